This is an optimization exercise on Yosys and OpenROAD, whose aim is small area, a short achievable clock period and few clock cycles, not a production implementation.
RTL that was checked went through simulation tests only; none was proved equivalent to the original.
Order is by start time. A run may have started before the one above it ended, and the first run may already hold edits.
Not every run is shown, and edits may drop behaviour that the tests do not exercise.
Function not checked in runs 13, 21 and 24: the RTL went through the layout flow alone.
No activity file was given, so power comes from the tool's default toggle rates.

### run.sh
#!/bin/bash
# synth_recipe.tcl (not shown) runs the flow's synth.tcl, then flattens the netlist and writes it again
# the make line also repeats each setting of config.mk as NAME=value (left out here)
make -C /OpenROAD-flow-scripts/flow DESIGN_CONFIG=/design/flow/config.mk WORK_HOME=/design/flow/orfs CLKGATE_MAP_FILE= SYNTH_SCRIPT=/design/flow/synth_recipe.tcl finish
### config.mk
export PLATFORM = sky130hd
export DESIGN_NAME = openlst_rf_codec
export DESIGN_NICKNAME = openlst_rf_codec
export VERILOG_FILES = /design/flow/design.v
export SDC_FILE = /design/flow/constraint.sdc
export NUM_CORES = 4
export LEC_CHECK = 0
export CAP_MARGIN = 20
export CORE_MARGIN = 2
export CORE_UTILIZATION = 40
export PLACE_DENSITY = 0.6
export SLEW_MARGIN = 20
### constraint.sdc
create_clock -name core_clock -period 5.0 [get_ports {clk}]
set_input_delay 1.0000 -clock core_clock [delete_from_list [all_inputs] [get_ports {clk}]]
set_output_delay 1.0000 -clock core_clock [all_outputs]
set_load 0.01 [all_outputs]
### design.v
module openlst_crc16 (
    input  wire [15:0] crc_in,
    input  wire [7:0]  data,
    output reg  [15:0] crc_out
);
    integer k;
    always @(*) begin
        crc_out = crc_in ^ {data, 8'h00};
        for (k = 0; k < 8; k = k + 1) begin
            if (crc_out[15])
                crc_out = {crc_out[14:0], 1'b0} ^ 16'h8005;
            else
                crc_out = {crc_out[14:0], 1'b0};
        end
    end
endmodule
module openlst_rf_rx #(
    parameter [7:0] SUBSYS_RADIO = 8'h01
) (
    input  wire        clk,
    input  wire        rst,
    input  wire [15:0] self_id,
    input  wire        fwd_en,
    input  wire        rx_valid,
    input  wire [7:0]  rx_data,
    output wire        rx_ready,
    output reg         pay_valid,
    output reg  [7:0]  pay_data,
    output reg         res_valid,
    output reg  [1:0]  res_status,
    output reg  [1:0]  res_route,
    output reg  [7:0]  res_len,
    output reg  [15:0] res_dev_id,
    output reg  [15:0] res_seq,
    output reg  [7:0]  res_subsys,
    output reg  [7:0]  res_opcode,
    output reg         res_fbit,
    output reg  [31:0] cnt_good,
    output reg  [31:0] cnt_rej_crc,
    output reg  [31:0] cnt_rej_other
);
    localparam [1:0] ST_GOOD  = 2'd0;
    localparam [1:0] ST_CRC   = 2'd1;
    localparam [1:0] ST_SHORT = 2'd2;
    localparam [1:0] RT_DROP  = 2'd0;
    localparam [1:0] RT_LOCAL = 2'd1;
    localparam [1:0] RT_FWD   = 2'd2;
    reg  [7:0]  idx;         
    reg  [7:0]  len;         
    reg  [15:0] crc;         
    reg         fbit;
    reg  [15:0] seq;
    reg  [7:0]  subsys;
    reg  [7:0]  opcode;
    reg  [15:0] dev_id;
    reg  [7:0]  crc_lo;      
    wire        take = rx_valid && rx_ready;
    wire        first = (idx == 8'd0);
    wire [7:0]  cur_len = first ? rx_data : len;
    wire        last = (idx == cur_len);
    wire        long_enough = (cur_len >= 8'd9);
    wire [15:0] crc_base = first ? 16'hFFFF : crc;
    wire [15:0] crc_step;
    openlst_crc16 u_crc (.crc_in(crc_base), .data(rx_data), .crc_out(crc_step));
    wire        in_crc_range = first || ({1'b0, idx} + 9'd3 < {1'b0, len});
    wire [15:0] footer_crc = {rx_data, crc_lo};
    wire        crc_ok = (crc == footer_crc);
    wire        addr_match = (subsys == SUBSYS_RADIO) &&
                             ((dev_id == self_id) || (dev_id == 16'hFFFF));
    assign rx_ready = 1'b1;
    always @(posedge clk) begin
        if (rst) begin
            idx           <= 8'd0;
            len           <= 8'd0;
            crc           <= 16'hFFFF;
            fbit          <= 1'b0;
            seq           <= 16'd0;
            subsys        <= 8'd0;
            opcode        <= 8'd0;
            dev_id        <= 16'd0;
            crc_lo        <= 8'd0;
            pay_valid     <= 1'b0;
            pay_data      <= 8'd0;
            res_valid     <= 1'b0;
            res_status    <= ST_GOOD;
            res_route     <= RT_DROP;
            res_len       <= 8'd0;
            res_dev_id    <= 16'd0;
            res_seq       <= 16'd0;
            res_subsys    <= 8'd0;
            res_opcode    <= 8'd0;
            res_fbit      <= 1'b0;
            cnt_good      <= 32'd0;
            cnt_rej_crc   <= 32'd0;
            cnt_rej_other <= 32'd0;
        end else begin
            pay_valid <= 1'b0;
            res_valid <= 1'b0;
            if (take) begin
                if (first)
                    len <= rx_data;
                if (in_crc_range)
                    crc <= crc_step;
                if (idx == 8'd1) fbit        <= rx_data[6];
                if (idx == 8'd2) seq[7:0]    <= rx_data;
                if (idx == 8'd3) seq[15:8]   <= rx_data;
                if (idx == 8'd4) subsys      <= rx_data;
                if (idx == 8'd5) opcode      <= rx_data;
                if (!first && idx == len - 8'd3) dev_id[7:0]  <= rx_data;
                if (!first && idx == len - 8'd2) dev_id[15:8] <= rx_data;
                if (!first && idx == len - 8'd1) crc_lo       <= rx_data;
                if (long_enough && idx >= 8'd6 && ({1'b0, idx} + 9'd3 < {1'b0, len})) begin
                    pay_valid <= 1'b1;
                    pay_data  <= rx_data;
                end
                if (last) begin
                    idx        <= 8'd0;
                    res_valid  <= 1'b1;
                    res_len    <= cur_len - 8'd3;
                    res_dev_id <= dev_id;
                    res_seq    <= seq;
                    res_subsys <= subsys;
                    res_opcode <= opcode;
                    res_fbit   <= fbit;
                    if (addr_match)
                        res_route <= RT_LOCAL;
                    else if (fwd_en)
                        res_route <= RT_FWD;
                    else
                        res_route <= RT_DROP;
                    if (!long_enough) begin
                        res_status    <= ST_SHORT;
                        cnt_rej_other <= cnt_rej_other + 32'd1;
                    end else if (!crc_ok) begin
                        res_status  <= ST_CRC;
                        cnt_rej_crc <= cnt_rej_crc + 32'd1;
                    end else begin
                        res_status <= ST_GOOD;
                        cnt_good   <= cnt_good + 32'd1;
                    end
                end else begin
                    idx <= idx + 8'd1;
                end
            end
        end
    end
endmodule
module openlst_rf_tx (
    input  wire        clk,
    input  wire        rst,
    input  wire        tx_valid,
    input  wire [7:0]  tx_data,
    input  wire        tx_fbit,
    output reg         tx_ready,
    output reg         pkt_valid,
    output reg  [7:0]  pkt_data,
    input  wire        pkt_ready,
    output reg  [31:0] cnt_sent
);
    localparam [3:0] T_IDLE  = 4'd0;    
    localparam [3:0] T_LEN   = 4'd1;    
    localparam [3:0] T_FLAGS = 4'd2;    
    localparam [3:0] T_DEV0  = 4'd3;    
    localparam [3:0] T_DEV1  = 4'd4;    
    localparam [3:0] T_BODY  = 4'd5;    
    localparam [3:0] T_FDEV0 = 4'd6;    
    localparam [3:0] T_FDEV1 = 4'd7;    
    localparam [3:0] T_CRC0  = 4'd8;    
    localparam [3:0] T_CRC1  = 4'd9;    
    localparam [3:0] T_DROP  = 4'd10;   
    reg  [3:0]  state;
    reg  [7:0]  msg_len;
    reg  [7:0]  remain;      
    reg         fbit;
    reg  [15:0] dev_id;
    reg  [15:0] crc;
    reg         pkt_last;    
    wire        out_free = !pkt_valid || pkt_ready;
    reg  [7:0]  out_byte;
    always @(*) begin
        case (state)
            T_LEN:   out_byte = msg_len + 8'd3;
            T_FLAGS: out_byte = {1'b0, fbit, 6'b0};
            T_FDEV0: out_byte = dev_id[7:0];
            T_FDEV1: out_byte = dev_id[15:8];
            T_CRC0:  out_byte = crc[7:0];
            T_CRC1:  out_byte = crc[15:8];
            default: out_byte = tx_data;
        endcase
    end
    always @(*) begin
        case (state)
            T_IDLE, T_DEV0, T_DEV1, T_DROP: tx_ready = 1'b1;
            T_BODY:                         tx_ready = out_free;
            default:                        tx_ready = 1'b0;
        endcase
    end
    wire [15:0] crc_base = (state == T_LEN) ? 16'hFFFF : crc;
    wire [15:0] crc_step;
    openlst_crc16 u_crc (.crc_in(crc_base), .data(out_byte), .crc_out(crc_step));
    wire take = tx_valid && tx_ready;
    always @(posedge clk) begin
        if (rst) begin
            state     <= T_IDLE;
            msg_len   <= 8'd0;
            remain    <= 8'd0;
            fbit      <= 1'b0;
            dev_id    <= 16'd0;
            crc       <= 16'hFFFF;
            pkt_valid <= 1'b0;
            pkt_data  <= 8'd0;
            pkt_last  <= 1'b0;
            cnt_sent  <= 32'd0;
        end else begin
            if (pkt_valid && pkt_ready) begin
                pkt_valid <= 1'b0;
                if (pkt_last)
                    cnt_sent <= cnt_sent + 32'd1;
            end
            case (state)
                T_IDLE: begin
                    if (take) begin
                        msg_len <= tx_data;
                        remain  <= tx_data;
                        fbit    <= tx_fbit;
                        if (tx_data > 8'd252)
                            state <= T_DROP;
                        else
                            state <= T_LEN;
                    end
                end
                T_DROP: begin
                    if (take) begin
                        remain <= remain - 8'd1;
                        if (remain == 8'd1)
                            state <= T_IDLE;
                    end
                end
                T_DEV0: begin
                    if (take) begin
                        dev_id[7:0] <= tx_data;
                        state       <= T_DEV1;
                    end
                end
                T_DEV1: begin
                    if (take) begin
                        dev_id[15:8] <= tx_data;
                        remain       <= msg_len - 8'd2;
                        state        <= T_BODY;
                    end
                end
                T_BODY: begin
                    if (take) begin
                        pkt_valid <= 1'b1;
                        pkt_data  <= out_byte;
                        pkt_last  <= 1'b0;
                        crc       <= crc_step;
                        remain    <= remain - 8'd1;
                        if (remain == 8'd1)
                            state <= T_FDEV0;
                    end
                end
                default: begin
                    if (out_free) begin
                        pkt_valid <= 1'b1;
                        pkt_data  <= out_byte;
                        pkt_last  <= (state == T_CRC1);
                        if (state == T_LEN || state == T_FLAGS)
                            crc <= crc_step;
                        case (state)
                            T_LEN:   state <= T_FLAGS;
                            T_FLAGS: state <= T_DEV0;
                            T_FDEV0: state <= T_FDEV1;
                            T_FDEV1: state <= T_CRC0;
                            T_CRC0:  state <= T_CRC1;
                            default: state <= T_IDLE;
                        endcase
                    end
                end
            endcase
        end
    end
endmodule
module openlst_rf_codec (
    input  wire        clk,
    input  wire        rst,
    input  wire [15:0] self_id,
    input  wire        fwd_en,
    input  wire        rx_valid,
    input  wire [7:0]  rx_data,
    output wire        rx_ready,
    output wire        pay_valid,
    output wire [7:0]  pay_data,
    output wire        res_valid,
    output wire [1:0]  res_status,
    output wire [1:0]  res_route,
    output wire [7:0]  res_len,
    output wire [15:0] res_dev_id,
    output wire [15:0] res_seq,
    output wire [7:0]  res_subsys,
    output wire [7:0]  res_opcode,
    output wire        res_fbit,
    input  wire        tx_valid,
    input  wire [7:0]  tx_data,
    input  wire        tx_fbit,
    output wire        tx_ready,
    output wire        pkt_valid,
    output wire [7:0]  pkt_data,
    input  wire        pkt_ready,
    output wire [31:0] cnt_good,
    output wire [31:0] cnt_rej_crc,
    output wire [31:0] cnt_rej_other,
    output wire [31:0] cnt_sent
);
    openlst_rf_rx #(.SUBSYS_RADIO(8'h01)) u_rx (
        .clk(clk), .rst(rst), .self_id(self_id), .fwd_en(fwd_en),
        .rx_valid(rx_valid), .rx_data(rx_data), .rx_ready(rx_ready),
        .pay_valid(pay_valid), .pay_data(pay_data),
        .res_valid(res_valid), .res_status(res_status), .res_route(res_route),
        .res_len(res_len), .res_dev_id(res_dev_id), .res_seq(res_seq),
        .res_subsys(res_subsys), .res_opcode(res_opcode), .res_fbit(res_fbit),
        .cnt_good(cnt_good), .cnt_rej_crc(cnt_rej_crc), .cnt_rej_other(cnt_rej_other)
    );
    openlst_rf_tx u_tx (
        .clk(clk), .rst(rst),
        .tx_valid(tx_valid), .tx_data(tx_data), .tx_fbit(tx_fbit), .tx_ready(tx_ready),
        .pkt_valid(pkt_valid), .pkt_data(pkt_data), .pkt_ready(pkt_ready),
        .cnt_sent(cnt_sent)
    );
endmodule
==> results.yml, run 1 <==
route:
  vias: 15684
  postRouteAntennaNets: 0
  drt_first_pass_iters: 5
  drc: 0
  routed_wl_mm: 50.3
  viasPerCell: 5.37
  drt-initial-drc-count: 1020
  wl_per_cell_um: 17.2
sta:
  rsz0062_at_grt: "no"
  fin_crit_sh: 0.857
  setup_viol: 0
  final.setup.tns_ns: 0
  fmax_ghz: 0.233
  clock_skew_ns: 0.00907
  tightestPinTransition_ns: 1.02
  finalWorstSetupSlack_ns: 0.715
  hold_viol: 0
  whs_ns: 0.452
  slew_viol_final: 0
  max-slew-margin-rel: 0.316
  period_needed_ns: 4.29
cts:
  clock_sinks: 351
  ctsHoldBuffers: 0
  clk_pin_slew_ns: 0.06
  clk_latency_ns: 0.56
  cts_resized: 0
  cts_made_buffers: 41
  htreeDepth: 2
  clock_path_buffers: 3
  postCtsSetupRepairBufs: 0
  cts_tree: "done"
  root_buffer: "clkbuf_16"
final_layout:
  final_nets: 2372
  syn2layout_area_growth_pct: 26.1
  multi_input_area_um2: 9590
  fillers: 4082
  final_common_cell: "dfxtp_1"
  final_cells: 2919
  layout-drive-gt1-share: 0.0583
  final_cell_mix: "dfxtp_1 (351), nor2_1 (272), clkdlybuf4s50_1 (246)"
  ff_latch_area_um2: 7030
power_and_ir_drop:
  ir_drop_uv: 320
  p_leak_nw: 7.73
  p_per_area_nw_per_um2: 403
yosys:
  yosys-top-cells-area: "dfxtp_1 (41%), xnor2_1 (7.0%), nor2_1 (5.9%)"
  synth-seq-cells: 351
  post_synth_instance_area_um2: 17300
  async_reset_ff_frac: 0
  synth_edf_count: 0
  netlist.area_leader.share: 0.406
  synth_flop_cell: "dfxtp_1"
  syn-num-nets: 2181
  netlist_instances: 2111
  syn-mean-instance-area_um2: 8.21
  seq_area_frac_synth: 0.406
  ys_types: 69
  yosysWarnings: 3
  yosysTopAreaCell: "dfxtp_1"
worst_hold_path:
  whs_path_depth: 2
  hp-class: "reg -> reg"
  min_to: "u_rx.res_opcode[2]"
  hp-start: "u_rx.res_opcode[2]"
critical_path:
  path_delay_family: "simple AND/OR/NAND/NOR gates"
  path_cells: "or4_1 > nor4_2 > buf_4 > mux2i_1 > ha_1 > inv_1 > o2111ai_1 > a21oi_1 > buf_4 > nor3_1 > nand3_1 > nor4_1 > xnor2_1 > nor2_1"
  cp_slowest_cell: "or4_1"
  cpMostUsedCell: "buf_4"
  crit_type: "reg -> reg"
  crit_required_ns: 5.43
  r2r_setup_slack_ns: 0.71
  critPathLaunchType: "flop"
  max_stage_delay_ns: 0.66
  crit_fanout: 14
  worstPathArrival_ns: 4.71
  r2r-start: "u_rx.idx[3]"
  reg2reg_to: "u_rx.cnt_rej_crc[31]"
  path_buf_inv: 3
  end_kind: "flop"
  ff2ff_path_depth: 14
global_routing:
  grt_pass1_wl_mm: 80.4
  antenna_found_initial: 3
  grt_max_degree: 140
  track_usage: 0.221
  gr-total-overflow: 0
  grt_pass1_vias: 14775
floorplanning:
  initial_core_util: 0.404
  coreArea_um2: 42900
  die_w_um: 212
  die-area_um2: 45000
  num_rows: 76
  ioPinCount: 249
  die_h_um: 212
placement:
  io_buffers: 247
  dpl_worst_slack_ns: 0.797
  post-place-cells: 2844
  hpwl_mm: 34.4
  globalplace.congestion: 0.894
flow_run:
  max_cap_violations: 0
outcome:
  outcome: "complete, no violations"
-- cell usage after synthesis, drive strengths merged, types with 17 or more instances --
master	count
dfxtp	351
nor2	272
nand2	230
a21oi	156
xnor2	139
clkbuf	123
mux2i	78
nor3	72
nand3	71
xor2	67
o21ai	63
inv	55
nand4	54
nor4	48
or3	36
ha	31
and3	22
a211o	20
a211oi	17
-- per-stage QoR --
| step | power, mW | util | instance area (um^2) |
|---|---|---|---|
| 2_1_floorplan | 4.99 | - | 17300 |
| 4_1_cts | 8.88 | 0.509 | 21800 |
| 3_3_place_gp | 5.55 | 0.475 | 20300 |
| 3_5_place_dp | 5.57 | 0.475 | 20300 |
| 6_report | 8.81 | 0.509 | 21800 |
| 5_1_grt | 9.30 | 0.509 | 21800 |
-- logic make-up after synthesis --
logic type / Yosys count / synth area share
multiplexers: 88 / 0.0523
flip-flops: 351 / 0.406
other: 1 / 0.000216
adder cells (fa/ha/maj): 31 / 0.0224
AND/OR/NAND/NOR: 872 / 0.238
buffers and inverters: 193 / 0.0422
AO/OA/AOI/OAI: 365 / 0.130
XOR/XNOR: 210 / 0.109
-- report_power, final --
part | internal (mW) | leakage, nW | switching [mW] | total [mW]
logic | 1.10 | 4.16 | 1.28 | 2.37
registers | 2.95 | 2.84 | 0.214 | 3.16
clock network | 2.05 | 0.726 | 1.22 | 3.27
total | 6.09 | 7.73 | 2.71 | 8.81
-- sequential cells by signal (all words and copies together), names as in the netlist, 16 cells and up --
| name | cells |
|---|---|
| u_rx.cnt_good | 32 |
| u_rx.cnt_rej_crc | 32 |
| u_rx.cnt_rej_other | 32 |
| u_tx.cnt_sent | 32 |
| u_rx.crc | 16 |
| u_rx.dev_id | 16 |
| u_rx.res_dev_id | 16 |
| u_rx.res_seq | 16 |
| u_rx.seq | 16 |
| u_tx.crc | 16 |
| u_tx.dev_id | 16 |
-- area by class of cell --
cell class / instances / share of cell area
multi-input combinational: 1567 / 0.439
clock buffer: 57 / 0.0553
inverter: 55 / 0.00945
sequential: 351 / 0.322
tap: 585 / 0.0335
timing repair buffer: 286 / 0.128
antenna: 1 / 0.000115
clock inverter: 17 / 0.0125
-- worst max path at each step --
stage / from / endpoint / slack (ns) / cells after the start
after floorplan: u_rx.idx[6] / u_rx.cnt_rej_other[12] / 1.06 / 16
after global placement: u_rx.idx[3] / u_rx.cnt_rej_crc[31] / 0.94 / 14
after detailed placement: u_rx.idx[3] / u_rx.cnt_rej_crc[31] / 0.80 / 14
after CTS: u_rx.idx[3] / u_rx.cnt_rej_crc[19] / 0.76 / 13
after global routing: u_rx.idx[3] / u_rx.cnt_rej_crc[31] / 0.35 / 14
final: u_rx.idx[3] / u_rx.cnt_rej_crc[31] / 0.71 / 14
-- layer usage --
layer	up-vias	track usage	share of wire
met2	418	0.352	0.45
met3	79	0.0449	0.060
met1	7469	0.297	0.46
met4	4	0.0775	0.025
li1	7714	-	-
met5	-	0	0.00050
-- worst register-to-register path: cells and delay by family (launching register included) --
| family | cells | cell delay, ns |
|---|---|---|
| simple gates | 6 | 2.05 |
| buf+inv | 3 | 0.51 |
| mux | 1 | 0.51 |
| flops | 1 | 0.48 |
| fa+ha+maj | 1 | 0.24 |
| compound gates | 2 | 0.22 |
| xor+xnor | 1 | 0.16 |
Testbench counts, summed over its fixed seeds: cycles 103,930.
==> run 2, diff against run 1 <==
==> design.v (replaced) <==
module openlst_crc16 (
    input  wire [15:0] crc_in,
    input  wire [7:0]  data,
    output reg  [15:0] crc_out
);
    integer k;
    always @(*) begin
        crc_out = crc_in ^ {data, 8'h00};
        for (k = 0; k < 8; k = k + 1) begin
            if (crc_out[15])
                crc_out = {crc_out[14:0], 1'b0} ^ 16'h8005;
            else
                crc_out = {crc_out[14:0], 1'b0};
        end
    end
endmodule
module openlst_rf_rx #(
    parameter [7:0] SUBSYS_RADIO = 8'h01
) (
    input  wire        clk,
    input  wire        rst,
    input  wire [15:0] self_id,
    input  wire        fwd_en,
    input  wire        rx_valid,
    input  wire [7:0]  rx_data,
    output wire        rx_ready,
    output reg         pay_valid,
    output wire [7:0]  pay_data,
    output reg         res_valid,
    output reg  [1:0]  res_status,
    output reg  [1:0]  res_route,
    output wire [7:0]  res_len,
    output wire [15:0] res_dev_id,
    output wire [15:0] res_seq,
    output wire [7:0]  res_subsys,
    output wire [7:0]  res_opcode,
    output wire        res_fbit,
    output reg  [31:0] cnt_good,
    output reg  [31:0] cnt_rej_crc,
    output reg  [31:0] cnt_rej_other
);
    localparam [1:0] ST_GOOD  = 2'd0;
    localparam [1:0] ST_CRC   = 2'd1;
    localparam [1:0] ST_SHORT = 2'd2;
    localparam [1:0] RT_DROP  = 2'd0;
    localparam [1:0] RT_LOCAL = 2'd1;
    localparam [1:0] RT_FWD   = 2'd2;
    reg  [7:0]  rem;         
    reg  [2:0]  hdr;         
    reg  [7:0]  rd;          
    reg         f_first;     
    reg         f_crc;       
    reg         f_clo;       
    reg         f_last;      
    reg         fbit;
    reg  [15:0] seq;
    reg  [7:0]  subsys;
    reg  [7:0]  opcode;
    reg  [15:0] dev_id;
    wire        first = (rem == 8'd0);
    wire        r_ge5 = (rem[7:3] != 5'd0) || (rem[2:0] >= 3'd5);
    assign rx_ready = 1'b1;
    assign pay_data = rd;
    always @(posedge clk) begin
        rd <= rx_data;
        if (rst) begin
            rem       <= 8'd0;
            pay_valid <= 1'b0;
            f_first   <= 1'b0;
            f_crc     <= 1'b0;
            f_clo     <= 1'b0;
            f_last    <= 1'b0;
        end else begin
            pay_valid <= rx_valid && !first && (hdr == 3'd6) && r_ge5;
            f_first   <= rx_valid && first;
            f_crc     <= rx_valid && !first && r_ge5;
            f_clo     <= rx_valid && !first && (rem == 8'd2);
            f_last    <= rx_valid && (first ? (rx_data == 8'd0) : (rem == 8'd1));
            if (rx_valid) begin
                if (first) begin
                    rem <= rx_data;
                    hdr <= 3'd1;
                end else begin
                    rem <= rem - 8'd1;
                    if (hdr != 3'd6)
                        hdr <= hdr + 3'd1;
                    if (hdr == 3'd1) fbit        <= rx_data[6];
                    if (hdr == 3'd2) seq[7:0]    <= rx_data;
                    if (hdr == 3'd3) seq[15:8]   <= rx_data;
                    if (hdr == 3'd4) subsys      <= rx_data;
                    if (hdr == 3'd5) opcode      <= rx_data;
                    if (rem == 8'd4) dev_id[7:0]  <= rx_data;
                    if (rem == 8'd3) dev_id[15:8] <= rx_data;
                end
            end
        end
    end
    reg  [15:0] crc;         
    reg  [7:0]  lm3;         
    reg         long_pkt;    
    reg         lo_ok;       
    wire [15:0] crc_step;
    openlst_crc16 u_crc (.crc_in(crc | {16{f_first}}), .data(rd), .crc_out(crc_step));
    wire        short_pkt = f_first || !long_pkt;
    wire        crc_ok    = lo_ok && (rd == crc[15:8]);
    wire        addr_match = (subsys == SUBSYS_RADIO) &&
                             ((dev_id == self_id) || (dev_id == 16'hFFFF));
    assign res_len    = lm3;
    assign res_dev_id = dev_id;
    assign res_seq    = seq;
    assign res_subsys = subsys;
    assign res_opcode = opcode;
    assign res_fbit   = fbit;
    always @(posedge clk) begin
        if (f_first || f_crc)
            crc <= crc_step;
        if (f_first) begin
            lm3      <= rd - 8'd3;
            long_pkt <= (rd >= 8'd9);
        end
        if (f_clo)
            lo_ok <= (rd == crc[7:0]);
        if (f_last) begin
            res_status <= short_pkt ? ST_SHORT : (crc_ok ? ST_GOOD : ST_CRC);
            res_route  <= addr_match ? RT_LOCAL : (fwd_en ? RT_FWD : RT_DROP);
        end
        if (rst) begin
            res_valid     <= 1'b0;
            cnt_good      <= 32'd0;
            cnt_rej_crc   <= 32'd0;
            cnt_rej_other <= 32'd0;
        end else begin
            res_valid <= f_last;
            if (f_last) begin
                if (short_pkt)
                    cnt_rej_other <= cnt_rej_other + 32'd1;
                else if (!crc_ok)
                    cnt_rej_crc <= cnt_rej_crc + 32'd1;
                else
                    cnt_good <= cnt_good + 32'd1;
            end
        end
    end
endmodule
module openlst_rf_tx (
    input  wire        clk,
    input  wire        rst,
    input  wire        tx_valid,
    input  wire [7:0]  tx_data,
    input  wire        tx_fbit,
    output reg         tx_ready,
    output reg         pkt_valid,
    output reg  [7:0]  pkt_data,
    input  wire        pkt_ready,
    output reg  [31:0] cnt_sent
);
    localparam [3:0] T_M    = 4'd0;    
    localparam [3:0] T_D0   = 4'd1;    
    localparam [3:0] T_D1   = 4'd2;    
    localparam [3:0] T_BODY = 4'd3;    
    localparam [3:0] T_FD0  = 4'd4;    
    localparam [3:0] T_FD1  = 4'd5;    
    localparam [3:0] T_CL   = 4'd6;    
    localparam [3:0] T_CH   = 4'd7;    
    localparam [3:0] T_DROP = 4'd8;    
    reg  [3:0]  state;
    reg         have_m;      
    reg  [7:0]  remain;      
    reg         fbit;
    reg  [15:0] dev_id;
    reg  [15:0] crc;
    reg         c_init;      
    reg         c_step;      
    reg         pkt_last;    
    reg         s_full;      
    reg  [7:0]  s_data;
    reg         s_fbit;
    wire        out_free = !pkt_valid || pkt_ready;
    wire        take     = tx_valid && tx_ready;
    wire        h_valid  = s_full || take;
    wire [7:0]  h_data   = s_full ? s_data : tx_data;
    wire        h_fbit   = s_full ? s_fbit : tx_fbit;
    wire        big      = (remain > 8'd252);
    reg         pop;         
    reg         load;        
    reg  [7:0]  out_byte;
    always @(*) begin
        pop      = 1'b0;
        load     = 1'b0;
        out_byte = h_data;
        case (state)
            T_M, T_DROP: pop = h_valid;
            T_D0: begin
                pop      = h_valid && out_free;
                load     = pop;
                out_byte = remain + 8'd3;
            end
            T_D1: begin
                pop      = h_valid && out_free;
                load     = pop;
                out_byte = {1'b0, fbit, 6'b0};
            end
            T_BODY: begin
                pop      = h_valid && out_free;
                load     = pop;
            end
            T_FD0: begin
                pop      = h_valid && !have_m;
                load     = out_free;
                out_byte = dev_id[7:0];
            end
            T_FD1: begin
                pop      = h_valid && !have_m;
                load     = out_free;
                out_byte = dev_id[15:8];
            end
            T_CL: begin
                pop      = h_valid && !have_m;
                load     = out_free;
                out_byte = crc[7:0];
            end
            default: begin    
                load     = out_free;
                out_byte = crc[15:8];
            end
        endcase
    end
    wire [15:0] crc_step;
    openlst_crc16 u_crc (.crc_in(crc | {16{c_init}}), .data(pkt_data), .crc_out(crc_step));
    always @(posedge clk) begin
        if (c_init || c_step)
            crc <= crc_step;
        c_init <= load && (state == T_D0);
        c_step <= load && (state == T_D1 || state == T_BODY);
        if (load) begin
            pkt_data <= out_byte;
            pkt_last <= (state == T_CH);
        end
        if (!s_full)
            s_data <= tx_data;
        if (!s_full)
            s_fbit <= tx_fbit;
        if (rst) begin
            state     <= T_M;
            have_m    <= 1'b0;
            pkt_valid <= 1'b0;
            s_full    <= 1'b0;
            tx_ready  <= 1'b1;
            cnt_sent  <= 32'd0;
        end else begin
            if (pkt_valid && pkt_ready && pkt_last)
                cnt_sent <= cnt_sent + 32'd1;
            if (load)
                pkt_valid <= 1'b1;
            else if (pkt_ready)
                pkt_valid <= 1'b0;
            s_full   <= h_valid && !pop;
            tx_ready <= !(h_valid && !pop);
            case (state)
                T_M: begin
                    if (pop) begin
                        remain <= h_data;
                        fbit   <= h_fbit;
                        state  <= (h_data > 8'd252) ? T_DROP : T_D0;
                    end
                end
                T_DROP, T_D0, T_D1, T_BODY: begin
                    if (pop) begin
                        remain <= remain - 8'd1;
                        if (state == T_D0) dev_id[7:0]  <= h_data;
                        if (state == T_D1) dev_id[15:8] <= h_data;
                        if (state == T_D0) state <= T_D1;
                        if (state == T_D1) state <= T_BODY;
                        if ((state == T_BODY || state == T_DROP) && remain == 8'd1)
                            state <= (state == T_BODY) ? T_FD0 : T_M;
                    end
                end
                default: begin    
                    if (pop) begin
                        remain <= h_data;
                        fbit   <= h_fbit;
                        have_m <= 1'b1;
                    end
                    if (load) begin
                        case (state)
                            T_FD0: state <= T_FD1;
                            T_FD1: state <= T_CL;
                            T_CL:  state <= T_CH;
                            default: begin
                                have_m <= 1'b0;
                                state  <= !have_m ? T_M : (big ? T_DROP : T_D0);
                            end
                        endcase
                    end
                end
            endcase
        end
    end
endmodule
module openlst_rf_codec (
    input  wire        clk,
    input  wire        rst,
    input  wire [15:0] self_id,
    input  wire        fwd_en,
    input  wire        rx_valid,
    input  wire [7:0]  rx_data,
    output wire        rx_ready,
    output wire        pay_valid,
    output wire [7:0]  pay_data,
    output wire        res_valid,
    output wire [1:0]  res_status,
    output wire [1:0]  res_route,
    output wire [7:0]  res_len,
    output wire [15:0] res_dev_id,
    output wire [15:0] res_seq,
    output wire [7:0]  res_subsys,
    output wire [7:0]  res_opcode,
    output wire        res_fbit,
    input  wire        tx_valid,
    input  wire [7:0]  tx_data,
    input  wire        tx_fbit,
    output wire        tx_ready,
    output wire        pkt_valid,
    output wire [7:0]  pkt_data,
    input  wire        pkt_ready,
    output wire [31:0] cnt_good,
    output wire [31:0] cnt_rej_crc,
    output wire [31:0] cnt_rej_other,
    output wire [31:0] cnt_sent
);
    openlst_rf_rx #(.SUBSYS_RADIO(8'h01)) u_rx (
        .clk(clk), .rst(rst), .self_id(self_id), .fwd_en(fwd_en),
        .rx_valid(rx_valid), .rx_data(rx_data), .rx_ready(rx_ready),
        .pay_valid(pay_valid), .pay_data(pay_data),
        .res_valid(res_valid), .res_status(res_status), .res_route(res_route),
        .res_len(res_len), .res_dev_id(res_dev_id), .res_seq(res_seq),
        .res_subsys(res_subsys), .res_opcode(res_opcode), .res_fbit(res_fbit),
        .cnt_good(cnt_good), .cnt_rej_crc(cnt_rej_crc), .cnt_rej_other(cnt_rej_other)
    );
    openlst_rf_tx u_tx (
        .clk(clk), .rst(rst),
        .tx_valid(tx_valid), .tx_data(tx_data), .tx_fbit(tx_fbit), .tx_ready(tx_ready),
        .pkt_valid(pkt_valid), .pkt_data(pkt_data), .pkt_ready(pkt_ready),
        .cnt_sent(cnt_sent)
    );
endmodule
==> run 2 against run 1 <==
- cell count shrank 29%
- sequential power fell by 3%
- combinational power shrank 44%
- clock power decreased by 24%
- still clean on timing, DRC and antenna
- clock skew grew 0.021 ns
- hold slack better by 0.024 ns
- wire length decreased by 29%
- first-iteration DRC count shrank 38%
==> results.yml, run 2 <==
floorplanning:
  die_w_um: 190
  die_h_um: 190
  num_rows: 68
  coreArea_um2: 34400
  die-area_um2: 36200
  initial_core_util: 0.403
  ioPinCount: 249
power_and_ir_drop:
  ir_drop_uv: 251
  p_leak_nw: 6.03
  p_per_area_nw_per_um2: 387
  finalPower_mw: 6.89
route:
  wl_per_cell_um: 17.2
  routed_wl_mm: 35.5
  viasPerCell: 5.12
  drc: 0
  drt-initial-drc-count: 630
  drt_first_pass_iters: 7
  vias: 10578
  postRouteAntennaNets: 0
final_layout:
  final_nets: 1645
  syn2layout_area_growth_pct: 28.4
  final_cell_mix: "clkdlybuf4s50_1 (246), nor2_1 (189), dfxtp_1 (169)"
  layout-drive-gt1-share: 0.0646
  final_common_cell: "clkdlybuf4s50_1"
  utilization: 0.518
  diodes: 0
yosys:
  syn-mean-instance-area_um2: 10.2
  synth_common_cells: "nor2_1 (189), dfxtp_1 (169), xnor2_1 (141)"
  synth-seq-cells: 301
  yosysWarnings: 3
  yosysTopAreaCell: "edfxtp_1"
  synth_flop_cell: "dfxtp_1"
  post_synth_instance_area_um2: 13900
  seq_area_frac_synth: 0.530
  synth_edf_count: 132
  yosys-top-cells-area: "edfxtp_1 (29%), dfxtp_1 (24%), xnor2_1 (8.9%)"
  syn-num-nets: 1411
  netlist.area_leader.share: 0.286
  async_reset_ff_frac: 0
  ys_types: 64
  synth_most_common_cell: "nor2_1"
  netlist_instances: 1353
cts:
  cts_resized: 0
  root_buffer: "clkbuf_16"
  clock_sinks: 301
  ctsHoldBuffers: 0
  clk_pin_slew_ns: 0.06
  clk_latency_ns: 0.51
  cts_tree: "done"
  htreeDepth: 2
  clock_path_buffers: 3
  postCtsSetupRepairBufs: 0
  cts_made_buffers: 35
critical_path:
  end_kind: "output pin"
  r2r_setup_slack_ns: 2.36
  path_cells: "clkdlybuf4s50_1"
  crit_type: "reg -> out"
  ff2ff_path_depth: 6
  worstPathArrival_ns: 1.84
  crit_required_ns: 4.00
  path_buf_inv: 1
  path_delay_family: "flip-flops"
  cp_slowest_cell: "dfxtp_1"
  reg2reg_to: "u_tx.dev_id[0]"
  max_stage_delay_ns: 0.67
  cp.depth: 1
  critPathLaunchType: "flop"
  r2r-start: "u_tx.state[1]"
  crit_fanout: 8
sta:
  whs_ns: 0.476
  clock_skew_ns: 0.0296
  max-slew-margin-rel: 0.279
  tightestPinTransition_ns: 1.08
  rsz0062_at_grt: "no"
  fmax_ghz: 0.353
  slew_viol_final: 0
  period_needed_ns: 2.84
  finalWorstSetupSlack_ns: 2.16
  hold_viol: 0
  fin_crit_sh: 0.567
  setup_viol: 0
  final.setup.tns_ns: 0
worst_hold_path:
  hp-class: "reg -> reg"
  whs_path_depth: 2
  hp-start: "u_rx.rem[4]"
  min_to: "u_rx.rem[4]"
placement:
  hpwl_mm: 25.7
  io_buffers: 247
  globalplace.congestion: 0.855
  dpl_worst_slack_ns: 1.82
global_routing:
  grt_max_degree: 100
  grt_pass1_vias: 9918
  track_usage: 0.193
  grt_pass1_wl_mm: 55.5
  antenna_found_initial: 0
  gr-total-overflow: 0
outcome:
  outcome: "complete, no violations"
flow_run:
  max_cap_violations: 0
run 2: report_power, final:
part | switching, mW | leakage [nW] | internal [mW]
Sequential | 0.210 | 2.57 | 2.86
Clock | 0.996 | 0.539 | 1.50
Combinational | 0.656 | 2.92 | 0.671
run 2: cells by family after synthesis:
kind of cell    synth area share
mux                       0.0152
compound gates            0.0629
fa+ha+maj                 0.0171
other cells             0.000271
flops                      0.530
simple gates               0.202
xor+xnor                   0.140
buf+inv                   0.0323
run 2: worst max path at each step:
stage               startpoint                end  slack, ns
floorplan            pkt_ready  u_tx.cnt_sent[31]       2.46
detailed placement    rx_valid     u_rx.dev_id[4]       1.82
CTS                 u_rx.rd[6]        pay_data[6]       2.14
finish              u_rx.rd[6]        pay_data[6]       2.16
global route        u_rx.rd[6]        pay_data[6]       2.12
global placement     pkt_ready  u_tx.cnt_sent[31]       1.91
run 2: per-layer routing:
| metal | GRT usage | routed length [um] | part of all wire | vias to the layer above |
|---|---|---|---|---|
| met1 | 0.262 | 16200 | 0.46 | 5020 |
| met4 | 0.0534 | 792 | 0.022 | 0 |
| li1 | - | - | - | 5194 |
| met2 | 0.307 | 16000 | 0.45 | 311 |
| met5 | 0 | 0 | 0 | - |
| met3 | 0.0461 | 2530 | 0.071 | 53 |
run 2: final cells by class:
cell class                 instances  area, um^2
multi-input combinational        953        6090
fill                            3135       16600
timing repair buffer             254        2520
inverter                          42         158
sequential                       301        7350
tap                              455         569
clock inverter                    17         170
clock buffer                      44         951
run 2: metrics by stage:
stage                     cell area [um^2]  instances
after floorplan                      13900       1353
after global placement               16700       2005
after detailed placement             16700       2005
after CTS                            17800       2066
after global routing                 17800       2066
final                                17800       2066
Testbench counts for the RTL of run 2, summed over its fixed seeds: cycles 102,794.
==> run 3, diff against run 2 <==
--- a/config.mk
+++ b/config.mk
@@ -11,2 +11,3 @@
 export PLACE_DENSITY = 0.6
+export SETUP_SLACK_MARGIN = 3
 export SLEW_MARGIN = 20
==> run 3 against run 2 <==
- cell count up 11%
- worst setup slack better by 0.62 ns
- sequential power down 2%
- combinational power up 23%
- maximum frequency up 28%
- synthesized cell count unchanged
- total power up 5.3%
- first-iteration DRC count up 4.3%
- critical path depth up 5
- non-clock buffer count up 223
- largest cell class unchanged
==> results.yml, run 3 <==
global_routing:
  grt_max_degree: 76
  antenna_found_initial: 0
  grt_pass1_wl_mm: 61.3
  gr-total-overflow: 0
  grt_pass1_vias: 11263
  track_usage: 0.211
critical_path:
  crit_type: "reg -> reg"
  crit_end: "u_rx.cnt_good[5]"
  reg2reg_to: "u_rx.cnt_good[5]"
  r2r-start: "u_rx.crc[10]"
  critPathLaunch: "u_rx.crc[10]"
  end_kind: "flop"
  r2r_setup_slack_ns: 2.79
  crit_fanout: 7
  worstPathArrival_ns: 2.63
  crit_required_ns: 5.42
  ff2ff_path_depth: 6
  critPathLaunchType: "flop"
yosys:
  netlist_instances: 1353
  syn-mean-instance-area_um2: 10.2
  synth_common_cells: "nor2_1 (189), dfxtp_1 (169), xnor2_1 (141)"
  syn-num-nets: 1411
  yosysWarnings: 3
  async_reset_ff_frac: 0
  synth_flop_cell: "dfxtp_1"
  synth_most_common_cell: "nor2_1"
  synth-seq-cells: 301
  synth_edf_count: 132
  ys_types: 64
  seq_area_frac_synth: 0.530
  yosysTopAreaCell: "edfxtp_1"
  post_synth_instance_area_um2: 13900
  yosys-top-cells-area: "edfxtp_1 (29%), dfxtp_1 (24%), xnor2_1 (8.9%)"
  netlist.area_leader.share: 0.286
sta:
  clock_skew_ns: 0.0167
  fin_crit_sh: 0.442
  final.setup.tns_ns: 0
  setup_viol: 0
  rsz0062_at_grt: "yes"
  slew_viol_final: 0
  fmax_ghz: 0.452
  period_needed_ns: 2.21
  hold_viol: 0
  tightestPinTransition_ns: 0.920
  max-slew-margin-rel: 0.385
cts:
  clock_sinks: 301
  cts_tree: "done"
  clk_latency_ns: 0.51
  clock_path_buffers: 3
  cts_made_buffers: 36
  htreeDepth: 2
  clk_pin_slew_ns: 0.06
  ctsHoldBuffers: 0
  root_buffer: "clkbuf_16"
route:
  drt-initial-drc-count: 657
  postRouteAntennaNets: 0
  routed_wl_mm: 39.4
  drc: 0
  drt_first_pass_iters: 5
  wl_per_cell_um: 17.2
  vias: 11615
  viasPerCell: 5.07
final_layout:
  final_nets: 1870
  syn2layout_area_growth_pct: 49.2
  final_cell_mix: "buf_4 (200), nor2_1 (180), buf_6 (148)"
  final_common_cell: "buf_4"
  diodes: 0
  layout-drive-gt1-share: 0.434
power_and_ir_drop:
  p_leak_nw: 8.27
  finalPower_mw: 7.26
  p_per_area_nw_per_um2: 351
  ir_drop_uv: 316
outcome:
  outcome: "complete, no violations"
floorplanning:
  die_h_um: 190
  die-area_um2: 36200
  initial_core_util: 0.403
  coreArea_um2: 34400
  ioPinCount: 249
  num_rows: 68
  die_w_um: 190
placement:
  globalplace.congestion: 0.855
  hpwl_mm: 24.3
  io_buffers: 247
flow_run:
  max_cap_violations: 0
worst_hold_path:
  hp-class: "reg -> reg"
## run 3: cell counts after synthesis
Identical to the previous run, type by type.
## run 3: cells by family (layout without fill, tap and decap cells)
group                      count (synthesis)  count (layout)  synth area share
and+or+nand+nor                          554             555             0.202
xor gates and xnor gates                 207             207             0.140
AOI/OAI and AO/OA                        152             152            0.0629
buffers and inverters                     99             583            0.0323
adders and majority gates                 19              19            0.0171
DFF                                      301             301             0.530
other                                      1               1          0.000271
muxes                                     20              20            0.0152
## run 3: timing repair
item                                    4_1_cts  5_1_grt
endpoints found under the setup margin      457      322
gates cloned                                  2        2
hold endpoints to repair                      0        0
setup buffers                               174       49
pin swaps                                    48       51
gates resized for setup                    1220      143
## run 3: how the worst min path moves through the flow
| stage | depth (start not counted) | from | to | slack [ns] |
|---|---|---|---|---|
| after global routing | 0 | u_rx.f_clo | u_rx.lo_ok | 0.47 |
| after CTS | 0 | u_rx.f_clo | u_rx.lo_ok | 0.47 |
| after floorplan | 0 | u_rx.f_clo | u_rx.lo_ok | 0.41 |
| final | 0 | u_rx.f_clo | u_rx.lo_ok | 0.46 |
| after detailed placement | 0 | u_rx.f_clo | u_rx.lo_ok | 0.46 |
| after global placement | 2 | u_rx.rem[4] | u_rx.rem[4] | 0.46 |
## run 3: worst max-delay path, stage by stage (launching register included)
cell,delay (ns)
edfxtp_1,0.48
xnor2_2,0.22
nand3_4,0.14
or4_4,0.63
buf_12,0.19
or3_1,0.34
a21oi_1,0.12
## run 3: power by group
part           internal, mW  switching [mW]  leakage, nW
combinational         0.842           0.786         5.01
sequential             2.83           0.185         2.66
clock                  1.61            1.01        0.592
## run 3: metrics by stage
| stage | cells | hold WS (ns) | worst slack (ns) | utilization | cell area [um^2] |
|---|---|---|---|---|---|
| global placement | 2002 | 0.462 | 1.70 | 0.494 | 17000 |
| detailed placement | 2002 | 0.455 | 1.63 | 0.494 | 17000 |
| CTS | 2242 | 0.471 | 2.80 | 0.573 | 19700 |
| finish | 2293 | 0.457 | 2.79 | 0.602 | 20700 |
| floorplan | 1353 | 0.413 | 2.56 | - | 14200 |
| global route | 2293 | 0.470 | 2.73 | 0.602 | 20700 |
## run 3: area by class of cell
| type | instances | area, um^2 |
|---|---|---|
| Inverter | 42 | 168 |
| Multi-Input combinational cell | 954 | 6940 |
| Tap cell | 455 | 569 |
| Fill cell | 2879 | 13700 |
| Timing Repair Buffer | 477 | 4120 |
| Clock buffer | 53 | 1090 |
| Sequential cell | 301 | 7690 |
| Clock inverter | 11 | 110 |
## run 3: routing by layer
layer	global-route usage	routed length, um	vias to the layer above
met5	0	0	-
met1	0.280	17100	5593
met2	0.358	19500	289
li1	-	-	5665
met3	0.0341	1920	68
met4	0.0590	867	0
==> run 4, diff against run 3 <==
==> flow/run.sh (new file) <==
#!/bin/bash
# Standard layout, with the port buffers made from buf_2 cells.
set -euo pipefail
export BUFFER_PORTS_ARGS="-buffer_cell sky130_fd_sc_hd__buf_2"
bash standard.sh > flow_standard.log 2>&1
==> standard.sh (new file) <==
#!/bin/bash
# synth_recipe.tcl (not shown) runs the flow's synth.tcl, then flattens the netlist and writes it again
# the make line also repeats each setting of config.mk as NAME=value (left out here)
make -C /OpenROAD-flow-scripts/flow DESIGN_CONFIG=/design/flow/config.mk WORK_HOME=/design/flow/orfs CLKGATE_MAP_FILE= SYNTH_SCRIPT=/design/flow/synth_recipe.tcl "${@:-finish}"
--- a/config.mk
+++ b/config.mk
@@ -11,3 +11,2 @@
 export PLACE_DENSITY = 0.6
-export SETUP_SLACK_MARGIN = 3
 export SLEW_MARGIN = 20
removed: run.sh
==> run 4 against run 3 <==
- area after synthesis stayed put
- worst setup slack worse by 0.58 ns
- synthesized cell count stayed put
- wire length is 12% lower
- register-to-register slack worse by 0.58 ns
- non-clock buffer count is 225 lower
- critical path type unchanged
- clock skew is 0.0062 ns higher
==> results.yml, run 4 <==
cts:
  htreeDepth: 2
  cts_tree: "done"
  postCtsSetupRepairBufs: 0
  clk_latency_ns: 0.51
  cts_made_buffers: 35
  clk_pin_slew_ns: 0.06
  ctsHoldBuffers: 0
  root_buffer: "clkbuf_16"
  clock_sinks: 301
  cts_resized: 0
  clock_path_buffers: 3
worst_hold_path:
  hp-class: "reg -> reg"
yosys:
  yosysTopAreaCell: "edfxtp_1"
  synth_common_cells: "nor2_1 (189), dfxtp_1 (169), xnor2_1 (141)"
  netlist.area_leader.share: 0.286
  synth_flop_cell: "dfxtp_1"
  syn-num-nets: 1411
  netlist_instances: 1353
  synth-seq-cells: 301
  synth_most_common_cell: "nor2_1"
  ys_types: 64
  yosys-top-cells-area: "edfxtp_1 (29%), dfxtp_1 (24%), xnor2_1 (8.9%)"
  post_synth_instance_area_um2: 13900
  yosysWarnings: 3
  async_reset_ff_frac: 0
  synth_edf_count: 132
  syn-mean-instance-area_um2: 10.2
  seq_area_frac_synth: 0.530
global_routing:
  gr-total-overflow: 0
  grt_pass1_wl_mm: 54.2
  track_usage: 0.188
  antenna_found_initial: 1
  grt_max_degree: 91
  grt_pass1_vias: 9739
critical_path:
  path_buf_inv: 1
  path_delay_family: "compound AO/OA/AOI/OAI gates"
  path_cells: "clkinv_1 > a21oi_1 > nand2_1 > a32oi_1 > nor2_1"
  end_kind: "flop"
  cp_slowest_cell: "a21oi_1"
  r2r_setup_slack_ns: 2.21
  worstPathArrival_ns: 3.16
  crit_required_ns: 5.37
  max_stage_delay_ns: 0.94
  crit_type: "reg -> reg"
  crit_fanout: 25
  critPathLaunchType: "flop"
final_layout:
  diodes: 0
  ff_latch_area_um2: 7350
  final_cell_mix: "buf_2 (246), nor2_1 (189), dfxtp_1 (169)"
  syn2layout_area_growth_pct: 19.2
  final_nets: 1643
  multi_input_area_um2: 6080
  fillers: 3262
  utilization: 0.481
  final_common_cell: "buf_2"
  layout-drive-gt1-share: 0.215
power_and_ir_drop:
  p_leak_nw: 6.30
  ir_drop_uv: 237
  p_per_area_nw_per_um2: 410
outcome:
  outcome: "complete, no violations"
sta:
  fmax_ghz: 0.358
  hold_viol: 0
  fin_crit_sh: 0.559
  tightestPinTransition_ns: 1.06
  setup_viol: 0
  max-slew-margin-rel: 0.295
  rsz0062_at_grt: "no"
  period_needed_ns: 2.79
  slew_viol_final: 0
  final.setup.tns_ns: 0
  clock_skew_ns: 0.0228
  whs_ns: 0.442
floorplanning:
  initial_core_util: 0.403
  die_h_um: 190
  coreArea_um2: 34400
  die_w_um: 190
  num_rows: 68
  die-area_um2: 36200
  ioPinCount: 249
route:
  drt_first_pass_iters: 5
  postRouteAntennaNets: 0
  drc: 0
  drt-initial-drc-count: 540
  routed_wl_mm: 34.7
  wl_per_cell_um: 16.8
  viasPerCell: 5.11
  vias: 10545
placement:
  io_buffers: 247
  hpwl_mm: 24.9
  globalplace.congestion: 0.884
flow_run:
  max_cap_violations: 0
run 4: cell counts after synthesis:
Identical to the previous run, type by type.
run 4: worst paths after layout:
check	startpoint	end	depth (start not counted)
worst max-delay path	u_tx.state[2]	u_tx.have_m	5
worst min-delay path	u_rx.f_clo	u_rx.lo_ok	0
worst max register to register	u_tx.state[2]	u_tx.have_m	5
worst min register to register	u_rx.f_clo	u_rx.lo_ok	0
run 4: final cells by class:
class,count,area share
clock buffers,48,0.0578
clock inverters,14,0.00833
inverters,42,0.00954
multi-input cells,953,0.368
flip-flops and latches,301,0.445
well taps,455,0.0345
repair buffers,252,0.0772
run 4: worst register-to-register path: stages (launching register included):
cell and delay [ns]:
dfxtp_1 0.84, clkinv_1 0.52, a21oi_1 0.94, nand2_1 0.10, a32oi_1 0.18, nor2_1 0.06
run 4: logic make-up after synthesis:
group                      share of synthesized area
AOI/OAI and AO/OA                             0.0629
xor gates and xnor gates                       0.140
adders and majority gates                     0.0171
buffers and inverters                         0.0323
DFF                                            0.530
muxes                                         0.0152
other                                       0.000271
and+or+nand+nor                                0.202
run 4: power breakdown:
part | leakage [nW] | total [mW] | switching [mW] | internal, mW
combinational | 3.20 | 1.27 | 0.645 | 0.625
sequential | 2.57 | 3.06 | 0.205 | 2.86
clock | 0.535 | 2.45 | 1.00 | 1.45
total | 6.30 | 6.78 | 1.85 | 4.93
run 4: metrics by stage:
step           instances  power, mW  worst slack, ns  area [um^2]
4_1_cts             2065       6.86             2.25        16500
3_5_place_dp        2003       4.37             2.13        15400
6_report            2065       6.78             2.21        16500
5_1_grt             2065       7.10             1.95        16500
3_3_place_gp        2003       4.35             2.16        15400
2_1_floorplan       1353       4.08             2.46        13900
run 4: metal layers:
layer  part of all wire  track usage  wire [um]
met3              0.060       0.0400       2100
met2               0.46        0.300      16000
met5            0.00037            0         13
met4              0.018       0.0450        627
met1               0.46        0.260      15900
==> run 5, diff against run 4 <==
--- a/config.mk
+++ b/config.mk
@@ -11,2 +11,3 @@
 export PLACE_DENSITY = 0.6
+export SETUP_SLACK_MARGIN = 3
 export SLEW_MARGIN = 20
==> run 5 against run 4 <==
- still clean
- global-route usage grew 1.2 points
- sequential share of layout area shrank 5.9 points
- die area is the same
- sequential power shrank 2%
- total power grew 5.4%
- clock power grew 2%
- critical endpoint is now u_rx.cnt_good[16]
- largest cell class unchanged
- largest power group unchanged
==> results.yml, run 5 <==
critical_path:
  r2r_setup_slack_ns: 2.79
  reg2reg_to: "u_rx.cnt_good[16]"
  path_cells: "xnor2_2 > nand3_4 > or4_4 > buf_12 > nor4_4 > xnor2_1 > nor2_1"
  worstPathArrival_ns: 2.55
  cp_slowest_cell: "or4_4"
  crit_type: "reg -> reg"
  r2r-start: "u_rx.crc[14]"
  path_delay_family: "simple AND/OR/NAND/NOR gates"
  critPathLaunch: "u_rx.crc[14]"
  crit_fanout: 14
  path_buf_inv: 1
  crit_required_ns: 5.35
  ff2ff_path_depth: 7
  max_stage_delay_ns: 0.57
  end_kind: "flop"
  critPathLaunchType: "flop"
placement:
  globalplace.congestion: 0.835
  hpwl_mm: 23.7
  dpl_worst_slack_ns: 2.04
  io_buffers: 247
worst_hold_path:
  hp-start: "u_rx.f_clo"
  hp-class: "reg -> reg"
  whs_path_depth: 0
  min_to: "u_rx.lo_ok"
global_routing:
  gr-total-overflow: 0
  track_usage: 0.200
  grt_pass1_vias: 11030
  antenna_found_initial: 0
  grt_max_degree: 84
  grt_pass1_wl_mm: 58.0
sta:
  whs_ns: 0.464
  tightestPinTransition_ns: 0.920
  finalWorstSetupSlack_ns: 2.79
  fmax_ghz: 0.453
  hold_viol: 0
  max-slew-margin-rel: 0.385
  slew_viol_final: 0
  period_needed_ns: 2.21
  clock_skew_ns: 0.0167
  fin_crit_sh: 0.441
  rsz0062_at_grt: "yes"
  final.setup.tns_ns: 0
  setup_viol: 0
yosys:
  netlist_instances: 1353
  post_synth_instance_area_um2: 13900
  synth_common_cells: "nor2_1 (189), dfxtp_1 (169), xnor2_1 (141)"
  ys_types: 64
  yosysTopAreaCell: "edfxtp_1"
  yosysWarnings: 3
  synth-seq-cells: 301
  syn-num-nets: 1411
  async_reset_ff_frac: 0
  synth_edf_count: 132
  seq_area_frac_synth: 0.530
  synth_most_common_cell: "nor2_1"
  syn-mean-instance-area_um2: 10.2
  synth_flop_cell: "dfxtp_1"
  netlist.area_leader.share: 0.286
  yosys-top-cells-area: "edfxtp_1 (29%), dfxtp_1 (24%), xnor2_1 (8.9%)"
floorplanning:
  coreArea_um2: 34400
  initial_core_util: 0.403
  ioPinCount: 249
  die-area_um2: 36200
  die_w_um: 190
  num_rows: 68
  die_h_um: 190
final_layout:
  diodes: 0
  final_nets: 1855
  syn2layout_area_growth_pct: 43.8
  final_common_cell: "buf_4"
  layout-drive-gt1-share: 0.436
  final_cell_mix: "buf_4 (195), nor2_1 (182), buf_2 (151)"
route:
  wl_per_cell_um: 16.7
  drt-initial-drc-count: 745
  postRouteAntennaNets: 0
  viasPerCell: 5.05
  vias: 11507
  drc: 0
  routed_wl_mm: 38.0
  drt_first_pass_iters: 7
cts:
  cts_made_buffers: 35
  clock_path_buffers: 3
  root_buffer: "clkbuf_16"
  cts_tree: "done"
  htreeDepth: 2
  clock_sinks: 301
  clk_latency_ns: 0.50
  clk_pin_slew_ns: 0.06
  ctsHoldBuffers: 0
power_and_ir_drop:
  ir_drop_uv: 270
  p_leak_nw: 7.98
  p_per_area_nw_per_um2: 359
outcome:
  outcome: "complete, no violations"
flow_run:
  max_cap_violations: 0
run 5: worst register-to-register path, stage by stage (launching register included):
cell and delay, ns:
edfxtp_1 0.44, xnor2_2 0.22, nand3_4 0.15, or4_4 0.57, buf_12 0.18, nor4_4 0.27
xnor2_1 0.16, nor2_1 0.06
run 5: timing repair:
| item | in CTS | in global routing |
|---|---|---|
| gates resized for setup | 306 | 123 |
| pin swaps | 15 | 43 |
| setup buffers | 139 | 71 |
| endpoints found under the setup margin | 433 | 297 |
| gates cloned | 0 | 3 |
run 5: logic make-up (layout without fill, tap and decap cells):
group           after synthesis  in the layout  share of synthesized area
compound gates              152            152                     0.0629
xor+xnor                    207            207                      0.140
fa+ha+maj                    19             19                     0.0171
buf+inv                      99            567                     0.0323
flops                       301            301                      0.530
mux                          20             20                     0.0152
other cells                   1              1                   0.000271
simple gates                554            555                      0.202
run 5: routing by layer:
| layer | part of all wire | global-route usage | wire length, um |
|---|---|---|---|
| met1 | 0.43 | 0.255 | 16300 |
| met2 | 0.50 | 0.344 | 19000 |
| met3 | 0.049 | 0.0358 | 1860 |
| met4 | 0.024 | 0.0611 | 903 |
| met5 | 0 | 0 | 0 |
run 5: stage by stage:
stage / util / cell area, um^2 / power [mW] / std cells
after floorplan: - / 14200 / 4.07 / 1353
after global placement: 0.458 / 15800 / 4.34 / 2002
after detailed placement: 0.458 / 15800 / 4.37 / 2002
after CTS: 0.548 / 18800 / 7.09 / 2203
after global routing: 0.580 / 19900 / 7.49 / 2277
final: 0.580 / 19900 / 7.15 / 2277
run 5: layout make-up:
class,instances,area (um^2)
clock buffers,49,978
clock inverters,13,139
fillers,2937,14400
inverters,42,165
multi-input cells,954,6800
flip-flops and latches,301,7690
well taps,455,569
repair buffers,463,3590
run 5: worst max-delay path by stage:
stage	slack [ns]	to	cells after the start
after floorplan	2.56	u_tx.cnt_sent[19]	7
after global placement	2.09	u_tx.cnt_sent[27]	7
after detailed placement	2.04	u_tx.cnt_sent[29]	7
after CTS	2.80	u_rx.cnt_good[16]	7
after global routing	2.71	u_rx.cnt_good[23]	7
final	2.79	u_rx.cnt_good[16]	7
run 5: power by group:
| part | internal (mW) | switching [mW] |
|---|---|---|
| Sequential | 2.83 | 0.183 |
| Combinational | 0.839 | 0.789 |
| Clock | 1.52 | 0.997 |
==> run 6, diff against run 5 <==
--- a/config.mk
+++ b/config.mk
@@ -11,3 +11,3 @@
 export PLACE_DENSITY = 0.6
-export SETUP_SLACK_MARGIN = 3
+export SETUP_SLACK_MARGIN = 3.3
 export SLEW_MARGIN = 20
==> run 6 against run 5 <==
- die area stayed put
- wire length is 14% higher
- synthesized cell count stayed put
- critical path type unchanged
- largest cell class unchanged
==> results.yml, run 6 <==
outcome:
  outcome: "complete, no violations"
route:
  viasPerCell: 5.16
  drt_first_pass_iters: 7
  drt-initial-drc-count: 697
  vias: 12467
  wl_per_cell_um: 18.0
  routed_wl_mm: 43.4
  postRouteAntennaNets: 0
  drc: 0
yosys:
  synth-seq-cells: 301
  post_synth_instance_area_um2: 13900
  netlist.area_leader.share: 0.286
  synth_common_cells: "nor2_1 (189), dfxtp_1 (169), xnor2_1 (141)"
  syn-mean-instance-area_um2: 10.2
  synth_edf_count: 132
  yosysWarnings: 3
  synth_flop_cell: "dfxtp_1"
  netlist_instances: 1353
  seq_area_frac_synth: 0.530
  async_reset_ff_frac: 0
  yosys-top-cells-area: "edfxtp_1 (29%), dfxtp_1 (24%), xnor2_1 (8.9%)"
  syn-num-nets: 1411
  synth_most_common_cell: "nor2_1"
  yosysTopAreaCell: "edfxtp_1"
  ys_types: 64
floorplanning:
  num_rows: 68
  die_w_um: 190
  die_h_um: 190
  ioPinCount: 249
  coreArea_um2: 34400
  die-area_um2: 36200
  initial_core_util: 0.403
power_and_ir_drop:
  p_per_area_nw_per_um2: 329
  p_leak_nw: 9.13
  ir_drop_uv: 247
  finalPower_mw: 7.30
critical_path:
  path_cells: "xnor2_2 > nand4_4 > or4_4 > buf_12 > nor4_4 > xnor2_1 > nor2_1"
  path_delay_family: "simple AND/OR/NAND/NOR gates"
  worstPathArrival_ns: 2.56
  end_kind: "flop"
  path_buf_inv: 1
  crit_type: "reg -> reg"
  crit_required_ns: 5.39
  max_stage_delay_ns: 0.52
  cp_slowest_cell: "or4_4"
  critPathLaunchType: "flop"
  crit_fanout: 5
final_layout:
  syn2layout_area_growth_pct: 60.0
  layout-drive-gt1-share: 0.520
  final_common_cell: "buf_4"
  final_nets: 1990
  multi_input_area_um2: 7510
  ff_latch_area_um2: 7700
  diodes: 0
  final_cell_mix: "buf_4 (283), buf_6 (198), nor2_1 (171)"
  fillers: 2552
sta:
  clock_skew_ns: 0.0203
  tightestPinTransition_ns: 0.750
  rsz0062_at_grt: "yes"
  max-slew-margin-rel: 0.499
  hold_viol: 0
  fmax_ghz: 0.459
  setup_viol: 0
  period_needed_ns: 2.18
  slew_viol_final: 0
  final.setup.tns_ns: 0
  fin_crit_sh: 0.435
global_routing:
  grt_max_degree: 68
  antenna_found_initial: 0
  grt_pass1_wl_mm: 63.4
  track_usage: 0.219
  gr-total-overflow: 0
  grt_pass1_vias: 11736
cts:
  clk_pin_slew_ns: 0.06
  ctsHoldBuffers: 0
  htreeDepth: 2
  root_buffer: "clkbuf_16"
  cts_made_buffers: 36
  clk_latency_ns: 0.52
  cts_tree: "done"
  clock_path_buffers: 3
  clock_sinks: 301
flow_run:
  max_cap_violations: 0
placement:
  io_buffers: 247
  hpwl_mm: 25.1
  globalplace.congestion: 0.854
worst_hold_path:
  hp-class: "reg -> reg"
run 6: metrics by stage:
| step | std cells | setup WS (ns) | utilization | hold slack [ns] | area [um^2] |
|---|---|---|---|---|---|
| 4_1_cts | 2315 | 2.85 | 0.604 | 0.478 | 20800 |
| 2_1_floorplan | 1353 | 2.56 | - | 0.413 | 14600 |
| 6_report | 2414 | 2.82 | 0.645 | 0.478 | 22200 |
| 3_3_place_gp | 2001 | 2.31 | 0.467 | 0.465 | 16000 |
| 3_5_place_dp | 2001 | 2.27 | 0.467 | 0.470 | 16000 |
| 5_1_grt | 2414 | 2.70 | 0.645 | 0.497 | 22200 |
run 6: final cells by class:
type | count | share of cell area
repair buffers | 595 | 0.231
clock inverters | 15 | 0.00530
flip-flops and latches | 301 | 0.347
well taps | 455 | 0.0257
inverters | 42 | 0.00767
multi-input cells | 956 | 0.339
clock buffers | 50 | 0.0443
run 6: worst min-delay path, delay by kind of cell (launching register included):
family / cells / cell delay, ns
compound gates: 2 / 0.13
flops: 1 / 0.30
run 6: cell families after synthesis:
family,share of synthesized area
DFF,0.530
adders and majority gates,0.0171
xor gates and xnor gates,0.140
and+or+nand+nor,0.202
buffers and inverters,0.0323
other,0.000271
AOI/OAI and AO/OA,0.0629
muxes,0.0152
run 6: report_power, final:
part,total [mW],switching (mW),leakage [nW],internal [mW]
Clock,2.46,1.03,0.532,1.43
Combinational,1.83,0.881,5.93,0.950
Sequential,3.00,0.173,2.66,2.83
Total,7.30,2.08,9.13,5.22
run 6: final timing paths:
path	cells past startpoint	endpoint	slack [ns]	from
worst max-delay path	7	u_rx.cnt_good[23]	2.82	u_rx.crc[12]
worst min-delay path	2	u_rx.rem[4]	0.48	u_rx.rem[4]
worst max register to register	7	u_rx.cnt_good[23]	2.82	u_rx.crc[12]
worst min register to register	2	u_rx.rem[4]	0.48	u_rx.rem[4]
run 6: timing repair:
| action | in CTS | in global routing |
|---|---|---|
| pin swaps | 70 | 117 |
| cloned | 4 | 4 |
| gates resized for setup | 483 | 147 |
| setup buffers | 245 | 95 |
| endpoints found under the setup margin | 457 | 390 |
run 6: metal layers:
layer	up-vias	GRT usage	part of all wire
li1	5916	-	-
met1	6081	0.288	0.42
met2	402	0.370	0.50
met3	68	0.0446	0.062
met4	0	0.0522	0.021
met5	-	0	0
==> run 7, diff against run 6 <==
--- a/design.v
+++ b/design.v
@@ -52,4 +52,8 @@
     reg         f_crc;       
-    reg         f_clo;       
-    reg         f_last;      
+    reg         f_good;      
+    reg         f_bad;       
+    reg         f_short;     
+    reg         long_pkt;    
+    reg  [15:0] crc;         
+    reg         lo_ok;       
     reg         fbit;
@@ -60,2 +64,3 @@
     wire        first = (rem == 8'd0);
+    wire        crc_ok = lo_ok && (rx_data == crc[15:8]);
     wire        r_ge5 = (rem[7:3] != 5'd0) || (rem[2:0] >= 3'd5);
@@ -70,4 +75,5 @@
             f_crc     <= 1'b0;
-            f_clo     <= 1'b0;
-            f_last    <= 1'b0;
+            f_good    <= 1'b0;
+            f_bad     <= 1'b0;
+            f_short   <= 1'b0;
         end else begin
@@ -76,4 +82,5 @@
             f_crc     <= rx_valid && !first && r_ge5;
-            f_clo     <= rx_valid && !first && (rem == 8'd2);
-            f_last    <= rx_valid && (first ? (rx_data == 8'd0) : (rem == 8'd1));
+            f_short   <= rx_valid && (first ? (rx_data == 8'd0) : (rem == 8'd1) && !long_pkt);
+            f_good    <= rx_valid && !first && (rem == 8'd1) && long_pkt && crc_ok;
+            f_bad     <= rx_valid && !first && (rem == 8'd1) && long_pkt && !crc_ok;
             if (rx_valid) begin
@@ -81,2 +88,3 @@
                     rem <= rx_data;
+                    long_pkt <= (rx_data >= 8'd9);
                     hdr <= 3'd1;
@@ -93,2 +101,3 @@
                     if (rem == 8'd3) dev_id[15:8] <= rx_data;
+                    if (rem == 8'd2) lo_ok        <= (rx_data == crc[7:0]);
                 end
@@ -97,10 +106,6 @@
     end
-    reg  [15:0] crc;         
     reg  [7:0]  lm3;         
-    reg         long_pkt;    
-    reg         lo_ok;       
     wire [15:0] crc_step;
     openlst_crc16 u_crc (.crc_in(crc | {16{f_first}}), .data(rd), .crc_out(crc_step));
-    wire        short_pkt = f_first || !long_pkt;
-    wire        crc_ok    = lo_ok && (rd == crc[15:8]);
+    wire        f_last = f_good || f_bad || f_short;
     wire        addr_match = (subsys == SUBSYS_RADIO) &&
@@ -116,10 +121,6 @@
             crc <= crc_step;
-        if (f_first) begin
-            lm3      <= rd - 8'd3;
-            long_pkt <= (rd >= 8'd9);
-        end
-        if (f_clo)
-            lo_ok <= (rd == crc[7:0]);
+        if (f_first)
+            lm3 <= rd - 8'd3;
         if (f_last) begin
-            res_status <= short_pkt ? ST_SHORT : (crc_ok ? ST_GOOD : ST_CRC);
+            res_status <= {f_short, f_bad};
             res_route  <= addr_match ? RT_LOCAL : (fwd_en ? RT_FWD : RT_DROP);
@@ -133,10 +134,5 @@
             res_valid <= f_last;
-            if (f_last) begin
-                if (short_pkt)
-                    cnt_rej_other <= cnt_rej_other + 32'd1;
-                else if (!crc_ok)
-                    cnt_rej_crc <= cnt_rej_crc + 32'd1;
-                else
-                    cnt_good <= cnt_good + 32'd1;
-            end
+            if (f_short) cnt_rej_other <= cnt_rej_other + 32'd1;
+            if (f_bad)   cnt_rej_crc   <= cnt_rej_crc + 32'd1;
+            if (f_good)  cnt_good      <= cnt_good + 32'd1;
         end
--- a/config.mk
+++ b/config.mk
@@ -11,3 +11,3 @@
 export PLACE_DENSITY = 0.6
-export SETUP_SLACK_MARGIN = 3.3
+export SETUP_SLACK_MARGIN = 2.8
 export SLEW_MARGIN = 20
==> run 7 against run 6 <==
- still clean on timing, DRC and antenna
- maximum frequency is 0.36% higher
- sequential share of layout area up 9.6 points
- register-to-register slack hardly changed
- synthesized cell count is 3.6% lower
- hold slack worse by 0.017 ns
- clock skew shrank 0.011 ns
- core utilization shrank 15 points
- via count fell by 18%
- die area down 2.5%
- critical path type unchanged
- largest cell class unchanged
==> results.yml, run 7 <==
critical_path:
  crit_required_ns: 5.25
  critPathLaunchType: "flop"
  crit_type: "reg -> reg"
  end_kind: "flop"
  worstPathArrival_ns: 2.42
  crit_fanout: 4
cts:
  cts_tree: "done"
  clk_pin_slew_ns: 0.06
  cts_made_buffers: 35
  clock_path_buffers: 3
  clock_sinks: 302
  clk_latency_ns: 0.50
  ctsHoldBuffers: 0
  root_buffer: "clkbuf_16"
  htreeDepth: 2
sta:
  hold_viol: 0
  period_needed_ns: 2.17
  fin_crit_sh: 0.434
  slew_viol_final: 0
  fmax_ghz: 0.461
  clock_skew_ns: 0.00887
  rsz0062_at_grt: "yes"
  max-slew-margin-rel: 0.539
  tightestPinTransition_ns: 0.691
  final.setup.tns_ns: 0
  setup_viol: 0
  finalWorstSetupSlack_ns: 2.83
final_layout:
  final_common_cell: "buf_2"
  syn2layout_area_growth_pct: 23.5
  ff_latch_area_um2: 7390
  final_cells: 2036
  final_cell_mix: "buf_2 (246), nor2_1 (193), dfxtp_1 (150)"
  utilization: 0.500
  layout-drive-gt1-share: 0.253
  final_nets: 1618
  diodes: 0
  fillers: 3116
  multi_input_area_um2: 6040
floorplanning:
  coreArea_um2: 33400
  die-area_um2: 35300
  num_rows: 67
  die_h_um: 188
  initial_core_util: 0.405
  die_w_um: 188
  ioPinCount: 249
yosys:
  yosysTopAreaCell: "edfxtp_1"
  yosysWarnings: 3
  netlist_instances: 1304
  ys_types: 64
  synth_flop_cell: "dfxtp_1"
  synth-seq-cells: 302
  syn-mean-instance-area_um2: 10.4
  synth_common_cells: "nor2_1 (200), dfxtp_1 (170), xnor2_1 (143)"
  async_reset_ff_frac: 0
  synth_edf_count: 132
  netlist.area_leader.share: 0.293
  synth_most_common_cell: "nor2_1"
  post_synth_instance_area_um2: 13500
  seq_area_frac_synth: 0.545
  yosys-top-cells-area: "edfxtp_1 (29%), dfxtp_1 (25%), xnor2_1 (9.3%)"
  syn-num-nets: 1360
outcome:
  outcome: "complete, no violations"
route:
  vias: 10284
  viasPerCell: 5.05
  routed_wl_mm: 32.3
  wl_per_cell_um: 15.9
  drt_first_pass_iters: 5
  postRouteAntennaNets: 0
  drc: 0
  drt-initial-drc-count: 602
flow_run:
  max_cap_violations: 0
global_routing:
  met3_usage: 0.0331
  grt_pass1_vias: 9608
  gr-max-usage-layer: "met2"
  gr-total-overflow: 0
  antenna_found_initial: 0
  gr-usage-met2: 0.291
  grt_max_degree: 86
  track_usage: 0.179
  grt_util_met1: 0.245
  grt_pass1_wl_mm: 51.8
power_and_ir_drop:
  p_leak_nw: 6.49
  ir_drop_uv: 319
  p_per_area_nw_per_um2: 444
  finalPower_mw: 7.40
placement:
  io_buffers: 247
  globalplace.congestion: 0.814
  dpl_worst_slack_ns: 2.04
  post-place-cells: 1956
  hpwl_mm: 22.7
worst_hold_path:
  hp-class: "reg -> reg"
[run 7: layout make-up]
type | count | area share
multi-input cells | 923 | 0.362
clock buffers | 50 | 0.0614
clock inverters | 13 | 0.00698
flip-flops and latches | 302 | 0.443
well taps | 448 | 0.0336
inverters | 32 | 0.00720
repair buffers | 268 | 0.0849
[run 7: worst paths after layout]
| check | startpoint | end | slack (ns) | cells past startpoint |
|---|---|---|---|---|
| worst max-delay path | u_rx.crc[15] | u_rx.crc[0] | 2.83 | 6 |
| worst min-delay path | u_rx.long_pkt | u_rx.f_short | 0.46 | 1 |
| worst max register to register | u_rx.crc[15] | u_rx.crc[0] | 2.83 | 6 |
| worst min register to register | u_rx.long_pkt | u_rx.f_short | 0.46 | 1 |
[run 7: power by group]
group	switching (mW)	internal, mW
combinational	0.888	0.810
clock	0.979	1.53
sequential	0.229	2.97
total	2.10	5.31
[run 7: logic make-up after synthesis]
| family | share of synthesized area |
|---|---|
| AND/OR/NAND/NOR | 0.194 |
| XOR/XNOR | 0.144 |
| buffers and inverters | 0.0225 |
| flip-flops | 0.545 |
| multiplexers | 0.0141 |
| other | 0.000278 |
| AO/OA/AOI/OAI | 0.0636 |
| adder cells (fa/ha/maj) | 0.0157 |
[run 7: stage by stage]
| stage | area (um^2) | hold slack, ns |
|---|---|---|
| CTS | 16500 | 0.464 |
| global route | 16700 | 0.485 |
| floorplan | 13500 | 0.403 |
| finish | 16700 | 0.461 |
| global placement | 15200 | 0.445 |
| detailed placement | 15200 | 0.453 |
[run 7: critical path: stages, from the launching register on]
cell,delay [ns]
edfxtp_1,0.50
xnor2_2,0.24
nor2_1,0.10
xnor2_2,0.31
xor2_2,0.22
xnor3_1,0.38
xor2_1,0.18
[run 7: layer usage]
metal | wire, um | share of wire | vias up
met2 | 15000 | 0.46 | 268
met5 | 0 | 0 | -
li1 | - | - | 5063
met1 | 15000 | 0.46 | 4903
met3 | 1720 | 0.053 | 50
met4 | 687 | 0.021 | 0
[run 7: what timing repair did]
item,CTS,global route
cloned,0,0
gates resized for setup,29,34
pin swaps,1,9
setup buffers,5,12
setup endpoints to repair,147,109
Testbench counts for the RTL of run 7, summed over its fixed seeds: cycles 102,794.
==> run 8, diff against run 7 <==
--- a/config.mk
+++ b/config.mk
@@ -11,3 +11,3 @@
 export PLACE_DENSITY = 0.6
-export SETUP_SLACK_MARGIN = 2.8
+export SETUP_SLACK_MARGIN = 3
 export SLEW_MARGIN = 20
==> run 8 against run 7 <==
- critical path depth decreased by 5
- via count is 10% higher
- critical endpoint is now pkt_data[7]
- sequential share of layout area fell by 5.1 points
- cell count up 10%
- sequential cell count unchanged
- count of clock-buffer cells in the layout grew 2
- first-iteration DRC count grew 14%
- sequential power fell by 2%
- critical path type is now reg -> out
- still clean
==> results.yml, run 8 <==
outcome:
  outcome: "complete, no violations"
yosys:
  syn-num-nets: 1360
  post_synth_instance_area_um2: 13500
  synth_edf_count: 132
  seq_area_frac_synth: 0.545
  synth_most_common_cell: "nor2_1"
  syn-mean-instance-area_um2: 10.4
  ys_types: 64
  yosysTopAreaCell: "edfxtp_1"
  netlist_instances: 1304
  synth_common_cells: "nor2_1 (200), dfxtp_1 (170), xnor2_1 (143)"
  synth-seq-cells: 302
  yosys-top-cells-area: "edfxtp_1 (29%), dfxtp_1 (25%), xnor2_1 (9.3%)"
  synth_flop_cell: "dfxtp_1"
  async_reset_ff_frac: 0
  yosysWarnings: 3
  netlist.area_leader.share: 0.293
route:
  drt-initial-drc-count: 686
  vias: 11363
  drc: 0
  wl_per_cell_um: 16.7
  drt_first_pass_iters: 7
  postRouteAntennaNets: 0
  viasPerCell: 5.06
  routed_wl_mm: 37.4
final_layout:
  final_cell_mix: "buf_4 (225), nor2_1 (189), xnor2_1 (135), buf_2 (135), edfxtp_1 (132)"
  final_common_cell: "buf_4"
  syn2layout_area_growth_pct: 45.7
  layout-drive-gt1-share: 0.434
  final_area_um2: 19700
  final_nets: 1829
  final_cells: 2246
  utilization: 0.590
  diodes: 0
  fillers: 2750
cts:
  root_buffer: "clkbuf_16"
  cts_tree: "done"
  cts_made_buffers: 35
  clock_sinks: 302
  clk_pin_slew_ns: 0.06
  clk_latency_ns: 0.51
  htreeDepth: 2
  clock_path_buffers: 3
critical_path:
  r2r_setup_slack_ns: 2.93
  end_kind: "output pin"
  ff2ff_path_depth: 6
  r2r-start: "u_tx.pkt_data[5]"
  path_buf_inv: 1
  critPathLaunchType: "flop"
  cp_slowest_cell: "edfxtp_1"
  path_delay_family: "flip-flops"
  max_stage_delay_ns: 0.45
  crit_required_ns: 4.00
  worstPathArrival_ns: 1.13
  path_cells: "buf_2"
  crit_fanout: 3
  reg2reg_to: "u_tx.crc[0]"
  crit_type: "reg -> out"
flow_run:
  max_cap_violations: 0
sta:
  final.setup.tns_ns: 0
  setup_viol: 0
  max-slew-margin-rel: 0.511
  fmax_ghz: 0.470
  clock_skew_ns: 0.0175
  period_needed_ns: 2.13
  tightestPinTransition_ns: 0.723
  rsz0062_at_grt: "yes"
  whs_ns: 0.466
  slew_viol_final: 0
  fin_crit_sh: 0.426
  finalWorstSetupSlack_ns: 2.87
  hold_viol: 0
worst_hold_path:
  whs_path_depth: 1
  hp-class: "reg -> reg"
  hp-start: "u_rx.long_pkt"
  min_to: "u_rx.f_short"
floorplanning:
  initial_core_util: 0.405
  ioPinCount: 249
  num_rows: 67
  coreArea_um2: 33400
  die-area_um2: 35300
  die_h_um: 188
  die_w_um: 188
placement:
  io_buffers: 247
  post_dp_cell_area_um2: 15300
  dpl_worst_slack_ns: 2.15
  globalplace.congestion: 0.821
  hpwl_mm: 23.2
  post-place-cells: 1955
global_routing:
  grt_pass1_wl_mm: 56.9
  track_usage: 0.198
  grt_pass1_vias: 10654
  gr-total-overflow: 0
  grt_max_degree: 77
  antenna_found_initial: 0
power_and_ir_drop:
  ir_drop_uv: 234
  p_per_area_nw_per_um2: 393
  p_leak_nw: 7.86
  finalPower_mw: 7.73
-- run 8: repair_timing --
item	in CTS	in global routing
endpoints found under the setup margin	425	310
gates resized for setup	330	105
setup buffers	140	89
hold buffers	0	0
pin swaps	15	37
-- run 8: worst max path at each step --
stage / slack, ns / depth (start not counted) / endpoint / from
global placement: 2.23 / 5 / u_rx.seq[9] / rst
global route: 2.82 / 1 / pkt_data[7] / u_tx.pkt_data[7]
floorplan: 2.73 / 5 / u_tx.dev_id[10] / pkt_ready
finish: 2.87 / 1 / pkt_data[7] / u_tx.pkt_data[7]
detailed placement: 2.15 / 5 / u_rx.seq[9] / rst
CTS: 2.83 / 1 / res_dev_id[3] / u_rx.dev_id[3]
-- run 8: cell families after synthesis --
family                     count (synthesis)  synth area share
xor gates and xnor gates                 217             0.144
muxes                                     18            0.0141
adders and majority gates                 17            0.0157
AOI/OAI and AO/OA                        143            0.0636
and+or+nand+nor                          527             0.194
DFF                                      302             0.545
buffers and inverters                     79            0.0225
other                                      1          0.000278
-- run 8: per-layer routing --
| metal | track usage | routed length, um | vias up |
|---|---|---|---|
| li1 | - | - | 5496 |
| met1 | 0.258 | 16000 | 5441 |
| met2 | 0.329 | 18100 | 361 |
| met3 | 0.0410 | 2220 | 65 |
| met4 | 0.0618 | 1080 | 0 |
| met5 | 0 | 0 | - |
-- run 8: final cells by class --
class | instances | area (um^2) | share of cell area
sequential | 302 | 7720 | 0.393
multi-input combinational | 923 | 6380 | 0.324
timing repair buffer | 479 | 3740 | 0.190
clock buffer | 52 | 1010 | 0.0515
tap | 448 | 561 | 0.0285
clock inverter | 10 | 136 | 0.00693
inverter | 32 | 120 | 0.00611
-- run 8: report_power, final --
group | internal [mW] | switching (mW) | leakage, nW
combinational | 1.01 | 1.01 | 4.63
sequential | 2.94 | 0.213 | 2.67
clock | 1.56 | 1.01 | 0.554
total | 5.51 | 2.23 | 7.86
==> run 9, diff against run 8 <==
--- a/config.mk
+++ b/config.mk
@@ -10,4 +10,6 @@
 export CORE_UTILIZATION = 40
+export CTS_CLUSTER_DIAMETER = 100
+export CTS_CLUSTER_SIZE = 30
 export PLACE_DENSITY = 0.6
-export SETUP_SLACK_MARGIN = 3
+export SETUP_SLACK_MARGIN = 2.8
 export SLEW_MARGIN = 20
==> run 9 against run 8 <==
- via count is 10% lower
- sequential cell count unchanged
- core utilization down 11 points
- total power is 18% lower
- first-iteration DRC count decreased by 23%
- critical path type is now reg -> reg
- critical endpoint is now u_rx.dev_id[13]
- largest cell class unchanged
- highest routed layer unchanged
==> results.yml, run 9 <==
floorplanning:
  ioPinCount: 249
  initial_core_util: 0.405
  die-area_um2: 35300
  die_w_um: 188
  die_h_um: 188
  num_rows: 67
  coreArea_um2: 33400
critical_path:
  crit_fanout: 9
  cp_slowest_cell: "nor4_1"
  crit_required_ns: 5.21
  end_kind: "flop"
  ff2ff_path_depth: 4
  critPathLaunch: "u_rx.rem[3]"
  reg2reg_to: "u_rx.dev_id[13]"
  r2r_setup_slack_ns: 2.82
  worstPathArrival_ns: 2.39
  r2r-start: "u_rx.rem[3]"
  path_cells: "nor4_1 > nand2b_1 > nor2_1 > and3_2"
  crit_end: "u_rx.dev_id[13]"
  critPathLaunchType: "flop"
  max_stage_delay_ns: 0.48
  crit_type: "reg -> reg"
cts:
  cts_tree: "done"
  root_buffer: "clkbuf_16"
  clock_path_buffers: 3
  ctsHoldBuffers: 0
  clk_pin_slew_ns: 0.11
  clk_latency_ns: 0.51
  cts_made_buffers: 14
  clock_sinks: 302
  htreeDepth: 1
sta:
  whs_ns: 0.466
  fin_crit_sh: 0.436
  rsz0062_at_grt: "yes"
  tightestPinTransition_ns: 0.689
  fmax_ghz: 0.459
  setup_viol: 0
  max-slew-margin-rel: 0.541
  hold_viol: 0
  slew_viol_final: 0
  clock_skew_ns: 0.0212
  period_needed_ns: 2.18
  final.setup.tns_ns: 0
yosys:
  syn-mean-instance-area_um2: 10.4
  netlist.area_leader.share: 0.293
  yosys-top-cells-area: "edfxtp_1 (29%), dfxtp_1 (25%), xnor2_1 (9.3%)"
  yosysWarnings: 3
  synth_edf_count: 132
  synth_most_common_cell: "nor2_1"
  seq_area_frac_synth: 0.545
  syn-num-nets: 1360
  synth_common_cells: "nor2_1 (200), dfxtp_1 (170), xnor2_1 (143)"
  netlist_instances: 1304
  async_reset_ff_frac: 0
  yosysTopAreaCell: "edfxtp_1"
  synth_flop_cell: "dfxtp_1"
  ys_types: 64
  post_synth_instance_area_um2: 13500
  synth-seq-cells: 302
worst_hold_path:
  hp-class: "reg -> reg"
  hp-start: "u_rx.long_pkt"
  whs_path_depth: 1
global_routing:
  gr-total-overflow: 0
  track_usage: 0.175
  grt_max_degree: 86
  antenna_found_initial: 0
  grt_pass1_wl_mm: 50.7
  grt_pass1_vias: 9303
final_layout:
  final_nets: 1606
  final_cell_mix: "buf_2 (246), nor2_1 (193), dfxtp_1 (141)"
  syn2layout_area_growth_pct: 18.9
  diodes: 0
  utilization: 0.481
  final_common_cell: "buf_2"
  layout-drive-gt1-share: 0.247
power_and_ir_drop:
  p_leak_nw: 6.17
  finalPower_mw: 6.31
  seq_power_share: 0.505
  pwr-share-comb: 0.273
  internal-power_mw: 4.40
  p_per_area_nw_per_um2: 393
  p_sw_frac: 0.303
  ir_drop_uv: 286
  clockPowerShare: 0.222
  switchingPower_mw: 1.91
outcome:
  outcome: "complete, no violations"
route:
  drc: 0
  drt_first_pass_iters: 5
  postRouteAntennaNets: 0
  vias: 10184
  routed_wl_mm: 31.9
  drt-initial-drc-count: 530
  viasPerCell: 5.08
  wl_per_cell_um: 15.9
flow_run:
  max_cap_violations: 0
placement:
  globalplace.congestion: 0.814
  io_buffers: 247
  hpwl_mm: 22.7
-- run 9: metal layers --
layer / GRT usage / vias up / wire length (um)
met3: 0.0249 / 38 / 1520
met1: 0.246 / 4865 / 14900
met4: 0.0412 / 0 / 675
met5: 0 / - / 0
met2: 0.284 / 256 / 14800
li1: - / 5025 / -
-- run 9: layout make-up --
class                      count  area (um^2)
inverter                      32          120
tap                          448          561
fill                        3180        17300
multi-input combinational    923         6040
sequential                   302         7410
timing repair buffer         277         1480
clock buffer                  20          425
clock inverter                 3         28.8
-- run 9: how the worst min path moves through the flow --
| stage | endpoint | slack [ns] |
|---|---|---|
| after CTS | u_rx.f_short | 0.47 |
| final | u_rx.f_short | 0.47 |
| after floorplan | u_rx.res_status[0] | 0.40 |
| after global placement | u_rx.f_short | 0.44 |
| after global routing | u_tx.s_fbit | 0.50 |
| after detailed placement | u_rx.f_short | 0.45 |
-- run 9: metrics by stage --
stage,worst slack (ns),instance area (um^2),cells
2_1_floorplan,2.73,13500,1304
3_3_place_gp,2.11,15200,1956
3_5_place_dp,2.04,15200,1956
4_1_cts,2.79,15800,1988
5_1_grt,2.73,16100,2005
6_report,2.82,16100,2005
-- run 9: cells by family after synthesis --
logic type	count (synthesis)	share of synthesized area
fa+ha+maj	17	0.0157
simple gates	527	0.194
flops	302	0.545
mux	18	0.0141
other cells	1	0.000278
xor+xnor	217	0.144
compound gates	143	0.0636
buf+inv	79	0.0225
-- run 9: power by group through the flow --
stage	Clock [mW]	Combinational [mW]	Sequential, mW
CTS	1.46	1.63	3.19
finish	1.40	1.72	3.19
global route	1.54	1.90	3.22
global placement	0	1.56	3.24
detailed placement	0	1.59	3.25
floorplan	0	1.29	3.17
-- run 9: repair_timing --
item | in CTS | in global routing
resized for setup | 33 | 37
endpoints found under the setup margin | 139 | 127
endpoints found under the hold margin | 0 | 0
setup buffers | 9 | 17
gates cloned | 0 | 0
pin swaps | 4 | 8
-- run 9: critical path, delay by kind of cell, from the launching register on --
| family | cells | cell delay [ns] |
|---|---|---|
| and+or+nand+nor | 4 | 1.50 |
| DFF | 1 | 0.38 |
==> run 10, diff against run 9 <==
--- a/config.mk
+++ b/config.mk
@@ -7,2 +7,3 @@
 export LEC_CHECK = 0
+export ABC_AREA = 1
 export CAP_MARGIN = 20
==> run 10 against run 9 <==
- worst setup slack better by 0.0077 ns
- synthesized cell count increased by 26%
- design area up 9.1%
- first-iteration DRC count up 44%
- register-to-register slack improved by 0.02 ns
- still clean on timing, DRC and antenna
- highest routed layer unchanged
- non-clock buffer count is 33 higher
- combinational power grew 93%
- critical path type is now reg -> out
==> results.yml, run 10 <==
power_and_ir_drop:
  finalPower_mw: 8.11
  p_leak_nw: 7.34
  seq_power_share: 0.414
  switchingPower_mw: 3.18
  p_per_area_nw_per_um2: 463
  pwr-share-comb: 0.409
  p_sw_frac: 0.392
  clockPowerShare: 0.177
  internal-power_mw: 4.93
  ir_drop_uv: 401
cts:
  clock_path_buffers: 3
  ctsHoldBuffers: 0
  root_buffer: "clkbuf_16"
  cts_made_buffers: 15
  htreeDepth: 1
  clk_pin_slew_ns: 0.11
  cts_tree: "done"
  clock_sinks: 302
  clk_latency_ns: 0.51
sta:
  clock_skew_ns: 0.0201
  max-slew-margin-rel: 0.552
  hold_viol: 0
  slew_viol_final: 0
  period_needed_ns: 2.17
  rsz0062_at_grt: "yes"
  fmax_ghz: 0.461
  fin_crit_sh: 0.434
  setup_viol: 0
  tightestPinTransition_ns: 0.666
  final.setup.tns_ns: 0
critical_path:
  path_buf_inv: 1
  end_kind: "output pin"
  r2r_setup_slack_ns: 2.84
  crit_required_ns: 4.00
  max_stage_delay_ns: 0.48
  critPathLaunchType: "flop"
  path_cells: "buf_2"
  worstPathArrival_ns: 1.17
  ff2ff_path_depth: 13
  r2r-start: "u_tx.crc[13]"
  crit_type: "reg -> out"
  cp_slowest_cell: "edfxtp_1"
  path_delay_family: "flip-flops"
  crit_fanout: 2
  reg2reg_to: "u_tx.crc[2]"
final_layout:
  layout-drive-gt1-share: 0.276
  final_common_cell: "nand2_1"
  final_cell_mix: "nand2_1 (251), buf_2 (247), inv_1 (219)"
  syn2layout_area_growth_pct: 23.7
  diodes: 0
  final_nets: 2004
floorplanning:
  die-area_um2: 36900
  die_w_um: 192
  ioPinCount: 249
  num_rows: 68
  die_h_um: 192
  coreArea_um2: 34700
  initial_core_util: 0.408
yosys:
  yosysWarnings: 3
  synth_edf_count: 132
  synth-seq-cells: 302
  async_reset_ff_frac: 0
  synth_common_cells: "nand2_1 (267), inv_1 (226), nor2_1 (179)"
  netlist_instances: 1644
  netlist.area_leader.share: 0.280
  synth_flop_cell: "dfxtp_1"
  syn-mean-instance-area_um2: 8.61
  yosysTopAreaCell: "edfxtp_1"
  ys_types: 59
  yosys-top-cells-area: "edfxtp_1 (28%), dfxtp_1 (24%), nand2_1 (7.1%)"
  syn-num-nets: 1700
  post_synth_instance_area_um2: 14200
  synth_most_common_cell: "nand2_1"
  seq_area_frac_synth: 0.520
outcome:
  outcome: "complete, no violations"
worst_hold_path:
  hp-class: "reg -> reg"
  min_to: "u_rx.cnt_good[31]"
  whs_path_depth: 2
  hp-start: "u_rx.cnt_good[31]"
route:
  postRouteAntennaNets: 0
  drt_first_pass_iters: 6
  wl_per_cell_um: 16.2
  viasPerCell: 5.05
  routed_wl_mm: 39.0
  vias: 12171
  drt-initial-drc-count: 761
  drc: 0
global_routing:
  track_usage: 0.200
  grt_pass1_wl_mm: 59.5
  gr-usage-met2: 0.333
  gr-max-usage-layer: "met2"
  grt_pass1_vias: 11363
  gr-total-overflow: 0
  grt_util_met1: 0.272
  grt_max_degree: 53
  met3_usage: 0.0334
  antenna_found_initial: 0
placement:
  globalplace.congestion: 0.918
  io_buffers: 247
  hpwl_mm: 28.0
flow_run:
  max_cap_violations: 0
-- run 10: changes by cell type after synthesis, moves of 28 or more --
cell,before,now
xnor2_1,143,23
nand2_1,78,267
xor2_1,71,43
nand3_1,45,82
a21oi_1,57,98
o21ai_0,7,85
nor3_1,28,64
inv_1,27,226
-- run 10: through the flow --
stage / hold slack (ns) / cells / util / setup WS, ns / instance area (um^2)
after CTS: 0.480 / 2368 / 0.480 / 2.74 / 16600
final: 0.473 / 2410 / 0.505 / 2.83 / 17500
after global routing: 0.493 / 2410 / 0.505 / 2.67 / 17500
after floorplan: 0.418 / 1644 / - / 2.62 / 14200
after global placement: 0.444 / 2325 / 0.459 / 1.82 / 15900
after detailed placement: 0.459 / 2325 / 0.459 / 1.78 / 15900
-- run 10: cell families (layout without fill, tap and decap cells) --
kind of cell | after synthesis | in the layout | synth area share
flip-flops | 302 | 302 | 0.520
AND/OR/NAND/NOR | 733 | 733 | 0.243
other | 1 | 1 | 0.000265
buffers and inverters | 263 | 574 | 0.0711
XOR/XNOR | 68 | 68 | 0.0439
AO/OA/AOI/OAI | 260 | 260 | 0.107
adder cells (fa/ha/maj) | 17 | 17 | 0.0150
-- run 10: final cells by class --
class | instances | area (um^2)
well taps | 455 | 569
repair buffers | 310 | 1750
inverters | 240 | 915
flip-flops and latches | 302 | 7430
clock inverters | 6 | 68.8
fillers | 3349 | 17200
multi-input cells | 1079 | 6400
clock buffers | 18 | 387
-- run 10: power groups by stage --
stage	registers (mW)	clock network, mW	logic, mW
finish	3.36	1.43	3.32
global route	3.39	1.58	3.66
CTS	3.34	1.49	2.65
detailed placement	3.41	0	2.55
global placement	3.41	0	2.51
floorplan	3.35	0	1.97
-- run 10: what timing repair did --
action | 4_1_cts | 5_1_grt
pin swaps | 8 | 44
setup buffers | 19 | 42
gates resized for setup | 37 | 142
endpoints found under the setup margin | 132 | 130
-- run 10: layer usage --
| metal | part of all wire | up-vias |
|---|---|---|
| li1 | - | 6120 |
| met1 | 0.45 | 5710 |
| met5 | 0 | - |
| met2 | 0.47 | 295 |
| met4 | 0.023 | 0 |
| met3 | 0.056 | 46 |
-- run 10: how the worst max path moves through the flow --
stage	to	slack, ns	cells after the start	from
3_5_place_dp	u_rx.dev_id[0]	1.78	4	rst
2_1_floorplan	u_tx.cnt_sent[30]	2.62	12	pkt_ready
5_1_grt	u_rx.cnt_rej_other[18]	2.67	13	u_rx.cnt_rej_other[1]
6_report	pkt_data[4]	2.83	1	u_tx.pkt_data[4]
4_1_cts	u_rx.dev_id[7]	2.74	4	rst
3_3_place_gp	u_rx.dev_id[5]	1.82	4	rst
==> run 11, diff against run 10 <==
--- a/config.mk
+++ b/config.mk
@@ -7,9 +7,8 @@
 export LEC_CHECK = 0
-export ABC_AREA = 1
 export CAP_MARGIN = 20
 export CORE_MARGIN = 2
-export CORE_UTILIZATION = 40
-export CTS_CLUSTER_DIAMETER = 100
-export CTS_CLUSTER_SIZE = 30
-export PLACE_DENSITY = 0.6
+export CORE_UTILIZATION = 60
+export CTS_CLUSTER_DIAMETER = 60
+export CTS_CLUSTER_SIZE = 20
+export PLACE_DENSITY = 0.75
 export SETUP_SLACK_MARGIN = 2.8
==> run 11 against run 10 <==
- maximum frequency shrank 0.82%
- via count shrank 14%
- clock power grew 34%
- first-iteration DRC count shrank 7.5%
- wire length shrank 18%
- design area shrank 7.5%
- synthesized cell count shrank 21%
==> results.yml, run 11 <==
sta:
  finalWorstSetupSlack_ns: 2.81
  slew_viol_final: 0
  period_needed_ns: 2.19
  clock_skew_ns: 0.0140
  tightestPinTransition_ns: 0.707
  max-slew-margin-rel: 0.528
  setup_viol: 0
  fin_crit_sh: 0.438
  fmax_ghz: 0.457
  hold_viol: 0
  final.setup.tns_ns: 0
  rsz0062_at_grt: "yes"
route:
  highest_layer: "met4"
  drt-initial-drc-count: 704
  dr_wl_met2_mm: 15.5
  wl_met1_mm: 13.4
  viasPerCell: 5.63
  vias: 10473
  wl_per_cell_um: 17.1
  wl_met3_mm: 1.76
  drt_first_pass_iters: 5
  routed_wl_mm: 31.8
  postRouteAntennaNets: 0
  drc: 0
global_routing:
  grt_pass1_vias: 9820
  gr-total-overflow: 0
  antenna_found_initial: 1
  grt_max_degree: 107
  grt_pass1_wl_mm: 50.0
  track_usage: 0.257
floorplanning:
  ioPinCount: 249
  die_w_um: 154
  initial_core_util: 0.615
  die_h_um: 154
  num_rows: 54
  coreArea_um2: 22000
  die-area_um2: 23700
yosys:
  netlist_instances: 1304
  synth_flop_cell: "dfxtp_1"
  syn-num-nets: 1360
  yosysTopAreaCell: "edfxtp_1"
  synth_common_cells: "nor2_1 (200), dfxtp_1 (170), xnor2_1 (143)"
  async_reset_ff_frac: 0
  synth-simple-area-share: 0.194
  seq_area_frac_synth: 0.545
  ys_types: 64
  synth_edf_count: 132
  post_synth_instance_area_um2: 13500
  synth_most_common_cell: "nor2_1"
  synth_xor_area_frac: 0.144
  synth_compound_area_frac: 0.0636
  synth.area.mux_share: 0.0141
  netlist.area_leader.share: 0.293
  synth-seq-cells: 302
  yosysWarnings: 3
  synth_fa_ha_area_frac: 0.0157
  yosys-top-cells-area: "edfxtp_1 (29%), dfxtp_1 (25%), xnor2_1 (9.3%)"
  syn-mean-instance-area_um2: 10.4
  synth_comb_area_leader: "simple AND/OR/NAND/NOR gates"
power_and_ir_drop:
  p_sw_frac: 0.305
  internal-power_mw: 4.75
  p_per_area_nw_per_um2: 422
  p_leak_nw: 6.36
  switchingPower_mw: 2.09
  seq_power_share: 0.466
  clockPowerShare: 0.280
  finalPower_mw: 6.83
  pwr-share-comb: 0.254
  ir_drop_uv: 589
placement:
  post-place-cells: 1788
  io_buffers: 247
  dpl_worst_slack_ns: 2.09
  globalplace.congestion: 0.875
  hpwl_mm: 21.6
flow_run:
  max_cap_violations: 0
cts:
  cts_tree: "done"
  clock_sinks: 302
  clock_path_buffers: 3
  clk_pin_slew_ns: 0.08
  htreeDepth: 1
  clk_latency_ns: 0.54
  root_buffer: "clkbuf_16"
  cts_made_buffers: 24
critical_path:
  worstPathArrival_ns: 1.19
  max_stage_delay_ns: 0.47
  cp_slowest_cell: "edfxtp_1"
  path_delay_family: "flip-flops"
  end_kind: "output pin"
  critPathLaunchType: "flop"
  path_cells: "buf_2"
  crit_required_ns: 4.00
  path_buf_inv: 1
  crit_type: "reg -> out"
  crit_fanout: 3
final_layout:
  final_nets: 1618
  final_cells: 1861
  utilization: 0.738
  final_common_cell: "buf_2"
  syn2layout_area_growth_pct: 20.0
  final_cell_mix: "buf_2 (246), nor2_1 (193), xnor2_1 (140)"
  fillers: 1590
  layout-drive-gt1-share: 0.260
worst_hold_path:
  hp-class: "reg -> reg"
outcome:
  outcome: "complete, no violations"
[run 11: area by class of cell]
type / count / area (um^2) / share of cell area
diodes: 1 / 2.50 / 0.000154
clock buffers: 28 / 637 / 0.0393
clock inverters: 16 / 149 / 0.00919
inverters: 32 / 120 / 0.00741
multi-input cells: 923 / 6040 / 0.373
flip-flops and latches: 302 / 7410 / 0.457
well taps: 280 / 350 / 0.0216
repair buffers: 279 / 1500 / 0.0924
[run 11: power groups by stage]
stage | clock network [mW] | registers [mW] | logic [mW]
after floorplan | 0 | 3.17 | 1.29
after global placement | 0 | 3.24 | 1.55
after detailed placement | 0 | 3.24 | 1.60
after CTS | 1.95 | 3.18 | 1.67
after global routing | 2.03 | 3.21 | 1.93
final | 1.91 | 3.18 | 1.74
[run 11: final timing paths]
path                                           start              endpoint  slack (ns)  cells past startpoint
worst min register to register         u_rx.long_pkt          u_rx.f_short        0.48                      1
worst max-delay path                u_tx.pkt_data[0]           pkt_data[0]        2.81                      1
worst max register to register  u_rx.cnt_rej_crc[15]  u_rx.cnt_rej_crc[26]        2.88                      7
worst min-delay path                   u_rx.long_pkt          u_rx.f_short        0.48                      1
[run 11: repair_timing]
item / 4_1_cts / 5_1_grt
gates cloned: 0 / 0
pin swaps: 3 / 11
setup buffers: 4 / 24
setup endpoints to repair: 121 / 119
gates resized for setup: 34 / 42
hold buffers: 0 / 0
[run 11: cells by family after synthesis]
kind of cell / count (synthesis)
other: 1
AND/OR/NAND/NOR: 527
flip-flops: 302
buffers and inverters: 79
adder cells (fa/ha/maj): 17
multiplexers: 18
XOR/XNOR: 217
AO/OA/AOI/OAI: 143
[run 11: through the flow]
stage	cell area (um^2)	hold slack (ns)
2_1_floorplan	13500	0.403
3_3_place_gp	15000	0.460
3_5_place_dp	15000	0.467
4_1_cts	15900	0.483
5_1_grt	16200	0.514
6_report	16200	0.484
[run 11: layer usage]
layer,up-vias,GRT usage
met5,-,0
met4,0,0.0939
met1,4995,0.334
met3,81,0.0448
met2,323,0.433
li1,5074,-
==> run 12, diff against run 11 <==
--- a/config.mk
+++ b/config.mk
@@ -10,4 +10,4 @@
 export CORE_UTILIZATION = 60
-export CTS_CLUSTER_DIAMETER = 60
-export CTS_CLUSTER_SIZE = 20
+export CTS_CLUSTER_DIAMETER = 100
+export CTS_CLUSTER_SIZE = 30
 export PLACE_DENSITY = 0.75
==> run 12 against run 11 <==
- clock power is 29% lower
- sequential cell count did not move
- hold slack improved by 0.0061 ns
- highest routed layer unchanged
- clock skew rose by 0.016 ns
- cell count decreased by 1.2%
- count of clock-buffer cells in the layout is 6 lower
- design area shrank 2.3%
- core utilization decreased by 1.7 points
- critical path type unchanged
- wire length shrank 2.7%
==> results.yml, run 12 <==
outcome:
  outcome: "complete, no violations"
critical_path:
  path_buf_inv: 1
  path_cells: "buf_2"
  worstPathArrival_ns: 1.19
  crit_type: "reg -> out"
  critPathLaunchType: "flop"
  cp_slowest_cell: "dfxtp_1"
  end_kind: "output pin"
  crit_end: "pay_data[5]"
  reg2reg_to: "u_rx.cnt_rej_crc[30]"
  cp.depth: 1
  path_delay_family: "flip-flops"
  crit_required_ns: 4.00
  crit_fanout: 5
  max_stage_delay_ns: 0.50
  ff2ff_path_depth: 6
  r2r-start: "u_rx.cnt_rej_crc[14]"
  r2r_setup_slack_ns: 2.87
  critPathLaunch: "u_rx.rd[5]"
global_routing:
  antenna_found_initial: 1
  grt_pass1_vias: 9615
  gr-total-overflow: 0
  track_usage: 0.251
  grt_max_degree: 107
  grt_pass1_wl_mm: 49.1
sta:
  period_needed_ns: 2.19
  hold_viol: 0
  fmax_ghz: 0.457
  final.setup.tns_ns: 0
  whs_ns: 0.490
  clock_skew_ns: 0.0301
  rsz0062_at_grt: "yes"
  finalWorstSetupSlack_ns: 2.81
  slew_viol_final: 0
  setup_viol: 0
  tightestPinTransition_ns: 0.678
  fin_crit_sh: 0.437
  max-slew-margin-rel: 0.548
yosys:
  synth_flop_cell: "dfxtp_1"
  post_synth_instance_area_um2: 13500
  synth_most_common_cell: "nor2_1"
  synth_common_cells: "nor2_1 (200), dfxtp_1 (170), xnor2_1 (143)"
  syn-mean-instance-area_um2: 10.4
  syn-num-nets: 1360
  yosysWarnings: 3
  async_reset_ff_frac: 0
  yosysTopAreaCell: "edfxtp_1"
  netlist_instances: 1304
  yosys-top-cells-area: "edfxtp_1 (29%), dfxtp_1 (25%), xnor2_1 (9.3%)"
  synth-seq-cells: 302
  netlist.area_leader.share: 0.293
  seq_area_frac_synth: 0.545
  ys_types: 64
  synth_edf_count: 132
floorplanning:
  initial_core_util: 0.615
  die_h_um: 154
  ioPinCount: 249
  coreArea_um2: 22000
  num_rows: 54
  die_w_um: 154
  die-area_um2: 23700
cts:
  clock_path_buffers: 3
  clk_latency_ns: 0.51
  root_buffer: "clkbuf_16"
  htreeDepth: 1
  ctsHoldBuffers: 0
  clk_pin_slew_ns: 0.11
  cts_tree: "done"
  cts_made_buffers: 14
  clock_sinks: 302
power_and_ir_drop:
  internal-power_mw: 4.40
  p_sw_frac: 0.303
  ir_drop_uv: 569
  pwr-share-comb: 0.282
  switchingPower_mw: 1.91
  p_leak_nw: 6.16
  seq_power_share: 0.503
  p_per_area_nw_per_um2: 399
  clockPowerShare: 0.215
  finalPower_mw: 6.31
final_layout:
  final_common_cell: "buf_2"
  syn2layout_area_growth_pct: 17.2
  utilization: 0.721
  layout-drive-gt1-share: 0.241
  final_nets: 1606
  final_cells: 1839
  final_cell_mix: "buf_2 (246), nor2_1 (193), dfxtp_1 (146)"
  multi_input_area_um2: 6030
  ff_latch_area_um2: 7400
  fillers: 1641
  final_area_um2: 15800
placement:
  globalplace.congestion: 0.875
  io_buffers: 247
  post_dp_cell_area_um2: 15000
  dpl_worst_slack_ns: 2.09
  post-place-cells: 1788
  hpwl_mm: 21.6
route:
  wl_per_cell_um: 16.8
  routed_wl_mm: 31.0
  drc: 0
  highest_layer: "met4"
  postRouteAntennaNets: 0
  wl_met1_mm: 13.3
  dr_wl_met2_mm: 15.0
  drt-initial-drc-count: 801
  vias: 10236
  viasPerCell: 5.57
  drt_first_pass_iters: 5
  wl_met3_mm: 1.78
flow_run:
  max_cap_violations: 0
worst_hold_path:
  hp-class: "reg -> reg"
-- run 12: power by group through the flow --
stage | clock (mW) | combinational (mW) | sequential [mW]
finish | 1.35 | 1.78 | 3.18
global placement | 0 | 1.55 | 3.24
floorplan | 0 | 1.29 | 3.17
CTS | 1.38 | 1.67 | 3.18
detailed placement | 0 | 1.60 | 3.24
global route | 1.46 | 1.98 | 3.20
-- run 12: worst min-delay path by stage --
stage                                 start            endpoint  slack [ns]  cells past startpoint
after floorplan                  u_rx.f_bad  u_rx.res_status[0]        0.40                      0
after global placement          u_tx.s_fbit         u_tx.s_fbit        0.46                      1
after detailed placement        u_tx.s_fbit         u_tx.s_fbit        0.47                      1
after CTS                     u_rx.long_pkt        u_rx.f_short        0.49                      1
after global routing      u_rx.cnt_good[31]   u_rx.cnt_good[31]        0.52                      2
final                         u_rx.long_pkt        u_rx.f_short        0.49                      1
-- run 12: what timing repair did --
item / 4_1_cts / 5_1_grt
gates resized for setup: 30 / 37
pin swaps: 3 / 11
setup buffers: 5 / 21
endpoints found under the setup margin: 118 / 114
-- run 12: cells by family after synthesis --
family / synth area share
mux: 0.0141
flops: 0.545
fa+ha+maj: 0.0157
compound gates: 0.0636
buf+inv: 0.0225
simple gates: 0.194
xor+xnor: 0.144
other cells: 0.000278
-- run 12: final cells by class --
type,instances,area share
clock inverter,2,0.00245
timing repair buffer,277,0.0937
multi-input combinational,923,0.381
clock buffer,22,0.0254
antenna,1,0.000158
sequential,302,0.468
tap,280,0.0221
inverter,32,0.00759
-- run 12: per-layer routing --
metal | track usage | vias up
met2 | 0.428 | 296
met1 | 0.329 | 4854
met3 | 0.0431 | 64
met5 | 0 | -
li1 | - | 5022
met4 | 0.0797 | 0
==> run 13, diff against run 12 <==
--- a/design.v
+++ b/design.v
@@ -27,3 +27,3 @@
     output reg         pay_valid,
-    output wire [7:0]  pay_data,
+    output reg  [7:0]  pay_data,
     output reg         res_valid,
@@ -31,3 +31,3 @@
     output reg  [1:0]  res_route,
-    output wire [7:0]  res_len,
+    output reg  [7:0]  res_len,
     output wire [15:0] res_dev_id,
@@ -41,5 +41,2 @@
 );
-    localparam [1:0] ST_GOOD  = 2'd0;
-    localparam [1:0] ST_CRC   = 2'd1;
-    localparam [1:0] ST_SHORT = 2'd2;
     localparam [1:0] RT_DROP  = 2'd0;
@@ -49,8 +46,2 @@
     reg  [2:0]  hdr;         
-    reg  [7:0]  rd;          
-    reg         f_first;     
-    reg         f_crc;       
-    reg         f_good;      
-    reg         f_bad;       
-    reg         f_short;     
     reg         long_pkt;    
@@ -64,23 +55,44 @@
     wire        first = (rem == 8'd0);
-    wire        crc_ok = lo_ok && (rx_data == crc[15:8]);
     wire        r_ge5 = (rem[7:3] != 5'd0) || (rem[2:0] >= 3'd5);
-    assign rx_ready = 1'b1;
-    assign pay_data = rd;
+    wire        at_end = !first && (rem == 8'd1);
+    wire        crc_ok = lo_ok && (rx_data == crc[15:8]);
+    wire        is_short = first ? (rx_data == 8'd0) : (at_end && !long_pkt);
+    wire        is_good  = at_end && long_pkt && crc_ok;
+    wire        is_bad   = at_end && long_pkt && !crc_ok;
+    wire [15:0] crc_step;
+    openlst_crc16 u_crc (.crc_in(crc | {16{first}}), .data(rx_data), .crc_out(crc_step));
+    wire        addr_match = (subsys == SUBSYS_RADIO) &&
+                             ((dev_id == self_id) || (dev_id == 16'hFFFF));
+    assign rx_ready   = 1'b1;
+    assign res_dev_id = dev_id;
+    assign res_seq    = seq;
+    assign res_subsys = subsys;
+    assign res_opcode = opcode;
+    assign res_fbit   = fbit;
     always @(posedge clk) begin
-        rd <= rx_data;
+        pay_data <= rx_data;
+        if (rx_valid && (first || r_ge5))
+            crc <= crc_step;
+        if (rx_valid)
+            res_status <= {is_short, is_bad};
+        if (rx_valid && at_end)
+            res_route  <= addr_match ? RT_LOCAL : (fwd_en ? RT_FWD : RT_DROP);
+        if (rx_valid && first) begin
+            res_len    <= rx_data - 8'd3;
+            long_pkt   <= (rx_data >= 8'd9);
+            hdr        <= 3'd1;
+        end
         if (rst) begin
-            rem       <= 8'd0;
-            pay_valid <= 1'b0;
-            f_first   <= 1'b0;
-            f_crc     <= 1'b0;
-            f_good    <= 1'b0;
-            f_bad     <= 1'b0;
-            f_short   <= 1'b0;
+            rem           <= 8'd0;
+            pay_valid     <= 1'b0;
+            res_valid     <= 1'b0;
+            cnt_good      <= 32'd0;
+            cnt_rej_crc   <= 32'd0;
+            cnt_rej_other <= 32'd0;
         end else begin
             pay_valid <= rx_valid && !first && (hdr == 3'd6) && r_ge5;
-            f_first   <= rx_valid && first;
-            f_crc     <= rx_valid && !first && r_ge5;
-            f_short   <= rx_valid && (first ? (rx_data == 8'd0) : (rem == 8'd1) && !long_pkt);
-            f_good    <= rx_valid && !first && (rem == 8'd1) && long_pkt && crc_ok;
-            f_bad     <= rx_valid && !first && (rem == 8'd1) && long_pkt && !crc_ok;
+            res_valid <= rx_valid && (is_short || at_end);
+            if (rx_valid && is_short) cnt_rej_other <= cnt_rej_other + 32'd1;
+            if (rx_valid && is_bad)   cnt_rej_crc   <= cnt_rej_crc + 32'd1;
+            if (rx_valid && is_good)  cnt_good      <= cnt_good + 32'd1;
             if (rx_valid) begin
@@ -88,4 +100,2 @@
                     rem <= rx_data;
-                    long_pkt <= (rx_data >= 8'd9);
-                    hdr <= 3'd1;
                 end else begin
@@ -105,35 +115,2 @@
         end
-    end
-    reg  [7:0]  lm3;         
-    wire [15:0] crc_step;
-    openlst_crc16 u_crc (.crc_in(crc | {16{f_first}}), .data(rd), .crc_out(crc_step));
-    wire        f_last = f_good || f_bad || f_short;
-    wire        addr_match = (subsys == SUBSYS_RADIO) &&
-                             ((dev_id == self_id) || (dev_id == 16'hFFFF));
-    assign res_len    = lm3;
-    assign res_dev_id = dev_id;
-    assign res_seq    = seq;
-    assign res_subsys = subsys;
-    assign res_opcode = opcode;
-    assign res_fbit   = fbit;
-    always @(posedge clk) begin
-        if (f_first || f_crc)
-            crc <= crc_step;
-        if (f_first)
-            lm3 <= rd - 8'd3;
-        if (f_last) begin
-            res_status <= {f_short, f_bad};
-            res_route  <= addr_match ? RT_LOCAL : (fwd_en ? RT_FWD : RT_DROP);
-        end
-        if (rst) begin
-            res_valid     <= 1'b0;
-            cnt_good      <= 32'd0;
-            cnt_rej_crc   <= 32'd0;
-            cnt_rej_other <= 32'd0;
-        end else begin
-            res_valid <= f_last;
-            if (f_short) cnt_rej_other <= cnt_rej_other + 32'd1;
-            if (f_bad)   cnt_rej_crc   <= cnt_rej_crc + 32'd1;
-            if (f_good)  cnt_good      <= cnt_good + 32'd1;
-        end
     end
==> run 13 against run 12 <==
- combinational power grew 17%
- total power grew 2.4%
- core utilization grew 8.1 points
- design area grew 15%
- sequential cell count shrank 5
- maximum frequency shrank 15%
- clock power shrank 8%
- via count grew 17%
- sequential share of layout area shrank 6.9 points
- register-to-register slack lost 0.40 ns
==> results.yml, run 13 <==
outcome:
  outcome: "complete, no violations"
yosys:
  synth-seq-cells: 297
  post_synth_instance_area_um2: 14000
  seq_area_frac_synth: 0.517
  synth_common_cells: "nor2_1 (183), dfxtp_1 (168), xnor2_1 (136)"
  yosys-top-cells-area: "edfxtp_1 (28%), dfxtp_1 (24%), xnor2_1 (8.5%)"
  synth_most_common_cell: "nor2_1"
  synth_edf_count: 129
  synth_flop_cell: "dfxtp_1"
  ys_types: 66
  yosysTopAreaCell: "edfxtp_1"
  netlist.area_leader.share: 0.277
  syn-mean-instance-area_um2: 9.92
  syn-num-nets: 1469
  async_reset_ff_frac: 0
  yosysWarnings: 3
  netlist_instances: 1411
cts:
  clock_path_buffers: 3
  htreeDepth: 1
  clk_pin_slew_ns: 0.12
  clk_latency_ns: 0.52
  root_buffer: "clkbuf_16"
  clock_sinks: 297
  cts_tree: "done"
  cts_made_buffers: 13
critical_path:
  crit_fanout: 6
  r2r-start: "u_rx.crc[12]"
  end_kind: "flop"
  critPathLaunch: "rx_data[0]"
  worstPathArrival_ns: 3.00
  crit_required_ns: 5.44
  crit_type: "in -> reg"
  critPathLaunchType: "input pin"
sta:
  max-slew-margin-rel: 0.412
  hold_viol: 0
  rsz0062_at_grt: "yes"
  whs_ns: 0.511
  tightestPinTransition_ns: 0.874
  finalWorstSetupSlack_ns: 2.44
  setup_viol: 0
  period_needed_ns: 2.56
  final.setup.tns_ns: 0
  fin_crit_sh: 0.511
  slew_viol_final: 0
  clock_skew_ns: 0.0373
  fmax_ghz: 0.391
floorplanning:
  initial_core_util: 0.614
  num_rows: 55
  die_w_um: 157
  die_h_um: 157
  die-area_um2: 24600
  coreArea_um2: 22800
  ioPinCount: 249
global_routing:
  grt_pass1_wl_mm: 57.5
  grt_pass1_vias: 11076
  antenna_found_initial: 0
  track_usage: 0.290
  grt_max_degree: 78
  gr-total-overflow: 0
placement:
  io_buffers: 247
  hpwl_mm: 23.5
  post-place-cells: 1906
  dpl_worst_slack_ns: 1.30
  post_dp_cell_area_um2: 16000
  globalplace.congestion: 0.878
route:
  highest_layer: "met4"
  wl_per_cell_um: 18.5
  dr_wl_met2_mm: 19.1
  wl_met1_mm: 15.8
  postRouteAntennaNets: 0
  viasPerCell: 5.82
  wl_met3_mm: 2.04
  drt_first_pass_iters: 5
  drt-initial-drc-count: 983
  vias: 11979
  drc: 0
  routed_wl_mm: 38.1
worst_hold_path:
  hp-start: "u_rx.cnt_good[1]"
  hp-class: "reg -> reg"
power_and_ir_drop:
  p_leak_nw: 7.31
  ir_drop_uv: 285
  p_per_area_nw_per_um2: 354
  finalPower_mw: 6.46
final_layout:
  final_common_cell: "buf_2"
  final_cells: 2059
  final_nets: 1797
  diodes: 0
  syn2layout_area_growth_pct: 30.6
  fillers: 1413
  final_cell_mix: "buf_2 (237), nor2_1 (175), dfxtp_1 (144)"
  layout-drive-gt1-share: 0.328
  utilization: 0.802
  final_area_um2: 18300
flow_run:
  max_cap_violations: 0
## run 13: changes by cell type after synthesis, sizes merged, moves of 8 or more
cell / delta
clkbuf: +23
nand3: +17
nor2: -17
nor4: +14
nand4: +13
inv: +12
o21ai: +11
or3: +10
and2: -8
## run 13: worst paths after layout
path	endpoint	slack (ns)	cells after the start
max	u_rx.cnt_good[26]	2.44	8
min	u_rx.cnt_good[1]	0.51	2
max reg2reg	u_rx.cnt_good[26]	2.47	7
min reg2reg	u_rx.cnt_good[1]	0.51	2
## run 13: critical path, cell delays in order
cell and delay [ns]:
buf_16 0.11, xnor2_4 0.17, nand4_1 0.20, or3_4 0.41, buf_4 0.15, or4_4 0.45
or3_1 0.36, a21oi_1 0.14
## run 13: kinds of logic after synthesis
logic type | count (synthesis) | synth area share
buf+inv | 116 | 0.0321
compound gates | 179 | 0.0780
xor+xnor | 213 | 0.136
simple gates | 572 | 0.209
other cells | 1 | 0.000268
mux | 14 | 0.0106
fa+ha+maj | 19 | 0.0170
flops | 297 | 0.517
## run 13: where the power goes
group | total, mW | internal [mW] | leakage [nW] | switching (mW)
sequential | 3.14 | 2.90 | 2.56 | 0.244
clock | 1.24 | 0.502 | 0.177 | 0.738
combinational | 2.08 | 1.02 | 4.57 | 1.07
## run 13: repair_timing
action	4_1_cts	5_1_grt
setup buffers	86	42
endpoints found under the setup margin	205	159
hold buffers	0	0
pin swaps	52	55
gates cloned	3	0
gates resized for setup	126	75
## run 13: layout make-up
| cell class | instances | area, um^2 | share of cell area |
|---|---|---|---|
| clock buffers | 20 | 352 | 0.0192 |
| clock inverters | 2 | 13.8 | 0.000753 |
| inverters | 42 | 168 | 0.00917 |
| multi-input cells | 1000 | 7380 | 0.404 |
| flip-flops and latches | 297 | 7280 | 0.398 |
| well taps | 313 | 392 | 0.0214 |
| repair buffers | 385 | 2700 | 0.147 |
## run 13: per-layer routing
| layer | vias to the layer above | track usage |
|---|---|---|
| met5 | - | 0 |
| met4 | 0 | 0.0970 |
| met3 | 87 | 0.0415 |
| met2 | 439 | 0.496 |
| met1 | 5829 | 0.380 |
| li1 | 5624 | - |
==> run 14, diff against run 13 <==
==> design.v: back to that of run 7 <==
--- a/config.mk
+++ b/config.mk
@@ -9,6 +9,6 @@
 export CORE_MARGIN = 2
-export CORE_UTILIZATION = 60
+export CORE_UTILIZATION = 70
 export CTS_CLUSTER_DIAMETER = 100
 export CTS_CLUSTER_SIZE = 30
-export PLACE_DENSITY = 0.75
+export PLACE_DENSITY = 0.8
 export SETUP_SLACK_MARGIN = 2.8
==> run 14 against run 13 <==
- still clean on timing, DRC and antenna
- clock skew rose by 0.0069 ns
- die area fell by 17%
- core utilization rose by 3.2 points
- cell count fell by 12%
- register-to-register slack improved by 0.37 ns
- area after synthesis fell by 3.5%
- sequential cell count rose by 5
- critical path type is now reg -> out
==> results.yml, run 14 <==
critical_path:
  cp_slowest_cell: "edfxtp_1"
  crit_type: "reg -> out"
  path_buf_inv: 1
  end_kind: "output pin"
  path_cells: "buf_2"
  crit_fanout: 3
  crit_required_ns: 4.00
  r2r_setup_slack_ns: 2.84
  path_delay_family: "flip-flops"
  max_stage_delay_ns: 0.51
  critPathLaunchType: "flop"
  worstPathArrival_ns: 1.20
sta:
  fmax_ghz: 0.454
  max-slew-margin-rel: 0.546
  rsz0062_at_grt: "yes"
  setup_viol: 0
  slew_viol_final: 0
  clock_skew_ns: 0.0443
  period_needed_ns: 2.20
  whs_ns: 0.506
  tightestPinTransition_ns: 0.682
  final.setup.tns_ns: 0
  hold_viol: 0
  fin_crit_sh: 0.441
floorplanning:
  num_rows: 50
  die-area_um2: 20400
  ioPinCount: 249
  die_w_um: 143
  coreArea_um2: 18800
  die_h_um: 143
  initial_core_util: 0.717
yosys:
  netlist_instances: 1304
  yosys-top-cells-area: "edfxtp_1 (29%), dfxtp_1 (25%), xnor2_1 (9.3%)"
  async_reset_ff_frac: 0
  post_synth_instance_area_um2: 13500
  synth-seq-cells: 302
  netlist.area_leader.share: 0.293
  synth_common_cells: "nor2_1 (200), dfxtp_1 (170), xnor2_1 (143)"
  syn-mean-instance-area_um2: 10.4
  yosysWarnings: 3
  synth_most_common_cell: "nor2_1"
  synth_edf_count: 132
  synth_flop_cell: "dfxtp_1"
  seq_area_frac_synth: 0.545
  ys_types: 64
  yosysTopAreaCell: "edfxtp_1"
  syn-num-nets: 1360
cts:
  ctsHoldBuffers: 0
  cts_tree: "done"
  clk_latency_ns: 0.51
  clock_path_buffers: 3
  cts_made_buffers: 14
  root_buffer: "clkbuf_16"
  clock_sinks: 302
  clk_pin_slew_ns: 0.12
  htreeDepth: 1
placement:
  hpwl_mm: 22.7
  post-place-cells: 1765
  io_buffers: 247
  globalplace.congestion: 0.879
route:
  drt_first_pass_iters: 5
  drc: 0
  postRouteAntennaNets: 0
  routed_wl_mm: 32.8
  vias: 10654
  wl_met3_mm: 1.98
  dr_wl_met2_mm: 16.7
  wl_met1_mm: 12.9
  highest_layer: "met4"
  viasPerCell: 5.91
  wl_per_cell_um: 18.2
  drt-initial-drc-count: 1026
final_layout:
  final_cell_mix: "buf_2 (246), nor2_1 (192), dfxtp_1 (148)"
  final_nets: 1589
  fillers: 1123
  final_cells: 1803
  final_common_cell: "buf_2"
  syn2layout_area_growth_pct: 16.3
  layout-drive-gt1-share: 0.233
  ff_latch_area_um2: 7400
  multi_input_area_um2: 6060
global_routing:
  antenna_found_initial: 1
  grt_max_degree: 75
  gr-total-overflow: 0
  grt_pass1_vias: 9887
  track_usage: 0.309
  grt_pass1_wl_mm: 50.7
power_and_ir_drop:
  p_per_area_nw_per_um2: 403
  p_leak_nw: 6.08
  ir_drop_uv: 552
  finalPower_mw: 6.33
outcome:
  outcome: "complete, no violations"
worst_hold_path:
  hp-class: "reg -> reg"
flow_run:
  max_cap_violations: 0
run 14: path summary, 6_finish.rpt:
check,startpoint,to,depth (start not counted)
worst max-delay path,u_rx.dev_id[2],res_dev_id[2],1
worst min-delay path,u_rx.long_pkt,u_rx.f_short,1
worst max register to register,u_rx.rd[7],u_rx.crc[0],6
worst min register to register,u_rx.long_pkt,u_rx.f_short,1
run 14: cells by family (layout without fill, tap and decap cells):
family                   count (synthesis)  after routing  share of synthesized area
other                                    1              3                   0.000278
adder cells (fa/ha/maj)                 17             17                     0.0157
AND/OR/NAND/NOR                        527            527                      0.194
AO/OA/AOI/OAI                          143            143                     0.0636
multiplexers                            18             18                     0.0141
flip-flops                             302            302                      0.545
XOR/XNOR                               217            217                      0.144
buffers and inverters                   79            316                     0.0225
run 14: repair_timing:
| action | in CTS | in global routing |
|---|---|---|
| resized for setup | 34 | 35 |
| setup buffers | 3 | 9 |
| pin swaps | 3 | 10 |
| cloned | 0 | 0 |
| setup endpoints to repair | 135 | 109 |
run 14: layout make-up:
type                       instances  area share
sequential                       302       0.471
multi-input combinational        923       0.386
timing repair buffer             260      0.0864
clock buffer                      23      0.0258
tap                              260      0.0207
inverter                          32     0.00765
clock inverter                     1     0.00191
antenna                            2    0.000319
run 14: report_power, final:
group          leakage, nW  total [mW]  switching, mW  internal [mW]
Sequential            2.59        3.24          0.270           2.97
Combinational         3.28        1.74          0.932          0.809
Clock                0.206        1.35          0.771          0.579
Total                 6.08        6.33           1.97           4.35
run 14: per-stage QoR:
stage / utilization / setup slack, ns / area, um^2
final: 0.834 / 2.80 / 15700
after global placement: 0.793 / 2.12 / 14900
after detailed placement: 0.793 / 1.98 / 14900
after global routing: 0.834 / 2.67 / 15700
after CTS: 0.822 / 2.68 / 15500
after floorplan: - / 2.73 / 13500
run 14: routing by layer:
layer | GRT usage | vias to the layer above
met4 | 0.114 | 0
met2 | 0.543 | 403
li1 | - | 4988
met5 | 0 | -
met3 | 0.0463 | 87
met1 | 0.389 | 5176
Testbench counts for the RTL of run 14, summed over its fixed seeds: cycles 102,794.
==> run 15, diff against run 14 <==
--- a/config.mk
+++ b/config.mk
@@ -9,7 +9,7 @@
 export CORE_MARGIN = 2
-export CORE_UTILIZATION = 70
+export CORE_UTILIZATION = 60
 export CTS_CLUSTER_DIAMETER = 100
 export CTS_CLUSTER_SIZE = 30
-export PLACE_DENSITY = 0.8
-export SETUP_SLACK_MARGIN = 2.8
+export PLACE_DENSITY = 0.75
+export SETUP_SLACK_MARGIN = 2.9
 export SLEW_MARGIN = 20
==> run 15 against run 14 <==
- still clean on timing, DRC and antenna
- via count shrank 1.6%
- clock skew shrank 0.0065 ns
- sequential cell count did not move
==> results.yml, run 15 <==
global_routing:
  grt_pass1_vias: 9659
  grt_pass1_wl_mm: 50.6
  track_usage: 0.260
  met3_usage: 0.0482
  gr-max-usage-layer: "met2"
  grt_util_met1: 0.345
  gr-total-overflow: 0
  grt_max_degree: 82
  gr-usage-met2: 0.440
  antenna_found_initial: 2
floorplanning:
  die_w_um: 154
  coreArea_um2: 22000
  ioPinCount: 249
  die_h_um: 154
  initial_core_util: 0.615
  die-area_um2: 23700
  num_rows: 54
yosys:
  synth_edf_count: 132
  synth_common_cells: "nor2_1 (200), dfxtp_1 (170), xnor2_1 (143)"
  netlist_instances: 1304
  yosys-top-cells-area: "edfxtp_1 (29%), dfxtp_1 (25%), xnor2_1 (9.3%)"
  post_synth_instance_area_um2: 13500
  syn-num-nets: 1360
  synth-seq-cells: 302
  synth_most_common_cell: "nor2_1"
  seq_area_frac_synth: 0.545
  yosysTopAreaCell: "edfxtp_1"
  netlist.area_leader.share: 0.293
  syn-mean-instance-area_um2: 10.4
  ys_types: 64
  yosysWarnings: 3
  async_reset_ff_frac: 0
  synth_flop_cell: "dfxtp_1"
cts:
  cts_tree: "done"
  clock_path_buffers: 3
  clk_latency_ns: 0.50
  clk_pin_slew_ns: 0.11
  root_buffer: "clkbuf_16"
  cts_made_buffers: 14
  htreeDepth: 1
  ctsHoldBuffers: 0
  clock_sinks: 302
sta:
  rsz0062_at_grt: "yes"
  clock_skew_ns: 0.0377
  period_needed_ns: 2.15
  fmax_ghz: 0.466
  hold_viol: 0
  final.setup.tns_ns: 0
  slew_viol_final: 0
  max-slew-margin-rel: 0.518
  fin_crit_sh: 0.430
  tightestPinTransition_ns: 0.723
  setup_viol: 0
power_and_ir_drop:
  ir_drop_uv: 342
  p_per_area_nw_per_um2: 386
  finalPower_mw: 6.35
  p_leak_nw: 6.45
route:
  drt_first_pass_iters: 5
  viasPerCell: 5.59
  vias: 10481
  drc: 0
  postRouteAntennaNets: 0
  drt-initial-drc-count: 812
  routed_wl_mm: 32.5
  wl_per_cell_um: 17.3
flow_run:
  max_cap_violations: 0
outcome:
  outcome: "complete, no violations"
final_layout:
  syn2layout_area_growth_pct: 21.7
  multi_input_area_um2: 6180
  ff_latch_area_um2: 7580
  fillers: 1604
  final_nets: 1641
  final_common_cell: "buf_2"
  utilization: 0.749
  final_cell_mix: "buf_2 (242), nor2_1 (192), xnor2_1 (136)"
  layout-drive-gt1-share: 0.327
critical_path:
  r2r_setup_slack_ns: 2.90
  worstPathArrival_ns: 1.15
  path_delay_family: "flip-flops"
  crit_required_ns: 4.00
  cp_slowest_cell: "edfxtp_1"
  crit_fanout: 3
  max_stage_delay_ns: 0.47
  path_buf_inv: 1
  crit_type: "reg -> out"
  end_kind: "output pin"
  critPathLaunchType: "flop"
  path_cells: "buf_2"
placement:
  hpwl_mm: 22.2
  globalplace.congestion: 0.835
  io_buffers: 247
worst_hold_path:
  hp-class: "reg -> reg"
-- run 15: cell counts after synthesis --
No cell type changed its count.
-- run 15: cells by family after synthesis --
group | Yosys count | share of synthesized area
simple gates | 527 | 0.194
buf+inv | 79 | 0.0225
compound gates | 143 | 0.0636
fa+ha+maj | 17 | 0.0157
xor+xnor | 217 | 0.144
other cells | 1 | 0.000278
flops | 302 | 0.545
mux | 18 | 0.0141
-- run 15: worst paths after layout --
path | start | to | depth (start not counted)
setup / recovery | u_tx.pkt_data[7] | pkt_data[7] | 1
hold / removal | u_rx.long_pkt | u_rx.f_short | 1
setup reg to reg | u_tx.pkt_data[7] | u_tx.crc[0] | 6
hold reg to reg | u_rx.long_pkt | u_rx.f_short | 1
-- run 15: power by group --
| part | internal (mW) | switching (mW) |
|---|---|---|
| clock network | 0.579 | 0.763 |
| logic | 0.879 | 0.907 |
| registers | 2.96 | 0.261 |
| total | 4.42 | 1.93 |
-- run 15: through the flow --
step	worst slack [ns]	area (um^2)	std cells	hold slack, ns
after detailed placement	2.12	15000	1785	0.464
final	2.85	16400	1875	0.493
after CTS	2.82	15900	1841	0.493
after global routing	2.83	16400	1874	0.508
after global placement	2.12	15000	1785	0.452
after floorplan	2.73	13600	1304	0.403
-- run 15: metal layers --
| metal | wire [um] | share of wire | vias up |
|---|---|---|---|
| met1 | 13700 | 0.42 | 5005 |
| met4 | 760 | 0.023 | 0 |
| met3 | 2190 | 0.068 | 44 |
| li1 | - | - | 5094 |
| met5 | 0 | 0 | - |
| met2 | 15800 | 0.49 | 338 |
-- run 15: repair_timing --
action                     in CTS  in global routing
resized for setup              93                109
setup endpoints to repair     269                207
setup buffers                  32                 32
pin swaps                       8                 11
-- run 15: area by class of cell --
class / instances / area share
antenna: 2 / 0.000304
clock buffer: 23 / 0.0247
clock inverter: 1 / 0.00183
inverter: 32 / 0.00731
multi-input combinational: 923 / 0.376
sequential: 302 / 0.461
tap: 280 / 0.0213
timing repair buffer: 312 / 0.108
==> run 16, diff against run 15 <==
--- a/config.mk
+++ b/config.mk
@@ -9,7 +9,7 @@
 export CORE_MARGIN = 2
-export CORE_UTILIZATION = 60
+export CORE_UTILIZATION = 70
 export CTS_CLUSTER_DIAMETER = 100
 export CTS_CLUSTER_SIZE = 30
-export PLACE_DENSITY = 0.75
-export SETUP_SLACK_MARGIN = 2.9
+export PLACE_DENSITY = 0.8
+export SETUP_SLACK_MARGIN = 2.7
 export SLEW_MARGIN = 20
==> run 16 against run 15 <==
- still clean
- cell count is 3.9% lower
- maximum frequency down 3.8%
- hold slack got worse by 0.015 ns
- synthesized cell count unchanged
- worst setup slack worse by 0.085 ns
- global-route usage up 4.3 points
- critical path type unchanged
==> results.yml, run 16 <==
outcome:
  outcome: "complete, no violations"
yosys:
  netlist.area_leader.share: 0.293
  yosysWarnings: 3
  ys_types: 64
  post_synth_instance_area_um2: 13500
  synth_most_common_cell: "nor2_1"
  yosysTopAreaCell: "edfxtp_1"
  synth_comb_area_leader: "simple AND/OR/NAND/NOR gates"
  syn-num-nets: 1360
  synth_compound_area_frac: 0.0636
  synth-simple-area-share: 0.194
  synth_flop_cell: "dfxtp_1"
  netlist_instances: 1304
  synth_xor_area_frac: 0.144
  synth_common_cells: "nor2_1 (200), dfxtp_1 (170), xnor2_1 (143)"
  synth_fa_ha_area_frac: 0.0157
  syn-mean-instance-area_um2: 10.4
  synth-seq-cells: 302
  synth_edf_count: 132
  async_reset_ff_frac: 0
  synth.area.mux_share: 0.0141
  seq_area_frac_synth: 0.545
  yosys-top-cells-area: "edfxtp_1 (29%), dfxtp_1 (25%), xnor2_1 (9.3%)"
cts:
  root_buffer: "clkbuf_16"
  cts_made_buffers: 14
  clock_sinks: 302
  clock_path_buffers: 3
  clk_pin_slew_ns: 0.11
  cts_tree: "done"
  htreeDepth: 1
  ctsHoldBuffers: 0
  clk_latency_ns: 0.49
power_and_ir_drop:
  p_per_area_nw_per_um2: 399
  p_sw_frac: 0.308
  seq_power_share: 0.522
  switchingPower_mw: 1.92
  pwr-share-comb: 0.264
  internal-power_mw: 4.31
  ir_drop_uv: 520
  finalPower_mw: 6.23
  p_leak_nw: 6.05
  clockPowerShare: 0.214
sta:
  max-slew-margin-rel: 0.555
  hold_viol: 0
  setup_viol: 0
  period_needed_ns: 2.23
  final.setup.tns_ns: 0
  clock_skew_ns: 0.0344
  tightestPinTransition_ns: 0.667
  slew_viol_final: 0
  rsz0062_at_grt: "yes"
  fmax_ghz: 0.448
  fin_crit_sh: 0.447
route:
  drt-initial-drc-count: 991
  wl_met3_mm: 1.69
  wl_met1_mm: 13.0
  postRouteAntennaNets: 0
  highest_layer: "met4"
  drt_first_pass_iters: 6
  vias: 10624
  dr_wl_met2_mm: 16.1
  routed_wl_mm: 31.7
  drc: 0
  viasPerCell: 5.90
  wl_per_cell_um: 17.6
floorplanning:
  coreArea_um2: 18800
  die-area_um2: 20400
  die_w_um: 143
  ioPinCount: 249
  num_rows: 50
  die_h_um: 143
  initial_core_util: 0.717
critical_path:
  path_cells: "buf_2"
  r2r_setup_slack_ns: 2.78
  worstPathArrival_ns: 1.23
  crit_required_ns: 4.00
  r2r-start: "u_rx.crc[15]"
  ff2ff_path_depth: 6
  end_kind: "output pin"
  path_delay_family: "flip-flops"
  path_buf_inv: 1
  cp_slowest_cell: "dfxtp_1"
  crit_fanout: 8
  critPathLaunchType: "flop"
  crit_type: "reg -> out"
  reg2reg_to: "u_rx.crc[0]"
  max_stage_delay_ns: 0.54
global_routing:
  grt_max_degree: 76
  gr-total-overflow: 0
  grt_pass1_vias: 9943
  grt_pass1_wl_mm: 49.8
  antenna_found_initial: 1
  track_usage: 0.303
final_layout:
  final_nets: 1588
  final_cell_mix: "buf_2 (246), nor2_1 (194), dfxtp_1 (156)"
  syn2layout_area_growth_pct: 15.5
  fillers: 1127
  layout-drive-gt1-share: 0.219
  final_common_cell: "buf_2"
worst_hold_path:
  whs_path_depth: 1
  hp-start: "u_rx.long_pkt"
  hp-class: "reg -> reg"
  min_to: "u_rx.f_short"
flow_run:
  max_cap_violations: 0
placement:
  io_buffers: 247
  hpwl_mm: 22.2
  globalplace.congestion: 0.923
[run 16: cell counts after synthesis]
No cell type changed its count.
[run 16: layout make-up]
cell class / count / area, um^2 / area share
flip-flops and latches: 302 / 7390 / 0.474
multi-input cells: 923 / 5990 / 0.384
repair buffers: 259 / 1340 / 0.0857
clock buffers: 23 / 405 / 0.0260
well taps: 260 / 325 / 0.0209
inverters: 32 / 120 / 0.00770
clock inverters: 1 / 30.0 / 0.00193
diodes: 1 / 2.50 / 0.000160
[run 16: power groups by stage]
stage	clock, mW	sequential (mW)	combinational [mW]
6_report	1.33	3.25	1.64
5_1_grt	1.43	3.27	1.81
4_1_cts	1.35	3.23	1.58
3_5_place_dp	0	3.28	1.57
3_3_place_gp	0	3.27	1.50
2_1_floorplan	0	3.17	1.29
[run 16: routing by layer]
| layer | up-vias | GRT usage |
|---|---|---|
| met5 | - | 0 |
| met4 | 0 | 0.0985 |
| met3 | 70 | 0.0369 |
| met2 | 403 | 0.533 |
| met1 | 5161 | 0.389 |
| li1 | 4990 | - |
[run 16: worst max-delay path by stage]
stage | from | end | slack (ns) | cells after the start
floorplan | pkt_ready | u_tx.dev_id[10] | 2.73 | 5
global placement | rst | u_rx.f_short | 2.17 | 5
detailed placement | rst | u_rx.dev_id[4] | 2.08 | 4
CTS | rst | u_rx.dev_id[8] | 2.69 | 5
global route | u_rx.cnt_rej_crc[13] | u_rx.cnt_rej_crc[24] | 2.67 | 7
finish | u_rx.rd[2] | pay_data[2] | 2.77 | 1
[run 16: kinds of logic (layout without fill, tap and decap cells)]
| family | Yosys count | count (layout) |
|---|---|---|
| xor+xnor | 217 | 217 |
| compound gates | 143 | 143 |
| simple gates | 527 | 527 |
| flops | 302 | 302 |
| fa+ha+maj | 17 | 17 |
| buf+inv | 79 | 315 |
| mux | 18 | 18 |
| other cells | 1 | 2 |
[run 16: what timing repair did]
item	4_1_cts	5_1_grt
endpoints found under the setup margin	65	96
pin swaps	0	7
setup buffers	0	11
gates resized for setup	16	31
[run 16: per-stage QoR]
stage	hold WS [ns]	std cells	worst slack [ns]	area, um^2	utilization
6_report	0.477	1801	2.77	15600	0.828
3_5_place_dp	0.457	1765	2.08	14900	0.792
2_1_floorplan	0.403	1304	2.73	13500	-
5_1_grt	0.506	1801	2.67	15600	0.828
4_1_cts	0.487	1789	2.69	15400	0.818
3_3_place_gp	0.456	1765	2.17	14900	0.792
==> run 17, diff against run 16 <==
--- a/config.mk
+++ b/config.mk
@@ -7,2 +7,3 @@
 export LEC_CHECK = 0
+export ABC_CLOCK_PERIOD_IN_PS = 2000
 export CAP_MARGIN = 20
@@ -13,3 +14,3 @@
 export PLACE_DENSITY = 0.8
-export SETUP_SLACK_MARGIN = 2.7
+export SETUP_SLACK_MARGIN = 2.8
 export SLEW_MARGIN = 20
==> run 17 against run 16 <==
- global-route usage increased by 0.68 points
- hold slack improved by 0.029 ns
- first-iteration DRC count increased by 3.5%
- clock power about the same
- die area unchanged
- critical path type unchanged
- critical endpoint is now res_dev_id[2]
==> results.yml, run 17 <==
outcome:
  outcome: "complete, no violations"
cts:
  ctsHoldBuffers: 0
  cts_made_buffers: 14
  clock_sinks: 302
  root_buffer: "clkbuf_16"
  clk_latency_ns: 0.51
  clock_path_buffers: 3
  htreeDepth: 1
  cts_tree: "done"
  clk_pin_slew_ns: 0.12
critical_path:
  crit_type: "reg -> out"
  worstPathArrival_ns: 1.20
  critPathLaunchType: "flop"
  path_cells: "buf_2"
  r2r_setup_slack_ns: 2.84
  max_stage_delay_ns: 0.51
  path_buf_inv: 1
  end_kind: "output pin"
  path_delay_family: "flip-flops"
  crit_required_ns: 4.00
  cp_slowest_cell: "edfxtp_1"
  crit_fanout: 3
power_and_ir_drop:
  p_leak_nw: 6.08
  internal-power_mw: 4.35
  seq_power_share: 0.512
  p_per_area_nw_per_um2: 403
  pwr-share-comb: 0.275
  p_sw_frac: 0.312
  switchingPower_mw: 1.97
  ir_drop_uv: 552
  clockPowerShare: 0.213
final_layout:
  syn2layout_area_growth_pct: 16.3
  multi_input_area_um2: 6060
  utilization: 0.834
  final_common_cell: "buf_2"
  ff_latch_area_um2: 7400
  final_area_um2: 15700
  final_cell_mix: "buf_2 (246), nor2_1 (192), dfxtp_1 (148)"
  fillers: 1123
  layout-drive-gt1-share: 0.233
  final_cells: 1803
  final_nets: 1589
route:
  vias: 10654
  wl_met1_mm: 12.9
  postRouteAntennaNets: 0
  wl_met3_mm: 1.98
  dr_wl_met2_mm: 16.7
  drt_first_pass_iters: 5
  routed_wl_mm: 32.8
  viasPerCell: 5.91
  drc: 0
  wl_per_cell_um: 18.2
  drt-initial-drc-count: 1026
  highest_layer: "met4"
sta:
  final.setup.tns_ns: 0
  slew_viol_final: 0
  clock_skew_ns: 0.0443
  finalWorstSetupSlack_ns: 2.80
  tightestPinTransition_ns: 0.682
  max-slew-margin-rel: 0.546
  setup_viol: 0
  period_needed_ns: 2.20
  fmax_ghz: 0.454
  rsz0062_at_grt: "yes"
  hold_viol: 0
  fin_crit_sh: 0.441
yosys:
  synth_compound_area_frac: 0.0636
  syn-num-nets: 1360
  syn-mean-instance-area_um2: 10.4
  synth_edf_count: 132
  synth_common_cells: "nor2_1 (200), dfxtp_1 (170), xnor2_1 (143)"
  synth.area.mux_share: 0.0141
  ys_types: 64
  synth_fa_ha_area_frac: 0.0157
  netlist_instances: 1304
  seq_area_frac_synth: 0.545
  synth_xor_area_frac: 0.144
  synth_comb_area_leader: "simple AND/OR/NAND/NOR gates"
  synth-simple-area-share: 0.194
  netlist.area_leader.share: 0.293
  synth-seq-cells: 302
  yosysTopAreaCell: "edfxtp_1"
  yosys-top-cells-area: "edfxtp_1 (29%), dfxtp_1 (25%), xnor2_1 (9.3%)"
  post_synth_instance_area_um2: 13500
  synth_most_common_cell: "nor2_1"
  synth_flop_cell: "dfxtp_1"
  yosysWarnings: 3
  async_reset_ff_frac: 0
floorplanning:
  die-area_um2: 20400
  ioPinCount: 249
  die_h_um: 143
  num_rows: 50
  die_w_um: 143
  initial_core_util: 0.717
  coreArea_um2: 18800
global_routing:
  antenna_found_initial: 1
  grt_pass1_vias: 9887
  grt_max_degree: 75
  track_usage: 0.309
  gr-total-overflow: 0
  grt_pass1_wl_mm: 50.7
worst_hold_path:
  hp-class: "reg -> reg"
flow_run:
  max_cap_violations: 0
placement:
  hpwl_mm: 22.7
  globalplace.congestion: 0.879
  post-place-cells: 1765
  dpl_worst_slack_ns: 1.98
  io_buffers: 247
  post_dp_cell_area_um2: 14900
[run 17: cell counts after synthesis]
No cell type changed its count.
[run 17: per-stage QoR]
step	power [mW]	hold slack (ns)
floorplan	4.46	0.403
global placement	4.77	0.455
detailed placement	4.83	0.453
CTS	6.21	0.504
global route	6.59	0.531
finish	6.33	0.506
[run 17: what timing repair did]
item,CTS,global route
setup buffers,3,9
resized for setup,34,35
pin swaps,3,10
endpoints found under the setup margin,135,109
[run 17: kinds of logic (layout without fill, tap and decap cells)]
family,Yosys count,after routing
other,1,3
buffers and inverters,79,316
AO/OA/AOI/OAI,143,143
AND/OR/NAND/NOR,527,527
adder cells (fa/ha/maj),17,17
XOR/XNOR,217,217
multiplexers,18,18
flip-flops,302,302
[run 17: power by group through the flow]
stage | Sequential, mW | Combinational (mW) | Clock, mW
finish | 3.24 | 1.74 | 1.35
floorplan | 3.17 | 1.29 | 0
detailed placement | 3.28 | 1.56 | 0
CTS | 3.23 | 1.62 | 1.36
global route | 3.26 | 1.89 | 1.44
global placement | 3.27 | 1.50 | 0
[run 17: cell type report]
cell class,count,share of cell area
Sequential cell,302,0.471
Multi-Input combinational cell,923,0.386
Timing Repair Buffer,260,0.0864
Clock buffer,23,0.0258
Tap cell,260,0.0207
Inverter,32,0.00765
Clock inverter,1,0.00191
Antenna cell,2,0.000319
[run 17: final timing paths]
| check | from | to | depth (start not counted) |
|---|---|---|---|
| setup reg to reg | u_rx.rd[7] | u_rx.crc[0] | 6 |
| setup / recovery | u_rx.dev_id[2] | res_dev_id[2] | 1 |
| hold reg to reg | u_rx.long_pkt | u_rx.f_short | 1 |
| hold / removal | u_rx.long_pkt | u_rx.f_short | 1 |
[run 17: metal layers]
layer  vias to the layer above  global-route usage
li1                       4988                   -
met1                      5176               0.389
met2                       403               0.543
met3                        87              0.0463
met4                         0               0.114
met5                         -                   0
==> run 18, diff against run 17 <==
==> flow/run.sh (replaced) <==
#!/bin/bash
# Standard layout, with the port buffers made from buf_1 cells.
set -euo pipefail
export BUFFER_PORTS_ARGS="-buffer_cell sky130_fd_sc_hd__buf_1"
bash standard.sh > flow_standard.log 2>&1
--- a/config.mk
+++ b/config.mk
@@ -7,3 +7,2 @@
 export LEC_CHECK = 0
-export ABC_CLOCK_PERIOD_IN_PS = 2000
 export CAP_MARGIN = 20
==> run 18 against run 17 <==
- still clean
- global-route usage down 1.5 points
- non-clock buffer count is 11 higher
- core utilization decreased by 1.2 points
- worst setup slack gained 0.0094 ns
- combinational power about the same
- design area is 1.5% lower
- total power barely moved
- sequential share of layout area increased by 0.85 points
- hold slack got worse by 0.019 ns
- largest cell class unchanged
==> results.yml, run 18 <==
outcome:
  outcome: "complete, no violations"
yosys:
  synth_common_cells: "nor2_1 (200), dfxtp_1 (170), xnor2_1 (143)"
  synth_flop_cell: "dfxtp_1"
  synth_edf_count: 132
  seq_area_frac_synth: 0.545
  post_synth_instance_area_um2: 13500
  synth-seq-cells: 302
  yosysTopAreaCell: "edfxtp_1"
  synth_most_common_cell: "nor2_1"
  syn-mean-instance-area_um2: 10.4
  ys_types: 64
  async_reset_ff_frac: 0
  netlist.area_leader.share: 0.293
  syn-num-nets: 1360
  yosysWarnings: 3
  netlist_instances: 1304
  yosys-top-cells-area: "edfxtp_1 (29%), dfxtp_1 (25%), xnor2_1 (9.3%)"
global_routing:
  grt_pass1_wl_mm: 48.5
  grt_pass1_vias: 9669
  grt_max_degree: 104
  track_usage: 0.295
  antenna_found_initial: 0
  gr-total-overflow: 0
final_layout:
  layout-drive-gt1-share: 0.0851
  final_common_cell: "buf_1"
  diodes: 0
  final_cells: 1812
  final_cell_mix: "buf_1 (245), nor2_1 (193), xnor2_1 (139)"
  fillers: 1199
  final_nets: 1600
  syn2layout_area_growth_pct: 14.5
  final_area_um2: 15500
sta:
  fmax_ghz: 0.456
  slew_viol_final: 0
  tightestPinTransition_ns: 0.797
  clock_skew_ns: 0.0353
  fin_crit_sh: 0.439
  setup_viol: 0
  final.setup.tns_ns: 0
  period_needed_ns: 2.19
  hold_viol: 0
  max-slew-margin-rel: 0.469
  rsz0062_at_grt: "yes"
flow_run:
  max_cap_violations: 0
power_and_ir_drop:
  p_per_area_nw_per_um2: 409
  finalPower_mw: 6.32
  p_leak_nw: 5.25
  ir_drop_uv: 590
placement:
  post-place-cells: 1765
  io_buffers: 247
  globalplace.congestion: 0.867
  post_dp_cell_area_um2: 14600
  hpwl_mm: 22.1
floorplanning:
  die-area_um2: 20400
  die_w_um: 143
  num_rows: 50
  initial_core_util: 0.717
  die_h_um: 143
  ioPinCount: 249
  coreArea_um2: 18800
route:
  drc: 0
  drt-initial-drc-count: 863
  wl_met3_mm: 1.83
  wl_per_cell_um: 17.3
  wl_met1_mm: 12.8
  drt_first_pass_iters: 7
  viasPerCell: 5.80
  postRouteAntennaNets: 0
  vias: 10507
  highest_layer: "met4"
  dr_wl_met2_mm: 15.7
  routed_wl_mm: 31.3
cts:
  root_buffer: "clkbuf_16"
  clock_path_buffers: 3
  clk_latency_ns: 0.51
  clock_sinks: 302
  clk_pin_slew_ns: 0.11
  cts_tree: "done"
  ctsHoldBuffers: 0
  htreeDepth: 1
  cts_made_buffers: 14
critical_path:
  path_delay_family: "flip-flops"
  crit_fanout: 6
  cp_slowest_cell: "dfxtp_1"
  max_stage_delay_ns: 0.49
  crit_type: "reg -> out"
  worstPathArrival_ns: 1.19
  critPathLaunchType: "flop"
  path_cells: "buf_1"
  path_buf_inv: 1
  end_kind: "output pin"
  crit_required_ns: 4.00
worst_hold_path:
  hp-class: "reg -> reg"
[run 18: repair_timing]
action,4_1_cts,5_1_grt
gates cloned,0,0
gates resized for setup,35,48
pin swaps,2,8
setup buffers,2,21
endpoints found under the setup margin,135,186
[run 18: cell type report]
class	instances	area, um^2	area share
Sequential cell	302	7420	0.480
Multi-Input combinational cell	923	6050	0.391
Timing Repair Buffer	271	1120	0.0721
Clock buffer	23	405	0.0262
Tap cell	260	325	0.0210
Inverter	32	120	0.00776
Clock inverter	1	30.0	0.00194
[run 18: cell families (layout without fill, tap and decap cells)]
kind of cell             after synthesis  count (layout)  share of synthesized area
AO/OA/AOI/OAI                        143             143                     0.0636
XOR/XNOR                             217             217                      0.144
adder cells (fa/ha/maj)               17              17                     0.0157
buffers and inverters                 79             327                     0.0225
flip-flops                           302             302                      0.545
multiplexers                          18              18                     0.0141
other                                  1               1                   0.000278
AND/OR/NAND/NOR                      527             527                      0.194
[run 18: worst paths after layout]
| path | start | to | slack, ns | depth (start not counted) |
|---|---|---|---|---|
| max reg2reg | u_rx.crc[14] | u_rx.crc[0] | 2.83 | 6 |
| min | u_tx.s_fbit | u_tx.s_fbit | 0.49 | 1 |
| max | u_rx.cnt_rej_crc[22] | cnt_rej_crc[22] | 2.81 | 1 |
| min reg2reg | u_tx.s_fbit | u_tx.s_fbit | 0.49 | 1 |
[run 18: metrics by stage]
| stage | setup slack (ns) | hold slack [ns] | util |
|---|---|---|---|
| after CTS | 2.80 | 0.490 | 0.806 |
| after global routing | 2.69 | 0.510 | 0.822 |
| final | 2.81 | 0.487 | 0.822 |
| after detailed placement | 2.02 | 0.465 | 0.776 |
| after global placement | 2.15 | 0.462 | 0.776 |
| after floorplan | 2.73 | 0.403 | - |
[run 18: routing by layer]
layer	up-vias	GRT usage
met5	-	0
met1	5037	0.384
met2	395	0.509
li1	5004	-
met4	0	0.104
met3	71	0.0369
[run 18: report_power, final]
group          total, mW  switching, mW  internal [mW]
Combinational       1.75          0.922          0.828
Clock               1.34          0.766          0.579
Sequential          3.23          0.261           2.97
==> run 19, diff against run 18 <==
--- a/design.v
+++ b/design.v
@@ -170,5 +170,5 @@
     reg         pkt_last;    
-    reg         s_full;      
     reg  [7:0]  s_data;
     reg         s_fbit;
+    wire        s_full   = !tx_ready;
     wire        out_free = !pkt_valid || pkt_ready;
@@ -242,3 +242,2 @@
             pkt_valid <= 1'b0;
-            s_full    <= 1'b0;
             tx_ready  <= 1'b1;
@@ -252,3 +251,2 @@
                 pkt_valid <= 1'b0;
-            s_full   <= h_valid && !pop;
             tx_ready <= !(h_valid && !pop);
==> flow/run.sh (replaced) <==
#!/bin/bash
# Standard layout, with the port buffers made from buf_2 cells.
set -euo pipefail
export BUFFER_PORTS_ARGS="-buffer_cell sky130_fd_sc_hd__buf_2"
bash standard.sh > flow_standard.log 2>&1
==> run 19 against run 18 <==
- sequential share of layout area decreased by 0.67 points
- register-to-register slack improved by 0.05 ns
- largest power group unchanged
- combinational power increased by 6%
- critical path type unchanged
- hold slack got worse by 0.0087 ns
- design area increased by 0.78%
- count of clock-buffer cells in the layout decreased by 2
- critical path depth unchanged
- wire length decreased by 3.1%
- largest cell class unchanged
==> results.yml, run 19 <==
outcome:
  outcome: "complete, no violations"
final_layout:
  layout-drive-gt1-share: 0.236
  diodes: 0
  final_cell_mix: "buf_2 (246), nor2_1 (191), dfxtp_1 (155)"
  multi_input_area_um2: 6000
  syn2layout_area_growth_pct: 15.4
  fillers: 1109
  final_common_cell: "buf_2"
  utilization: 0.828
  final_nets: 1571
  ff_latch_area_um2: 7380
placement:
  globalplace.congestion: 0.887
  io_buffers: 247
  hpwl_mm: 21.7
  dpl_worst_slack_ns: 2.31
critical_path:
  path_delay_family: "flip-flops"
  r2r_setup_slack_ns: 2.88
  crit_required_ns: 4.00
  path_cells: "buf_2"
  ff2ff_path_depth: 6
  cp.depth: 1
  worstPathArrival_ns: 1.17
  path_buf_inv: 1
  cp_slowest_cell: "edfxtp_1"
  crit_type: "reg -> out"
  max_stage_delay_ns: 0.49
  end_kind: "output pin"
  reg2reg_to: "u_tx.dev_id[10]"
  critPathLaunchType: "flop"
  crit_fanout: 3
  r2r-start: "u_tx.state[1]"
worst_hold_path:
  min_to: "u_tx.s_fbit"
  hp-class: "reg -> reg"
  whs_path_depth: 1
  hp-start: "u_tx.s_fbit"
yosys:
  synth_common_cells: "nor2_1 (195), dfxtp_1 (169), edfxtp_1 (132)"
  async_reset_ff_frac: 0
  netlist_instances: 1290
  netlist.area_leader.share: 0.293
  syn-mean-instance-area_um2: 10.5
  synth_most_common_cell: "nor2_1"
  seq_area_frac_synth: 0.544
  synth_edf_count: 132
  post_synth_instance_area_um2: 13500
  synth-seq-cells: 301
  yosys-top-cells-area: "edfxtp_1 (29%), dfxtp_1 (25%), xnor2_1 (8.5%)"
  yosysWarnings: 3
  syn-num-nets: 1346
  ys_types: 65
  yosysTopAreaCell: "edfxtp_1"
  synth_flop_cell: "dfxtp_1"
sta:
  rsz0062_at_grt: "yes"
  period_needed_ns: 2.17
  fin_crit_sh: 0.433
  tightestPinTransition_ns: 0.767
  whs_ns: 0.478
  max-slew-margin-rel: 0.485
  slew_viol_final: 0
  fmax_ghz: 0.462
  clock_skew_ns: 0.0410
  finalWorstSetupSlack_ns: 2.83
  hold_viol: 0
  setup_viol: 0
  final.setup.tns_ns: 0
power_and_ir_drop:
  p_leak_nw: 6.07
  switchingPower_mw: 1.99
  clockPowerShare: 0.209
  p_per_area_nw_per_um2: 415
  internal-power_mw: 4.47
  finalPower_mw: 6.46
  seq_power_share: 0.504
  p_sw_frac: 0.308
  pwr-share-comb: 0.287
  ir_drop_uv: 400
floorplanning:
  die_w_um: 143
  die-area_um2: 20400
  die_h_um: 143
  num_rows: 50
  coreArea_um2: 18800
  ioPinCount: 249
  initial_core_util: 0.717
cts:
  cts_tree: "done"
  root_buffer: "clkbuf_16"
  htreeDepth: 1
  clock_sinks: 301
  cts_made_buffers: 14
  clock_path_buffers: 3
  clk_latency_ns: 0.50
  clk_pin_slew_ns: 0.11
global_routing:
  grt_max_degree: 93
  grt_pass1_vias: 9417
  antenna_found_initial: 1
  track_usage: 0.290
  grt_pass1_wl_mm: 47.5
  gr-total-overflow: 0
route:
  wl_per_cell_um: 17.0
  viasPerCell: 5.75
  drt-initial-drc-count: 859
  routed_wl_mm: 30.3
  drt_first_pass_iters: 5
  postRouteAntennaNets: 0
  vias: 10244
  drc: 0
flow_run:
  max_cap_violations: 0
[run 19: logic make-up after synthesis]
family                   count (synthesis)  synth area share
AND/OR/NAND/NOR                        534             0.197
flip-flops                             301             0.544
XOR/XNOR                               215             0.147
AO/OA/AOI/OAI                          126            0.0564
buffers and inverters                   75            0.0229
multiplexers                            21            0.0167
adder cells (fa/ha/maj)                 17            0.0157
other                                    1          0.000278
[run 19: power by group through the flow]
stage / registers [mW] / logic [mW] / clock network (mW)
finish: 3.26 / 1.85 / 1.35
floorplan: 3.19 / 1.48 / 0
CTS: 3.26 / 1.78 / 1.36
global route: 3.29 / 2.03 / 1.45
global placement: 3.30 / 1.69 / 0
detailed placement: 3.31 / 1.76 / 0
[run 19: through the flow]
| stage | instances | area, um^2 |
|---|---|---|
| finish | 1782 | 15600 |
| global route | 1782 | 15600 |
| CTS | 1770 | 15400 |
| detailed placement | 1747 | 14900 |
| global placement | 1747 | 14900 |
| floorplan | 1290 | 13600 |
[run 19: repair_timing]
| action | 4_1_cts | 5_1_grt |
|---|---|---|
| endpoints found under the hold margin | 0 | 0 |
| hold buffers | 0 | 0 |
| endpoints found under the setup margin | 88 | 108 |
| setup buffers | 0 | 12 |
| gates resized for setup | 20 | 24 |
| pin swaps | 0 | 3 |
[run 19: cell type report]
type                            count  share of cell area
Multi-Input combinational cell    914               0.385
Timing Repair Buffer              261              0.0872
Clock buffer                       21              0.0255
Sequential cell                   301               0.473
Inverter                           23             0.00554
Tap cell                          260              0.0209
Clock inverter                      2             0.00305
[run 19: per-layer routing]
layer,vias to the layer above,global-route usage,part of all wire
li1,4934,-,-
met1,4839,0.385,0.41
met2,413,0.488,0.49
met3,56,0.0483,0.072
met4,2,0.0922,0.027
met5,-,0,0.00040
[run 19: worst max-delay path by stage]
stage                               from  slack, ns               to
final                     u_rx.dev_id[3]       2.83    res_dev_id[3]
after global routing          u_rx.rd[7]       2.78      pay_data[7]
after CTS                     u_rx.rd[4]       2.81      pay_data[4]
after detailed placement             rst       2.31      u_rx.rem[4]
after global placement               rst       2.32      u_rx.rem[4]
after floorplan                 tx_valid       2.75  u_tx.dev_id[10]
Testbench counts for the RTL of run 19, summed over its fixed seeds: cycles 102,794.
==> run 20, diff against run 19 <==
==> flow/run.sh (replaced) <==
#!/bin/bash
# Standard layout, with the port buffers made from buf_1 cells.
set -euo pipefail
export BUFFER_PORTS_ARGS="-buffer_cell sky130_fd_sc_hd__buf_1"
bash standard.sh > flow_standard.log 2>&1
==> run 20 against run 19 <==
- worst setup slack better by 0.0076 ns
- die area stayed put
- sequential power hardly changed
- non-clock buffer count is 5 lower
- wire length is 0.59% lower
- maximum frequency is 0.35% higher
==> results.yml, run 20 <==
sta:
  max-slew-margin-rel: 0.413
  slew_viol_final: 0
  clock_skew_ns: 0.0378
  fin_crit_sh: 0.432
  fmax_ghz: 0.463
  final.setup.tns_ns: 0
  tightestPinTransition_ns: 0.881
  finalWorstSetupSlack_ns: 2.84
  period_needed_ns: 2.16
  hold_viol: 0
  setup_viol: 0
  rsz0062_at_grt: "yes"
floorplanning:
  ioPinCount: 249
  die-area_um2: 20400
  die_w_um: 143
  die_h_um: 143
  num_rows: 50
  initial_core_util: 0.717
  coreArea_um2: 18800
critical_path:
  reg2reg_to: "u_rx.subsys[6]"
  worstPathArrival_ns: 1.16
  ff2ff_path_depth: 6
  crit_fanout: 5
  r2r-start: "u_rx.rem[0]"
  path_buf_inv: 1
  max_stage_delay_ns: 0.43
  cp_slowest_cell: "dfxtp_1"
  crit_required_ns: 4.00
  end_kind: "output pin"
  crit_type: "reg -> out"
  path_cells: "buf_1"
  path_delay_family: "flip-flops"
  r2r_setup_slack_ns: 2.88
  critPathLaunchType: "flop"
yosys:
  yosysWarnings: 3
  syn-num-nets: 1346
  yosysTopAreaCell: "edfxtp_1"
  synth_edf_count: 132
  netlist_instances: 1290
  post_synth_instance_area_um2: 13500
  ys_types: 65
  yosys-top-cells-area: "edfxtp_1 (29%), dfxtp_1 (25%), xnor2_1 (8.5%)"
  seq_area_frac_synth: 0.544
  netlist.area_leader.share: 0.293
  synth_most_common_cell: "nor2_1"
  syn-mean-instance-area_um2: 10.5
  synth_flop_cell: "dfxtp_1"
  synth_common_cells: "nor2_1 (195), dfxtp_1 (169), edfxtp_1 (132)"
  async_reset_ff_frac: 0
  synth-seq-cells: 301
global_routing:
  gr-total-overflow: 0
  grt_max_degree: 95
  grt_pass1_wl_mm: 47.7
  track_usage: 0.288
  grt_pass1_vias: 9538
  antenna_found_initial: 0
power_and_ir_drop:
  finalPower_mw: 6.36
  p_per_area_nw_per_um2: 418
  p_leak_nw: 5.16
  ir_drop_uv: 464
flow_run:
  max_cap_violations: 0
final_layout:
  diodes: 0
  final_cell_mix: "buf_1 (242), nor2_1 (191), dfxtp_1 (152)"
  final_common_cell: "buf_1"
  final_nets: 1566
  final_area_um2: 15200
  layout-drive-gt1-share: 0.0778
  syn2layout_area_growth_pct: 12.8
worst_hold_path:
  hp-class: "reg -> reg"
  hp-start: "u_tx.s_fbit"
  min_to: "u_tx.s_fbit"
  whs_path_depth: 1
placement:
  globalplace.congestion: 0.890
  io_buffers: 247
  post_dp_cell_area_um2: 14600
  dpl_worst_slack_ns: 2.11
  hpwl_mm: 21.5
cts:
  htreeDepth: 1
  cts_tree: "done"
  cts_made_buffers: 14
  clk_latency_ns: 0.50
  clock_path_buffers: 3
  clock_sinks: 301
  clk_pin_slew_ns: 0.11
  ctsHoldBuffers: 0
  root_buffer: "clkbuf_16"
route:
  postRouteAntennaNets: 0
  drt-initial-drc-count: 886
  routed_wl_mm: 30.2
  drc: 0
  viasPerCell: 5.80
  wl_per_cell_um: 17.0
  drt_first_pass_iters: 5
  vias: 10309
outcome:
  outcome: "complete, no violations"
## run 20: cell counts after synthesis
Identical to the previous run, type by type.
## run 20: power by group
part / internal [mW] / leakage, nW / total [mW] / switching (mW)
clock: 0.571 / 0.206 / 1.32 / 0.749
combinational: 0.854 / 2.38 / 1.78 / 0.923
sequential: 2.98 / 2.57 / 3.27 / 0.288
## run 20: layout make-up
type	instances	area, um^2
tap	260	325
timing repair buffer	256	1010
sequential	301	7380
multi-input combinational	914	6010
clock buffer	20	394
clock inverter	2	35.0
inverter	23	86.3
fill	1203	3600
## run 20: layer usage
| layer | vias up | share of wire | routed length (um) | track usage |
|---|---|---|---|---|
| met2 | 396 | 0.48 | 14600 | 0.492 |
| met5 | - | 0 | 0 | 0 |
| li1 | 4933 | - | - | - |
| met4 | 0 | 0.031 | 931 | 0.0969 |
| met1 | 4916 | 0.42 | 12500 | 0.381 |
| met3 | 64 | 0.069 | 2090 | 0.0409 |
## run 20: stage by stage
stage / util / hold slack (ns) / cells
after floorplan: - / 0.403 / 1290
after global placement: 0.777 / 0.459 / 1748
after detailed placement: 0.777 / 0.463 / 1748
after CTS: 0.803 / 0.489 / 1772
after global routing: 0.809 / 0.500 / 1776
final: 0.809 / 0.492 / 1776
## run 20: kinds of logic (layout without fill, tap and decap cells)
kind of cell | count (synthesis) | in the layout | synth area share
flip-flops | 301 | 301 | 0.544
XOR/XNOR | 215 | 215 | 0.147
buffers and inverters | 75 | 301 | 0.0229
AO/OA/AOI/OAI | 126 | 126 | 0.0564
AND/OR/NAND/NOR | 534 | 534 | 0.197
adder cells (fa/ha/maj) | 17 | 17 | 0.0157
other | 1 | 1 | 0.000278
multiplexers | 21 | 21 | 0.0167
## run 20: how the worst max path moves through the flow
stage / start / end / slack (ns) / cells after the start
3_5_place_dp: rst / u_rx.dev_id[8] / 2.11 / 4
3_3_place_gp: rst / u_rx.dev_id[15] / 2.17 / 4
5_1_grt: u_tx.state[1] / u_tx.dev_id[12] / 2.78 / 6
4_1_cts: rst / u_rx.dev_id[0] / 2.76 / 3
2_1_floorplan: tx_valid / u_tx.dev_id[10] / 2.75 / 5
6_report: u_rx.cnt_rej_crc[2] / cnt_rej_crc[2] / 2.84 / 1
## run 20: timing repair
action | 4_1_cts | 5_1_grt
setup endpoints to repair | 102 | 104
gates cloned | 0 | 0
pin swaps | 1 | 1
setup buffers | 2 | 4
gates resized for setup | 22 | 31
==> run 21, diff against run 20 <==
--- a/design.v
+++ b/design.v
@@ -167,4 +167,2 @@
     reg  [15:0] crc;
-    reg         c_init;      
-    reg         c_step;      
     reg         pkt_last;    
@@ -224,8 +222,6 @@
     wire [15:0] crc_step;
-    openlst_crc16 u_crc (.crc_in(crc | {16{c_init}}), .data(pkt_data), .crc_out(crc_step));
+    openlst_crc16 u_crc (.crc_in(crc | {16{state == T_D0}}), .data(out_byte), .crc_out(crc_step));
     always @(posedge clk) begin
-        if (c_init || c_step)
+        if (load && (state == T_D0 || state == T_D1 || state == T_BODY))
             crc <= crc_step;
-        c_init <= load && (state == T_D0);
-        c_step <= load && (state == T_D1 || state == T_BODY);
         if (load) begin
==> run 21 against run 20 <==
- via count increased by 6.9%
- synthesized cell count increased by 0.70%
- area after synthesis about the same
- die area about the same
- core utilization increased by 4.8 points
- combinational power increased by 39%
- clock power decreased by 5%
- still clean on timing, DRC and antenna
- clock skew decreased by 0.017 ns
- hold slack got worse by 0.033 ns
- cell count increased by 4.4%
- design area increased by 5.9%
==> results.yml, run 21 <==
final_layout:
  multi_input_area_um2: 6280
  syn2layout_area_growth_pct: 19.5
  fillers: 1022
  final_nets: 1644
  final_cell_mix: "buf_1 (244), nor2_1 (177), dfxtp_1 (140)"
  layout-drive-gt1-share: 0.135
  final_common_cell: "buf_1"
  ff_latch_area_um2: 7360
  diodes: 0
yosys:
  synth_most_common_cell: "nor2_1"
  yosysWarnings: 3
  yosysTopAreaCell: "edfxtp_1"
  syn-num-nets: 1355
  yosys-top-cells-area: "edfxtp_1 (29%), dfxtp_1 (25%), xnor2_1 (6.6%)"
  synth_flop_cell: "dfxtp_1"
  post_synth_instance_area_um2: 13500
  seq_area_frac_synth: 0.541
  syn-mean-instance-area_um2: 10.4
  async_reset_ff_frac: 0
  netlist_instances: 1299
  synth_edf_count: 132
  synth_common_cells: "nor2_1 (185), dfxtp_1 (167), edfxtp_1 (132)"
  ys_types: 74
  netlist.area_leader.share: 0.294
  synth-seq-cells: 299
critical_path:
  critPathLaunch: "u_tx.state[0]"
  crit_fanout: 6
  reg2reg_to: "u_tx.crc[15]"
  ff2ff_path_depth: 8
  critPathLaunchType: "flop"
  worstPathArrival_ns: 3.23
  r2r-start: "u_tx.state[0]"
  crit_required_ns: 5.26
  r2r_setup_slack_ns: 2.03
  end_kind: "flop"
  crit_type: "reg -> reg"
worst_hold_path:
  hp-class: "reg -> reg"
  whs_path_depth: 1
  min_to: "u_rx.f_short"
  hp-start: "u_rx.long_pkt"
cts:
  clk_latency_ns: 0.50
  cts_made_buffers: 13
  clock_sinks: 299
  cts_tree: "done"
  root_buffer: "clkbuf_16"
  clock_path_buffers: 3
  htreeDepth: 1
  ctsHoldBuffers: 0
  clk_pin_slew_ns: 0.11
power_and_ir_drop:
  finalPower_mw: 6.90
  ir_drop_uv: 485
  p_leak_nw: 5.78
  p_per_area_nw_per_um2: 428
global_routing:
  grt_pass1_vias: 9921
  grt_max_degree: 87
  met3_usage: 0.0449
  grt_pass1_wl_mm: 50.5
  gr-usage-met2: 0.521
  gr-total-overflow: 0
  track_usage: 0.308
  gr-max-usage-layer: "met2"
  antenna_found_initial: 0
  grt_util_met1: 0.409
route:
  viasPerCell: 5.94
  vias: 11018
  postRouteAntennaNets: 0
  drc: 0
  drt-initial-drc-count: 1080
  routed_wl_mm: 34.6
  wl_per_cell_um: 18.6
  drt_first_pass_iters: 5
placement:
  io_buffers: 247
  globalplace.congestion: 0.897
  hpwl_mm: 21.7
sta:
  final.setup.tns_ns: 0
  tightestPinTransition_ns: 0.860
  setup_viol: 0
  slew_viol_final: 0
  period_needed_ns: 2.97
  rsz0062_at_grt: "yes"
  fin_crit_sh: 0.594
  clock_skew_ns: 0.0203
  hold_viol: 0
  fmax_ghz: 0.336
  max-slew-margin-rel: 0.427
floorplanning:
  initial_core_util: 0.717
  ioPinCount: 249
  die_w_um: 143
  coreArea_um2: 18800
  die-area_um2: 20400
  num_rows: 50
  die_h_um: 143
outcome:
  outcome: "complete, no violations"
flow_run:
  max_cap_violations: 0
run 21: cell types whose count changed in the layout (fill, tap and decap cells not counted), sizes merged, moves of 11 or more:
cell and change:
nand3 -16, nand2 +11, nor3 -14, xnor2 -33
nor2 -13, inv +13, buf +70, xor2 +24
run 21: cell type report:
| class | count | share of cell area |
|---|---|---|
| clock inverter | 2 | 0.00163 |
| timing repair buffer | 325 | 0.102 |
| clock buffer | 20 | 0.0218 |
| timing repair inverter | 1 | 0.000465 |
| inverter | 36 | 0.00861 |
| sequential | 299 | 0.456 |
| multi-input combinational | 912 | 0.389 |
| tap | 260 | 0.0202 |
run 21: logic make-up after synthesis:
| family | after synthesis | synth area share |
|---|---|---|
| and+or+nand+nor | 513 | 0.188 |
| DFF | 299 | 0.541 |
| xor gates and xnor gates | 205 | 0.136 |
| AOI/OAI and AO/OA | 156 | 0.0747 |
| buffers and inverters | 88 | 0.0284 |
| muxes | 20 | 0.0151 |
| adders and majority gates | 17 | 0.0158 |
| other | 1 | 0.000278 |
run 21: worst max path at each step:
| stage | end | depth (start not counted) |
|---|---|---|
| 2_1_floorplan | u_tx.crc[15] | 9 |
| 5_1_grt | u_tx.crc[15] | 8 |
| 4_1_cts | u_tx.crc[15] | 9 |
| 3_5_place_dp | u_tx.crc[15] | 8 |
| 3_3_place_gp | u_tx.crc[15] | 8 |
| 6_report | u_tx.crc[15] | 8 |
run 21: report_power, final:
group / switching (mW) / total [mW] / internal [mW]
Clock: 0.722 / 1.25 / 0.526
Combinational: 1.28 / 2.48 / 1.20
Sequential: 0.219 / 3.17 / 2.95
Total: 2.22 / 6.90 / 4.68
run 21: worst max-delay path, stage by stage (launching register included):
cell,delay [ns]
dfxtp_4,0.40
or2_2,0.35
a21oi_4,0.35
a21oi_1,0.09
o22a_1,0.23
xnor3_1,0.46
xnor3_1,0.43
xor3_1,0.25
xnor2_1,0.17
run 21: metal layers:
| layer | part of all wire | up-vias |
|---|---|---|
| li1 | - | 5100 |
| met1 | 0.40 | 5232 |
| met2 | 0.48 | 572 |
| met3 | 0.078 | 114 |
| met4 | 0.042 | 0 |
| met5 | 0 | - |
run 21: timing repair:
action	CTS	global route
pin swaps	25	25
resized for setup	56	60
endpoints found under the hold margin	0	0
setup buffers	43	30
setup endpoints to repair	150	134
gates cloned	1	1
run 21: through the flow:
| stage | utilization | instances | cell area (um^2) | setup slack [ns] | hold slack [ns] |
|---|---|---|---|---|---|
| 2_1_floorplan | - | 1299 | 13700 | 2.04 | 0.406 |
| 3_3_place_gp | 0.782 | 1758 | 14700 | 1.64 | 0.453 |
| 3_5_place_dp | 0.782 | 1758 | 14700 | 1.56 | 0.454 |
| 4_1_cts | 0.833 | 1824 | 15700 | 2.21 | 0.458 |
| 5_1_grt | 0.857 | 1855 | 16100 | 2.00 | 0.512 |
| 6_report | 0.857 | 1855 | 16100 | 2.03 | 0.459 |
==> run 22, diff against run 21 <==
--- a/design.v
+++ b/design.v
@@ -167,2 +167,4 @@
     reg  [15:0] crc;
+    reg         c_init;      
+    reg         c_step;      
     reg         pkt_last;    
@@ -222,6 +224,8 @@
     wire [15:0] crc_step;
-    openlst_crc16 u_crc (.crc_in(crc | {16{state == T_D0}}), .data(out_byte), .crc_out(crc_step));
+    openlst_crc16 u_crc (.crc_in(crc | {16{c_init}}), .data(pkt_data), .crc_out(crc_step));
     always @(posedge clk) begin
-        if (load && (state == T_D0 || state == T_D1 || state == T_BODY))
+        if (c_init || c_step)
             crc <= crc_step;
+        c_init <= load && (state == T_D0);
+        c_step <= load && (state == T_D1 || state == T_BODY);
         if (load) begin
--- a/config.mk
+++ b/config.mk
@@ -13,3 +13,3 @@
 export PLACE_DENSITY = 0.8
-export SETUP_SLACK_MARGIN = 2.8
+export SETUP_SLACK_MARGIN = 2.87
 export SLEW_MARGIN = 20
==> run 22 against run 21 <==
- first-iteration DRC count decreased by 24%
- largest power group unchanged
- cell count fell by 2.2%
- critical path type is now reg -> out
- design area decreased by 2.6%
- combinational power is 21% lower
- non-clock buffer count down 32
- sequential cell count grew 2
- critical path depth decreased by 7
==> results.yml, run 22 <==
cts:
  clk_latency_ns: 0.51
  clock_path_buffers: 3
  cts_tree: "done"
  cts_made_buffers: 14
  root_buffer: "clkbuf_16"
  clock_sinks: 301
  clk_pin_slew_ns: 0.11
  ctsHoldBuffers: 0
  htreeDepth: 1
outcome:
  outcome: "complete, no violations"
floorplanning:
  num_rows: 50
  die_h_um: 143
  initial_core_util: 0.717
  die_w_um: 143
  ioPinCount: 249
  die-area_um2: 20400
  coreArea_um2: 18800
yosys:
  post_synth_instance_area_um2: 13500
  syn-num-nets: 1346
  synth_fa_ha_area_frac: 0.0157
  synth_flop_cell: "dfxtp_1"
  synth-simple-area-share: 0.197
  syn-mean-instance-area_um2: 10.5
  yosysWarnings: 3
  synth-seq-cells: 301
  yosys-top-cells-area: "edfxtp_1 (29%), dfxtp_1 (25%), xnor2_1 (8.5%)"
  async_reset_ff_frac: 0
  synth_common_cells: "nor2_1 (195), dfxtp_1 (169), edfxtp_1 (132)"
  ys_types: 65
  synth_comb_area_leader: "simple AND/OR/NAND/NOR gates"
  synth_xor_area_frac: 0.147
  synth.area.mux_share: 0.0167
  yosysTopAreaCell: "edfxtp_1"
  netlist.area_leader.share: 0.293
  seq_area_frac_synth: 0.544
  netlist_instances: 1290
  synth_compound_area_frac: 0.0564
  synth_most_common_cell: "nor2_1"
  synth_edf_count: 132
sta:
  final.setup.tns_ns: 0
  hold_viol: 0
  fin_crit_sh: 0.430
  rsz0062_at_grt: "yes"
  setup_viol: 0
  clock_skew_ns: 0.0437
  period_needed_ns: 2.15
  tightestPinTransition_ns: 0.890
  whs_ns: 0.484
  max-slew-margin-rel: 0.407
  slew_viol_final: 0
  fmax_ghz: 0.465
critical_path:
  cp_slowest_cell: "edfxtp_1"
  crit_type: "reg -> out"
  critPathLaunchType: "flop"
  max_stage_delay_ns: 0.49
  end_kind: "output pin"
  path_buf_inv: 1
  path_cells: "buf_1"
  crit_required_ns: 4.00
  path_delay_family: "flip-flops"
  crit_fanout: 3
  worstPathArrival_ns: 1.15
route:
  routed_wl_mm: 31.3
  wl_per_cell_um: 17.3
  wl_met1_mm: 12.7
  drt_first_pass_iters: 6
  highest_layer: "met4"
  drt-initial-drc-count: 825
  drc: 0
  viasPerCell: 5.74
  wl_met3_mm: 2.05
  vias: 10414
  dr_wl_met2_mm: 15.6
  postRouteAntennaNets: 0
placement:
  globalplace.congestion: 0.859
  hpwl_mm: 21.2
  io_buffers: 247
global_routing:
  grt_max_degree: 88
  gr-total-overflow: 0
  track_usage: 0.289
  grt_pass1_wl_mm: 47.7
  grt_pass1_vias: 9470
  antenna_found_initial: 0
final_layout:
  final_cell_mix: "buf_1 (208), nor2_1 (190), edfxtp_1 (132)"
  diodes: 0
  layout-drive-gt1-share: 0.167
  syn2layout_area_growth_pct: 16.3
  final_nets: 1603
  utilization: 0.834
  final_common_cell: "buf_1"
flow_run:
  max_cap_violations: 0
worst_hold_path:
  hp-class: "reg -> reg"
power_and_ir_drop:
  ir_drop_uv: 439
  p_per_area_nw_per_um2: 417
  p_leak_nw: 5.54
-- run 22: changes by cell type in the layout (fill, tap and decap cells not counted), sizes merged, moves of 9 or more --
cell    change
buf        -46
xnor2      +33
xor2       -24
clkbuf     +16
nand3      +16
nor3       +14
inv        -13
nor2       +13
nand2      -11
and4        +9
mux2        +9
-- run 22: what timing repair did --
item	4_1_cts	5_1_grt
gates resized for setup	73	86
pin swaps	2	3
endpoints found under the setup margin	187	171
hold endpoints to repair	0	0
setup buffers	20	21
gates cloned	0	0
-- run 22: final cells by class --
| type | count | area (um^2) |
|---|---|---|
| multi-input cells | 914 | 6070 |
| flip-flops and latches | 301 | 7470 |
| repair buffers | 293 | 1330 |
| clock buffers | 22 | 402 |
| clock inverters | 1 | 30.0 |
| fillers | 1107 | 3120 |
| inverters | 23 | 86.3 |
| well taps | 260 | 325 |
-- run 22: final timing paths --
path | cells past startpoint | slack [ns] | from | endpoint
worst min register to register | 1 | 0.48 | u_rx.long_pkt | u_rx.f_short
worst min-delay path | 1 | 0.48 | u_rx.long_pkt | u_rx.f_short
worst max-delay path | 1 | 2.85 | u_rx.dev_id[10] | res_dev_id[10]
worst max register to register | 6 | 2.88 | u_tx.pkt_data[4] | u_tx.crc[0]
-- run 22: where the power goes --
group	switching (mW)	internal (mW)	total, mW
registers	0.257	2.98	3.23
logic	1.02	0.945	1.97
clock network	0.770	0.576	1.35
total	2.05	4.50	6.55
-- run 22: layer usage --
metal  vias up  GRT usage
met2       412      0.507
li1       5002          -
met3        58     0.0476
met4         0     0.0969
met5         -          0
met1      4942      0.365
-- run 22: through the flow --
step | std cells | cell area, um^2 | worst slack [ns] | total power [mW]
finish | 1814 | 15700 | 2.85 | 6.55
global route | 1814 | 15700 | 2.83 | 6.82
CTS | 1793 | 15400 | 2.84 | 6.43
detailed placement | 1750 | 14700 | 2.15 | 5.06
global placement | 1750 | 14700 | 2.20 | 4.98
floorplan | 1290 | 13600 | 2.75 | 4.68
-- run 22: cell families (layout without fill, tap and decap cells) --
kind of cell,after synthesis,after routing
buf+inv,75,339
flops,301,301
other cells,1,1
mux,21,21
simple gates,534,534
fa+ha+maj,17,17
compound gates,126,126
xor+xnor,215,215
Testbench counts for the RTL of run 22, summed over its fixed seeds: cycles 102,794.
==> run 23, diff against run 22 <==
--- a/config.mk
+++ b/config.mk
@@ -10,6 +10,6 @@
 export CORE_UTILIZATION = 70
-export CTS_CLUSTER_DIAMETER = 100
-export CTS_CLUSTER_SIZE = 30
+export CTS_CLUSTER_DIAMETER = 80
+export CTS_CLUSTER_SIZE = 24
 export PLACE_DENSITY = 0.8
-export SETUP_SLACK_MARGIN = 2.87
+export SETUP_SLACK_MARGIN = 2.8
 export SLEW_MARGIN = 20
==> run 23 against run 22 <==
- still clean
- design area down 2.9%
- combinational power down 9.6%
- sequential share of layout area up 0.79 points
- via count down 0.98%
- largest cell class unchanged
- largest power group unchanged
- highest routed layer unchanged
==> results.yml, run 23 <==
yosys:
  synth_most_common_cell: "nor2_1"
  synth-seq-cells: 301
  netlist.area_leader.share: 0.293
  yosys-top-cells-area: "edfxtp_1 (29%), dfxtp_1 (25%), xnor2_1 (8.5%)"
  synth_common_cells: "nor2_1 (195), dfxtp_1 (169), edfxtp_1 (132)"
  seq_area_frac_synth: 0.544
  yosysTopAreaCell: "edfxtp_1"
  synth_edf_count: 132
  yosysWarnings: 3
  synth_flop_cell: "dfxtp_1"
  syn-mean-instance-area_um2: 10.5
  post_synth_instance_area_um2: 13500
  syn-num-nets: 1346
  async_reset_ff_frac: 0
  netlist_instances: 1290
  ys_types: 65
route:
  drt-initial-drc-count: 924
  drt_first_pass_iters: 6
  postRouteAntennaNets: 0
  drc: 0
  routed_wl_mm: 30.2
  wl_per_cell_um: 17.0
  vias: 10312
  viasPerCell: 5.81
final_layout:
  syn2layout_area_growth_pct: 13.0
  final_common_cell: "buf_1"
  layout-drive-gt1-share: 0.0745
  final_nets: 1566
  utilization: 0.810
  diodes: 0
  final_cell_mix: "buf_1 (244), nor2_1 (191), dfxtp_1 (156)"
  final_area_um2: 15300
floorplanning:
  die_w_um: 143
  ioPinCount: 249
  die_h_um: 143
  die-area_um2: 20400
  initial_core_util: 0.717
  coreArea_um2: 18800
  num_rows: 50
sta:
  setup_viol: 0
  fmax_ghz: 0.461
  hold_viol: 0
  slew_viol_final: 0
  rsz0062_at_grt: "yes"
  final.setup.tns_ns: 0
  whs_ns: 0.484
  tightestPinTransition_ns: 0.814
  fin_crit_sh: 0.434
  clock_skew_ns: 0.0101
  finalWorstSetupSlack_ns: 2.83
  max-slew-margin-rel: 0.457
  period_needed_ns: 2.17
cts:
  clock_path_buffers: 3
  clk_pin_slew_ns: 0.10
  clk_latency_ns: 0.49
  ctsHoldBuffers: 0
  cts_made_buffers: 16
  cts_tree: "done"
  clock_sinks: 301
  root_buffer: "clkbuf_16"
  htreeDepth: 1
critical_path:
  worstPathArrival_ns: 1.17
  reg2reg_to: "u_tx.pkt_data[6]"
  ff2ff_path_depth: 7
  max_stage_delay_ns: 0.43
  r2r-start: "u_tx.remain[0]"
  critPathLaunchType: "flop"
  path_cells: "buf_1"
  crit_required_ns: 4.00
  path_delay_family: "flip-flops"
  r2r_setup_slack_ns: 2.84
  cp_slowest_cell: "dfxtp_1"
  path_buf_inv: 1
  crit_fanout: 5
  end_kind: "output pin"
  crit_type: "reg -> out"
placement:
  post_dp_cell_area_um2: 14600
  hpwl_mm: 21.5
  globalplace.congestion: 0.890
  io_buffers: 247
  dpl_worst_slack_ns: 2.11
worst_hold_path:
  hp-start: "u_tx.s_fbit"
  hp-class: "reg -> reg"
  whs_path_depth: 1
  min_to: "u_tx.s_fbit"
global_routing:
  antenna_found_initial: 0
  track_usage: 0.287
  grt_max_degree: 95
  grt_pass1_wl_mm: 47.6
  gr-total-overflow: 0
  grt_pass1_vias: 9588
power_and_ir_drop:
  p_leak_nw: 5.17
  p_per_area_nw_per_um2: 424
  ir_drop_uv: 397
outcome:
  outcome: "complete, no violations"
flow_run:
  max_cap_violations: 0
[run 23: routing by layer]
layer / wire length [um] / vias up / part of all wire / track usage
li1: - / 4916 / - / -
met1: 12700 / 4901 / 0.42 / 0.377
met2: 14700 / 442 / 0.49 / 0.496
met3: 2160 / 53 / 0.071 / 0.0449
met4: 738 / 0 / 0.024 / 0.0813
met5: 0 / - / 0 / 0
[run 23: final cells by class]
class	instances	area, um^2
multi-input combinational	914	6000
clock buffer	21	440
timing repair buffer	254	990
tap	260	325
inverter	23	86.3
clock inverter	3	40.0
sequential	301	7370
fill	1183	3570
[run 23: power by group]
group | internal, mW | leakage, nW | switching, mW
Sequential | 2.98 | 2.57 | 0.286
Clock | 0.678 | 0.236 | 0.748
Combinational | 0.855 | 2.37 | 0.924
Total | 4.51 | 5.17 | 1.96
[run 23: how the worst max path moves through the flow]
stage / from / to / slack (ns) / cells past startpoint
after detailed placement: rst / u_rx.dev_id[8] / 2.11 / 4
final: u_rx.cnt_rej_crc[2] / cnt_rej_crc[2] / 2.83 / 1
after global routing: u_tx.state[1] / u_tx.dev_id[9] / 2.79 / 6
after floorplan: tx_valid / u_tx.dev_id[10] / 2.75 / 5
after global placement: rst / u_rx.dev_id[15] / 2.17 / 4
after CTS: rst / u_rx.dev_id[15] / 2.67 / 4
[run 23: cell families (layout without fill, tap and decap cells)]
kind of cell,count (synthesis),count (layout),synth area share
adders and majority gates,17,17,0.0157
AOI/OAI and AO/OA,126,126,0.0564
other,1,1,0.000278
DFF,301,301,0.544
xor gates and xnor gates,215,215,0.147
buffers and inverters,75,301,0.0229
and+or+nand+nor,534,534,0.197
muxes,21,21,0.0167
[run 23: repair_timing]
item,in CTS,in global routing
resized for setup,19,27
endpoints found under the hold margin,0,0
setup buffers,2,2
pin swaps,1,1
endpoints found under the setup margin,100,188
[run 23: metrics by stage]
step | power [mW] | instances
final | 6.47 | 1776
after global routing | 6.78 | 1776
after CTS | 6.44 | 1774
after detailed placement | 5.03 | 1748
after global placement | 4.97 | 1748
after floorplan | 4.67 | 1290
==> run 24, diff against run 23 <==
--- a/design.v
+++ b/design.v
@@ -134,5 +134,5 @@
             res_valid <= f_last;
-            if (f_short) cnt_rej_other <= cnt_rej_other + 32'd1;
-            if (f_bad)   cnt_rej_crc   <= cnt_rej_crc + 32'd1;
-            if (f_good)  cnt_good      <= cnt_good + 32'd1;
+            cnt_rej_other <= cnt_rej_other + {31'd0, f_short};
+            cnt_rej_crc   <= cnt_rej_crc + {31'd0, f_bad};
+            cnt_good      <= cnt_good + {31'd0, f_good};
         end
--- a/config.mk
+++ b/config.mk
@@ -10,4 +10,4 @@
 export CORE_UTILIZATION = 70
-export CTS_CLUSTER_DIAMETER = 80
-export CTS_CLUSTER_SIZE = 24
+export CTS_CLUSTER_DIAMETER = 100
+export CTS_CLUSTER_SIZE = 30
 export PLACE_DENSITY = 0.8
==> run 24 against run 23 <==
- still clean on timing, DRC and antenna
- count of clock-buffer cells in the layout is the same
- sequential power is essentially flat
- non-clock buffer count grew 10
- hold slack gained 0.0051 ns
- core utilization grew 0.33 points
- area after synthesis shrank 0.41%
- sequential cell count is the same
- first-iteration DRC count shrank 34%
- die area shrank 0.40%
- critical endpoint is now u_rx.dev_id[8]
==> results.yml, run 24 <==
yosys:
  synth_flop_cell: "dfxtp_1"
  synth_common_cells: "nor2_1 (180), dfxtp_1 (169), edfxtp_1 (132)"
  netlist_instances: 1265
  synth_edf_count: 132
  netlist.area_leader.share: 0.295
  seq_area_frac_synth: 0.546
  synth_most_common_cell: "nor2_1"
  syn-num-nets: 1324
  yosysWarnings: 3
  yosysTopAreaCell: "edfxtp_1"
  syn-mean-instance-area_um2: 10.6
  ys_types: 73
  async_reset_ff_frac: 0
  yosys-top-cells-area: "edfxtp_1 (29%), dfxtp_1 (25%), xnor2_1 (8.1%)"
  synth-seq-cells: 301
  post_synth_instance_area_um2: 13500
global_routing:
  met3_usage: 0.0423
  grt_pass1_wl_mm: 47.3
  track_usage: 0.287
  grt_max_degree: 107
  gr-total-overflow: 0
  grt_util_met1: 0.380
  grt_pass1_vias: 9416
  gr-usage-met2: 0.494
  antenna_found_initial: 0
  gr-max-usage-layer: "met2"
outcome:
  outcome: "complete, no violations"
critical_path:
  max_stage_delay_ns: 0.36
  path_buf_inv: 1
  path_delay_family: "simple AND/OR/NAND/NOR gates"
  end_kind: "flop"
  worstPathArrival_ns: 2.40
  critPathLaunchType: "input pin"
  crit_required_ns: 5.20
  path_cells: "clkbuf_4 > nand2b_1 > nor3_1 > and2_2"
  r2r_setup_slack_ns: 2.86
  crit_type: "in -> reg"
  cp_slowest_cell: "clkbuf_4"
  crit_fanout: 44
final_layout:
  layout-drive-gt1-share: 0.0854
  final_cell_mix: "buf_1 (245), nor2_1 (176), dfxtp_1 (147)"
  fillers: 1201
  diodes: 0
  final_common_cell: "buf_1"
  final_nets: 1562
  final_area_um2: 15300
  syn2layout_area_growth_pct: 13.5
sta:
  rsz0062_at_grt: "yes"
  tightestPinTransition_ns: 0.786
  hold_viol: 0
  setup_viol: 0
  fmax_ghz: 0.454
  final.setup.tns_ns: 0
  finalWorstSetupSlack_ns: 2.80
  max-slew-margin-rel: 0.476
  period_needed_ns: 2.20
  fin_crit_sh: 0.440
  clock_skew_ns: 0.0304
  slew_viol_final: 0
power_and_ir_drop:
  ir_drop_uv: 547
  p_per_area_nw_per_um2: 423
  p_leak_nw: 5.25
route:
  viasPerCell: 5.79
  vias: 10098
  postRouteAntennaNets: 0
  drt-initial-drc-count: 613
  drc: 0
  wl_per_cell_um: 17.4
  drt_first_pass_iters: 5
  routed_wl_mm: 30.4
floorplanning:
  die_h_um: 143
  initial_core_util: 0.717
  die_w_um: 143
  die-area_um2: 20300
  coreArea_um2: 18800
  ioPinCount: 249
  num_rows: 50
cts:
  ctsHoldBuffers: 0
  clock_path_buffers: 3
  cts_made_buffers: 14
  clk_latency_ns: 0.50
  clock_sinks: 301
  clk_pin_slew_ns: 0.11
  htreeDepth: 1
  cts_tree: "done"
  root_buffer: "clkbuf_16"
placement:
  io_buffers: 247
  post_dp_cell_area_um2: 14600
  globalplace.congestion: 0.900
  hpwl_mm: 21.5
  dpl_worst_slack_ns: 2.11
worst_hold_path:
  hp-class: "reg -> reg"
flow_run:
  max_cap_violations: 0
## run 24: worst paths after layout
| path | depth (start not counted) | start | to |
|---|---|---|---|
| worst max-delay path | 4 | rst | u_rx.dev_id[8] |
| worst min-delay path | 2 | u_rx.cnt_rej_crc[31] | u_rx.cnt_rej_crc[31] |
| worst max register to register | 6 | u_rx.crc[15] | u_rx.crc[0] |
| worst min register to register | 2 | u_rx.cnt_rej_crc[31] | u_rx.cnt_rej_crc[31] |
## run 24: timing repair
item / 4_1_cts / 5_1_grt
gates resized for setup: 20 / 26
pin swaps: 2 / 5
setup endpoints to repair: 89 / 105
setup buffers: 2 / 10
## run 24: layout make-up
class / instances / area (um^2) / area share
Clock buffer: 21 / 398 / 0.0261
Clock inverter: 2 / 60.1 / 0.00393
Inverter: 27 / 101 / 0.00664
Multi-Input combinational cell: 895 / 5950 / 0.390
Sequential cell: 301 / 7390 / 0.484
Tap cell: 234 / 293 / 0.0192
Timing Repair Buffer: 264 / 1080 / 0.0705
## run 24: power by group
part           internal (mW)  switching (mW)  total [mW]
clock                  0.626           0.760        1.39
sequential              2.98           0.280        3.26
combinational          0.862           0.946        1.81
total                   4.47            1.99        6.45
## run 24: worst reg2reg max path: stages, from the launching register on
cell and delay, ns:
edfxtp_1 0.46, xnor2_1 0.26, nor2_2 0.08, xnor2_2 0.24, xor3_2 0.53, xnor2_2 0.17, xor2_1 0.17
## run 24: cell families (layout without fill, tap and decap cells)
group           after synthesis  in the layout  share of synthesized area
buf+inv                      69            314                     0.0207
other cells                   1              1                   0.000279
xor+xnor                    213            213                      0.146
simple gates                517            517                      0.198
mux                          19             19                     0.0153
flops                       301            301                      0.546
compound gates              125            125                     0.0550
fa+ha+maj                    20             20                     0.0186
## run 24: metrics by stage
stage | cells | utilization | hold WS, ns | power (mW)
after floorplan | 1265 | - | 0.426 | 4.66
final | 1744 | 0.814 | 0.489 | 6.45
after CTS | 1734 | 0.805 | 0.487 | 6.41
after global routing | 1744 | 0.814 | 0.500 | 6.76
after global placement | 1709 | 0.778 | 0.444 | 4.97
after detailed placement | 1709 | 0.778 | 0.464 | 5.03
## run 24: routing by layer
layer | vias up | routed length [um] | part of all wire
li1 | 4885 | - | -
met1 | 4833 | 12400 | 0.41
met2 | 325 | 15400 | 0.51
met3 | 55 | 1770 | 0.058
met4 | 0 | 761 | 0.025
met5 | - | 0 | 0
==> run 25, diff against run 24 <==
--- a/design.v
+++ b/design.v
@@ -134,5 +134,5 @@
             res_valid <= f_last;
-            cnt_rej_other <= cnt_rej_other + {31'd0, f_short};
-            cnt_rej_crc   <= cnt_rej_crc + {31'd0, f_bad};
-            cnt_good      <= cnt_good + {31'd0, f_good};
+            if (f_short) cnt_rej_other <= cnt_rej_other + 32'd1;
+            if (f_bad)   cnt_rej_crc   <= cnt_rej_crc + 32'd1;
+            if (f_good)  cnt_good      <= cnt_good + 32'd1;
         end
--- a/config.mk
+++ b/config.mk
@@ -10,4 +10,5 @@
 export CORE_UTILIZATION = 70
-export CTS_CLUSTER_DIAMETER = 100
-export CTS_CLUSTER_SIZE = 30
+export CTS_BUF_LIST = sky130_fd_sc_hd__clkbuf_8 sky130_fd_sc_hd__clkbuf_16
+export CTS_CLUSTER_DIAMETER = 70
+export CTS_CLUSTER_SIZE = 20
 export PLACE_DENSITY = 0.8
==> run 25 against run 24 <==
- design area increased by 0.27%
- critical path depth decreased by 3
- area after synthesis rose by 0.41%
- non-clock buffer count down 10
- largest cell class unchanged
- register-to-register slack about the same
- die area rose by 0.40%
- via count grew 1.9%
- synthesized cell count grew 2.0%
- critical endpoint is now cnt_sent[4]
- critical path type is now reg -> out
- still clean on timing, DRC and antenna
- maximum frequency is 2.0% higher
==> results.yml, run 25 <==
sta:
  fmax_ghz: 0.464
  slew_viol_final: 0
  setup_viol: 0
  tightestPinTransition_ns: 0.874
  clock_skew_ns: 0.0185
  rsz0062_at_grt: "no"
  period_needed_ns: 2.16
  max-slew-margin-rel: 0.417
  final.setup.tns_ns: 0
  fin_crit_sh: 0.431
  hold_viol: 0
critical_path:
  crit_type: "reg -> out"
  crit_required_ns: 4.00
  path_delay_family: "flip-flops"
  r2r_setup_slack_ns: 2.86
  end_kind: "output pin"
  path_buf_inv: 1
  cp_slowest_cell: "dfxtp_1"
  crit_fanout: 5
  max_stage_delay_ns: 0.46
  critPathLaunchType: "flop"
  worstPathArrival_ns: 1.16
  path_cells: "buf_1"
global_routing:
  track_usage: 0.292
  grt_pass1_vias: 9635
  gr-total-overflow: 0
  grt_pass1_wl_mm: 48.2
  grt_max_degree: 95
  antenna_found_initial: 0
cts:
  ctsHoldBuffers: 0
  clk_pin_slew_ns: 0.09
  clock_path_buffers: 3
  htreeDepth: 1
  root_buffer: "clkbuf_16"
  cts_made_buffers: 19
  clk_latency_ns: 0.51
  cts_tree: "done"
  clock_sinks: 301
yosys:
  syn-num-nets: 1346
  seq_area_frac_synth: 0.544
  async_reset_ff_frac: 0
  syn-mean-instance-area_um2: 10.5
  yosysTopAreaCell: "edfxtp_1"
  synth_edf_count: 132
  netlist.area_leader.share: 0.293
  yosysWarnings: 3
  netlist_instances: 1290
  ys_types: 65
  synth_most_common_cell: "nor2_1"
  synth-seq-cells: 301
  synth_flop_cell: "dfxtp_1"
  post_synth_instance_area_um2: 13500
  synth_common_cells: "nor2_1 (195), dfxtp_1 (169), edfxtp_1 (132)"
  yosys-top-cells-area: "edfxtp_1 (29%), dfxtp_1 (25%), xnor2_1 (8.5%)"
final_layout:
  fillers: 1187
  final_nets: 1569
  final_cell_mix: "buf_1 (242), nor2_1 (191), dfxtp_1 (154)"
  final_common_cell: "buf_1"
  syn2layout_area_growth_pct: 13.4
  diodes: 0
  layout-drive-gt1-share: 0.0775
  utilization: 0.813
floorplanning:
  num_rows: 50
  initial_core_util: 0.717
  die-area_um2: 20400
  ioPinCount: 249
  coreArea_um2: 18800
  die_h_um: 143
  die_w_um: 143
power_and_ir_drop:
  ir_drop_uv: 479
  p_leak_nw: 5.22
  p_per_area_nw_per_um2: 428
  finalPower_mw: 6.55
route:
  viasPerCell: 5.77
  vias: 10288
  drt-initial-drc-count: 880
  postRouteAntennaNets: 0
  drc: 0
  drt_first_pass_iters: 5
  wl_per_cell_um: 17.1
  routed_wl_mm: 30.5
worst_hold_path:
  hp-class: "reg -> reg"
placement:
  hpwl_mm: 21.5
  io_buffers: 247
  globalplace.congestion: 0.890
outcome:
  outcome: "complete, no violations"
flow_run:
  max_cap_violations: 0
==> run 25: changes by cell type after synthesis, moves of 7 or more <==
cell     before  now
nor2_1      180  195
xnor2_1     124  131
nand3_1      59   49
nand4_1      36   43
and3_1       23   31
==> run 25: path summary, 6_finish.rpt <==
| kind | start | to | depth (start not counted) |
|---|---|---|---|
| setup / recovery | u_tx.cnt_sent[4] | cnt_sent[4] | 1 |
| hold reg to reg | u_tx.s_fbit | u_tx.s_fbit | 1 |
| hold / removal | u_tx.s_fbit | u_tx.s_fbit | 1 |
| setup reg to reg | u_tx.remain[0] | u_tx.pkt_data[6] | 7 |
==> run 25: cell families after synthesis <==
group	Yosys count	synth area share
other	1	0.000278
multiplexers	21	0.0167
adder cells (fa/ha/maj)	17	0.0157
buffers and inverters	75	0.0229
XOR/XNOR	215	0.147
flip-flops	301	0.544
AO/OA/AOI/OAI	126	0.0564
AND/OR/NAND/NOR	534	0.197
==> run 25: where the power goes <==
part           total [mW]  switching (mW)  internal, mW
logic                1.78           0.926         0.850
registers            3.27           0.289          2.98
clock network        1.51           0.791         0.715
==> run 25: metrics by stage <==
stage / std cells / hold slack (ns) / area (um^2) / setup WS, ns
4_1_cts: 1780 / 0.484 / 15200 / 2.80
3_3_place_gp: 1748 / 0.459 / 14600 / 2.17
2_1_floorplan: 1290 / 0.403 / 13600 / 2.75
3_5_place_dp: 1748 / 0.463 / 14600 / 2.11
5_1_grt: 1782 / 0.493 / 15300 / 2.80
6_report: 1782 / 0.487 / 15300 / 2.84
==> run 25: metal layers <==
metal / track usage / vias to the layer above / routed length, um / share of wire
li1: - / 4944 / - / -
met1: 0.379 / 4857 / 12500 / 0.41
met2: 0.500 / 412 / 14700 / 0.48
met3: 0.0490 / 75 / 2230 / 0.073
met4: 0.0995 / 0 / 1050 / 0.034
met5: 0 / - / 0 / 0
==> run 25: final cells by class <==
| type | instances | area, um^2 | share of cell area |
|---|---|---|---|
| sequential | 301 | 7380 | 0.482 |
| clock buffer | 20 | 489 | 0.0320 |
| tap | 260 | 325 | 0.0212 |
| inverter | 23 | 86.3 | 0.00564 |
| multi-input combinational | 914 | 5990 | 0.391 |
| timing repair buffer | 254 | 992 | 0.0648 |
| clock inverter | 10 | 53.8 | 0.00351 |
==> run 25: what timing repair did <==
action,CTS,global route
resized for setup,23,27
setup buffers,2,2
pin swaps,1,1
hold endpoints to repair,0,0
endpoints found under the setup margin,103,93
Testbench counts for the RTL of run 25, summed over its fixed seeds: cycles 102,794.
==> run 26, diff against run 25 <==
--- a/config.mk
+++ b/config.mk
@@ -10,5 +10,5 @@
 export CORE_UTILIZATION = 70
-export CTS_BUF_LIST = sky130_fd_sc_hd__clkbuf_8 sky130_fd_sc_hd__clkbuf_16
-export CTS_CLUSTER_DIAMETER = 70
-export CTS_CLUSTER_SIZE = 20
+export CTS_CLUSTER_DIAMETER = 100
+export CTS_CLUSTER_SIZE = 30
+export GPL_TIMING_DRIVEN = 0
 export PLACE_DENSITY = 0.8
==> run 26 against run 25 <==
- still clean on timing, DRC and antenna
- hold slack worse by 0.035 ns
- wire length increased by 4.2%
- maximum frequency down 2.1%
- count of clock-buffer cells in the layout grew 2
- cell count is 2.6% higher
- core utilization grew 0.92 points
- total power down 1.0%
- sequential power down 3%
==> results.yml, run 26 <==
worst_hold_path:
  hp-start: "u_rx.f_bad"
  min_to: "u_rx.res_status[0]"
  whs_path_depth: 0
  hp-class: "reg -> reg"
critical_path:
  ff2ff_path_depth: 6
  reg2reg_to: "u_tx.dev_id[9]"
  r2r_setup_slack_ns: 2.80
  crit_required_ns: 5.23
  critPathLaunchType: "flop"
  r2r-start: "u_tx.state[2]"
  crit_fanout: 8
  worstPathArrival_ns: 2.43
  crit_type: "reg -> reg"
  end_kind: "flop"
power_and_ir_drop:
  finalPower_mw: 6.48
  ir_drop_uv: 428
  p_per_area_nw_per_um2: 419
  p_leak_nw: 5.30
route:
  drc: 0
  routed_wl_mm: 31.8
  vias: 10481
  drt-initial-drc-count: 738
  postRouteAntennaNets: 0
  wl_per_cell_um: 17.4
  viasPerCell: 5.73
  drt_first_pass_iters: 8
global_routing:
  gr-total-overflow: 0
  grt_pass1_wl_mm: 49.3
  grt_max_degree: 32
  antenna_found_initial: 0
  track_usage: 0.301
  grt_pass1_vias: 9785
placement:
  post_dp_cell_area_um2: 14800
  globalplace.congestion: 0.903
  dpl_worst_slack_ns: 2.13
  io_buffers: 247
  post-place-cells: 1797
  hpwl_mm: 22.8
yosys:
  synth_common_cells: "nor2_1 (195), dfxtp_1 (169), edfxtp_1 (132)"
  synth_most_common_cell: "nor2_1"
  synth_flop_cell: "dfxtp_1"
  synth-seq-cells: 301
  async_reset_ff_frac: 0
  yosys-top-cells-area: "edfxtp_1 (29%), dfxtp_1 (25%), xnor2_1 (8.5%)"
  seq_area_frac_synth: 0.544
  ys_types: 65
  syn-num-nets: 1346
  post_synth_instance_area_um2: 13500
  yosysTopAreaCell: "edfxtp_1"
  synth_edf_count: 132
  netlist.area_leader.share: 0.293
  netlist_instances: 1290
  yosysWarnings: 3
  syn-mean-instance-area_um2: 10.5
sta:
  slew_viol_final: 0
  clock_skew_ns: 0.0388
  fin_crit_sh: 0.441
  finalWorstSetupSlack_ns: 2.80
  period_needed_ns: 2.20
  hold_viol: 0
  fmax_ghz: 0.454
  setup_viol: 0
  max-slew-margin-rel: 0.434
  final.setup.tns_ns: 0
  rsz0062_at_grt: "no"
  tightestPinTransition_ns: 0.849
final_layout:
  final_area_um2: 15500
  final_cell_mix: "buf_1 (248), nor2_1 (192), dfxtp_1 (164)"
  final_common_cell: "buf_1"
  syn2layout_area_growth_pct: 14.6
  final_cells: 1828
  diodes: 0
  final_nets: 1617
  fillers: 1177
  layout-drive-gt1-share: 0.0829
cts:
  ctsHoldBuffers: 0
  htreeDepth: 1
  clock_path_buffers: 3
  cts_made_buffers: 14
  clk_pin_slew_ns: 0.12
  clock_sinks: 301
  cts_tree: "done"
  clk_latency_ns: 0.50
  root_buffer: "clkbuf_16"
outcome:
  outcome: "complete, no violations"
floorplanning:
  die_h_um: 143
  num_rows: 50
  die_w_um: 143
  initial_core_util: 0.717
  die-area_um2: 20400
  ioPinCount: 249
  coreArea_um2: 18800
flow_run:
  max_cap_violations: 0
==> run 26: cell families (layout without fill, tap and decap cells) <==
kind of cell,after synthesis,after routing,synth area share
AND/OR/NAND/NOR,534,534,0.197
other,1,1,0.000278
buffers and inverters,75,353,0.0229
adder cells (fa/ha/maj),17,17,0.0157
XOR/XNOR,215,215,0.147
AO/OA/AOI/OAI,126,126,0.0564
flip-flops,301,301,0.544
multiplexers,21,21,0.0167
==> run 26: power breakdown <==
group	internal, mW	switching [mW]
registers	2.98	0.203
logic	0.908	1.06
clock network	0.576	0.756
total	4.46	2.02
==> run 26: worst max-delay path, stage by stage, from the launching register on <==
cell and delay [ns]:
dfxtp_1 0.42, nor2_1 0.42, a32o_2 0.29, o21bai_4 0.13, or2_4 0.29, nor3_4 0.21
buf_12 0.15
==> run 26: what timing repair did <==
| item | in CTS | in global routing |
|---|---|---|
| endpoints found under the setup margin | 119 | 101 |
| endpoints found under the hold margin | 0 | 0 |
| pin swaps | 0 | 5 |
| resized for setup | 21 | 40 |
| setup buffers | 0 | 8 |
==> run 26: per-stage QoR <==
stage	util	hold slack, ns
final	0.822	0.452
after global routing	0.822	0.479
after CTS	0.814	0.452
after detailed placement	0.788	0.424
after global placement	0.788	0.411
after floorplan	-	0.403
==> run 26: area by class of cell <==
cell class	count	area [um^2]	share of cell area
Sequential cell	301	7360	0.475
Clock inverter	1	30.0	0.00194
Buffer	52	256	0.0166
Tap cell	260	325	0.0210
Clock buffer	22	402	0.0259
Inverter	23	86.3	0.00558
Timing Repair Buffer	255	1000	0.0646
Multi-Input combinational cell	914	6020	0.389
==> run 26: per-layer routing <==
layer  share of wire  routed length, um  vias to the layer above  GRT usage
met1            0.42              13200                     4951      0.392
met2            0.49              15500                      425      0.519
li1                -                  -                     5036          -
met5               0                  0                        -          0
met3           0.065               2080                       69     0.0443
met4           0.030                942                        0     0.0969
==> run 26: worst max-delay path by stage <==
stage                           from                  end  slack (ns)  cells past startpoint
floorplan                   tx_valid      u_tx.dev_id[10]        2.75                      5
global placement                 rst    u_rx.cnt_good[18]        2.16                      5
detailed placement               rst  u_rx.cnt_rej_crc[4]        2.13                      5
CTS                      u_rx.rem[0]       u_rx.opcode[4]        2.76                      8
global route        u_tx.pkt_data[4]          pkt_data[4]        2.80                      1
finish                 u_tx.state[2]       u_tx.dev_id[9]        2.80                      6
==> run 27, diff against run 26 <==
--- a/config.mk
+++ b/config.mk
@@ -7,10 +7,9 @@
 export LEC_CHECK = 0
-export CAP_MARGIN = 20
+export CAP_MARGIN = 10
 export CORE_MARGIN = 2
-export CORE_UTILIZATION = 70
+export CORE_UTILIZATION = 65
 export CTS_CLUSTER_DIAMETER = 100
 export CTS_CLUSTER_SIZE = 30
-export GPL_TIMING_DRIVEN = 0
-export PLACE_DENSITY = 0.8
+export PLACE_DENSITY = 0.75
 export SETUP_SLACK_MARGIN = 2.8
-export SLEW_MARGIN = 20
+export SLEW_MARGIN = 10
==> run 27 against run 26 <==
- hold slack gained 0.033 ns
- maximum frequency increased by 2.2%
- count of clock-buffer cells in the layout stayed put
- combinational power shrank 9%
- core utilization shrank 7.1 points
- largest cell class unchanged
- total power fell by 1.8%
- design area decreased by 1.5%
- global-route usage shrank 4.4 points
- critical path depth shrank 5
- critical path type is now reg -> out
==> results.yml, run 27 <==
sta:
  max-slew-margin-rel: 0.465
  fmax_ghz: 0.464
  hold_viol: 0
  clock_skew_ns: 0.0408
  final.setup.tns_ns: 0
  period_needed_ns: 2.16
  rsz0062_at_grt: "yes"
  tightestPinTransition_ns: 0.802
  setup_viol: 0
  slew_viol_final: 0
  whs_ns: 0.485
  fin_crit_sh: 0.431
  finalWorstSetupSlack_ns: 2.84
yosys:
  synth-simple-area-share: 0.197
  synth_compound_area_frac: 0.0564
  synth_comb_area_leader: "simple AND/OR/NAND/NOR gates"
  yosys-top-cells-area: "edfxtp_1 (29%), dfxtp_1 (25%), xnor2_1 (8.5%)"
  yosysWarnings: 3
  synth_fa_ha_area_frac: 0.0157
  synth-seq-cells: 301
  seq_area_frac_synth: 0.544
  synth.area.mux_share: 0.0167
  synth_edf_count: 132
  syn-mean-instance-area_um2: 10.5
  synth_most_common_cell: "nor2_1"
  synth_common_cells: "nor2_1 (195), dfxtp_1 (169), edfxtp_1 (132)"
  synth_xor_area_frac: 0.147
  syn-num-nets: 1346
  ys_types: 65
  netlist_instances: 1290
  synth_flop_cell: "dfxtp_1"
  post_synth_instance_area_um2: 13500
  netlist.area_leader.share: 0.293
  async_reset_ff_frac: 0
  yosysTopAreaCell: "edfxtp_1"
floorplanning:
  ioPinCount: 249
  coreArea_um2: 20300
  num_rows: 52
  die_h_um: 148
  die-area_um2: 21900
  initial_core_util: 0.665
  die_w_um: 148
route:
  drt-initial-drc-count: 630
  drt_first_pass_iters: 5
  vias: 9980
  wl_per_cell_um: 16.4
  viasPerCell: 5.58
  routed_wl_mm: 29.3
  drc: 0
  postRouteAntennaNets: 0
cts:
  clock_sinks: 301
  ctsHoldBuffers: 0
  cts_tree: "done"
  htreeDepth: 1
  root_buffer: "clkbuf_16"
  cts_made_buffers: 14
  clk_latency_ns: 0.49
  clk_pin_slew_ns: 0.12
  clock_path_buffers: 3
flow_run:
  max_cap_violations: 0
worst_hold_path:
  hp-class: "reg -> reg"
  whs_path_depth: 1
  min_to: "u_tx.s_fbit"
  hp-start: "u_tx.s_fbit"
critical_path:
  reg2reg_to: "u_tx.crc[15]"
  path_buf_inv: 1
  path_delay_family: "flip-flops"
  critPathLaunchType: "flop"
  r2r_setup_slack_ns: 2.86
  crit_type: "reg -> out"
  end_kind: "output pin"
  worstPathArrival_ns: 1.16
  crit_required_ns: 4.00
  path_cells: "buf_1"
  r2r-start: "u_tx.pkt_data[6]"
  ff2ff_path_depth: 6
  crit_fanout: 4
  max_stage_delay_ns: 0.45
  cp_slowest_cell: "dfxtp_1"
outcome:
  outcome: "complete, no violations"
final_layout:
  fillers: 1480
  final_nets: 1567
  final_cell_mix: "buf_1 (244), nor2_1 (191), dfxtp_1 (148)"
  syn2layout_area_growth_pct: 12.9
  final_area_um2: 15200
  final_common_cell: "buf_1"
  diodes: 0
  final_cells: 1788
  ff_latch_area_um2: 7390
  layout-drive-gt1-share: 0.0777
  multi_input_area_um2: 5990
global_routing:
  grt_pass1_wl_mm: 46.3
  grt_max_degree: 78
  grt_pass1_vias: 9087
  gr-total-overflow: 0
  track_usage: 0.257
  antenna_found_initial: 0
placement:
  post_dp_cell_area_um2: 14600
  dpl_worst_slack_ns: 1.99
  globalplace.congestion: 0.851
  post-place-cells: 1759
  hpwl_mm: 21.0
  io_buffers: 247
power_and_ir_drop:
  p_per_area_nw_per_um2: 418
  p_leak_nw: 5.16
  ir_drop_uv: 295
[run 27: cell counts after synthesis]
No cell type changed its count.
[run 27: how the worst max path moves through the flow]
stage / slack, ns / cells after the start / start / to
6_report: 2.84 / 1 / u_rx.cnt_rej_other[17] / cnt_rej_other[17]
4_1_cts: 2.77 / 4 / rx_valid / u_rx.dev_id[12]
3_3_place_gp: 2.00 / 4 / rst / u_rx.dev_id[8]
2_1_floorplan: 2.75 / 5 / tx_valid / u_tx.dev_id[10]
3_5_place_dp: 1.99 / 4 / rst / u_rx.dev_id[13]
5_1_grt: 2.79 / 5 / u_tx.state[1] / u_tx.dev_id[4]
[run 27: per-stage QoR]
stage	util	power, mW
after floorplan	-	4.67
after global placement	0.721	4.99
after detailed placement	0.721	5.04
after CTS	0.745	6.35
after global routing	0.751	6.69
final	0.751	6.37
[run 27: final cells by class]
type | instances | share of cell area
Clock inverter | 1 | 0.00197
Multi-Input combinational cell | 914 | 0.393
Timing Repair Buffer | 257 | 0.0665
Tap cell | 270 | 0.0222
Sequential cell | 301 | 0.485
Clock buffer | 22 | 0.0263
Inverter | 23 | 0.00566
[run 27: power breakdown]
group	leakage [nW]	internal (mW)	switching, mW
registers	2.57	2.98	0.282
clock network	0.205	0.576	0.745
logic	2.39	0.853	0.934
total	5.16	4.41	1.96
[run 27: metal layers]
metal,GRT usage,vias up,share of wire
li1,-,4920,-
met1,0.350,4705,0.44
met2,0.439,312,0.48
met3,0.0387,43,0.059
met4,0.0581,0,0.023
met5,0,-,0
[run 27: kinds of logic (layout without fill, tap and decap cells)]
family / Yosys count / after routing
AOI/OAI and AO/OA: 126 / 126
buffers and inverters: 75 / 303
muxes: 21 / 21
and+or+nand+nor: 534 / 534
xor gates and xnor gates: 215 / 215
other: 1 / 1
adders and majority gates: 17 / 17
DFF: 301 / 301
[run 27: repair_timing]
item / in CTS / in global routing
setup endpoints to repair: 102 / 121
setup buffers: 0 / 6
resized for setup: 23 / 29
gates cloned: 0 / 0
pin swaps: 0 / 2
==> run 28, diff against run 27 <==
--- a/config.mk
+++ b/config.mk
@@ -9,6 +9,6 @@
 export CORE_MARGIN = 2
-export CORE_UTILIZATION = 65
+export CORE_UTILIZATION = 70
 export CTS_CLUSTER_DIAMETER = 100
 export CTS_CLUSTER_SIZE = 30
-export PLACE_DENSITY = 0.75
+export PLACE_DENSITY = 0.8
 export SETUP_SLACK_MARGIN = 2.8
==> run 28 against run 27 <==
- via count is 3.3% higher
- still clean on timing, DRC and antenna
- critical path depth stayed put
- highest routed layer unchanged
- cell count is 0.67% lower
- largest cell class unchanged
- synthesized cell count stayed put
==> results.yml, run 28 <==
critical_path:
  cp_slowest_cell: "dfxtp_1"
  crit_type: "reg -> out"
  critPathLaunchType: "flop"
  reg2reg_to: "u_rx.subsys[6]"
  path_cells: "buf_1"
  worstPathArrival_ns: 1.16
  ff2ff_path_depth: 6
  end_kind: "output pin"
  r2r_setup_slack_ns: 2.88
  path_delay_family: "flip-flops"
  r2r-start: "u_rx.rem[0]"
  crit_fanout: 5
  max_stage_delay_ns: 0.43
  path_buf_inv: 1
  crit_required_ns: 4.00
yosys:
  syn-num-nets: 1346
  async_reset_ff_frac: 0
  synth_common_cells: "nor2_1 (195), dfxtp_1 (169), edfxtp_1 (132)"
  ys_types: 65
  yosys-top-cells-area: "edfxtp_1 (29%), dfxtp_1 (25%), xnor2_1 (8.5%)"
  synth_most_common_cell: "nor2_1"
  syn-mean-instance-area_um2: 10.5
  netlist.area_leader.share: 0.293
  synth-seq-cells: 301
  synth_edf_count: 132
  yosysWarnings: 3
  post_synth_instance_area_um2: 13500
  yosysTopAreaCell: "edfxtp_1"
  seq_area_frac_synth: 0.544
  synth_flop_cell: "dfxtp_1"
  netlist_instances: 1290
route:
  postRouteAntennaNets: 0
  drt-initial-drc-count: 886
  viasPerCell: 5.80
  routed_wl_mm: 30.2
  wl_per_cell_um: 17.0
  drt_first_pass_iters: 5
  vias: 10309
  drc: 0
sta:
  fmax_ghz: 0.463
  final.setup.tns_ns: 0
  hold_viol: 0
  clock_skew_ns: 0.0378
  tightestPinTransition_ns: 0.881
  fin_crit_sh: 0.432
  whs_ns: 0.492
  setup_viol: 0
  rsz0062_at_grt: "yes"
  slew_viol_final: 0
  max-slew-margin-rel: 0.413
  period_needed_ns: 2.16
power_and_ir_drop:
  ir_drop_uv: 464
  p_per_area_nw_per_um2: 418
  p_leak_nw: 5.16
final_layout:
  diodes: 0
  multi_input_area_um2: 6010
  final_common_cell: "buf_1"
  final_nets: 1566
  layout-drive-gt1-share: 0.0778
  ff_latch_area_um2: 7380
  syn2layout_area_growth_pct: 12.8
  fillers: 1203
  final_cell_mix: "buf_1 (242), nor2_1 (191), dfxtp_1 (152)"
flow_run:
  max_cap_violations: 0
worst_hold_path:
  hp-class: "reg -> reg"
  whs_path_depth: 1
  hp-start: "u_tx.s_fbit"
  min_to: "u_tx.s_fbit"
placement:
  hpwl_mm: 21.5
  globalplace.congestion: 0.890
  io_buffers: 247
floorplanning:
  die_h_um: 143
  die_w_um: 143
  num_rows: 50
  coreArea_um2: 18800
  initial_core_util: 0.717
  ioPinCount: 249
  die-area_um2: 20400
cts:
  cts_tree: "done"
  clk_latency_ns: 0.50
  root_buffer: "clkbuf_16"
  htreeDepth: 1
  clock_sinks: 301
  cts_made_buffers: 14
  clk_pin_slew_ns: 0.11
  clock_path_buffers: 3
  ctsHoldBuffers: 0
global_routing:
  antenna_found_initial: 0
  grt_max_degree: 95
  gr-total-overflow: 0
  grt_pass1_vias: 9538
  track_usage: 0.288
  grt_pass1_wl_mm: 47.7
outcome:
  outcome: "complete, no violations"
run 28: cell counts after synthesis:
No cell type changed its count.
run 28: layout make-up:
| class | instances | share of cell area |
|---|---|---|
| clock inverters | 2 | 0.00230 |
| inverters | 23 | 0.00567 |
| multi-input cells | 914 | 0.394 |
| clock buffers | 20 | 0.0259 |
| well taps | 260 | 0.0214 |
| flip-flops and latches | 301 | 0.484 |
| repair buffers | 256 | 0.0661 |
run 28: logic make-up (layout without fill, tap and decap cells):
| family | count (synthesis) | in the layout | share of synthesized area |
|---|---|---|---|
| mux | 21 | 21 | 0.0167 |
| xor+xnor | 215 | 215 | 0.147 |
| other cells | 1 | 1 | 0.000278 |
| buf+inv | 75 | 301 | 0.0229 |
| flops | 301 | 301 | 0.544 |
| compound gates | 126 | 126 | 0.0564 |
| fa+ha+maj | 17 | 17 | 0.0157 |
| simple gates | 534 | 534 | 0.197 |
run 28: worst max-delay path by stage:
stage / startpoint / to / slack (ns) / depth (start not counted)
after floorplan: tx_valid / u_tx.dev_id[10] / 2.75 / 5
after global placement: rst / u_rx.dev_id[15] / 2.17 / 4
after detailed placement: rst / u_rx.dev_id[8] / 2.11 / 4
after CTS: rst / u_rx.dev_id[0] / 2.76 / 3
after global routing: u_tx.state[1] / u_tx.dev_id[12] / 2.78 / 6
final: u_rx.cnt_rej_crc[2] / cnt_rej_crc[2] / 2.84 / 1
run 28: worst register-to-register path, stage by stage (launching register included):
cell and delay, ns:
dfxtp_1 0.43, inv_1 0.10, ha_1 0.26, nor2b_1 0.19
and3_2 0.34, nor2_4 0.18, and3_2 0.31
run 28: stage by stage:
stage	std cells	setup WS, ns	power (mW)	util	cell area, um^2
5_1_grt	1776	2.78	6.68	0.809	15200
4_1_cts	1772	2.76	6.34	0.803	15100
6_report	1776	2.84	6.36	0.809	15200
2_1_floorplan	1290	2.75	4.67	-	13600
3_5_place_dp	1748	2.11	5.03	0.777	14600
3_3_place_gp	1748	2.17	4.97	0.777	14600
run 28: where the power goes:
part / internal (mW) / total [mW] / switching [mW]
combinational: 0.854 / 1.78 / 0.923
clock: 0.571 / 1.32 / 0.749
sequential: 2.98 / 3.27 / 0.288
run 28: timing repair:
action / 4_1_cts / 5_1_grt
resized for setup: 22 / 31
pin swaps: 1 / 1
endpoints found under the setup margin: 102 / 104
setup buffers: 2 / 4
hold endpoints to repair: 0 / 0
run 28: per-layer routing:
| metal | routed length, um | GRT usage | vias up |
|---|---|---|---|
| li1 | - | - | 4933 |
| met1 | 12500 | 0.381 | 4916 |
| met2 | 14600 | 0.492 | 396 |
| met3 | 2090 | 0.0409 | 64 |
| met4 | 931 | 0.0969 | 0 |
| met5 | 0 | 0 | - |

-- separate check: timing with driven ports --
In the flow no input, the clock included, has a driving cell. The finished layouts below were timed again as built, in two steps.
Step 1 sets driving cells, clkbuf_16 on the clock port and buf_2 on the other inputs (assumed; they add their load-dependent delay and slew).
Step 2, shift: input delay + t, output delay - t, t = (earliest + latest rising clock arrival at the registers) / 2. This alone moves slack from input paths to output paths.
Slacks: ideal / step 1 / step 2; pairs: ideal / step 1.
run	t (ns)	setup WS [ns]	worst slew at a driven data input, ns	cell pins on the clock port's net
run 1	0.609	0.715 / 0.715 / 0.715	0.07	1
run 2	0.549	2.164 / 2.111 / 1.785	0.06	1
run 3	0.555	2.788 / 2.784 / 2.462	0.05	1
run 4	0.553	2.207 / 2.207 / 2.154	0.05	1
run 5	0.544	2.795 / 2.795 / 2.481	0.06	1
run 6	0.562	2.823 / 2.822 / 2.537	0.07	1
run 7	0.547	2.831 / 2.779 / 2.413	0.05	1
run 8	0.553	2.870 / 2.819 / 2.498	0.05	1
run 9	0.548	2.822 / 2.792 / 2.418	0.05	1
run 10	0.552	2.829 / 2.781 / 2.286	0.05	1
run 11	0.581	2.811 / 2.764 / 2.308	0.07	1
run 12	0.540	2.814 / 2.766 / 2.431	0.07	1
run 13	0.550	2.443 / 2.431 / 1.881	0.09	1
run 14	0.534	2.797 / 2.747 / 2.420	0.08	1
run 15	0.528	2.852 / 2.807 / 2.405	0.09	1
run 16	0.520	2.767 / 2.724 / 2.302	0.08	1
run 17	0.534	2.797 / 2.747 / 2.420	0.08	1
run 18	0.532	2.806 / 2.763 / 2.380	0.07	1
run 19	0.530	2.833 / 2.786 / 2.355	0.06	1
run 20	0.525	2.841 / 2.795 / 2.399	0.06	1
run 21	0.540	2.028 / 2.028 / 1.567	0.07	1
run 22	0.531	2.848 / 2.803 / 2.435	0.06	1
run 23	0.530	2.831 / 2.785 / 2.381	0.06	1
run 24	0.536	2.800 / 2.788 / 2.289	0.06	1
run 25	0.542	2.843 / 2.798 / 2.410	0.06	1
run 26	0.528	2.797 / 2.781 / 2.307	0.08	1
run 27	0.520	2.845 / 2.801 / 2.393	0.07	1
run 28	0.525	2.841 / 2.795 / 2.399	0.06	1
After both steps every run listed still meets setup and hold. For run 13, which loses most, drivers alone change the setup slack by -0.012 ns; drivers and shift together by -0.562 ns.
